Background: an optimization exercise with open tools, aiming at small area, a short achievable clock period and few clock cycles per item. Do not read the settings as production practice. Where RTL was checked, it was by simulation tests only, not by an equivalence proof against the original. The runs stand in the order in which they began. Some may have run side by side, so a run need not build on the results above it, and the first need not be the original design. Some runs may be left out. An edit can pass the tests and still lose a function that they never use. The RTL of runs 3 to 7 and 11 was laid out without a check of its function. No activity file was given, so power comes from the tool's default toggle rates.

$ cat config.mk
export PLATFORM = sky130hd
export DESIGN_NAME = smolbit_capture
export DESIGN_NICKNAME = smolbit_capture
export VERILOG_FILES = /design/flow/design.v
export SDC_FILE = /design/flow/constraint.sdc
export NUM_CORES = 4
export LEC_CHECK = 0
export CAP_MARGIN = 20
export CORE_MARGIN = 2
export CORE_UTILIZATION = 40
export SLEW_MARGIN = 20
$ cat constraint.sdc
create_clock -name core_clock -period 7.0 [get_ports {clk}]
set_input_delay 1.4000 -clock core_clock [delete_from_list [all_inputs] [get_ports {clk}]]
set_output_delay 1.4000 -clock core_clock [all_outputs]
set_load 0.01 [all_outputs]
$ cat design.v
module smolbit_capture (
    input  wire        clk,
    input  wire        rst,
    input  wire        start,
    output wire        ready,
    input  wire [17:0] start_pc,
    input  wire [17:0] frame_end,
    output reg         done,
    output reg         fault,
    output reg  [17:0] body_end,
    output reg  [17:0] next_pc,
    output reg         mem_req,
    output reg  [12:0] mem_addr,
    input  wire        mem_rvalid,
    input  wire [31:0] mem_rdata
);
    localparam [2:0] T_NOP = 3'd0, T_MANIP = 3'd1, T_PAGE = 3'd2, T_ARITH = 3'd3,
                     T_DISP = 3'd4, T_BLOCK = 3'd5, T_END = 3'd6, T_IO = 3'd7;
    localparam [2:0] S_IDLE  = 3'd0,
                     S_FETCH = 3'd1,    
                     S_WAIT  = 3'd2,    
                     S_READ  = 3'd3,    
                     S_SKIP  = 3'd4;    
    localparam [2:0] F_TAG   = 3'd0,    
                     F_SEL   = 3'd1,    
                     F_LDIW  = 3'd2,    
                     F_FORM  = 3'd3,    
                     F_DPML  = 3'd4;    
    reg [2:0]  state;
    reg [2:0]  field;
    reg [2:0]  tag;
    reg [17:0] pc;
    reg [17:0] fend;
    reg [17:0] tag_pc;       
    reg [15:0] depth;
    reg [19:0] skip_len;
    reg [63:0] win;
    reg [12:0] win_base;
    reg        win_lo_ok, win_hi_ok;
    reg        fetch_hi;     
    assign ready = (state == S_IDLE);
    wire [12:0] pc_word   = pc[17:5];
    wire        win_ok    = win_lo_ok && win_hi_ok && (win_base == pc_word);
    wire [63:0] win_shift = win << pc[4:0];
    wire [31:0] bits      = win_shift[63:32];
    reg [4:0] fwidth;
    always @(*) begin
        case (field)
            F_TAG:  fwidth = 5'd3;
            F_SEL:  fwidth = (tag == T_DISP || tag == T_IO) ? 5'd2 : 5'd3;
            F_LDIW: fwidth = 5'd2;
            F_FORM: fwidth = 5'd1;
            default: fwidth = 5'd16;
        endcase
    end
    wire [19:0] read_end = {2'b00, pc} + {15'd0, fwidth};
    wire [19:0] skip_end = {2'b00, pc} + skip_len;
    wire [2:0]  v3  = bits[31:29];
    wire [1:0]  v2  = bits[31:30];
    wire        v1  = bits[31];
    wire [15:0] v16 = bits[31:16];
    always @(posedge clk) begin
        done    <= 1'b0;
        mem_req <= 1'b0;
        if (rst) begin
            state     <= S_IDLE;
            win_lo_ok <= 1'b0;
            win_hi_ok <= 1'b0;
        end else begin
            case (state)
            S_IDLE: begin
                if (start) begin
                    pc        <= start_pc;
                    fend      <= frame_end;
                    depth     <= 16'd1;
                    field     <= F_TAG;
                    win_lo_ok <= 1'b0;
                    win_hi_ok <= 1'b0;
                    state     <= S_READ;
                end
            end
            S_FETCH: begin
                mem_req <= 1'b1;
                if (win_base != pc_word || !win_lo_ok) begin
                    if (win_hi_ok && win_base + 13'd1 == pc_word) begin
                        win[63:32] <= win[31:0];
                        win_lo_ok  <= 1'b1;
                        win_base   <= pc_word;
                        win_hi_ok  <= 1'b0;
                        mem_addr   <= pc_word + 13'd1;
                        fetch_hi   <= 1'b1;
                    end else begin
                        win_base  <= pc_word;
                        win_lo_ok <= 1'b0;
                        win_hi_ok <= 1'b0;
                        mem_addr  <= pc_word;
                        fetch_hi  <= 1'b0;
                    end
                end else begin
                    mem_addr <= pc_word + 13'd1;
                    fetch_hi <= 1'b1;
                end
                state <= S_WAIT;
            end
            S_WAIT: begin
                if (mem_rvalid) begin
                    if (fetch_hi) begin
                        win[31:0] <= mem_rdata;
                        win_hi_ok <= 1'b1;
                    end else begin
                        win[63:32] <= mem_rdata;
                        win_lo_ok  <= 1'b1;
                    end
                    state <= S_READ;
                end
            end
            S_READ: begin
                if (read_end > {2'b00, fend}) begin
                    fault <= 1'b1;
                    done  <= 1'b1;
                    state <= S_IDLE;
                end else if (!win_ok) begin
                    state <= S_FETCH;
                end else begin
                    pc <= read_end[17:0];
                    case (field)
                    F_TAG: begin
                        tag    <= v3;
                        tag_pc <= pc;
                        case (v3)
                        T_NOP: field <= F_TAG;
                        T_END: begin
                            if (depth == 16'd1) begin
                                fault    <= 1'b0;
                                body_end <= pc;
                                next_pc  <= read_end[17:0];
                                done     <= 1'b1;
                                state    <= S_IDLE;
                            end
                            depth <= depth - 16'd1;
                            field <= F_TAG;
                        end
                        default: field <= F_SEL;
                        endcase
                    end
                    F_SEL: begin
                        field <= F_TAG;
                        case (tag)
                        T_MANIP: begin skip_len <= 20'd4; state <= S_SKIP; end
                        T_PAGE:  ;
                        T_ARITH: begin
                            if (v3 == 3'd5) field <= F_LDIW;
                            else begin skip_len <= 20'd8; state <= S_SKIP; end
                        end
                        T_DISP: begin
                            skip_len <= (v2 == 2'd3) ? 20'd8 : 20'd4;
                            state    <= S_SKIP;
                        end
                        T_BLOCK: begin
                            case (v3)
                            3'd0, 3'd6: begin       
                                skip_len <= 20'd10;
                                depth    <= depth + 16'd1;
                                state    <= S_SKIP;
                            end
                            3'd1, 3'd2: begin       
                                skip_len <= 20'd4;
                                depth    <= depth + 16'd1;
                                state    <= S_SKIP;
                            end
                            3'd3, 3'd4: begin       
                                skip_len <= 20'd4;
                                state    <= S_SKIP;
                            end
                            3'd5: field <= F_FORM;  
                            default: field <= F_DPML;  
                            endcase
                        end
                        default: begin              
                            if (v2[1]) begin skip_len <= 20'd4; state <= S_SKIP; end
                        end
                        endcase
                    end
                    F_LDIW: begin
                        skip_len <= 20'd4 + {15'd0, v2, 3'b000} + 20'd8;
                        field    <= F_TAG;
                        state    <= S_SKIP;
                    end
                    F_FORM: begin
                        skip_len <= v1 ? 20'd8 : 20'd12;
                        depth    <= depth + 16'd1;
                        field    <= F_TAG;
                        state    <= S_SKIP;
                    end
                    default: begin              
                        skip_len <= {1'b0, v16, 3'b000};
                        field    <= F_TAG;
                        state    <= S_SKIP;
                    end
                    endcase
                end
            end
            S_SKIP: begin
                if (skip_end > {2'b00, fend}) begin
                    fault <= 1'b1;
                    done  <= 1'b1;
                    state <= S_IDLE;
                end else begin
                    pc    <= skip_end[17:0];
                    state <= S_READ;
                end
            end
            default: state <= S_IDLE;
            endcase
        end
    end
endmodule
$ cat run.sh
#!/bin/bash
# synth_recipe.tcl (not shown) runs the flow's synth.tcl, then flattens the netlist and writes it again
# the make line also repeats each setting of config.mk as NAME=value (left out here)
make -C /OpenROAD-flow-scripts/flow DESIGN_CONFIG=/design/flow/config.mk WORK_HOME=/design/flow/orfs CLKGATE_MAP_FILE= SYNTH_SCRIPT=/design/flow/synth_recipe.tcl finish
==> results of run 1 <==
[kinds of logic (layout without fill, tap and decap cells)]
family | Yosys count | count (layout) | share of synthesized area [%]
xor+xnor | 79 | 79 | 5.23
mux | 128 | 128 | 14.0
buf+inv | 103 | 229 | 3.25
compound gates | 206 | 206 | 10.9
fa+ha+maj | 64 | 64 | 6.11
simple gates | 366 | 366 | 13.6
flops | 211 | 211 | 46.9
[path summary, 6_finish.rpt]
check | slack (ns) | end | from
worst max-delay path | 1.07 | next_pc[8]$_DFFE_PP_ | field[0]$_SDFFCE_PP0P_
worst min-delay path | 0.54 | win_hi_ok$_SDFFE_PP0P_ | win_hi_ok$_SDFFE_PP0P_
worst max register to register | 1.07 | next_pc[8]$_DFFE_PP_ | field[0]$_SDFFCE_PP0P_
worst min register to register | 0.54 | win_hi_ok$_SDFFE_PP0P_ | win_hi_ok$_SDFFE_PP0P_
[stage by stage]
step	worst slack [ns]	utilization (%)	area, um^2	std cells
finish	1.07	48.5	15900	1725
floorplan	0.0116	-	13400	1157
CTS	1.12	48.5	15900	1725
global placement	1.21	46.1	15100	1680
detailed placement	1.17	46.1	15100	1680
global route	0.586	48.5	15900	1725
[registers in the layout, summed over array words and instances, names as in the netlist]
signal and cells:
win 64, body_end 18, fend 18, next_pc 18, pc 18, skip_len 18, depth 16, mem_addr 13
win_base 13, field 3, state 3, tag 3, done 1, fault 1, fetch_hi 1, mem_req 1
win_hi_ok 1, win_lo_ok 1
[worst max-delay path, delay by kind of cell (launching register included)]
kind	cells	cell delay, ns
AO/OA/AOI/OAI	5	2.02
AND/OR/NAND/NOR	7	1.61
adder cells (fa/ha/maj)	3	0.80
flip-flops	1	0.53
buffers and inverters	1	0.34
XOR/XNOR	1	0.27
[layout make-up]
type | count | share of cell area, %
clock inverter | 19 | 1.03
sequential | 211 | 39.5
multi-input combinational | 843 | 42.3
inverter | 40 | 0.947
clock buffer | 26 | 3.97
timing repair buffer | 144 | 8.78
tap | 442 | 3.49
[cell usage in the layout, fill, tap and decap left out, types with 4 or more instances in the layout]
master           count
a21o_1              17
a31oi_1             10
nand3_1             26
and4_1               6
nor4_1               7
nor3_1              22
nand4_1             22
and3_1              13
or2_2                5
clkdlybuf4s50_1    124
nor3b_1              5
mux4_1               9
clkinvlp_4           4
and2_1               8
nand2b_1             9
mux2_2              54
a211o_1              6
nand3b_1             4
nand2_1            107
clkbuf_16           25
nor2_1              82
mux2i_1             34
a22oi_1             19
or3_1                7
xor2_1              22
a211oi_1             7
o21a_1               4
dfxtp_1              7
edfxtp_1           204
nor3_2               4
o21ai_0             24
clkinv_1             8
buf_4               20
a21oi_1             58
nor2b_1             23
inv_1               37
mux4_2              30
ha_1                62
o211ai_1            11
xnor2_1             56
[Yosys cell counts (8+ instances only)]
cell,instances
edfxtp_1,204
o211ai_1,11
nor2_1,82
clkbuf_1,42
xnor2_1,56
a22oi_1,19
buf_2,9
nand3_1,26
a211oi_1,8
nand4_1,22
nor3_1,24
o21ai_0,24
and2_1,8
inv_1,37
mux2i_1,34
mux4_2,30
nand2b_1,9
mux4_1,9
mux2_2,54
a21oi_1,58
a31oi_1,10
ha_1,62
nand2_1,107
xor2_1,22
a21o_1,17
nor2b_1,24
and3_1,13
[power by group through the flow]
| stage | registers (uW) | clock network, uW | logic, uW |
|---|---|---|---|
| floorplan | 1500 | 0 | 454 |
| detailed placement | 1520 | 0 | 629 |
| global route | 1500 | 1340 | 693 |
| finish | 1500 | 1260 | 629 |
| CTS | 1500 | 1300 | 631 |
| global placement | 1520 | 0 | 622 |
[layer usage]
layer / global-route usage [%] / share of wire, % / vias to the layer above
li1: - / - / 4627
met5: 0 / 0 / -
met2: 32.5 / 48 / 256
met1: 25.3 / 44 / 4546
met3: 2.63 / 4.7 / 67
met4: 6.14 / 3.3 / 0
==> out/metrics.cfg, run 1 <==
[run_status]
outcome = finished clean

[power]
p_sw_share_pct = 27.5
power_switching_uw = 931
p_clk_share_pct = 37.3
seq_power_share_pct = 44.2
finalPower_uw = 3390
internal_power_uw = 2460
vdd_drop_max_v = 0.000181
pwr_density_cell_nw_per_um2 = 214
leakagePower_uw = 0.00572
power_frac_comb_pct = 18.6

[grt]
grt_pass1_wl_um = 53300
grt_max_degree = 61
antenna_found_initial = 0
first_global_vias = 9369
grtUsageTotal_pct = 19.1
gr-total-overflow = 0

[setup_path]
path_cells = nor2b_1, a311oi_1, ha_1, fa_1, a41o_1, and2_1, nand2_1, xnor2_1, ha_1, a21o_1, a211o_1, o41ai_1, nand2_1, nor3_1, nand2_1, nor3_2, buf_4
cp_slowest_stage_delay_ns = 0.96
crit_type = register to register
cp.required_ns = 7.19
crit_fanout = 24
arrival_ns = 6.12
slowest_stage = o41ai_1
critPathMostFrequentCell = nand2_1
end_kind = register
reg2reg_depth = 17
critPathLaunchType = register

[layout]
fillers = 2983
multi_input_area_um2 = 6700
fin_nets = 1401
final-seq-area_um2 = 6270
area_delta_synth_final_pct = 18.7
drive_above_1_share_pct = 13.8
antennaDiodeCount = 0

[sta]
fin_crit_ns = 5.93
fmax_mhz = 169
rsz0062_at_grt = no
worst_pin_slew_ns = 1.11
setup_viol = 0
hold_ws_ns = 0.538
setup_tns_ns = 0
timing.final.hold_violations = 0
drv_slew = 0
skew_ns = 0.0109
relSlewSlack_pct = 24.8
fin_crit_sh_pct = 84.7

[route]
drtPass1Iterations = 5
routed-via-count = 9496
via_per_inst = 5.50
drt_iter0_drc = 639
post-route-drc-count = 0
wl_per_cell_um = 19.6
routed_wl_um = 33800
ant_nets = 0

[synthesis]
yosysTopAreaCell = edfxtp_1
synth_area_leaders = edfxtp_1 (46%), ha_1 (5.8%), mux4_2 (5.1%)
yosysWarnings = 1
yosysSeqAreaShare_pct = 46.9
synth_edf_count = 204
synth_top_area_share_pct = 45.8
async_reset_ff_share_pct = 0
synthFlopType = edfxtp_1
synth_cell_types = 83
syn_area_per_cell_um2 = 11.5
syn-num-nets = 1293
netlist_area_um2 = 13400
synth_cells = 1157
ys_seq_elements = 211

[clock_tree]
clk_pin_slew_ns = 0.06
cts_buffer_depth = 3
cts_root_buffer = clkbuf_16
tritoncts = done
post_cts_buffers = 0
cts_buffers = 25
htree_levels = 1
holdBufCountCts = 0
ctsResizeCount = 0
worstSkewPairLatency_ns = 0.53
cts.sinks = 211

[die]
initial_utilization_pct = 40.9
io-pin-count = 125
row_count = 66
die_x_um = 187
die_y_um = 187
dieArea_um2 = 34900
core-area_um2 = 32700

[place]
dp_hpwl_um = 25200
numPortBuffers = 124
gp_congestion = 0.872

[job]
maxCapViolations = 0

[min_path]
min_path_cells = 2
hold_path_class = register to register

Testbench counts, summed over its fixed seeds: cycles 162,988, captures 480.
==> run 2, diff against run 1 <==
==> design.v (replaced) <==
module smolbit_capture (
    input  wire        clk,
    input  wire        rst,
    input  wire        start,
    output wire        ready,
    input  wire [17:0] start_pc,
    input  wire [17:0] frame_end,
    output reg         done,
    output reg         fault,
    output wire [17:0] body_end,
    output wire [17:0] next_pc,
    output wire        mem_req,
    output wire [12:0] mem_addr,
    input  wire        mem_rvalid,
    input  wire [31:0] mem_rdata
);
    localparam [1:0] M_INSN = 2'd0, M_DPMH = 2'd1, M_DPML = 2'd2;
    reg        busy;
    reg [1:0]  mode;
    reg [17:0] pc;
    reg [17:0] rem;          
    reg [14:0] dm1;          
    reg [7:0]  nhi;          
    reg [31:0] w0, w1;       
    reg        v0, v1;
    reg        out;          
    reg        oslot;        
    reg        ostale;       
    assign ready    = ~busy;
    assign next_pc  = pc;
    assign body_end = pc - 18'd3;
    wire [12:0] pw = pc[17:5];
    wire [4:0]  po = pc[4:0];
    wire [38:0] win = {w0, w1[31:25]} << po;
    wire [7:0]  b   = win[38:31];
    reg [19:0] len;
    reg [3:0]  need;
    reg        opener, closer;
    reg [1:0]  nmode;
    always @(*) begin
        len = 20'd3; need = 4'd3; opener = 1'b0; closer = 1'b0; nmode = M_INSN;
        case (mode)
        M_DPMH: begin len = 20'd8; need = 4'd8; nmode = M_DPML; end
        M_DPML: begin len = {1'b0, nhi, b, 3'b000} + 20'd8; need = 4'd8; end
        default:
            case (b[7:5])
            3'd0: ;
            3'd1: len = 20'd10;
            3'd2: len = 20'd6;
            3'd3: begin
                need = 4'd6;
                if (b[4:2] == 3'd5) begin
                    need = 4'd8;
                    len = 20'd20 + {15'd0, b[1:0], 3'b000};
                end else len = 20'd14;
            end
            3'd4: begin need = 4'd5; len = (b[4:3] == 2'd3) ? 20'd13 : 20'd9; end
            3'd5: begin
                need = 4'd6;
                case (b[4:2])
                3'd0, 3'd6: begin len = 20'd16; opener = 1'b1; end
                3'd1, 3'd2: begin len = 20'd10; opener = 1'b1; end
                3'd3, 3'd4: len = 20'd10;
                3'd5: begin need = 4'd7; len = b[1] ? 20'd15 : 20'd19; opener = 1'b1; end
                default: begin len = 20'd6; nmode = M_DPMH; end
                endcase
            end
            3'd6: closer = 1'b1;
            default: begin need = 4'd5; len = b[4] ? 20'd9 : 20'd5; end
            endcase
        endcase
    end
    wire [5:0]  need_end = {1'b0, po} + {2'b00, need};
    wire        dv    = busy && v0 && (v1 || need_end <= 6'd32);
    wire [20:0] rdiff = {3'b000, rem} - {1'b0, len};
    wire        flt   = rdiff[20];
    wire        fin   = closer && dm1 == 15'd0;
    wire [19:0] osum  = {15'd0, po} + len;
    wire [14:0] adv   = osum[19:5];           
    wire        adv0  = adv == 15'd0;
    wire        adv1  = adv == 15'd1;
    wire        arr   = mem_rvalid && out && !ostale;
    wire        pend0 = out && !ostale && !oslot && !mem_rvalid;
    wire        pend1 = out && !ostale &&  oslot && !mem_rvalid;
    wire        want0 = !v0 && !(arr && !oslot) && !pend0;
    wire        want1 = !v1 && !(arr &&  oslot) && !pend1;
    wire        rslot = !want0;
    assign mem_req  = busy && (want0 || want1) && (!out || mem_rvalid);
    assign mem_addr = rslot ? pw + 13'd1 : pw;
    always @(posedge clk) begin
        done <= 1'b0;
        if (rst) begin
            busy <= 1'b0;
            out  <= 1'b0;
            v0   <= 1'b0;
            v1   <= 1'b0;
        end else if (!busy) begin
            if (mem_rvalid) out <= 1'b0;
            if (start) begin
                busy   <= 1'b1;
                mode   <= M_INSN;
                pc     <= start_pc;
                rem    <= frame_end - start_pc;
                dm1    <= 15'd0;
                v0     <= 1'b0;
                v1     <= 1'b0;
                ostale <= 1'b1;
            end
        end else begin
            if (!dv || adv0) begin
                if (arr && !oslot) begin w0 <= mem_rdata; v0 <= 1'b1; end
                if (arr &&  oslot) begin w1 <= mem_rdata; v1 <= 1'b1; end
            end else if (adv1) begin
                if (arr && oslot) w0 <= mem_rdata; else w0 <= w1;
                v0 <= v1 || (arr && oslot);
                v1 <= 1'b0;
            end else begin
                v0 <= 1'b0;
                v1 <= 1'b0;
            end
            if (mem_req) begin
                out    <= 1'b1;
                oslot  <= rslot && (!dv || adv0);
                ostale <= dv && !adv0 && !(adv1 && rslot);
            end else if (mem_rvalid) begin
                out    <= 1'b0;
            end else if (dv && !adv0) begin
                oslot  <= 1'b0;
                ostale <= ostale || !(adv1 && oslot);
            end
            if (dv) begin
                pc   <= {pw + adv[12:0], osum[4:0]};
                rem  <= rdiff[17:0];
                mode <= nmode;
                nhi  <= b;
                if (opener) dm1 <= dm1 + 15'd1;
                if (closer) dm1 <= dm1 - 15'd1;
                if (flt || fin) begin
                    busy  <= 1'b0;
                    done  <= 1'b1;
                    fault <= flt;
                end
            end
        end
    end
endmodule
==> out/metrics.cfg, run 2 <==
[sta]
drv_slew = 0
timing.final.hold_violations = 0
worst_pin_slew_ns = 0.776
relSlewSlack_pct = 48.2
fin_ws_ns = 0.426
setup_tns_ns = 0
setup_viol = 0
fmax_mhz = 152
fin_crit_ns = 6.57
fin_crit_sh_pct = 93.9
skew_ns = 0.0112

[setup_path]
crit_type = register to register
cp.required_ns = 7.17
critPathMostFrequentCell = buf_4
critPathLaunchType = register
end_kind = register
slowest_stage = or4_1
arrival_ns = 6.75
cp_slowest_stage_delay_ns = 0.60
crit_fanout = 25

[die]
dieArea_um2 = 31600
core-area_um2 = 29600
die_y_um = 178
initial_utilization_pct = 40.7
io-pin-count = 125
row_count = 63
die_x_um = 178

[layout]
final_cell_mix = edfxtp_1 (128), clkdlybuf4s50_1 (124), inv_1 (85)
reg.largest.list = w0: 32 flops, w1: 32 flops
final-seq-area_um2 = 3950
layout_commonest_cell = edfxtp_1
antennaDiodeCount = 0
final_util_pct = 49.3
drive_above_1_share_pct = 18.4
fillers = 2788
fin_nets = 1479
area_delta_synth_final_pct = 21.2
multi_input_area_um2 = 7480

[power]
power_switching_uw = 781
finalPower_uw = 2510
leakagePower_uw = 0.00559
p_sw_share_pct = 31.1
p_clk_share_pct = 36.0
pwr_density_cell_nw_per_um2 = 172
seq_power_share_pct = 37.1
power_frac_comb_pct = 26.8
internal_power_uw = 1730
vdd_drop_max_v = 0.000112

[place]
post-place-ws_ns = 0.167
numPortBuffers = 124
gp_congestion = 0.907
dp_hpwl_um = 24500

[synthesis]
synth_top_area_share_pct = 31.9
ys_seq_elements = 133
yosysMostFrequentCell = edfxtp_1
synth_area_leaders = edfxtp_1 (32%), mux4_2 (8.4%), ha_1 (7.8%)
synth_edf_count = 128
async_reset_ff_share_pct = 0
synthFlopType = edfxtp_1
yosysSeqAreaShare_pct = 32.7
syn-num-nets = 1330
yosysTopAreaCell = edfxtp_1
synth_cell_types = 87
syn_area_per_cell_um2 = 10.3
yosysWarnings = 1
netlist_area_um2 = 12100
netlist_top_cells_count = edfxtp_1 (128), inv_1 (85), nand2_1 (81)
synth_cells = 1177

[route]
drtPass1Iterations = 5
via_per_inst = 5.69
routed_wl_um = 33000
routed-via-count = 9837
wl_per_cell_um = 19.1
drt_iter0_drc = 655
ant_nets = 0
post-route-drc-count = 0

[job]
maxCapViolations = 0

[clock_tree]
cts_buffers = 17
cts_root_buffer = clkbuf_16
cts_buffer_depth = 2
worstSkewPairLatency_ns = 0.43
cts.sinks = 133
holdBufCountCts = 0
tritoncts = done
htree_levels = 4
clk_pin_slew_ns = 0.07

[grt]
grtUsageTotal_pct = 20.4
gr-total-overflow = 0
grt_pass1_wl_um = 50300
grt_max_degree = 64
antenna_found_initial = 1
first_global_vias = 9258

[run_status]
outcome = finished clean

[min_path]
hold_path_class = register to register

[run 2: cell count changes in the layout (fill, tap and decap cells not counted), sizes merged, moves of 12 or more]
| cell | before | now |
|---|---|---|
| a21boi | 1 | 13 |
| buf | 20 | 61 |
| clkinv | 14 | 2 |
| edfxtp | 204 | 128 |
| ha | 62 | 75 |
| inv | 39 | 99 |
| mux2i | 34 | 21 |
| nand2 | 109 | 81 |
| nor2 | 82 | 70 |
| o21ai | 25 | 65 |
| o22ai | 3 | 19 |
[run 2: worst paths after layout]
check                                   endpoint            start  cells past startpoint  slack [ns]
worst max-delay path            w0[18]$_DFFE_PP_  pc[0]$_DFFE_PP_                     26        0.43
worst min-delay path              out$_SDFF_PP0_   out$_SDFF_PP0_                      2        0.50
worst max register to register  w0[18]$_DFFE_PP_  pc[0]$_DFFE_PP_                     26        0.43
worst min register to register    out$_SDFF_PP0_   out$_SDFF_PP0_                      2        0.50
[run 2: layout make-up]
type	count	area share, %
multi-input combinational	897	51.2
clock inverter	15	1.07
sequential	133	27.0
timing repair buffer	187	12.2
tap	390	3.34
inverter	90	2.33
clock buffer	17	2.91
[run 2: layer usage]
layer  global-route usage (%)  part of all wire [%]  vias to the layer above  wire, um
met5                        0                     0                        -         0
met4                     5.19                   2.2                        0       720
met3                     3.15                   4.9                       42      1620
met2                     34.7                    49                      319     16200
met1                     26.9                    44                     4771     14500
li1                         -                     -                     4705         -
[run 2: critical path, delay by kind of cell (launching register included)]
kind | cells | cell delay (ns)
compound gates | 9 | 1.29
buf+inv | 5 | 1.01
flops | 1 | 0.43
mux | 2 | 0.71
simple gates | 9 | 2.45
fa+ha+maj | 1 | 0.37
[run 2: logic make-up after synthesis]
group	count (synthesis)	synth area share [%]
simple gates	342	15.3
compound gates	257	13.9
buf+inv	147	5.80
flops	133	32.7
mux	131	17.2
xor+xnor	86	6.36
fa+ha+maj	81	8.77
[run 2: power groups by stage]
stage	clock network [uW]	logic [uW]	registers [uW]
3_5_place_dp	0	651	953
6_report	906	675	933
4_1_cts	922	655	936
2_1_floorplan	0	442	943
5_1_grt	953	739	936
3_3_place_gp	0	646	952
[run 2: timing repair]
action / 4_1_cts / 5_1_grt
gates resized for setup: 0 / 13
endpoints found under the hold margin: 0 / 0
setup endpoints to repair: 0 / 64
setup buffers: 0 / 16
[run 2: stage by stage]
| step | cells | instance area [um^2] | hold WS, ns |
|---|---|---|---|
| 2_1_floorplan | 1177 | 12100 | 0.462 |
| 3_3_place_gp | 1678 | 13800 | 0.493 |
| 3_5_place_dp | 1678 | 13800 | 0.491 |
| 4_1_cts | 1710 | 14400 | 0.504 |
| 5_1_grt | 1729 | 14600 | 0.544 |
| 6_report | 1729 | 14600 | 0.496 |
Testbench counts for the RTL of run 2, summed over its fixed seeds: cycles 48,975, captures 480.
==> run 3, diff against run 2 <==
--- a/design.v
+++ b/design.v
@@ -15,5 +15,5 @@
     input  wire [31:0] mem_rdata
 );
-    localparam [1:0] M_INSN = 2'd0, M_DPMH = 2'd1, M_DPML = 2'd2;
+    localparam [1:0] M_INSN = 2'd0, M_DPMH = 2'd1, M_DPML = 2'd2, M_INIT = 2'd3;
     reg        busy;
     reg [1:0]  mode;
@@ -21,5 +21,5 @@
     reg [17:0] rem;          
     reg [14:0] dm1;          
-    reg [7:0]  nhi;          
+    reg [6:0]  nhi;          
     reg [31:0] w0, w1;       
     reg        v0, v1;
@@ -34,50 +34,52 @@
     wire [38:0] win = {w0, w1[31:25]} << po;
     wire [7:0]  b   = win[38:31];
-    reg [19:0] len;
+    reg [18:0] len;
     reg [3:0]  need;
     reg        opener, closer;
     reg [1:0]  nmode;
     always @(*) begin
-        len = 20'd3; need = 4'd3; opener = 1'b0; closer = 1'b0; nmode = M_INSN;
+        len = 19'd3; need = 4'd3; opener = 1'b0; closer = 1'b0; nmode = M_INSN;
         case (mode)
-        M_DPMH: begin len = 20'd8; need = 4'd8; nmode = M_DPML; end
-        M_DPML: begin len = {1'b0, nhi, b, 3'b000} + 20'd8; need = 4'd8; end
+        M_INIT: len = {1'b0, pc};
+        M_DPMH: begin len = b[7] ? 19'h40000 : 19'd8; need = 4'd8; nmode = M_DPML; end
+        M_DPML: begin len = {1'b0, nhi, b, 3'b000} + 19'd8; need = 4'd8; end
         default:
             case (b[7:5])
             3'd0: ;
-            3'd1: len = 20'd10;
-            3'd2: len = 20'd6;
+            3'd1: len = 19'd10;
+            3'd2: len = 19'd6;
             3'd3: begin
                 need = 4'd6;
                 if (b[4:2] == 3'd5) begin
                     need = 4'd8;
-                    len = 20'd20 + {15'd0, b[1:0], 3'b000};
-                end else len = 20'd14;
+                    len = 19'd20 + {14'd0, b[1:0], 3'b000};
+                end else len = 19'd14;
             end
-            3'd4: begin need = 4'd5; len = (b[4:3] == 2'd3) ? 20'd13 : 20'd9; end
+            3'd4: begin need = 4'd5; len = (b[4:3] == 2'd3) ? 19'd13 : 19'd9; end
             3'd5: begin
                 need = 4'd6;
                 case (b[4:2])
-                3'd0, 3'd6: begin len = 20'd16; opener = 1'b1; end
-                3'd1, 3'd2: begin len = 20'd10; opener = 1'b1; end
-                3'd3, 3'd4: len = 20'd10;
-                3'd5: begin need = 4'd7; len = b[1] ? 20'd15 : 20'd19; opener = 1'b1; end
-                default: begin len = 20'd6; nmode = M_DPMH; end
+                3'd0, 3'd6: begin len = 19'd16; opener = 1'b1; end
+                3'd1, 3'd2: begin len = 19'd10; opener = 1'b1; end
+                3'd3, 3'd4: len = 19'd10;
+                3'd5: begin need = 4'd7; len = b[1] ? 19'd15 : 19'd19; opener = 1'b1; end
+                default: begin len = 19'd6; nmode = M_DPMH; end
                 endcase
             end
             3'd6: closer = 1'b1;
-            default: begin need = 4'd5; len = b[4] ? 20'd9 : 20'd5; end
+            default: begin need = 4'd5; len = b[4] ? 19'd9 : 19'd5; end
             endcase
         endcase
     end
     wire [5:0]  need_end = {1'b0, po} + {2'b00, need};
-    wire        dv    = busy && v0 && (v1 || need_end <= 6'd32);
-    wire [20:0] rdiff = {3'b000, rem} - {1'b0, len};
-    wire        flt   = rdiff[20];
+    wire        init  = mode == M_INIT;
+    wire        dv    = busy && v0 && (v1 || need_end <= 6'd32) && !init;
+    wire [18:0] rdiff = {1'b0, rem} - len;
+    wire        flt   = rdiff[18];
     wire        fin   = closer && dm1 == 15'd0;
-    wire [19:0] osum  = {15'd0, po} + len;
-    wire [14:0] adv   = osum[19:5];           
-    wire        adv0  = adv == 15'd0;
-    wire        adv1  = adv == 15'd1;
+    wire [18:0] osum  = {14'd0, po} + len;
+    wire [13:0] adv   = osum[18:5];           
+    wire        adv0  = adv == 14'd0;
+    wire        adv1  = adv == 14'd1;
     wire        arr   = mem_rvalid && out && !ostale;
     wire        pend0 = out && !ostale && !oslot && !mem_rvalid;
@@ -99,7 +101,7 @@
             if (start) begin
                 busy   <= 1'b1;
-                mode   <= M_INSN;
+                mode   <= M_INIT;
                 pc     <= start_pc;
-                rem    <= frame_end - start_pc;
+                rem    <= frame_end;
                 dm1    <= 15'd0;
                 v0     <= 1'b0;
@@ -129,9 +131,18 @@
                 ostale <= ostale || !(adv1 && oslot);
             end
+            if (init) begin
+                rem  <= rdiff[17:0];
+                mode <= M_INSN;
+                if (flt) begin
+                    busy  <= 1'b0;
+                    done  <= 1'b1;
+                    fault <= 1'b1;
+                end
+            end
             if (dv) begin
                 pc   <= {pw + adv[12:0], osum[4:0]};
                 rem  <= rdiff[17:0];
                 mode <= nmode;
-                nhi  <= b;
+                nhi  <= b[6:0];
                 if (opener) dm1 <= dm1 + 15'd1;
                 if (closer) dm1 <= dm1 - 15'd1;
--- a/config.mk
+++ b/config.mk
@@ -6,4 +6,5 @@
 export NUM_CORES = 4
 export LEC_CHECK = 0
+export ABC_CLOCK_PERIOD_IN_PS = 3500
 export CAP_MARGIN = 20
 export CORE_MARGIN = 2
==> out/metrics.cfg, run 3 <==
[setup_path]
crit_cells = 23
critPathLaunchType = register
crit_fanout = 36
critPathMostFrequentCell = o21ai_0
crit_family = simple AND/OR/NAND/NOR gates
reg2reg_slack_ns = 0.45
cp_slowest_stage_delay_ns = 0.62
end_kind = register
arrival_ns = 6.77
path_cells = buf_4, clkbuf_16, mux4_2, o22ai_1, nor4_4, nor3b_4, o21ai_0, o21ai_0, a22o_1, ha_1, inv_1, fa_1, nor2b_1, o21ai_0, nand2b_1, a21oi_2, or4_1, or4b_4, a2111oi_4, nor2_2, or4_1, buf_4, a21oi_1
slowest_stage = or4_1
reg2reg_depth = 23
crit_type = register to register
cp.required_ns = 7.22
timing.rr.end = w0[31]$_DFFE_PP_
worstReg2RegStart = pc[0]$_DFFE_PP_
path_buf_inv = 4

[run_status]
outcome = finished clean

[synthesis]
syn-num-nets = 1475
synth_xor_area_share_pct = 5.16
synth_cell_types = 87
synth_fa_ha_area_share_pct = 7.06
async_reset_ff_share_pct = 0
synth_compound_area_share_pct = 19.9
ys_seq_elements = 132
syn_area_per_cell_um2 = 9.15
synth_top_area_share_pct = 31.2
netlist_top_cells_count = nand2_1 (175), edfxtp_1 (127), nor2_1 (126)
yosysTopAreaCell = edfxtp_1
yosysSeqAreaShare_pct = 32.0
synthSimpleGateAreaFrac_pct = 18.7
synth_cells = 1337
yosysMostFrequentCell = nand2_1
synth_area_leaders = edfxtp_1 (31%), mux4_2 (7.0%), ha_1 (6.2%)
synthFlopType = edfxtp_1
synth_comb_area_leader = compound AO/OA/AOI/OAI gates
netlist_area_um2 = 12200
yosysWarnings = 1
synth_mux_area_share_pct = 10.8
synth_edf_count = 127

[layout]
fin_nets = 1579
layout_commonest_cell = nand2_1
reg.largest.list = w0: 32 flops, w1: 32 flops
area_delta_synth_final_pct = 19.2
drive_above_1_share_pct = 13.6
final_cell_mix = nand2_1 (175), edfxtp_1 (127), nor2_1 (126)
antennaDiodeCount = 0

[min_path]
min_path_cells = 2
hold_path_class = register to register
hold_end = out$_SDFF_PP0_
hold_path_startpoint = out$_SDFF_PP0_

[sta]
setup_viol = 0
drv_slew = 0
fmax_mhz = 153
setup_tns_ns = 0
timing.final.hold_violations = 0
fin_crit_ns = 6.55
fin_crit_sh_pct = 93.6
fin_ws_ns = 0.448
hold_ws_ns = 0.527
relSlewSlack_pct = 32.9
worst_pin_slew_ns = 1.01
skew_ns = 0.0120
rsz0062_at_grt = no

[power]
p_sw_share_pct = 34.3
internal_power_uw = 1750
pwr_density_cell_nw_per_um2 = 183
leakagePower_uw = 0.00529
vdd_drop_max_v = 0.000135
seq_power_share_pct = 35.8
power_frac_comb_pct = 33.5
p_clk_share_pct = 30.7
power_switching_uw = 914

[clock_tree]
tritoncts = done
cts_root_buffer = clkbuf_16
htree_levels = 4
cts_buffers = 17
cts_buffer_depth = 2
worstSkewPairLatency_ns = 0.43
clk_pin_slew_ns = 0.06
holdBufCountCts = 0
cts.sinks = 132

[die]
die_y_um = 179
dieArea_um2 = 32000
row_count = 64
io-pin-count = 125
initial_utilization_pct = 40.3
core-area_um2 = 30300
die_x_um = 179

[route]
wl_per_cell_um = 20.7
ant_nets = 0
routed-via-count = 11300
via_per_inst = 6.11
routed_wl_um = 38200
post-route-drc-count = 0
drt_iter0_drc = 1132
drtPass1Iterations = 5

[grt]
gr-total-overflow = 0
first_global_vias = 10400
grt_pass1_wl_um = 59100
grtUsageTotal_pct = 23.7
antenna_found_initial = 0
grt_max_degree = 46

[place]
dp_hpwl_um = 27200
post-place-ws_ns = 0.152
numPortBuffers = 124
gp_congestion = 0.931

[job]
maxCapViolations = 0

## run 3: worst max path at each step
stage               slack, ns             from          endpoint
CTS                      0.12  pc[0]$_DFFE_PP_  pc[17]$_DFFE_PP_
detailed placement       0.15  pc[0]$_DFFE_PP_  pc[17]$_DFFE_PP_
global route            0.008  pc[0]$_DFFE_PP_  pc[17]$_DFFE_PP_
floorplan                0.06  pc[0]$_DFFE_PP_  pc[17]$_DFFE_PP_
global placement         0.26  pc[0]$_DFFE_PP_  pc[17]$_DFFE_PP_
finish                   0.45  pc[0]$_DFFE_PP_  w0[31]$_DFFE_PP_
## run 3: final cells by class
cell class	count	area [um^2]
clock buffer	17	425
clock inverter	14	87.6
fill	2795	15800
inverter	66	248
multi-input combinational	1042	7630
sequential	132	3920
tap	396	495
timing repair buffer	182	1780
## run 3: layer usage
| layer | routed length [um] | vias up | track usage (%) |
|---|---|---|---|
| met2 | 17600 | 543 | 36.6 |
| met4 | 338 | 0 | 4.71 |
| li1 | - | 5258 | - |
| met1 | 17300 | 5471 | 35.3 |
| met3 | 2980 | 31 | 3.37 |
| met5 | 0 | - | 0 |
## run 3: stage by stage
| stage | util [%] | instance area, um^2 | power (uW) | instances |
|---|---|---|---|---|
| 2_1_floorplan | - | 12200 | 1550 | 1337 |
| 3_3_place_gp | 45.9 | 13900 | 1830 | 1814 |
| 3_5_place_dp | 46.0 | 14000 | 1830 | 1815 |
| 4_1_cts | 47.7 | 14500 | 2650 | 1846 |
| 5_1_grt | 48.0 | 14600 | 2780 | 1849 |
| 6_report | 48.0 | 14600 | 2660 | 1849 |
## run 3: cell families after synthesis
| family | Yosys count |
|---|---|
| mux | 80 |
| simple gates | 476 |
| compound gates | 348 |
| buf+inv | 163 |
| flops | 132 |
| xor+xnor | 72 |
| fa+ha+maj | 66 |
## run 3: worst min-delay path, cell delays in order (launching register included)
cell      delay (ns)
dfxtp_1         0.32
nand2b_1        0.09
a21oi_1         0.07
## run 3: power groups by stage
stage               clock network, uW  registers, uW  logic, uW
floorplan                           0            950        604
global placement                    0            967        863
detailed placement                  0            969        866
CTS                               830            952        871
global route                      856            957        972
finish                            817            952        892
## run 3: what timing repair did
item | 4_1_cts | 5_1_grt
setup buffers | 0 | 2
setup endpoints to repair | 0 | 3
gates resized for setup | 0 | 16
hold endpoints to repair | 0 | 0
==> run 4, diff against run 3 <==
==> design.v (replaced) <==
module smolbit_capture (
    input  wire        clk,
    input  wire        rst,
    input  wire        start,
    output wire        ready,
    input  wire [17:0] start_pc,
    input  wire [17:0] frame_end,
    output reg         done,
    output reg         fault,
    output wire [17:0] body_end,
    output wire [17:0] next_pc,
    output wire        mem_req,
    output wire [12:0] mem_addr,
    input  wire        mem_rvalid,
    input  wire [31:0] mem_rdata
);
    localparam [2:0] M_INSN = 3'd0, M_DPMH = 3'd1, M_DPML = 3'd2, M_SKIP = 3'd3, M_INIT = 3'd4;
    reg        busy;
    reg [2:0]  mode;
    reg [17:0] pc;
    reg [18:0] rem;          
    reg [14:0] dm1;          
    reg [14:0] dpmn;         
    reg [31:0] we, wo;       
    reg        ve, vo;
    reg        out;          
    reg        orel;         
    reg        ostale;       
    assign ready    = ~busy;
    assign next_pc  = pc;
    assign body_end = pc - 18'd3;
    wire [12:0] pw  = pc[17:5];
    wire [4:0]  po  = pc[4:0];
    wire [12:0] pw1 = pw + 13'd1;
    wire [31:0] wcur = pw[0] ? wo : we;
    wire [31:0] wnxt = pw[0] ? we : wo;
    wire        vcur = pw[0] ? vo : ve;
    wire        vnxt = pw[0] ? ve : vo;
    wire [38:0] win = {wcur, wnxt[31:25]} << po;
    wire [7:0]  b   = win[38:31];
    reg [5:0]  len;
    reg        opener, closer;
    reg [2:0]  nmode;
    always @(*) begin
        len = 6'd3; opener = 1'b0; closer = 1'b0; nmode = M_INSN;
        case (mode)
        M_DPMH: begin len = 6'd8; nmode = M_DPML; end
        M_DPML: begin len = 6'd8; nmode = M_SKIP; end
        default:
            case (b[7:5])
            3'd0: ;
            3'd1: len = 6'd10;
            3'd2: len = 6'd6;
            3'd3: len = (b[4:2] == 3'd5) ? 6'd20 + {1'b0, b[1:0], 3'b000} : 6'd14;
            3'd4: len = (b[4:3] == 2'd3) ? 6'd13 : 6'd9;
            3'd5:
                case (b[4:2])
                3'd0, 3'd6: begin len = 6'd16; opener = 1'b1; end
                3'd1, 3'd2: begin len = 6'd10; opener = 1'b1; end
                3'd3, 3'd4: len = 6'd10;
                3'd5: begin len = b[1] ? 6'd15 : 6'd19; opener = 1'b1; end
                default: begin len = 6'd6; nmode = M_DPMH; end
                endcase
            3'd6: closer = 1'b1;
            default: len = b[4] ? 6'd9 : 6'd5;
            endcase
        endcase
    end
    wire        init  = mode == M_INIT;
    wire        skip  = mode == M_SKIP;
    wire        rneg  = rem[18];
    wire        rge3  = !rneg && (rem[17:2] != 16'd0 || rem[1:0] == 2'd3);
    wire        dv    = busy && !init && !skip && !rneg && vcur && (vnxt || po <= 5'd24);
    wire        fin   = closer && dm1 == 15'd0 && rge3;
    wire [6:0]  osum  = {2'b00, po} + {1'b0, len};
    wire        adv0  = osum[6:5] == 2'd0;
    wire        adv1  = osum[6:5] == 2'd1;
    wire [12:0] pw2   = {pw[12:1] + 12'd1, pw[0]};
    wire [12:0] pwn   = osum[6] ? pw2 : osum[5] ? pw1 : pw;
    wire [6:0]  rlo   = {1'b0, rem[5:0]} - {1'b0, len};
    wire [12:0] rhi   = rem[18:6];
    wire [12:0] rhi1  = rhi - 13'd1;
    wire [18:0] rstep = {rlo[6] ? rhi1 : rhi, rlo[5:0]};
    wire [18:0] rwide = rem - (init ? {1'b0, pc} : {1'b0, dpmn, 3'b000});
    wire [17:0] pskip = pc + {dpmn, 3'b000};
    wire [8:0]  osk   = {4'd0, po} + {1'b0, dpmn[4:0], 3'b000};
    wire        sk0   = dpmn[14:5] == 10'd0 && osk[8:5] == 4'd0;
    wire        sk1   = dpmn[14:5] == 10'd0 && osk[8:5] == 4'd1;
    wire        mv    = dv || skip;
    wire        m0    = skip ? sk0 : adv0;
    wire        m1    = skip ? sk1 : adv1;
    wire        arr   = mem_rvalid && out && !ostale;
    wire        aslot = pw[0] ^ orel;         
    wire        pend0 = out && !ostale && !orel && !mem_rvalid;
    wire        pend1 = out && !ostale &&  orel && !mem_rvalid;
    wire        want0 = !vcur && !(arr && !orel) && !pend0;
    wire        want1 = !vnxt && !(arr &&  orel) && !pend1;
    wire        rslot = !want0;
    assign mem_req  = busy && (want0 || want1) && (!out || mem_rvalid);
    assign mem_addr = rslot ? pw1 : pw;
    always @(posedge clk) begin
        done <= 1'b0;
        if (arr && !aslot) we <= mem_rdata;
        if (arr &&  aslot) wo <= mem_rdata;
        if (rst) begin
            busy <= 1'b0;
            out  <= 1'b0;
            ve   <= 1'b0;
            vo   <= 1'b0;
        end else if (!busy) begin
            if (mem_rvalid) out <= 1'b0;
            if (start) begin
                busy   <= 1'b1;
                mode   <= M_INIT;
                pc     <= start_pc;
                rem    <= {1'b0, frame_end};
                dm1    <= 15'd0;
                ve     <= 1'b0;
                vo     <= 1'b0;
                ostale <= 1'b1;
            end
        end else begin
            if (mv && !m0) begin
                if (!m1 || !pw[0]) ve <= 1'b0; else if (arr && !aslot) ve <= 1'b1;
                if (!m1 ||  pw[0]) vo <= 1'b0; else if (arr &&  aslot) vo <= 1'b1;
            end else begin
                if (arr && !aslot) ve <= 1'b1;
                if (arr &&  aslot) vo <= 1'b1;
            end
            if (mem_req) begin
                out    <= 1'b1;
                orel   <= rslot && (!mv || m0);
                ostale <= mv && !m0 && !(m1 && rslot);
            end else if (mem_rvalid) begin
                out    <= 1'b0;
            end else if (mv && !m0) begin
                orel   <= 1'b0;
                ostale <= ostale || !(m1 && orel);
            end
            if (rneg) begin
                busy  <= 1'b0;
                done  <= 1'b1;
                fault <= 1'b1;
            end
            if (init || (skip && !rneg)) begin
                rem  <= rwide;
                mode <= M_INSN;
            end
            if (skip) pc <= pskip;
            if (dv) begin
                pc   <= {pwn, osum[4:0]};
                rem  <= rstep;
                mode <= nmode;
                if (mode == M_DPMH) begin
                    dpmn[14:8] <= b[6:0];
                    if (b[7]) rem[18] <= 1'b1;
                end
                if (mode == M_DPML) dpmn[7:0] <= b;
                if (opener) dm1 <= dm1 + 15'd1;
                if (closer) dm1 <= dm1 - 15'd1;
                if (fin) begin
                    busy  <= 1'b0;
                    done  <= 1'b1;
                    fault <= 1'b0;
                end
            end
        end
    end
endmodule
--- a/config.mk
+++ b/config.mk
@@ -6,5 +6,4 @@
 export NUM_CORES = 4
 export LEC_CHECK = 0
-export ABC_CLOCK_PERIOD_IN_PS = 3500
 export CAP_MARGIN = 20
 export CORE_MARGIN = 2
==> out/metrics.cfg, run 4 <==
[run_status]
outcome = finished clean

[layout]
final_area_um2 = 13800
reg.largest.list = we: 32 flops, wo: 32 flops, rem: 19 flops
area_delta_synth_final_pct = 18.6
fin_nets = 1395
layout_commonest_cell = edfxtp_1
drive_above_1_share_pct = 9.94
fillers = 2694
final_cell_mix = edfxtp_1 (137), clkdlybuf4s50_1 (124), nor2_1 (106)
antennaDiodeCount = 0
fin_cells = 1652

[synthesis]
synth_cells = 1153
ys_seq_elements = 142
yosysSeqAreaShare_pct = 36.2
synth_edf_count = 137
netlist_area_um2 = 11600
synth_area_leaders = edfxtp_1 (35%), mux4_2 (9.5%), ha_1 (6.8%)
yosysTopAreaCell = edfxtp_1
synth_top_area_share_pct = 35.4
syn_area_per_cell_um2 = 10.1
yosysWarnings = 1
async_reset_ff_share_pct = 0
netlist_top_cells_count = edfxtp_1 (137), nor2_1 (107), nand2_1 (92)
yosysMostFrequentCell = edfxtp_1
synth_cell_types = 80
synthFlopType = edfxtp_1
syn-num-nets = 1293

[die]
row_count = 62
die_y_um = 175
core-area_um2 = 28700
dieArea_um2 = 30500
die_x_um = 175
initial_utilization_pct = 40.5
io-pin-count = 125

[clock_tree]
ctsResizeCount = 0
worstSkewPairLatency_ns = 0.43
cts_root_buffer = clkbuf_16
cts_buffer_depth = 2
tritoncts = done
post_cts_buffers = 0
holdBufCountCts = 0
cts.sinks = 142
htree_levels = 4
clk_pin_slew_ns = 0.07
cts_buffers = 17

[route]
routed_wl_um = 34200
wl_met2_um = 16000
drtPass1Iterations = 7
routed.top_layer = met4
drt_iter0_drc = 802
via_per_inst = 5.85
post-route-drc-count = 0
wl_met3_um = 1940
wl_met1_um = 15600
ant_nets = 0
routed-via-count = 9671
wl_per_cell_um = 20.7

[setup_path]
reg2reg_slack_ns = 0.75
crit_fanout = 32
critPathLaunchType = register
cp.required_ns = 7.15
worstReg2RegStart = pc[2]$_DFFE_PP_
end_kind = register
timing.rr.end = ostale$_SDFFCE_PN1P_
crit_type = register to register
reg2reg_depth = 17
arrival_ns = 6.40

[sta]
fin_crit_ns = 6.25
fin_crit_sh_pct = 89.3
setup_tns_ns = 0
setup_viol = 0
relSlewSlack_pct = 35.5
timing.final.hold_violations = 0
fmax_mhz = 160
rsz0062_at_grt = no
skew_ns = 0.0129
worst_pin_slew_ns = 0.967
drv_slew = 0

[power]
power_switching_uw = 828
internal_power_uw = 1800
pwr_density_cell_nw_per_um2 = 190
p_sw_share_pct = 31.5
seq_power_share_pct = 39.1
power_frac_comb_pct = 27.1
p_clk_share_pct = 33.8
leakagePower_uw = 0.00501
vdd_drop_max_v = 0.000185

[min_path]
hold_path_startpoint = out$_SDFF_PP0_
hold_end = out$_SDFF_PP0_
min_path_cells = 2
hold_path_class = register to register

[job]
maxCapViolations = 0

[grt]
first_global_vias = 9505
antenna_found_initial = 0
gr-total-overflow = 0
grt_pass1_wl_um = 54200
grtUsageTotal_pct = 22.8
grt_max_degree = 48

[place]
dp_hpwl_um = 25600
gp_congestion = 0.977
numPortBuffers = 124
placed_cells = 1620
dpl-instance-area_um2 = 13200

==> run 4: worst max-delay path by stage <==
| stage | cells past startpoint | from | to | slack, ns |
|---|---|---|---|---|
| floorplan | 21 | pc[5]$_DFFE_PP_ | rem[10]$_DFFE_PP_ | 1.57 |
| global placement | 17 | pc[2]$_DFFE_PP_ | ostale$_SDFFCE_PN1P_ | 0.95 |
| detailed placement | 17 | pc[2]$_DFFE_PP_ | ostale$_SDFFCE_PN1P_ | 0.80 |
| CTS | 17 | pc[2]$_DFFE_PP_ | ostale$_SDFFCE_PN1P_ | 0.77 |
| global route | 17 | pc[2]$_DFFE_PP_ | ostale$_SDFFCE_PN1P_ | 0.23 |
| finish | 17 | pc[2]$_DFFE_PP_ | ostale$_SDFFCE_PN1P_ | 0.75 |
==> run 4: cells by family after synthesis <==
group / Yosys count / share of synthesized area (%)
mux: 100 / 14.0
fa+ha+maj: 68 / 7.64
flops: 142 / 36.2
simple gates: 393 / 17.0
xor+xnor: 86 / 6.48
buf+inv: 111 / 4.23
compound gates: 253 / 14.5
==> run 4: power groups by stage <==
| stage | Clock [uW] | Sequential (uW) | Combinational, uW |
|---|---|---|---|
| CTS | 901 | 1030 | 712 |
| detailed placement | 0 | 1050 | 707 |
| finish | 887 | 1030 | 711 |
| floorplan | 0 | 1020 | 500 |
| global placement | 0 | 1040 | 702 |
| global route | 936 | 1030 | 785 |
==> run 4: worst max-delay path: stages (launching register included) <==
cell	delay, ns
edfxtp_1	0.86
buf_4	0.47
mux4_2	0.26
o22ai_1	0.12
a211oi_4	0.49
nor4bb_1	0.42
nor2_1	0.07
o311ai_0	0.76
inv_1	0.20
fa_1	0.47
a21oi_1	0.15
o21bai_1	0.12
a21oi_1	0.46
nand2_1	0.09
mux2_1	0.33
a21oi_1	0.38
a21oi_1	0.13
a2bb2oi_1	0.15
==> run 4: cell type report <==
cell class	instances	area [um^2]	area share, %
inverters	47	179	1.30
well taps	384	480	3.48
multi-input cells	900	6930	50.2
clock inverters	13	129	0.934
repair buffers	147	1430	10.3
clock buffers	19	433	3.14
flip-flops and latches	142	4220	30.6
==> run 4: metal layers <==
layer | vias to the layer above | track usage (%)
met5 | - | 0
met2 | 359 | 37.2
met3 | 48 | 3.57
met1 | 4661 | 31.5
met4 | 0 | 6.42
li1 | 4603 | -
==> run 4: metrics by stage <==
stage	hold WS [ns]	setup slack, ns	utilization, %	total power [uW]
after floorplan	0.456	1.57	-	1520
after global placement	0.471	0.951	46.1	1750
after detailed placement	0.480	0.801	46.1	1750
after CTS	0.494	0.774	48.1	2640
after global routing	0.507	0.226	48.1	2750
final	0.497	0.751	48.1	2630
==> run 5, diff against run 4 <==
--- a/design.v
+++ b/design.v
@@ -15,10 +15,11 @@
     input  wire [31:0] mem_rdata
 );
-    localparam [2:0] M_INSN = 3'd0, M_DPMH = 3'd1, M_DPML = 3'd2, M_SKIP = 3'd3, M_INIT = 3'd4;
+    localparam [1:0] M_INSN = 2'd0, M_DPMH = 2'd1, M_DPML = 2'd2, M_SKIP = 2'd3;
+    localparam [14:0] D1 = 15'h0001;    
     reg        busy;
-    reg [2:0]  mode;
-    reg [17:0] pc;
-    reg [18:0] rem;          
-    reg [14:0] dm1;          
+    reg [1:0]  mode;
+    reg [18:0] pc;           
+    reg [17:0] fend;
+    reg [14:0] depth;        
     reg [14:0] dpmn;         
     reg [31:0] we, wo;       
@@ -27,10 +28,13 @@
     reg        orel;         
     reg        ostale;       
+    wire [13:0] pw  = pc[18:5];
+    wire [4:0]  po  = pc[4:0];
+    wire [13:0] pw1 = pw + 14'd1;
+    wire [13:0] pw2 = {pw[13:1] + 13'd1, pw[0]};
+    wire [5:0]  po3 = {1'b0, po} + 6'd3;
+    wire [18:0] np3 = {po3[5] ? pw1 : pw, po3[4:0]};
     assign ready    = ~busy;
-    assign next_pc  = pc;
-    assign body_end = pc - 18'd3;
-    wire [12:0] pw  = pc[17:5];
-    wire [4:0]  po  = pc[4:0];
-    wire [12:0] pw1 = pw + 13'd1;
+    assign body_end = pc[17:0];
+    assign next_pc  = np3[17:0];
     wire [31:0] wcur = pw[0] ? wo : we;
     wire [31:0] wnxt = pw[0] ? we : wo;
@@ -41,5 +45,5 @@
     reg [5:0]  len;
     reg        opener, closer;
-    reg [2:0]  nmode;
+    reg [1:0]  nmode;
     always @(*) begin
         len = 6'd3; opener = 1'b0; closer = 1'b0; nmode = M_INSN;
@@ -67,27 +71,16 @@
         endcase
     end
-    wire        init  = mode == M_INIT;
     wire        skip  = mode == M_SKIP;
-    wire        rneg  = rem[18];
-    wire        rge3  = !rneg && (rem[17:2] != 16'd0 || rem[1:0] == 2'd3);
-    wire        dv    = busy && !init && !skip && !rneg && vcur && (vnxt || po <= 5'd24);
-    wire        fin   = closer && dm1 == 15'd0 && rge3;
+    wire        past  = pc[18] || pc[17:0] > fend;
+    wire        fits3 = !np3[18] && np3[17:0] <= fend;
+    wire        dv    = busy && !skip && !past && vcur && (vnxt || po <= 5'd24);
+    wire        fin   = closer && depth == D1 && fits3;
     wire [6:0]  osum  = {2'b00, po} + {1'b0, len};
-    wire        adv0  = osum[6:5] == 2'd0;
-    wire        adv1  = osum[6:5] == 2'd1;
-    wire [12:0] pw2   = {pw[12:1] + 12'd1, pw[0]};
-    wire [12:0] pwn   = osum[6] ? pw2 : osum[5] ? pw1 : pw;
-    wire [6:0]  rlo   = {1'b0, rem[5:0]} - {1'b0, len};
-    wire [12:0] rhi   = rem[18:6];
-    wire [12:0] rhi1  = rhi - 13'd1;
-    wire [18:0] rstep = {rlo[6] ? rhi1 : rhi, rlo[5:0]};
-    wire [18:0] rwide = rem - (init ? {1'b0, pc} : {1'b0, dpmn, 3'b000});
-    wire [17:0] pskip = pc + {dpmn, 3'b000};
+    wire [13:0] pwn   = osum[6] ? pw2 : osum[5] ? pw1 : pw;
+    wire [18:0] pskip = pc + {4'd0, dpmn, 3'b000};
     wire [8:0]  osk   = {4'd0, po} + {1'b0, dpmn[4:0], 3'b000};
-    wire        sk0   = dpmn[14:5] == 10'd0 && osk[8:5] == 4'd0;
-    wire        sk1   = dpmn[14:5] == 10'd0 && osk[8:5] == 4'd1;
     wire        mv    = dv || skip;
-    wire        m0    = skip ? sk0 : adv0;
-    wire        m1    = skip ? sk1 : adv1;
+    wire        m0    = skip ? dpmn[14:5] == 10'd0 && osk[8:5] == 4'd0 : osum[6:5] == 2'd0;
+    wire        m1    = skip ? dpmn[14:5] == 10'd0 && osk[8:5] == 4'd1 : osum[6:5] == 2'd1;
     wire        arr   = mem_rvalid && out && !ostale;
     wire        aslot = pw[0] ^ orel;         
@@ -98,5 +91,5 @@
     wire        rslot = !want0;
     assign mem_req  = busy && (want0 || want1) && (!out || mem_rvalid);
-    assign mem_addr = rslot ? pw1 : pw;
+    assign mem_addr = rslot ? pw1[12:0] : pw[12:0];
     always @(posedge clk) begin
         done <= 1'b0;
@@ -112,8 +105,8 @@
             if (start) begin
                 busy   <= 1'b1;
-                mode   <= M_INIT;
-                pc     <= start_pc;
-                rem    <= {1'b0, frame_end};
-                dm1    <= 15'd0;
+                mode   <= M_INSN;
+                pc     <= {1'b0, start_pc};
+                fend   <= frame_end;
+                depth  <= D1;
                 ve     <= 1'b0;
                 vo     <= 1'b0;
@@ -138,29 +131,26 @@
                 ostale <= ostale || !(m1 && orel);
             end
-            if (rneg) begin
+            if (past) begin
                 busy  <= 1'b0;
                 done  <= 1'b1;
                 fault <= 1'b1;
             end
-            if (init || (skip && !rneg)) begin
-                rem  <= rwide;
+            if (skip) begin
+                pc   <= pskip;
                 mode <= M_INSN;
             end
-            if (skip) pc <= pskip;
             if (dv) begin
-                pc   <= {pwn, osum[4:0]};
-                rem  <= rstep;
                 mode <= nmode;
-                if (mode == M_DPMH) begin
-                    dpmn[14:8] <= b[6:0];
-                    if (b[7]) rem[18] <= 1'b1;
-                end
-                if (mode == M_DPML) dpmn[7:0] <= b;
-                if (opener) dm1 <= dm1 + 15'd1;
-                if (closer) dm1 <= dm1 - 15'd1;
+                if (mode == M_DPMH) dpmn[14:8] <= b[6:0];
+                if (mode == M_DPML) dpmn[7:0]  <= b;
+                if (opener) depth <= {depth[13:0], depth[14] ^ depth[13]};
+                if (closer) depth <= {depth[0] ^ depth[14], depth[14:1]};
                 if (fin) begin
                     busy  <= 1'b0;
                     done  <= 1'b1;
                     fault <= 1'b0;
+                end else begin
+                    pc <= {pwn, osum[4:0]};
+                    if (mode == M_DPMH && b[7]) pc[18] <= 1'b1;
                 end
             end
==> out/metrics.cfg, run 5 <==
[place]
post-place-ws_ns = 1.05
numPortBuffers = 124
dp_hpwl_um = 21800
gp_congestion = 0.967

[power]
power_switching_uw = 758
seq_power_share_pct = 39.2
leakagePower_uw = 0.00449
pwr_density_cell_nw_per_um2 = 207
p_clk_share_pct = 37.1
power_frac_comb_pct = 23.7
internal_power_uw = 1820
p_sw_share_pct = 29.4
vdd_drop_max_v = 0.000136

[clock_tree]
clk_pin_slew_ns = 0.06
cts_root_buffer = clkbuf_16
cts_buffers = 17
cts_buffer_depth = 2
holdBufCountCts = 0
htree_levels = 4
post_cts_buffers = 0
worstSkewPairLatency_ns = 0.42
cts.sinks = 141
tritoncts = done
ctsResizeCount = 0

[layout]
antennaDiodeCount = 0
area_delta_synth_final_pct = 19.9
layout_commonest_cell = edfxtp_1
fin_nets = 1180
final_cell_mix = edfxtp_1 (136), clkdlybuf4s50_1 (124), nor2_1 (79)
drive_above_1_share_pct = 11.6
final_util_pct = 49.1
reg.largest.list = we: 32 flops, wo: 32 flops, pc: 19 flops

[setup_path]
end_kind = register
path_cells = buf_4, mux2_1, mux4_2, a21oi_1, o311ai_0, mux2_2, o21bai_1, mux2_2, a21oi_1, a21oi_1, o221ai_1, ha_1, inv_1, o21bai_1, a21oi_1, nor4_4, mux2_2, o31ai_1, nand3_1, a31o_1
crit_type = register to register
path_buf_inv = 2
arrival_ns = 6.19
slowest_stage = edfxtp_1
critPathMostFrequentCell = a21oi_1
cp.required_ns = 7.18
crit_family = multiplexers
critPathLaunchType = register
crit_fanout = 14
cp_slowest_stage_delay_ns = 0.79

[synthesis]
async_reset_ff_share_pct = 0
synth_edf_count = 136
yosysMostFrequentCell = edfxtp_1
ys_seq_elements = 141
synth_cell_types = 84
yosysTopAreaCell = edfxtp_1
syn_area_per_cell_um2 = 10.9
yosysWarnings = 1
netlist_area_um2 = 10400
synth_cells = 949
synth_top_area_share_pct = 39.4
synth_area_leaders = edfxtp_1 (39%), mux4_2 (9.8%), ha_1 (7.6%)
synthFlopType = edfxtp_1
syn-num-nets = 1086
netlist_top_cells_count = edfxtp_1 (136), nor2_1 (80), nand2_1 (69)
yosysSeqAreaShare_pct = 40.4

[sta]
setup_tns_ns = 0
skew_ns = 0.0111
hold_ws_ns = 0.529
fmax_mhz = 166
drv_slew = 0
setup_viol = 0
fin_crit_ns = 6.02
fin_crit_sh_pct = 85.9
timing.final.hold_violations = 0
worst_pin_slew_ns = 1.09
rsz0062_at_grt = no
relSlewSlack_pct = 27.2
fin_ws_ns = 0.984

[grt]
first_global_vias = 7942
grt_max_degree = 42
antenna_found_initial = 0
grtUsageTotal_pct = 21.7
gr-total-overflow = 0
grt_pass1_wl_um = 45200

[route]
via_per_inst = 5.82
routed-via-count = 8066
wl_met3_um = 1430
drtPass1Iterations = 6
wl_met1_um = 12500
wl_met2_um = 14200
ant_nets = 0
routed_wl_um = 28800
wl_per_cell_um = 20.8
post-route-drc-count = 0
drt_iter0_drc = 769
routed.top_layer = met4

[die]
dieArea_um2 = 27200
initial_utilization_pct = 40.9
io-pin-count = 125
die_x_um = 165
row_count = 58
die_y_um = 165
core-area_um2 = 25300

[job]
maxCapViolations = 0

[run_status]
outcome = finished clean

[min_path]
hold_path_class = register to register

-- run 5: logic make-up after synthesis --
logic type / after synthesis / share of synthesized area [%]
DFF: 141 / 40.4
adders and majority gates: 65 / 7.99
muxes: 95 / 14.8
buffers and inverters: 118 / 5.49
AOI/OAI and AO/OA: 189 / 12.9
and+or+nand+nor: 286 / 13.8
xor gates and xnor gates: 55 / 4.65
-- run 5: per-layer routing --
| layer | track usage (%) | vias up |
|---|---|---|
| li1 | - | 3788 |
| met1 | 28.2 | 3945 |
| met2 | 36.9 | 290 |
| met3 | 3.64 | 43 |
| met4 | 6.92 | 0 |
| met5 | 0 | - |
-- run 5: power groups by stage --
stage          Clock, uW  Sequential [uW]  Combinational [uW]
4_1_cts              973             1010                 609
2_1_floorplan          0              999                 422
3_3_place_gp           0             1030                 603
5_1_grt             1010             1010                 669
3_5_place_dp           0             1030                 605
6_report             955             1010                 610
-- run 5: area by class of cell --
type                    instances  area, um^2
clock buffers                  17         425
flip-flops and latches        141        4180
well taps                     330         413
inverters                      49         184
repair buffers                144        1420
clock inverters                15         184
fillers                      2324       12900
multi-input cells             690        5620
-- run 5: worst register-to-register path, stage by stage, from the launching register on --
cell      delay, ns
edfxtp_1       0.79
buf_4          0.37
mux2_1         0.38
mux4_2         0.49
a21oi_1        0.15
o311ai_0       0.28
mux2_2         0.46
o21bai_1       0.18
mux2_2         0.28
a21oi_1        0.13
a21oi_1        0.08
o221ai_1       0.18
ha_1           0.15
inv_1          0.07
o21bai_1       0.25
a21oi_1        0.16
nor4_4         0.44
mux2_2         0.42
o31ai_1        0.19
nand3_1        0.10
a31o_1         0.22
-- run 5: worst paths after layout --
kind	slack, ns	start	cells past startpoint	endpoint
setup / recovery	0.98	pc[5]$_DFFE_PP_	20	pc[15]$_DFFE_PP_
hold / removal	0.53	vo$_SDFFE_PP0N_	2	vo$_SDFFE_PP0N_
setup reg to reg	0.98	pc[5]$_DFFE_PP_	20	pc[15]$_DFFE_PP_
hold reg to reg	0.53	vo$_SDFFE_PP0N_	2	vo$_SDFFE_PP0N_
-- run 5: per-stage QoR --
| stage | cell area (um^2) | power (uW) | std cells |
|---|---|---|---|
| detailed placement | 11800 | 1630 | 1354 |
| global route | 12400 | 2690 | 1386 |
| CTS | 12400 | 2590 | 1386 |
| finish | 12400 | 2570 | 1386 |
| global placement | 11800 | 1630 | 1354 |
| floorplan | 10400 | 1420 | 949 |
==> run 6, diff against run 5 <==
--- a/design.v
+++ b/design.v
@@ -32,5 +32,5 @@
     wire [13:0] pw1 = pw + 14'd1;
     wire [13:0] pw2 = {pw[13:1] + 13'd1, pw[0]};
-    wire [5:0]  po3 = {1'b0, po} + 6'd3;
+    wire [5:0]  po3 = {1'b0, po} + 7'd3;
     wire [18:0] np3 = {po3[5] ? pw1 : pw, po3[4:0]};
     assign ready    = ~busy;
@@ -43,29 +43,31 @@
     wire [38:0] win = {wcur, wnxt[31:25]} << po;
     wire [7:0]  b   = win[38:31];
-    reg [5:0]  len;
+    reg [6:0]  len;
     reg        opener, closer;
     reg [1:0]  nmode;
     always @(*) begin
-        len = 6'd3; opener = 1'b0; closer = 1'b0; nmode = M_INSN;
+        len = 7'd3; opener = 1'b0; closer = 1'b0; nmode = M_INSN;
         case (mode)
-        M_DPMH: begin len = 6'd8; nmode = M_DPML; end
-        M_DPML: begin len = 6'd8; nmode = M_SKIP; end
+        M_DPMH: begin len = 7'd8; nmode = M_DPML; end
+        M_DPML:
+            if (dpmn[14:8] == 7'd0 && b[7:3] == 5'd0) len = 7'd8 + {1'b0, b[2:0], 3'b000};
+            else begin len = 7'd8; nmode = M_SKIP; end
         default:
             case (b[7:5])
             3'd0: ;
-            3'd1: len = 6'd10;
-            3'd2: len = 6'd6;
-            3'd3: len = (b[4:2] == 3'd5) ? 6'd20 + {1'b0, b[1:0], 3'b000} : 6'd14;
-            3'd4: len = (b[4:3] == 2'd3) ? 6'd13 : 6'd9;
+            3'd1: len = 7'd10;
+            3'd2: len = 7'd6;
+            3'd3: len = (b[4:2] == 3'd5) ? 7'd20 + {2'b00, b[1:0], 3'b000} : 7'd14;
+            3'd4: len = (b[4:3] == 2'd3) ? 7'd13 : 7'd9;
             3'd5:
                 case (b[4:2])
-                3'd0, 3'd6: begin len = 6'd16; opener = 1'b1; end
-                3'd1, 3'd2: begin len = 6'd10; opener = 1'b1; end
-                3'd3, 3'd4: len = 6'd10;
-                3'd5: begin len = b[1] ? 6'd15 : 6'd19; opener = 1'b1; end
-                default: begin len = 6'd6; nmode = M_DPMH; end
+                3'd0, 3'd6: begin len = 7'd16; opener = 1'b1; end
+                3'd1, 3'd2: begin len = 7'd10; opener = 1'b1; end
+                3'd3, 3'd4: len = 7'd10;
+                3'd5: begin len = b[1] ? 7'd15 : 7'd19; opener = 1'b1; end
+                default: begin len = 7'd6; nmode = M_DPMH; end
                 endcase
             3'd6: closer = 1'b1;
-            default: len = b[4] ? 6'd9 : 6'd5;
+            default: len = b[4] ? 7'd9 : 7'd5;
             endcase
         endcase
@@ -76,5 +78,5 @@
     wire        dv    = busy && !skip && !past && vcur && (vnxt || po <= 5'd24);
     wire        fin   = closer && depth == D1 && fits3;
-    wire [6:0]  osum  = {2'b00, po} + {1'b0, len};
+    wire [6:0]  osum  = {2'b00, po} + len;
     wire [13:0] pwn   = osum[6] ? pw2 : osum[5] ? pw1 : pw;
     wire [18:0] pskip = pc + {4'd0, dpmn, 3'b000};
@@ -90,6 +92,6 @@
     wire        want1 = !vnxt && !(arr &&  orel) && !pend1;
     wire        rslot = !want0;
-    assign mem_req  = busy && (want0 || want1) && (!out || mem_rvalid);
-    assign mem_addr = rslot ? pw1[12:0] : pw[12:0];
+    assign mem_req  = (busy ? want0 || want1 : start) && (!out || mem_rvalid);
+    assign mem_addr = !busy ? start_pc[17:5] : rslot ? pw1[12:0] : pw[12:0];
     always @(posedge clk) begin
         done <= 1'b0;
@@ -104,4 +106,6 @@
             if (mem_rvalid) out <= 1'b0;
             if (start) begin
+                if (mem_req) out <= 1'b1;
+                orel   <= 1'b0;
                 busy   <= 1'b1;
                 mode   <= M_INSN;
@@ -111,5 +115,5 @@
                 ve     <= 1'b0;
                 vo     <= 1'b0;
-                ostale <= 1'b1;
+                ostale <= !mem_req;
             end
         end else begin
--- a/config.mk
+++ b/config.mk
@@ -6,6 +6,8 @@
 export NUM_CORES = 4
 export LEC_CHECK = 0
+export ABC_CLOCK_PERIOD_IN_PS = 4000
 export CAP_MARGIN = 20
 export CORE_MARGIN = 2
 export CORE_UTILIZATION = 40
+export SETUP_SLACK_MARGIN = 3.0
 export SLEW_MARGIN = 20
==> out/metrics.cfg, run 6 <==
[run_status]
outcome = finished clean

[synthesis]
netlist_area_um2 = 11100
synth_top_area_share_pct = 36.6
syn-num-nets = 1175
synth_cell_types = 82
yosysMostFrequentCell = edfxtp_1
yosysWarnings = 1
syn_area_per_cell_um2 = 10.7
synth_edf_count = 136
yosysSeqAreaShare_pct = 37.5
async_reset_ff_share_pct = 0
yosysTopAreaCell = edfxtp_1
ys_seq_elements = 141
synth_cells = 1037
synthFlopType = edfxtp_1
synth_area_leaders = edfxtp_1 (37%), mux4_2 (12%), ha_1 (7.2%)
netlist_top_cells_count = edfxtp_1 (136), nand2_1 (75), nor2_1 (75)

[sta]
hold_ws_ns = 0.537
worst_pin_slew_ns = 0.892
skew_ns = 0.0153
setup_tns_ns = 0
relSlewSlack_pct = 39.9
fin_crit_sh_pct = 79.6
setup_viol = 0
rsz0062_at_grt = yes
fmax_mhz = 179
drv_slew = 0
timing.final.hold_violations = 0
fin_crit_ns = 5.58

[grt]
grt_max_degree = 39
first_global_vias = 9250
gr-total-overflow = 0
grt_pass1_wl_um = 53300
antenna_found_initial = 0
grtUsageTotal_pct = 24.0

[place]
dp_hpwl_um = 24300
gp_congestion = 0.903
numPortBuffers = 124
placed_cells = 1489
dpl-instance-area_um2 = 12800

[route]
routed_wl_um = 35500
drtPass1Iterations = 5
wl_per_cell_um = 21.4
ant_nets = 0
routed-via-count = 9742
drt_iter0_drc = 1060
post-route-drc-count = 0
via_per_inst = 5.88

[clock_tree]
cts_buffers = 17
htree_levels = 4
cts_root_buffer = clkbuf_16
cts.sinks = 141
tritoncts = done
worstSkewPairLatency_ns = 0.44
clk_pin_slew_ns = 0.07
cts_buffer_depth = 2

[layout]
fillers = 2329
fin_nets = 1404
multi_input_area_um2 = 7190
antennaDiodeCount = 0
reg.largest.list = we: 32 flops, wo: 32 flops, pc: 19 flops
drive_above_1_share_pct = 33.4
fin_cells = 1657
area_delta_synth_final_pct = 38.3
final_cell_mix = edfxtp_1 (136), buf_4 (116), clkdlybuf4s50_1 (98)
final-seq-area_um2 = 4180
layout_commonest_cell = edfxtp_1
final_area_um2 = 15400

[setup_path]
timing.rr.end = pc[15]$_DFFE_PP_
arrival_ns = 5.86
reg2reg_slack_ns = 1.43
cp.required_ns = 7.29
crit_type = register to register
worstReg2RegStart = pc[5]$_DFFE_PP_
critPathLaunchType = register
cp-startpoint = pc[5]$_DFFE_PP_
end_kind = register
crit_fanout = 5
crit_end = pc[15]$_DFFE_PP_
reg2reg_depth = 20

[power]
leakagePower_uw = 0.00587
pwr_density_cell_nw_per_um2 = 189
vdd_drop_max_v = 0.000132

[die]
core-area_um2 = 27600
initial_utilization_pct = 40.3
row_count = 61
die_y_um = 171
dieArea_um2 = 29200
die_x_um = 171
io-pin-count = 125

[job]
maxCapViolations = 0

[min_path]
hold_path_class = register to register

run 6: worst max-delay path, cell delays in order, from the launching register on:
cell	delay, ns
edfxtp_1	0.45
buf_6	0.17
buf_16	0.14
buf_8	0.12
mux4_2	0.43
mux4_2	0.46
mux4_2	0.60
or2_4	0.31
o31ai_4	0.19
a22oi_2	0.12
ha_1	0.31
inv_2	0.05
o21bai_4	0.12
a21oi_2	0.09
a211o_1	0.25
a21bo_2	0.23
a211o_1	0.33
a21bo_4	0.27
a2111oi_4	0.37
mux2_4	0.33
o21ai_1	0.10
run 6: repair_timing:
action | in CTS | in global routing
setup endpoints to repair | 125 | 90
hold buffers | 0 | 0
pin swaps | 35 | 42
setup buffers | 73 | 60
cloned | 3 | 0
gates resized for setup | 205 | 85
run 6: how the worst min path moves through the flow:
stage | start | endpoint | depth (start not counted)
final | vo$_SDFFE_PP0N_ | vo$_SDFFE_PP0N_ | 2
after global routing | vo$_SDFFE_PP0N_ | vo$_SDFFE_PP0N_ | 2
after CTS | vo$_SDFFE_PP0N_ | vo$_SDFFE_PP0N_ | 2
after detailed placement | vo$_SDFFE_PP0N_ | vo$_SDFFE_PP0N_ | 2
after global placement | vo$_SDFFE_PP0N_ | vo$_SDFFE_PP0N_ | 2
after floorplan | vo$_SDFFE_PP0N_ | vo$_SDFFE_PP0N_ | 2
run 6: logic make-up (layout without fill, tap and decap cells):
logic type      count (synthesis)  count (layout)  synth area share (%)
simple gates                  294             294                  12.8
flops                         141             141                  37.5
fa+ha+maj                      66              66                  7.55
mux                           118             118                  17.6
xor+xnor                       53              53                  4.17
buf+inv                       124             366                  5.57
compound gates                241             241                  14.7
run 6: report_power, final:
| part | switching, uW | internal, uW | total [uW] | leakage [uW] |
|---|---|---|---|---|
| Combinational | 476 | 456 | 932 | 0.00428 |
| Sequential | 38.1 | 969 | 1010 | 0.00129 |
| Clock | 407 | 571 | 977 | 0.000291 |
run 6: final cells by class:
cell class,count,share of cell area [%]
multi-input combinational,772,46.7
timing repair buffer,287,17.8
tap,378,3.07
sequential,141,27.1
clock inverter,13,1.15
clock buffer,19,2.81
inverter,47,1.32
run 6: per-stage QoR:
stage | power, uW | util (%) | setup slack [ns]
CTS | 2840 | 52.9 | 1.53
global route | 3030 | 55.8 | 1.28
finish | 2920 | 55.8 | 1.43
floorplan | 1510 | - | 1.74
detailed placement | 1750 | 46.3 | 0.692
global placement | 1740 | 46.3 | 0.824
run 6: metal layers:
metal	vias up	global-route usage, %	routed length, um
met3	92	4.12	2210
met2	441	39.9	17200
met5	-	0	0
met1	4775	30.3	14500
met4	0	11.5	1560
li1	4434	-	-
==> run 7, diff against run 6 <==
--- a/config.mk
+++ b/config.mk
@@ -6,8 +6,6 @@
 export NUM_CORES = 4
 export LEC_CHECK = 0
-export ABC_CLOCK_PERIOD_IN_PS = 4000
 export CAP_MARGIN = 20
 export CORE_MARGIN = 2
 export CORE_UTILIZATION = 40
-export SETUP_SLACK_MARGIN = 3.0
 export SLEW_MARGIN = 20
==> out/metrics.cfg, run 7 <==
[synthesis]
async_reset_ff_share_pct = 0
yosysWarnings = 1
synth_edf_count = 136
synth_top_area_share_pct = 36.6
syn-num-nets = 1175
synth_cell_types = 82
synth_cells = 1037
netlist_area_um2 = 11100
ys_seq_elements = 141
yosysSeqAreaShare_pct = 37.5
netlist_top_cells_count = edfxtp_1 (136), nand2_1 (75), nor2_1 (75)
yosysTopAreaCell = edfxtp_1
yosysMostFrequentCell = edfxtp_1
synthFlopType = edfxtp_1
synth_area_leaders = edfxtp_1 (37%), mux4_2 (12%), ha_1 (7.2%)
syn_area_per_cell_um2 = 10.7

[die]
die_y_um = 171
die_x_um = 171
row_count = 61
core-area_um2 = 27600
initial_utilization_pct = 40.3
dieArea_um2 = 29200
io-pin-count = 125

[sta]
relSlewSlack_pct = 37.2
hold_ws_ns = 0.541
drv_slew = 0
timing.final.hold_violations = 0
fin_crit_ns = 6.49
rsz0062_at_grt = no
worst_pin_slew_ns = 0.916
setup_viol = 0
skew_ns = 0.0152
fmax_mhz = 154
fin_crit_sh_pct = 92.8
setup_tns_ns = 0

[power]
power_switching_uw = 826
vdd_drop_max_v = 0.000101
p_clk_share_pct = 35.8
p_sw_share_pct = 30.7
seq_power_share_pct = 37.8
internal_power_uw = 1870
power_frac_comb_pct = 26.4
leakagePower_uw = 0.00490
pwr_density_cell_nw_per_um2 = 201

[clock_tree]
cts_buffers = 17
cts.sinks = 141
tritoncts = done
cts_buffer_depth = 2
clk_pin_slew_ns = 0.06
htree_levels = 4
worstSkewPairLatency_ns = 0.44
cts_root_buffer = clkbuf_16

[layout]
antennaDiodeCount = 0
fin_nets = 1281
area_delta_synth_final_pct = 20.1
final_area_um2 = 13400
fin_cells = 1533
drive_above_1_share_pct = 14.5
final_util_pct = 48.4
final_cell_mix = edfxtp_1 (136), clkdlybuf4s50_1 (124), nand2_1 (75)
layout_commonest_cell = edfxtp_1
reg.largest.list = we: 32 flops, wo: 32 flops, pc: 19 flops

[job]
maxCapViolations = 0

[route]
via_per_inst = 5.83
routed_wl_um = 32500
ant_nets = 0
routed-via-count = 8941
drt_iter0_drc = 786
wl_per_cell_um = 21.2
post-route-drc-count = 0
drtPass1Iterations = 5

[grt]
antenna_found_initial = 0
grtUsageTotal_pct = 22.6
gr-total-overflow = 0
grt_pass1_wl_um = 50100
grt_max_degree = 39
first_global_vias = 8752

[min_path]
hold_path_class = register to register

[place]
dp_hpwl_um = 24600
dpl-instance-area_um2 = 12700
gp_congestion = 0.932
numPortBuffers = 124
placed_cells = 1497

[setup_path]
critPathLaunchType = register
cp.required_ns = 7.29
crit_fanout = 34
crit_type = register to register
end_kind = register
arrival_ns = 6.78

[run_status]
outcome = finished clean

run 7: cell counts after synthesis:
No cell type changed its count.
run 7: final timing paths:
path                                       from                to  slack (ns)  cells after the start
worst min register to register  vo$_SDFFE_PP0N_   vo$_SDFFE_PP0N_        0.54                      2
worst min-delay path            vo$_SDFFE_PP0N_   vo$_SDFFE_PP0N_        0.54                      2
worst max register to register  pc[5]$_DFFE_PP_  pc[15]$_DFFE_PP_        0.51                     22
worst max-delay path            pc[5]$_DFFE_PP_  pc[15]$_DFFE_PP_        0.51                     22
run 7: final cells by class:
cell class,count,area [um^2]
Clock buffer,17,425
Timing Repair Buffer,164,1590
Sequential cell,141,4180
Multi-Input combinational cell,772,6350
Inverter,47,176
Tap cell,378,473
Clock inverter,14,184
Fill cell,2589,14200
run 7: layer usage:
metal  up-vias  part of all wire [%]  GRT usage (%)
met5         -                     0              0
met4         0                   3.5           8.84
met3        63                   5.5           3.47
met2       337                    49           38.5
met1      4361                    42           29.0
li1       4180                     -              -
run 7: power by group through the flow:
stage,clock network [uW],registers [uW],logic [uW]
after floorplan,0,1010,480
after global placement,0,1040,697
after detailed placement,0,1040,700
after CTS,978,1020,704
after global routing,1010,1020,774
final,965,1020,711
run 7: logic make-up after synthesis:
| logic type | share of synthesized area, % |
|---|---|
| multiplexers | 17.6 |
| AND/OR/NAND/NOR | 12.8 |
| flip-flops | 37.5 |
| XOR/XNOR | 4.17 |
| adder cells (fa/ha/maj) | 7.55 |
| AO/OA/AOI/OAI | 14.7 |
| buffers and inverters | 5.57 |
run 7: stage by stage:
| step | worst slack (ns) | total power, uW |
|---|---|---|
| after global placement | 0.678 | 1730 |
| after global routing | 0.00356 | 2810 |
| after detailed placement | 0.529 | 1740 |
| after CTS | 0.485 | 2700 |
| final | 0.506 | 2690 |
| after floorplan | 1.30 | 1490 |
run 7: worst max-delay path, stage by stage (launching register included):
cell,delay [ns]
edfxtp_1,0.64
buf_12,0.30
mux4_2,0.60
a22o_1,0.26
a211oi_1,0.27
a211o_1,0.25
clkinv_1,0.26
nor2_1,0.36
a21oi_1,0.12
o32ai_1,0.24
a31o_2,0.19
a22oi_1,0.07
ha_1,0.29
inv_1,0.06
o21bai_1,0.22
a21oi_1,0.15
a211o_1,0.31
a21bo_2,0.23
a211o_1,0.32
a21bo_2,0.28
a2111oi_2,0.41
mux2_1,0.37
o21ai_1,0.13
run 7: what timing repair did:
item / in CTS / in global routing
setup buffers: 0 / 5
gates resized for setup: 0 / 0
hold buffers: 0 / 0
setup endpoints to repair: 0 / 1
==> run 8, diff against run 7 <==
--- a/design.v
+++ b/design.v
@@ -23,4 +23,5 @@
     reg [14:0] depth;        
     reg [14:0] dpmn;         
+    reg        xw;           
     reg [31:0] we, wo;       
     reg        ve, vo;
@@ -31,5 +32,4 @@
     wire [4:0]  po  = pc[4:0];
     wire [13:0] pw1 = pw + 14'd1;
-    wire [13:0] pw2 = {pw[13:1] + 13'd1, pw[0]};
     wire [5:0]  po3 = {1'b0, po} + 7'd3;
     wire [18:0] np3 = {po3[5] ? pw1 : pw, po3[4:0]};
@@ -76,13 +76,13 @@
     wire        past  = pc[18] || pc[17:0] > fend;
     wire        fits3 = !np3[18] && np3[17:0] <= fend;
-    wire        dv    = busy && !skip && !past && vcur && (vnxt || po <= 5'd24);
+    wire        dv    = busy && !skip && !xw && !past && vcur && (vnxt || po <= 5'd24);
     wire        fin   = closer && depth == D1 && fits3;
     wire [6:0]  osum  = {2'b00, po} + len;
-    wire [13:0] pwn   = osum[6] ? pw2 : osum[5] ? pw1 : pw;
+    wire [13:0] pwn   = osum[6] || osum[5] ? pw1 : pw;
     wire [18:0] pskip = pc + {4'd0, dpmn, 3'b000};
     wire [8:0]  osk   = {4'd0, po} + {1'b0, dpmn[4:0], 3'b000};
-    wire        mv    = dv || skip;
-    wire        m0    = skip ? dpmn[14:5] == 10'd0 && osk[8:5] == 4'd0 : osum[6:5] == 2'd0;
-    wire        m1    = skip ? dpmn[14:5] == 10'd0 && osk[8:5] == 4'd1 : osum[6:5] == 2'd1;
+    wire        mv    = dv || skip || xw;
+    wire        m0    = skip ? dpmn[14:5] == 10'd0 && osk[8:5] == 4'd0 : !xw && osum[6:5] == 2'd0;
+    wire        m1    = skip ? dpmn[14:5] == 10'd0 && osk[8:5] == 4'd1 : xw || osum[6:5] != 2'd0;
     wire        arr   = mem_rvalid && out && !ostale;
     wire        aslot = pw[0] ^ orel;         
@@ -110,4 +110,5 @@
                 busy   <= 1'b1;
                 mode   <= M_INSN;
+                xw     <= 1'b0;
                 pc     <= {1'b0, start_pc};
                 fend   <= frame_end;
@@ -144,4 +145,8 @@
                 mode <= M_INSN;
             end
+            if (xw) begin
+                pc[18:5] <= pw1;
+                xw       <= 1'b0;
+            end
             if (dv) begin
                 mode <= nmode;
@@ -156,4 +161,5 @@
                 end else begin
                     pc <= {pwn, osum[4:0]};
+                    xw <= osum[6];
                     if (mode == M_DPMH && b[7]) pc[18] <= 1'b1;
                 end
==> out/metrics.cfg, run 8 <==
[layout]
final_cell_mix = edfxtp_1 (137), clkdlybuf4s50_1 (124), nor2_1 (87)
reg.largest.list = we: 32 flops, wo: 32 flops, pc: 19 flops
fin_cells = 1429
fin_nets = 1213
layout_commonest_cell = edfxtp_1
drive_above_1_share_pct = 13.1
fillers = 2440
antennaDiodeCount = 0
multi_input_area_um2 = 6000
final-seq-area_um2 = 4210
area_delta_synth_final_pct = 18.9

[setup_path]
cp_slowest_stage_delay_ns = 0.99
crit_fanout = 35
slowest_stage = edfxtp_1
worstReg2RegStart = pc[0]$_DFFE_PP_
path_cells = buf_12, mux4_2, mux2i_1, mux4_2, a211oi_2, nor2b_1, and2_1, o21ai_0, a21oi_1, ha_1, inv_1, fa_1, inv_1, a21oi_1, o21bai_1, a21oi_1, xnor2_1, o31ai_4, a2111oi_0, o22ai_1
cp.required_ns = 7.16
crit_type = register to register
crit_family = compound AO/OA/AOI/OAI gates
arrival_ns = 6.16
end_kind = register
reg2reg_depth = 20
critPathMostFrequentCell = a21oi_1
reg2reg_slack_ns = 0.99
critPathLaunchType = register
timing.rr.end = ostale$_DFFE_PP_
path_buf_inv = 3

[power]
pwr_density_cell_nw_per_um2 = 203
vdd_drop_max_v = 0.000145
internal_power_uw = 1820
leakagePower_uw = 0.00464
seq_power_share_pct = 39.1
p_sw_share_pct = 30.2
power_frac_comb_pct = 25.9
power_switching_uw = 788
p_clk_share_pct = 35.0

[die]
dieArea_um2 = 28400
die_x_um = 168
initial_utilization_pct = 40.5
die_y_um = 168
core-area_um2 = 26700
io-pin-count = 125
row_count = 60

[sta]
relSlewSlack_pct = 30.2
rsz0062_at_grt = no
skew_ns = 0.0132
worst_pin_slew_ns = 1.02
setup_viol = 0
timing.final.hold_violations = 0
drv_slew = 0
fin_crit_ns = 6.01
fmax_mhz = 167
setup_tns_ns = 0
fin_crit_sh_pct = 85.8

[clock_tree]
cts_buffer_depth = 2
ctsResizeCount = 0
htree_levels = 4
cts_root_buffer = clkbuf_16
cts_buffers = 17
cts.sinks = 142
post_cts_buffers = 0
tritoncts = done
holdBufCountCts = 0
worstSkewPairLatency_ns = 0.42
clk_pin_slew_ns = 0.06

[grt]
gr-total-overflow = 0
grtUsageTotal_pct = 21.3
grt_max_degree = 60
grt_pass1_wl_um = 46700
first_global_vias = 8247
antenna_found_initial = 0

[route]
routed_wl_um = 30300
drtPass1Iterations = 6
wl_per_cell_um = 21.2
post-route-drc-count = 0
ant_nets = 0
drt_iter0_drc = 736
via_per_inst = 5.86
routed-via-count = 8367

[synthesis]
netlist_area_um2 = 10800
synth_mux_area_share_pct = 17.4
yosysWarnings = 1
synthFlopType = edfxtp_1
synth_xor_area_share_pct = 4.45
yosysSeqAreaShare_pct = 38.9
ys_seq_elements = 142
synth_cell_types = 73
synth_comb_area_leader = multiplexers
synth_area_leaders = edfxtp_1 (38%), mux4_2 (12%), ha_1 (7.3%)
yosysTopAreaCell = edfxtp_1
synth_edf_count = 137
synth_compound_area_share_pct = 13.7
netlist_top_cells_count = edfxtp_1 (137), nor2_1 (89), ha_1 (63)
synth_fa_ha_area_share_pct = 7.65
synth_top_area_share_pct = 38.0
syn_area_per_cell_um2 = 11.0
syn-num-nets = 1125
async_reset_ff_share_pct = 0
yosysMostFrequentCell = edfxtp_1
synth_cells = 988
synthSimpleGateAreaFrac_pct = 12.1

[min_path]
min_path_cells = 2
hold_end = out$_SDFF_PP0_
hold_path_startpoint = out$_SDFF_PP0_
hold_path_class = register to register

[place]
numPortBuffers = 124
placed_cells = 1398
dp_hpwl_um = 22900
gp_congestion = 0.922

[run_status]
outcome = finished clean

[job]
maxCapViolations = 0

[run 8: changes by cell type after synthesis, sizes merged, moves of 5 or more]
cell   previous run  this run
mux2i            43        48
nor3             22        12
or3               1         6
nor2             75        89
nand3            30        25
o21ai            51        35
inv              46        52
nand2            75        48
and2             12         7
[run 8: cell type report]
type,instances,area share (%)
clock inverter,14,1.22
timing repair buffer,146,11.2
tap,341,3.31
inverter,54,1.57
sequential,142,32.7
multi-input combinational,715,46.6
clock buffer,17,3.31
[run 8: power by group through the flow]
stage / clock, uW / combinational, uW / sequential (uW)
finish: 914 / 676 / 1020
global route: 965 / 737 / 1030
CTS: 933 / 676 / 1020
detailed placement: 0 / 672 / 1040
global placement: 0 / 668 / 1040
floorplan: 0 / 469 / 1010
[run 8: how the worst max path moves through the flow]
stage / from / cells past startpoint / end
2_1_floorplan: pc[0]$_DFFE_PP_ / 21 / pc[10]$_DFFE_PP_
3_3_place_gp: pc[0]$_DFFE_PP_ / 19 / orel$_SDFFCE_PN0P_
3_5_place_dp: pc[0]$_DFFE_PP_ / 20 / ostale$_DFFE_PP_
4_1_cts: pc[0]$_DFFE_PP_ / 20 / ostale$_DFFE_PP_
5_1_grt: pc[0]$_DFFE_PP_ / 20 / ostale$_DFFE_PP_
6_report: pc[0]$_DFFE_PP_ / 20 / ostale$_DFFE_PP_
[run 8: worst register-to-register path: cells and delay by family (launching register included)]
family,cells,cell delay (ns)
XOR/XNOR,1,0.25
flip-flops,1,0.99
AO/OA/AOI/OAI,9,2.06
adder cells (fa/ha/maj),2,0.60
multiplexers,3,0.89
buffers and inverters,3,0.46
AND/OR/NAND/NOR,2,0.48
[run 8: layer usage]
metal | wire, um | vias to the layer above | GRT usage [%]
li1 | - | 3944 | -
met1 | 12900 | 4071 | 27.1
met2 | 15300 | 304 | 37.5
met3 | 1340 | 48 | 2.88
met4 | 760 | 0 | 7.20
met5 | 0 | - | 0
[run 8: kinds of logic (layout without fill, tap and decap cells)]
| logic type | Yosys count | count (layout) |
|---|---|---|
| compound gates | 217 | 217 |
| mux | 116 | 116 |
| xor+xnor | 55 | 55 |
| flops | 142 | 142 |
| buf+inv | 131 | 231 |
| fa+ha+maj | 65 | 65 |
| simple gates | 262 | 262 |
[run 8: metrics by stage]
step	util (%)	total power (uW)	setup slack (ns)	hold WS, ns	instance area, um^2
floorplan	-	1480	1.60	0.454	10800
global placement	46.0	1710	1.24	0.473	12300
detailed placement	46.0	1710	0.985	0.478	12300
CTS	48.2	2630	0.956	0.487	12900
global route	48.2	2730	0.575	0.512	12900
finish	48.2	2610	0.995	0.486	12900
Testbench counts for the RTL of run 8, summed over its fixed seeds: cycles 49,102, captures 480.
==> run 9, diff against run 8 <==
--- a/config.mk
+++ b/config.mk
@@ -9,3 +9,4 @@
 export CORE_MARGIN = 2
 export CORE_UTILIZATION = 40
+export SETUP_SLACK_MARGIN = 2.5
 export SLEW_MARGIN = 20
==> out/metrics.cfg, run 9 <==
[setup_path]
cp.required_ns = 7.19
path_cells = buf_12, buf_8, mux4_2, mux2_4, a221o_1, mux4_2, or2_4, buf_4, nor4_4, nand2_1, o31ai_1, ha_1, a21oi_4, xnor2_2, o31ai_4, a211oi_2, o31a_1
timing.rr.end = ostale$_DFFE_PP_
crit_end = ostale$_DFFE_PP_
crit_type = register to register
slowest_stage = mux4_2
reg2reg_depth = 17
cp-startpoint = pc[5]$_DFFE_PP_
worstReg2RegStart = pc[5]$_DFFE_PP_
critPathMostFrequentCell = mux4_2
crit_fanout = 6
critPathLaunchType = register
arrival_ns = 5.21
cp_slowest_stage_delay_ns = 0.52
reg2reg_slack_ns = 1.98
end_kind = register

[synthesis]
netlist_area_um2 = 10800
yosysTopAreaCell = edfxtp_1
async_reset_ff_share_pct = 0
yosysWarnings = 1
ys_seq_elements = 142
netlist_top_cells_count = edfxtp_1 (137), nor2_1 (89), ha_1 (63)
synth_cells = 988
syn-num-nets = 1125
synthFlopType = edfxtp_1
synth_area_leaders = edfxtp_1 (38%), mux4_2 (12%), ha_1 (7.3%)
syn_area_per_cell_um2 = 11.0
yosysMostFrequentCell = edfxtp_1
yosysSeqAreaShare_pct = 38.9
synth_edf_count = 137
synth_cell_types = 73
synth_top_area_share_pct = 38.0

[layout]
multi_input_area_um2 = 6460
final_cell_mix = edfxtp_1 (137), clkdlybuf4s50_1 (122), buf_4 (94)
fillers = 2360
layout_commonest_cell = edfxtp_1
drive_above_1_share_pct = 25.0
area_delta_synth_final_pct = 31.7
antennaDiodeCount = 0
fin_nets = 1306
final-seq-area_um2 = 4210
final_util_pct = 53.3
reg.largest.list = we: 32 flops, wo: 32 flops, pc: 19 flops

[route]
ant_nets = 0
post-route-drc-count = 0
drt_iter0_drc = 813
via_per_inst = 5.95
routed-via-count = 9068
drtPass1Iterations = 5
routed_wl_um = 32800
wl_per_cell_um = 21.5

[sta]
worst_pin_slew_ns = 0.822
drv_slew = 0
setup_tns_ns = 0
rsz0062_at_grt = yes
fin_crit_sh_pct = 71.7
timing.final.hold_violations = 0
skew_ns = 0.0315
setup_viol = 0
fmax_mhz = 199
relSlewSlack_pct = 45.1
fin_crit_ns = 5.02

[grt]
grt_max_degree = 38
grt_pass1_wl_um = 50700
grt_util_met2_pct = 38.7
antenna_found_initial = 0
grtUsageTotal_pct = 23.1
grt_use_met1_pct = 28.9
first_global_vias = 8935
use_met3_pct = 4.28
gr-total-overflow = 0
top_usage_layer = met2

[power]
leakagePower_uw = 0.00528
pwr_density_cell_nw_per_um2 = 201
vdd_drop_max_v = 0.000130

[die]
io-pin-count = 125
core-area_um2 = 26700
dieArea_um2 = 28400
die_y_um = 168
initial_utilization_pct = 40.5
row_count = 60
die_x_um = 168

[clock_tree]
cts_buffers = 17
cts.sinks = 142
clk_pin_slew_ns = 0.07
cts_root_buffer = clkbuf_16
holdBufCountCts = 0
tritoncts = done
cts_buffer_depth = 2
htree_levels = 4
worstSkewPairLatency_ns = 0.45

[run_status]
outcome = finished clean

[place]
gp_congestion = 0.890
dp_hpwl_um = 23000
numPortBuffers = 124

[min_path]
hold_path_class = register to register
min_path_cells = 2

[job]
maxCapViolations = 0

run 9: cell count changes in the layout (fill, tap and decap cells not counted), moves of 4 or more:
cell,previous run,this run
nor2_1,87,81
a21oi_4,0,4
buf_12,3,7
a21oi_1,53,46
mux2i_1,48,43
buf_6,0,7
buf_4,19,94
nand3_1,25,21
o21ai_0,35,29
nor2_2,2,6
run 9: logic make-up after synthesis:
logic type / share of synthesized area [%]
compound gates: 13.7
xor+xnor: 4.45
simple gates: 12.1
flops: 38.9
fa+ha+maj: 7.65
mux: 17.4
buf+inv: 5.72
run 9: timing repair:
item | 4_1_cts | 5_1_grt
pin swaps | 22 | 21
endpoints found under the setup margin | 83 | 60
setup buffers | 63 | 28
gates resized for setup | 45 | 43
gates cloned | 5 | 0
run 9: stage by stage:
step	setup WS (ns)	hold WS [ns]	total power (uW)	cell area, um^2	instances
floorplan	2.14	0.454	1500	10900	988
CTS	2.03	0.494	2820	13800	1495
finish	1.98	0.489	2860	14200	1523
detailed placement	1.06	0.485	1720	12300	1395
global route	1.85	0.533	2980	14200	1523
global placement	1.03	0.470	1720	12300	1395
run 9: how the worst min path moves through the flow:
| stage | start | to | slack, ns |
|---|---|---|---|
| after floorplan | out$_SDFF_PP0_ | out$_SDFF_PP0_ | 0.45 |
| after CTS | out$_SDFF_PP0_ | out$_SDFF_PP0_ | 0.49 |
| after global placement | out$_SDFF_PP0_ | out$_SDFF_PP0_ | 0.47 |
| after detailed placement | out$_SDFF_PP0_ | out$_SDFF_PP0_ | 0.49 |
| final | out$_SDFF_PP0_ | out$_SDFF_PP0_ | 0.49 |
| after global routing | out$_SDFF_PP0_ | out$_SDFF_PP0_ | 0.53 |
run 9: layer usage:
metal  routed length [um]  part of all wire (%)
met4                 1630                   5.0
met1                13300                    41
met5                    0                     0
met3                 1980                   6.1
met2                15800                    48
run 9: report_power, final:
part	switching [uW]	total, uW	leakage (uW)	internal (uW)
clock network	423	968	0.000299	545
registers	42.6	1020	0.00130	977
logic	434	877	0.00368	443
total	900	2860	0.00528	1960
run 9: area by class of cell:
class / count / share of cell area, %
Inverter: 54 / 1.45
Tap cell: 341 / 2.99
Timing Repair Buffer: 238 / 16.3
Multi-Input combinational cell: 716 / 45.3
Clock inverter: 15 / 1.32
Sequential cell: 142 / 29.6
Clock buffer: 17 / 2.99
run 9: critical path: cells and delay by family (launching register included):
kind | cells | cell delay, ns
xor gates and xnor gates | 1 | 0.11
buffers and inverters | 3 | 0.40
and+or+nand+nor | 3 | 0.74
adders and majority gates | 1 | 0.37
AOI/OAI and AO/OA | 6 | 1.42
muxes | 3 | 1.30
DFF | 1 | 0.41
==> run 10, diff against run 9 <==
--- a/config.mk
+++ b/config.mk
@@ -8,5 +8,5 @@
 export CAP_MARGIN = 20
 export CORE_MARGIN = 2
-export CORE_UTILIZATION = 40
-export SETUP_SLACK_MARGIN = 2.5
+export CORE_UTILIZATION = 55
+export SETUP_SLACK_MARGIN = 3.0
 export SLEW_MARGIN = 20
==> out/metrics.cfg, run 10 <==
[grt]
grtUsageTotal_pct = 31.0
grt_pass1_wl_um = 48300
grt_max_degree = 44
gr-total-overflow = 0
antenna_found_initial = 0
first_global_vias = 8723

[power]
internal_power_uw = 2030
seq_power_share_pct = 34.2
p_sw_share_pct = 31.7
pwr_density_cell_nw_per_um2 = 199
p_clk_share_pct = 33.9
vdd_drop_max_v = 0.000179
power_switching_uw = 941
leakagePower_uw = 0.00566
power_frac_comb_pct = 32.0

[place]
post-place-ws_ns = 1.37
placed_cells = 1316
gp_congestion = 0.936
numPortBuffers = 124
dp_hpwl_um = 21500

[sta]
worst_pin_slew_ns = 0.957
drv_slew = 0
skew_ns = 0.0181
fin_crit_ns = 5.08
rsz0062_at_grt = yes
setup_viol = 0
relSlewSlack_pct = 35.6
fin_crit_sh_pct = 72.6
setup_tns_ns = 0
fin_ws_ns = 1.92
fmax_mhz = 197
timing.final.hold_violations = 0
hold_ws_ns = 0.486

[setup_path]
crit_end = ostale$_DFFE_PP_
crit_family = compound AO/OA/AOI/OAI gates
cp-startpoint = pc[5]$_DFFE_PP_
timing.rr.end = ostale$_DFFE_PP_
slowest_stage = mux4_2
crit_cells = 21
reg2reg_depth = 21
arrival_ns = 5.28
cp.required_ns = 7.20
worstReg2RegStart = pc[5]$_DFFE_PP_
path_cells = buf_6, buf_12, buf_16, mux4_2, mux2i_1, mux4_2, a211oi_4, buf_4, buf_4, and2_1, nand3_1, a31oi_1, ha_1, buf_6, a21oi_4, o21bai_1, a21oi_2, nand3b_1, o31ai_4, a211oi_2, o31a_1
crit_type = register to register
path_buf_inv = 6
crit_fanout = 7
critPathLaunchType = register
cp_slowest_stage_delay_ns = 0.55
reg2reg_slack_ns = 1.92
end_kind = register

[layout]
drive_above_1_share_pct = 32.0
area_delta_synth_final_pct = 37.7
layout_commonest_cell = edfxtp_1
fin_nets = 1351
reg.largest.list = we: 32 flops, wo: 32 flops, pc: 19 flops
antennaDiodeCount = 0
final_cell_mix = edfxtp_1 (137), buf_4 (121), clkdlybuf4s50_1 (98)
fin_cells = 1492

[clock_tree]
cts.sinks = 142
tritoncts = done
clk_pin_slew_ns = 0.07
cts_buffer_depth = 2
cts_root_buffer = clkbuf_16
worstSkewPairLatency_ns = 0.44
cts_buffers = 17
htree_levels = 4

[die]
row_count = 51
initial_utilization_pct = 55.8
dieArea_um2 = 20800
io-pin-count = 125
die_y_um = 144
die_x_um = 144
core-area_um2 = 19400

[synthesis]
synth_edf_count = 137
yosysMostFrequentCell = edfxtp_1
yosysWarnings = 1
ys_seq_elements = 142
synthFlopType = edfxtp_1
yosysSeqAreaShare_pct = 38.9
synth_area_leaders = edfxtp_1 (38%), mux4_2 (12%), ha_1 (7.3%)
synth_top_area_share_pct = 38.0
netlist_top_cells_count = edfxtp_1 (137), nor2_1 (89), ha_1 (63)
syn_area_per_cell_um2 = 11.0
netlist_area_um2 = 10800
synth_cells = 988
syn-num-nets = 1125
synth_cell_types = 73
yosysTopAreaCell = edfxtp_1
async_reset_ff_share_pct = 0

[route]
routed-via-count = 9342
routed_wl_um = 33500
wl_per_cell_um = 22.4
post-route-drc-count = 0
via_per_inst = 6.26
ant_nets = 0
drt_iter0_drc = 828
drtPass1Iterations = 9

[run_status]
outcome = finished clean

[min_path]
hold_path_class = register to register

[job]
maxCapViolations = 0

## run 10: power groups by stage
stage	clock network (uW)	logic [uW]	registers [uW]
finish	1010	950	1020
global route	1050	1010	1020
CTS	1020	827	1010
detailed placement	0	678	1040
global placement	0	677	1040
floorplan	0	486	1010
## run 10: worst min-delay path by stage
stage                              start             end  slack, ns  cells after the start
after floorplan           out$_SDFF_PP0_  out$_SDFF_PP0_       0.45                      2
after global placement    out$_SDFF_PP0_  out$_SDFF_PP0_       0.47                      2
after detailed placement  out$_SDFF_PP0_  out$_SDFF_PP0_       0.48                      2
after CTS                 out$_SDFF_PP0_  out$_SDFF_PP0_       0.49                      2
after global routing      out$_SDFF_PP0_  out$_SDFF_PP0_       0.52                      2
final                     out$_SDFF_PP0_  out$_SDFF_PP0_       0.49                      2
## run 10: stage by stage
step / total power (uW) / area (um^2) / util, %
after floorplan: 1500 / 11000 / -
after global placement: 1720 / 12200 / 63.1
after detailed placement: 1720 / 12200 / 63.1
after CTS: 2860 / 14000 / 72.4
after global routing: 3080 / 14900 / 76.9
final: 2970 / 14900 / 76.9
## run 10: repair_timing
action | 4_1_cts | 5_1_grt
hold endpoints to repair | 0 | 0
cloned | 4 | 3
pin swaps | 38 | 62
gates resized for setup | 107 | 113
endpoints found under the setup margin | 105 | 71
hold buffers | 0 | 0
setup buffers | 81 | 56
## run 10: cell families after synthesis
kind of cell | after synthesis | share of synthesized area (%)
xor+xnor | 55 | 4.45
fa+ha+maj | 65 | 7.65
simple gates | 262 | 12.1
buf+inv | 131 | 5.72
compound gates | 217 | 13.7
mux | 116 | 17.4
flops | 142 | 38.9
## run 10: worst reg2reg max path, stage by stage, from the launching register on
cell and delay (ns):
edfxtp_1 0.44, buf_6 0.17, buf_12 0.12, buf_16 0.14, mux4_2 0.38, mux2i_1 0.08
mux4_2 0.55, a211oi_4 0.34, buf_4 0.19, buf_4 0.16, and2_1 0.21, nand3_1 0.11
a31oi_1 0.22, ha_1 0.32, buf_6 0.16, a21oi_4 0.17, o21bai_1 0.11, a21oi_2 0.24
nand3b_1 0.16, o31ai_4 0.16, a211oi_2 0.13, o31a_1 0.28
## run 10: cell type report
cell class,count,area [um^2]
clock buffers,17,425
repair buffers,283,2740
well taps,265,332
flip-flops and latches,142,4210
fillers,1282,4490
multi-input cells,716,6770
inverters,54,214
clock inverters,15,215
## run 10: per-layer routing
metal  GRT usage, %  vias to the layer above  wire length [um]
met5              0                        -                 0
met4           16.2                        0              2000
met3           4.74                      130              1980
met2           53.4                      478             16700
met1           37.9                     4507             12800
li1               -                     4227                 -
==> run 11, diff against run 10 <==
--- a/design.v
+++ b/design.v
@@ -32,42 +32,84 @@
     wire [4:0]  po  = pc[4:0];
     wire [13:0] pw1 = pw + 14'd1;
-    wire [5:0]  po3 = {1'b0, po} + 7'd3;
+    wire [5:0]  po3 = {1'b0, po} + 6'd3;
     wire [18:0] np3 = {po3[5] ? pw1 : pw, po3[4:0]};
     assign ready    = ~busy;
     assign body_end = pc[17:0];
     assign next_pc  = np3[17:0];
-    wire [31:0] wcur = pw[0] ? wo : we;
-    wire [31:0] wnxt = pw[0] ? we : wo;
     wire        vcur = pw[0] ? vo : ve;
     wire        vnxt = pw[0] ? ve : vo;
-    wire [38:0] win = {wcur, wnxt[31:25]} << po;
-    wire [7:0]  b   = win[38:31];
+    wire [63:0] ring = {we, wo};
+    reg  [14:0] rb;          
+    reg  [7:0]  b;
+    integer k, m;
+    always @(*) begin
+        rb = 15'd0;
+        for (k = 0; k < 8; k = k + 1)
+            for (m = 0; m < 15; m = m + 1)
+                rb[14 - m] = rb[14 - m] | (pc[5:3] == k && ring[63 - ((8 * k + m) % 64)]);
+        b = 8'd0;
+        for (k = 0; k < 8; k = k + 1)
+            for (m = 0; m < 8; m = m + 1)
+                b[7 - m] = b[7 - m] | (pc[2:0] == k && rb[14 - (k + m)]);
+    end
+    reg  [32:0] ge;
+    integer t;
+    always @(*)
+        for (t = 0; t < 33; t = t + 1) ge[t] = {1'b0, po} >= t;
     reg [6:0]  len;
+    reg        c1, c2;
     reg        opener, closer;
     reg [1:0]  nmode;
     always @(*) begin
-        len = 7'd3; opener = 1'b0; closer = 1'b0; nmode = M_INSN;
+        len = 7'd3; c1 = ge[29]; c2 = 1'b0;
+        opener = 1'b0; closer = 1'b0; nmode = M_INSN;
         case (mode)
-        M_DPMH: begin len = 7'd8; nmode = M_DPML; end
+        M_DPMH: begin len = 7'd8; c1 = ge[24]; nmode = M_DPML; end
         M_DPML:
-            if (dpmn[14:8] == 7'd0 && b[7:3] == 5'd0) len = 7'd8 + {1'b0, b[2:0], 3'b000};
-            else begin len = 7'd8; nmode = M_SKIP; end
+            if (dpmn[14:8] == 7'd0 && b[7:3] == 5'd0) begin
+                case (b[2:0])
+                3'd0: begin len = 7'd8;  c1 = ge[24]; end
+                3'd1: begin len = 7'd16; c1 = ge[16]; end
+                3'd2: begin len = 7'd24; c1 = ge[8]; end
+                3'd3: begin len = 7'd32; c1 = 1'b1; end
+                3'd4: begin len = 7'd40; c1 = 1'b1; c2 = ge[24]; end
+                3'd5: begin len = 7'd48; c1 = 1'b1; c2 = ge[16]; end
+                3'd6: begin len = 7'd56; c1 = 1'b1; c2 = ge[8]; end
+                default: begin len = 7'd64; c1 = 1'b1; c2 = 1'b1; end
+                endcase
+            end else begin
+                len = 7'd8; c1 = ge[24]; nmode = M_SKIP;
+            end
         default:
             case (b[7:5])
             3'd0: ;
-            3'd1: len = 7'd10;
-            3'd2: len = 7'd6;
-            3'd3: len = (b[4:2] == 3'd5) ? 7'd20 + {2'b00, b[1:0], 3'b000} : 7'd14;
-            3'd4: len = (b[4:3] == 2'd3) ? 7'd13 : 7'd9;
+            3'd1: begin len = 7'd10; c1 = ge[22]; end
+            3'd2: begin len = 7'd6;  c1 = ge[26]; end
+            3'd3:
+                if (b[4:2] == 3'd5)
+                    case (b[1:0])
+                    2'd0: begin len = 7'd20; c1 = ge[12]; end
+                    2'd1: begin len = 7'd28; c1 = ge[4]; end
+                    2'd2: begin len = 7'd36; c1 = 1'b1; c2 = ge[28]; end
+                    default: begin len = 7'd44; c1 = 1'b1; c2 = ge[20]; end
+                    endcase
+                else begin len = 7'd14; c1 = ge[18]; end
+            3'd4:
+                if (b[4:3] == 2'd3) begin len = 7'd13; c1 = ge[19]; end
+                else begin len = 7'd9; c1 = ge[23]; end
             3'd5:
                 case (b[4:2])
-                3'd0, 3'd6: begin len = 7'd16; opener = 1'b1; end
-                3'd1, 3'd2: begin len = 7'd10; opener = 1'b1; end
-                3'd3, 3'd4: len = 7'd10;
-                3'd5: begin len = b[1] ? 7'd15 : 7'd19; opener = 1'b1; end
-                default: begin len = 7'd6; nmode = M_DPMH; end
+                3'd0, 3'd6: begin len = 7'd16; c1 = ge[16]; opener = 1'b1; end
+                3'd1, 3'd2: begin len = 7'd10; c1 = ge[22]; opener = 1'b1; end
+                3'd3, 3'd4: begin len = 7'd10; c1 = ge[22]; end
+                3'd5:
+                    if (b[1]) begin len = 7'd15; c1 = ge[17]; opener = 1'b1; end
+                    else begin len = 7'd19; c1 = ge[13]; opener = 1'b1; end
+                default: begin len = 7'd6; c1 = ge[26]; nmode = M_DPMH; end
                 endcase
             3'd6: closer = 1'b1;
-            default: len = b[4] ? 7'd9 : 7'd5;
+            default:
+                if (b[4]) begin len = 7'd9; c1 = ge[23]; end
+                else begin len = 7'd5; c1 = ge[27]; end
             endcase
         endcase
@@ -76,19 +118,15 @@
     wire        past  = pc[18] || pc[17:0] > fend;
     wire        fits3 = !np3[18] && np3[17:0] <= fend;
-    wire        dv    = busy && !skip && !xw && !past && vcur && (vnxt || po <= 5'd24);
-    wire        fin   = closer && depth == D1 && fits3;
-    wire [6:0]  osum  = {2'b00, po} + len;
-    wire [13:0] pwn   = osum[6] || osum[5] ? pw1 : pw;
+    wire        dv    = busy && !skip && !xw && vcur && (vnxt || po <= 5'd24);
+    wire        fin   = closer && depth == D1;
+    wire [4:0]  pon   = po + len[4:0];
     wire [18:0] pskip = pc + {4'd0, dpmn, 3'b000};
-    wire [8:0]  osk   = {4'd0, po} + {1'b0, dpmn[4:0], 3'b000};
     wire        mv    = dv || skip || xw;
-    wire        m0    = skip ? dpmn[14:5] == 10'd0 && osk[8:5] == 4'd0 : !xw && osum[6:5] == 2'd0;
-    wire        m1    = skip ? dpmn[14:5] == 10'd0 && osk[8:5] == 4'd1 : xw || osum[6:5] != 2'd0;
+    wire        m0    = !skip && !xw && !c1;
+    wire        m1    = !skip && (xw || c1);
     wire        arr   = mem_rvalid && out && !ostale;
     wire        aslot = pw[0] ^ orel;         
-    wire        pend0 = out && !ostale && !orel && !mem_rvalid;
-    wire        pend1 = out && !ostale &&  orel && !mem_rvalid;
-    wire        want0 = !vcur && !(arr && !orel) && !pend0;
-    wire        want1 = !vnxt && !(arr &&  orel) && !pend1;
+    wire        want0 = !vcur && !(out && !ostale && !orel);
+    wire        want1 = !vnxt && !(out && !ostale &&  orel);
     wire        rslot = !want0;
     assign mem_req  = (busy ? want0 || want1 : start) && (!out || mem_rvalid);
@@ -108,4 +146,5 @@
                 if (mem_req) out <= 1'b1;
                 orel   <= 1'b0;
+                ostale <= !mem_req;
                 busy   <= 1'b1;
                 mode   <= M_INSN;
@@ -116,5 +155,4 @@
                 ve     <= 1'b0;
                 vo     <= 1'b0;
-                ostale <= !mem_req;
             end
         end else begin
@@ -136,9 +174,4 @@
                 ostale <= ostale || !(m1 && orel);
             end
-            if (past) begin
-                busy  <= 1'b0;
-                done  <= 1'b1;
-                fault <= 1'b1;
-            end
             if (skip) begin
                 pc   <= pskip;
@@ -158,10 +191,16 @@
                     busy  <= 1'b0;
                     done  <= 1'b1;
-                    fault <= 1'b0;
+                    fault <= !fits3;
                 end else begin
-                    pc <= {pwn, osum[4:0]};
-                    xw <= osum[6];
+                    pc[4:0] <= pon;
+                    if (c1) pc[18:5] <= pw1;
+                    xw <= c2;
                     if (mode == M_DPMH && b[7]) pc[18] <= 1'b1;
                 end
+            end
+            if (past) begin
+                busy  <= 1'b0;
+                done  <= 1'b1;
+                fault <= 1'b1;
             end
         end
--- a/config.mk
+++ b/config.mk
@@ -8,5 +8,5 @@
 export CAP_MARGIN = 20
 export CORE_MARGIN = 2
-export CORE_UTILIZATION = 55
-export SETUP_SLACK_MARGIN = 3.0
+export CORE_UTILIZATION = 40
+export SETUP_SLACK_MARGIN = 2.5
 export SLEW_MARGIN = 20
==> out/metrics.cfg, run 11 <==
[synthesis]
async_reset_ff_share_pct = 0
synthFlopType = edfxtp_1
syn-num-nets = 1209
yosysWarnings = 1
ys_seq_elements = 142
yosysTopAreaCell = edfxtp_1
syn_area_per_cell_um2 = 9.91
synth_cells = 1071
yosysSeqAreaShare_pct = 39.7
synth_cell_types = 88
netlist_area_um2 = 10600
netlist_top_cells_count = edfxtp_1 (137), nor2_1 (83), a21oi_1 (67)
synth_area_leaders = edfxtp_1 (39%), ha_1 (7.5%), mux2i_1 (4.4%)
synth_top_area_share_pct = 38.8
synth_edf_count = 137
yosysMostFrequentCell = edfxtp_1

[setup_path]
cp-startpoint = pc[3]$_DFFE_PP_
crit_type = register to register
worstReg2RegStart = pc[3]$_DFFE_PP_
end_kind = register
arrival_ns = 4.82
critPathLaunchType = register
cp.required_ns = 7.18
crit_fanout = 6

[layout]
area_delta_synth_final_pct = 32.8
final-seq-area_um2 = 4210
antennaDiodeCount = 0
final_cell_mix = edfxtp_1 (137), clkdlybuf4s50_1 (118), buf_4 (91)
layout_commonest_cell = edfxtp_1
reg.largest.list = we: 32 flops, wo: 32 flops, pc: 19 flops
fillers = 2256
drive_above_1_share_pct = 20.8
fin_nets = 1388
multi_input_area_um2 = 6310

[route]
routed.top_layer = met4
ant_nets = 0
wl_met1_um = 14200
wl_met2_um = 16700
drtPass1Iterations = 5
wl_per_cell_um = 21.3
routed-via-count = 9421
post-route-drc-count = 0
wl_met3_um = 1790
drt_iter0_drc = 745
via_per_inst = 5.90
routed_wl_um = 34100

[die]
io-pin-count = 125
initial_utilization_pct = 40.7
die_x_um = 167
dieArea_um2 = 27900
core-area_um2 = 26100
row_count = 59
die_y_um = 167

[clock_tree]
cts_root_buffer = clkbuf_16
cts_buffer_depth = 2
worstSkewPairLatency_ns = 0.43
cts_buffers = 17
tritoncts = done
cts.sinks = 142
holdBufCountCts = 0
htree_levels = 4
clk_pin_slew_ns = 0.07

[grt]
grt_max_degree = 41
grtUsageTotal_pct = 23.7
first_global_vias = 9468
antenna_found_initial = 0
grt_pass1_wl_um = 52200
gr-total-overflow = 0

[place]
gp_congestion = 0.920
post-place-ws_ns = 1.55
dp_hpwl_um = 22400
numPortBuffers = 124

[job]
maxCapViolations = 0

[sta]
setup_tns_ns = 0
hold_ws_ns = 0.502
fin_crit_ns = 4.64
fmax_mhz = 215
fin_ws_ns = 2.36
worst_pin_slew_ns = 0.874
rsz0062_at_grt = yes
fin_crit_sh_pct = 66.3
setup_viol = 0
timing.final.hold_violations = 0
relSlewSlack_pct = 41.6
drv_slew = 0
skew_ns = 0.0108

[power]
pwr_density_cell_nw_per_um2 = 201
vdd_drop_max_v = 0.000116
leakagePower_uw = 0.00541

[min_path]
hold_path_startpoint = out$_SDFF_PP0_
hold_path_class = register to register

[run_status]
outcome = finished clean

-- run 11: cell count changes in the layout (fill, tap and decap cells not counted), sizes merged, moves of 8 or more --
cell | previous run | this run
buf | 161 | 111
o21ai | 35 | 49
nor3 | 12 | 23
mux4 | 57 | 6
dlygate4sd2 | 12 | 4
nand2 | 48 | 63
a21o | 13 | 24
clkdlybuf4s50 | 98 | 118
a21oi | 54 | 67
nand2b | 10 | 18
-- run 11: timing repair --
item                       in CTS  in global routing
setup endpoints to repair      70                 30
pin swaps                      27                 38
gates cloned                    5                  2
setup buffers                  66                 26
resized for setup              70                 89
-- run 11: metrics by stage --
step | utilization, % | instance area (um^2) | instances | total power (uW)
2_1_floorplan | - | 10600 | 1071 | 1480
3_3_place_gp | 45.9 | 12000 | 1467 | 1710
3_5_place_dp | 45.9 | 12000 | 1467 | 1710
4_1_cts | 51.6 | 13400 | 1570 | 2750
5_1_grt | 54.1 | 14100 | 1598 | 2950
6_report | 54.1 | 14100 | 1598 | 2830
-- run 11: power breakdown --
part           switching, uW  internal (uW)
clock network            398            533
registers               39.1            977
logic                    463            423
total                    900           1930
-- run 11: kinds of logic after synthesis --
kind of cell | after synthesis | share of synthesized area (%)
muxes | 65 | 7.01
AOI/OAI and AO/OA | 287 | 18.5
adders and majority gates | 66 | 7.92
DFF | 142 | 39.7
xor gates and xnor gates | 56 | 4.62
buffers and inverters | 138 | 6.34
and+or+nand+nor | 317 | 15.9
-- run 11: layout make-up --
type	instances	share of cell area [%]
tap	335	2.97
inverter	57	1.59
clock buffer	18	3.04
sequential	142	29.9
clock inverter	14	1.14
multi-input combinational	793	44.7
timing repair buffer	239	16.7
-- run 11: path summary, 6_finish.rpt --
kind / endpoint / slack [ns] / cells after the start
max: pc[3]$_DFFE_PP_ / 2.36 / 18
min: out$_SDFF_PP0_ / 0.50 / 2
max reg2reg: pc[3]$_DFFE_PP_ / 2.36 / 18
min reg2reg: out$_SDFF_PP0_ / 0.50 / 2
-- run 11: worst max-delay path: stages, from the launching register on --
cell and delay, ns:
edfxtp_1 0.43, buf_8 0.18, buf_12 0.13, mux2_4 0.28, mux4_2 0.55, nor2_4 0.18
o22ai_1 0.11, a211o_1 0.32, or3_4 0.39, a21o_1 0.18, nand2_1 0.06, a21oi_1 0.06
o31a_1 0.33, buf_4 0.14, ha_1 0.26, a21o_1 0.19, a21oi_2 0.16, xnor2_1 0.08
a221o_1 0.32
-- run 11: per-layer routing --
layer / vias to the layer above / GRT usage, %
li1: 4404 / -
met5: - / 0
met1: 4541 / 29.3
met4: 0 / 9.71
met3: 100 / 3.80
met2: 376 / 41.0
==> run 12, diff against run 11 <==
--- a/design.v
+++ b/design.v
@@ -122,7 +122,8 @@
     wire [4:0]  pon   = po + len[4:0];
     wire [18:0] pskip = pc + {4'd0, dpmn, 3'b000};
+    wire [8:0]  osk   = {4'd0, po} + {1'b0, dpmn[4:0], 3'b000};
     wire        mv    = dv || skip || xw;
-    wire        m0    = !skip && !xw && !c1;
-    wire        m1    = !skip && (xw || c1);
+    wire        m0    = skip ? dpmn[14:5] == 10'd0 && osk[8:5] == 4'd0 : !xw && !c1;
+    wire        m1    = skip ? dpmn[14:5] == 10'd0 && osk[8:5] == 4'd1 : xw || c1;
     wire        arr   = mem_rvalid && out && !ostale;
     wire        aslot = pw[0] ^ orel;         
==> out/metrics.cfg, run 12 <==
[setup_path]
path_cells = buf_6, buf_12, buf_16, mux2_4, mux4_2, o21ai_2, o221ai_2, nor4_4, buf_6, inv_6, xnor2_4, nor2_4, o21ai_1, o21ai_1, a21oi_2, fa_2, a21o_1, a21oi_2, xnor2_2, xnor2_1, o221ai_1
reg2reg_slack_ns = 2.46
crit_fanout = 9
arrival_ns = 4.71
cp.required_ns = 7.17
slowest_stage = mux4_2
cp_slowest_stage_delay_ns = 0.55
timing.rr.end = pc[4]$_DFFE_PP_
path_buf_inv = 5
crit_type = register to register
end_kind = register
reg2reg_depth = 21
worstReg2RegStart = pc[3]$_DFFE_PP_
crit_family = compound AO/OA/AOI/OAI gates
critPathLaunchType = register

[grt]
grt_util_met2_pct = 40.1
use_met3_pct = 3.73
grtUsageTotal_pct = 23.8
grt_max_degree = 37
grt_pass1_wl_um = 51800
top_usage_layer = met2
grt_use_met1_pct = 30.8
gr-total-overflow = 0
first_global_vias = 9092
antenna_found_initial = 0

[layout]
drive_above_1_share_pct = 19.2
multi_input_area_um2 = 6160
layout_commonest_cell = edfxtp_1
final-seq-area_um2 = 4220
antennaDiodeCount = 0
fillers = 2330
final_cell_mix = edfxtp_1 (137), clkdlybuf4s50_1 (118), nor2_1 (79)
final_util_pct = 52.8
area_delta_synth_final_pct = 29.5
reg.largest.list = we: 32 flops, wo: 32 flops, pc: 19 flops
fin_nets = 1370

[synthesis]
ys_seq_elements = 142
synth_top_area_share_pct = 38.6
yosysSeqAreaShare_pct = 39.6
synth_cells = 1072
async_reset_ff_share_pct = 0
syn-num-nets = 1210
yosysWarnings = 1
syn_area_per_cell_um2 = 9.93
netlist_top_cells_count = edfxtp_1 (137), nor2_1 (86), nand2_1 (74)
synthFlopType = edfxtp_1
yosysTopAreaCell = edfxtp_1
netlist_area_um2 = 10600
synth_cell_types = 92
synth_area_leaders = edfxtp_1 (39%), ha_1 (7.5%), xnor2_1 (3.4%)
synth_edf_count = 137
yosysMostFrequentCell = edfxtp_1

[min_path]
min_path_cells = 2
hold_path_startpoint = out$_SDFF_PP0_
hold_end = out$_SDFF_PP0_
hold_path_class = register to register

[sta]
drv_slew = 0
hold_ws_ns = 0.479
rsz0062_at_grt = yes
fmax_mhz = 220
skew_ns = 0.0146
worst_pin_slew_ns = 1.20
fin_ws_ns = 2.46
setup_viol = 0
fin_crit_sh_pct = 64.9
setup_tns_ns = 0
fin_crit_ns = 4.54
timing.final.hold_violations = 0
relSlewSlack_pct = 19.7

[route]
routed-via-count = 9415
ant_nets = 0
drtPass1Iterations = 26
via_per_inst = 5.96
drt_iter0_drc = 955
routed_wl_um = 34100
post-route-drc-count = 0
wl_per_cell_um = 21.6

[clock_tree]
holdBufCountCts = 0
cts_buffers = 17
clk_pin_slew_ns = 0.07
cts_buffer_depth = 2
tritoncts = done
cts.sinks = 142
htree_levels = 4
worstSkewPairLatency_ns = 0.44
cts_root_buffer = clkbuf_16

[power]
leakagePower_uw = 0.00515
finalPower_uw = 2760
vdd_drop_max_v = 0.000168
pwr_density_cell_nw_per_um2 = 200

[die]
initial_utilization_pct = 40.7
die_y_um = 167
io-pin-count = 125
dieArea_um2 = 27900
core-area_um2 = 26100
die_x_um = 167
row_count = 59

[job]
maxCapViolations = 0

[place]
post-place-ws_ns = 1.64
gp_congestion = 0.928
dp_hpwl_um = 22400
numPortBuffers = 124

[run_status]
outcome = finished clean

==> run 12: cell types whose count changed after synthesis, sizes merged, moves of 8 or more <==
cell    before  now
nand2b      18    9
mux2i       47   34
nand3       22   34
nor3        23   14
nand2       63   75
o21ai       49   59
nor2        84   92
==> run 12: stage by stage <==
stage,instance area [um^2],std cells
final,13800,1580
after global routing,13800,1580
after CTS,13300,1543
after detailed placement,12000,1466
after global placement,12000,1466
after floorplan,10600,1072
==> run 12: cells by family (layout without fill, tap and decap cells) <==
family | after synthesis | count (layout) | synth area share [%]
buffers and inverters | 139 | 310 | 6.13
multiplexers | 59 | 59 | 7.07
AND/OR/NAND/NOR | 327 | 327 | 16.5
flip-flops | 142 | 142 | 39.6
XOR/XNOR | 59 | 59 | 4.85
AO/OA/AOI/OAI | 280 | 282 | 18.0
adder cells (fa/ha/maj) | 66 | 66 | 7.90
==> run 12: worst register-to-register path: stages, from the launching register on <==
cell and delay (ns):
edfxtp_1 0.38, buf_6 0.16, buf_12 0.13, buf_16 0.13
mux2_4 0.29, mux4_2 0.55, o21ai_2 0.21, o221ai_2 0.15
nor4_4 0.27, buf_6 0.17, inv_6 0.07, xnor2_4 0.14
nor2_4 0.11, o21ai_1 0.06, o21ai_1 0.17, a21oi_2 0.10
fa_2 0.36, a21o_1 0.18, a21oi_2 0.19, xnor2_2 0.10
xnor2_1 0.21, o221ai_1 0.16
==> run 12: layer usage <==
layer / wire, um / vias to the layer above
met1: 13800 / 4503
met3: 2570 / 84
met4: 1130 / 0
met5: 0 / -
li1: - / 4346
met2: 16600 / 482
==> run 12: power breakdown <==
part           internal [uW]  switching [uW]
combinational            395             451
clock                    473             428
sequential               975            35.6
==> run 12: how the worst max path moves through the flow <==
stage / from / endpoint / slack, ns / cells past startpoint
after global placement: pc[5]$_DFFE_PP_ / pc[4]$_DFFE_PP_ / 1.69 / 17
after CTS: pc[5]$_DFFE_PP_ / pc[4]$_DFFE_PP_ / 2.47 / 20
final: pc[3]$_DFFE_PP_ / pc[4]$_DFFE_PP_ / 2.46 / 21
after floorplan: pc[3]$_DFFE_PP_ / pc[4]$_DFFE_PP_ / 2.65 / 19
after global routing: pc[3]$_DFFE_PP_ / pc[5]$_DFFE_PP_ / 2.31 / 18
after detailed placement: pc[5]$_DFFE_PP_ / pc[4]$_DFFE_PP_ / 1.64 / 17
==> run 12: timing repair <==
item	4_1_cts	5_1_grt
resized for setup	53	54
setup endpoints to repair	53	26
pin swaps	13	38
setup buffers	39	34
cloned	6	3
==> run 12: final cells by class <==
cell class / instances / area share, %
multi-input cells: 793 / 44.6
flip-flops and latches: 142 / 30.6
repair buffers: 217 / 15.8
clock buffers: 17 / 3.08
well taps: 335 / 3.04
inverters: 60 / 1.75
clock inverters: 15 / 1.05
repair inverters: 1 / 0.0363
Testbench counts for the RTL of run 12, summed over its fixed seeds: cycles 49,102, captures 480.
==> run 13, diff against run 12 <==
--- a/design.v
+++ b/design.v
@@ -17,4 +17,5 @@
     localparam [1:0] M_INSN = 2'd0, M_DPMH = 2'd1, M_DPML = 2'd2, M_SKIP = 2'd3;
     localparam [14:0] D1 = 15'h0001;    
+    localparam [14:0] D2 = 15'h0002;    
     reg        busy;
     reg [1:0]  mode;
@@ -57,11 +58,20 @@
     always @(*)
         for (t = 0; t < 33; t = t + 1) ge[t] = {1'b0, po} >= t;
+    function cross1(input [32:0] g, input integer L);
+        cross1 = L >= 32 ? 1'b1 : g[32 - L];
+    endfunction
+    wire        dz1 = depth == D1;
+    wire        dz2 = depth == D2;
     reg [6:0]  len;
     reg        c1, c2;
-    reg        opener, closer;
+    reg        opener;
+    reg [1:0]  ncl;          
     reg [1:0]  nmode;
+    reg        a_end, b_end;
     always @(*) begin
         len = 7'd3; c1 = ge[29]; c2 = 1'b0;
-        opener = 1'b0; closer = 1'b0; nmode = M_INSN;
+        opener = 1'b0; ncl = 2'd0; nmode = M_INSN;
+        a_end = b[7:5] == 3'd6;
+        b_end = 1'b0;
         case (mode)
         M_DPMH: begin len = 7'd8; c1 = ge[24]; nmode = M_DPML; end
@@ -83,5 +93,24 @@
         default:
             case (b[7:5])
-            3'd0: ;
+            3'd0, 3'd6: begin
+                ncl = {1'b0, a_end};
+                b_end = b[4:2] == 3'd6;
+                if (!(a_end && dz1))
+                    case (b[4:2])
+                    3'd0, 3'd6:
+                        if (!(b_end && (a_end ? dz2 : dz1))) begin
+                            len = 7'd6; c1 = cross1(ge, 6); ncl = a_end ? (b_end ? 2'd2 : 2'd1) : {1'b0, b_end};
+                        end
+                    3'd1: begin len = 7'd13; c1 = cross1(ge, 13); end
+                    3'd2: begin len = 7'd9;  c1 = cross1(ge, 9); end
+                    3'd4:
+                        if (b[1:0] == 2'd3) begin len = 7'd16; c1 = cross1(ge, 16); end
+                        else begin len = 7'd12; c1 = cross1(ge, 12); end
+                    3'd7:
+                        if (b[1]) begin len = 7'd12; c1 = cross1(ge, 12); end
+                        else begin len = 7'd8; c1 = cross1(ge, 8); end
+                    default: ;
+                    endcase
+            end
             3'd1: begin len = 7'd10; c1 = ge[22]; end
             3'd2: begin len = 7'd6;  c1 = ge[26]; end
@@ -108,8 +137,19 @@
                 default: begin len = 7'd6; c1 = ge[26]; nmode = M_DPMH; end
                 endcase
-            3'd6: closer = 1'b1;
             default:
                 if (b[4]) begin len = 7'd9; c1 = ge[23]; end
-                else begin len = 7'd5; c1 = ge[27]; end
+                else begin
+                    len = 7'd5; c1 = ge[27];
+                    b_end = b[2:0] == 3'd6;
+                    case (b[2:0])
+                    3'd0, 3'd6:
+                        if (!(b_end && dz1)) begin
+                            len = 7'd8; c1 = cross1(ge, 8); ncl = {1'b0, b_end};
+                        end
+                    3'd1: begin len = 7'd15; c1 = cross1(ge, 15); end
+                    3'd2: begin len = 7'd11; c1 = cross1(ge, 11); end
+                    default: ;
+                    endcase
+                end
             endcase
         endcase
@@ -119,11 +159,10 @@
     wire        fits3 = !np3[18] && np3[17:0] <= fend;
     wire        dv    = busy && !skip && !xw && vcur && (vnxt || po <= 5'd24);
-    wire        fin   = closer && depth == D1;
+    wire        fin   = mode == M_INSN && a_end && dz1;
     wire [4:0]  pon   = po + len[4:0];
     wire [18:0] pskip = pc + {4'd0, dpmn, 3'b000};
-    wire [8:0]  osk   = {4'd0, po} + {1'b0, dpmn[4:0], 3'b000};
     wire        mv    = dv || skip || xw;
-    wire        m0    = skip ? dpmn[14:5] == 10'd0 && osk[8:5] == 4'd0 : !xw && !c1;
-    wire        m1    = skip ? dpmn[14:5] == 10'd0 && osk[8:5] == 4'd1 : xw || c1;
+    wire        m0    = !skip && !xw && !c1;
+    wire        m1    = !skip && (xw || c1);
     wire        arr   = mem_rvalid && out && !ostale;
     wire        aslot = pw[0] ^ orel;         
@@ -188,5 +227,6 @@
                 if (mode == M_DPML) dpmn[7:0]  <= b;
                 if (opener) depth <= {depth[13:0], depth[14] ^ depth[13]};
-                if (closer) depth <= {depth[0] ^ depth[14], depth[14:1]};
+                if (ncl == 2'd1) depth <= {depth[0] ^ depth[14], depth[14:1]};
+                if (ncl == 2'd2) depth <= {depth[1] ^ depth[0] ^ depth[14], depth[0] ^ depth[14], depth[14:2]};
                 if (fin) begin
                     busy  <= 1'b0;
==> out/metrics.cfg, run 13 <==
[grt]
grt_max_degree = 47
antenna_found_initial = 0
grtUsageTotal_pct = 26.1
gr-total-overflow = 0
first_global_vias = 9992
grt_pass1_wl_um = 58200

[die]
die_y_um = 170
core-area_um2 = 27100
dieArea_um2 = 29000
io-pin-count = 125
initial_utilization_pct = 40.9
die_x_um = 170
row_count = 60

[place]
dp_hpwl_um = 25900
post-place-ws_ns = 1.16
numPortBuffers = 124
placed_cells = 1605
gp_congestion = 0.906

[synthesis]
synth_area_leaders = edfxtp_1 (37%), ha_1 (7.9%), nand2_1 (3.9%)
synth_compound_area_share_pct = 20.0
synth_mux_area_share_pct = 6.56
netlist_top_cells_count = edfxtp_1 (137), nand2_1 (115), nor2_1 (99)
yosysSeqAreaShare_pct = 38.1
synth_top_area_share_pct = 37.1
async_reset_ff_share_pct = 0
yosysWarnings = 1
synthSimpleGateAreaFrac_pct = 16.0
netlist_area_um2 = 11100
yosysMostFrequentCell = edfxtp_1
synth_cell_types = 89
syn_area_per_cell_um2 = 9.43
synth_comb_area_leader = compound AO/OA/AOI/OAI gates
yosysTopAreaCell = edfxtp_1
synthFlopType = edfxtp_1
synth_fa_ha_area_share_pct = 8.36
ys_seq_elements = 142
synth_cells = 1174
synth_edf_count = 137
synth_xor_area_share_pct = 4.76
syn-num-nets = 1318

[power]
leakagePower_uw = 0.00576
power_switching_uw = 1050
internal_power_uw = 2030
pwr_density_cell_nw_per_um2 = 203
seq_power_share_pct = 33.1
p_clk_share_pct = 30.5
p_sw_share_pct = 34.1
power_frac_comb_pct = 36.3
vdd_drop_max_v = 0.000167
finalPower_uw = 3090

[layout]
fin_cells = 1758
layout_commonest_cell = edfxtp_1
fin_nets = 1517
drive_above_1_share_pct = 25.5
final_cell_mix = edfxtp_1 (137), clkdlybuf4s50_1 (113), nand2_1 (109)
reg.largest.list = we: 32 flops, wo: 32 flops, pc: 19 flops
antennaDiodeCount = 0
area_delta_synth_final_pct = 37.4

[setup_path]
crit_fanout = 8
critPathLaunchType = register
slowest_stage = edfxtp_1
cp.required_ns = 7.15
arrival_ns = 5.19
cp_slowest_stage_delay_ns = 0.48
critPathMostFrequentCell = buf_6
crit_type = register to register
reg2reg_slack_ns = 1.97
end_kind = register

[sta]
relSlewSlack_pct = 29.2
fin_ws_ns = 1.97
drv_slew = 0
fmax_mhz = 199
hold_ws_ns = 0.519
fin_crit_sh_pct = 71.9
skew_ns = 0.0152
setup_viol = 0
setup_tns_ns = 0
timing.final.hold_violations = 0
fin_crit_ns = 5.03
worst_pin_slew_ns = 1.06
rsz0062_at_grt = yes

[clock_tree]
htree_levels = 4
cts_buffers = 17
clk_pin_slew_ns = 0.07
cts.sinks = 142
cts_root_buffer = clkbuf_16
cts_buffer_depth = 2
worstSkewPairLatency_ns = 0.43
tritoncts = done

[route]
ant_nets = 0
routed_wl_um = 38100
post-route-drc-count = 0
via_per_inst = 5.88
drt_iter0_drc = 1075
wl_per_cell_um = 21.7
drtPass1Iterations = 6
routed-via-count = 10300

[job]
maxCapViolations = 0

[min_path]
hold_path_class = register to register

[run_status]
outcome = finished clean

## run 13: layer usage
metal  vias to the layer above  track usage [%]  wire length, um
li1                       4777                -                -
met1                      4946             32.9            15700
met2                       510             45.0            18400
met3                       110             3.81             2470
met4                         0             10.3             1500
met5                         -                0                0
## run 13: final timing paths
| path | end | from | depth (start not counted) |
|---|---|---|---|
| setup / recovery | pc[5]$_DFFE_PP_ | pc[3]$_DFFE_PP_ | 30 |
| hold / removal | out$_SDFF_PP0_ | out$_SDFF_PP0_ | 2 |
| setup reg to reg | pc[5]$_DFFE_PP_ | pc[3]$_DFFE_PP_ | 30 |
| hold reg to reg | out$_SDFF_PP0_ | out$_SDFF_PP0_ | 2 |
## run 13: final cells by class
type / count / area, um^2
clock buffer: 18 / 429
clock inverter: 14 / 156
fill: 2356 / 11900
inverter: 64 / 263
multi-input combinational: 877 / 6960
sequential: 142 / 4210
tap: 372 / 465
timing repair buffer: 271 / 2730
## run 13: logic make-up (layout without fill, tap and decap cells)
group	Yosys count	in the layout
and+or+nand+nor	362	362
AOI/OAI and AO/OA	324	324
buffers and inverters	155	367
DFF	142	142
adders and majority gates	73	73
muxes	60	60
xor gates and xnor gates	58	58
## run 13: power groups by stage
stage / logic, uW / clock network [uW] / registers (uW)
after floorplan: 552 / 0 / 1010
after global placement: 802 / 0 / 1040
after detailed placement: 799 / 0 / 1040
after CTS: 1000 / 959 / 1020
after global routing: 1190 / 993 / 1030
final: 1120 / 943 / 1020
## run 13: timing repair
item	4_1_cts	5_1_grt
endpoints found under the setup margin	77	68
resized for setup	157	82
hold buffers	0	0
pin swaps	46	47
setup buffers	79	36
gates cloned	4	2
## run 13: critical path, delay by kind of cell, from the launching register on
kind | cells | cell delay (ns)
AOI/OAI and AO/OA | 9 | 1.71
buffers and inverters | 17 | 2.09
and+or+nand+nor | 4 | 0.45
DFF | 1 | 0.48
## run 13: per-stage QoR
step / utilization (%) / cell area, um^2
after floorplan: - / 11200
after global placement: 46.5 / 12600
after detailed placement: 46.5 / 12600
after CTS: 53.5 / 14500
after global routing: 56.1 / 15200
final: 56.1 / 15200
Testbench counts for the RTL of run 13, summed over its fixed seeds: cycles 42,876, captures 480.
==> run 14, diff against run 13 <==
--- a/config.mk
+++ b/config.mk
@@ -9,4 +9,4 @@
 export CORE_MARGIN = 2
 export CORE_UTILIZATION = 40
-export SETUP_SLACK_MARGIN = 2.5
+export SETUP_SLACK_MARGIN = 3.0
 export SLEW_MARGIN = 20
==> out/metrics.cfg, run 14 <==
[power]
vdd_drop_max_v = 0.000173
finalPower_uw = 3100
pwr_density_cell_nw_per_um2 = 204
leakagePower_uw = 0.00587

[die]
initial_utilization_pct = 40.9
die_y_um = 170
dieArea_um2 = 29000
die_x_um = 170
io-pin-count = 125
row_count = 60
core-area_um2 = 27100

[synthesis]
synth_area_leaders = edfxtp_1 (37%), ha_1 (7.9%), nand2_1 (3.9%)
synth_mux_area_share_pct = 6.56
synth_comb_area_leader = compound AO/OA/AOI/OAI gates
yosysWarnings = 1
synth_top_area_share_pct = 37.1
synth_edf_count = 137
syn_area_per_cell_um2 = 9.43
async_reset_ff_share_pct = 0
synth_xor_area_share_pct = 4.76
synthFlopType = edfxtp_1
synth_cells = 1174
yosysSeqAreaShare_pct = 38.1
synth_fa_ha_area_share_pct = 8.36
synth_cell_types = 89
yosysMostFrequentCell = edfxtp_1
netlist_top_cells_count = edfxtp_1 (137), nand2_1 (115), nor2_1 (99)
ys_seq_elements = 142
synth_compound_area_share_pct = 20.0
netlist_area_um2 = 11100
syn-num-nets = 1318
yosysTopAreaCell = edfxtp_1
synthSimpleGateAreaFrac_pct = 16.0

[grt]
grt_util_met2_pct = 42.8
grtUsageTotal_pct = 25.1
top_usage_layer = met2
grt_use_met1_pct = 32.0
grt_max_degree = 37
first_global_vias = 9837
grt_pass1_wl_um = 56000
gr-total-overflow = 0
antenna_found_initial = 0
use_met3_pct = 3.95

[job]
maxCapViolations = 0

[sta]
fin_crit_ns = 5.12
fin_crit_sh_pct = 73.1
setup_viol = 0
setup_tns_ns = 0
rsz0062_at_grt = yes
hold_ws_ns = 0.514
relSlewSlack_pct = 29.8
skew_ns = 0.0153
worst_pin_slew_ns = 1.05
timing.final.hold_violations = 0
fmax_mhz = 195
drv_slew = 0

[route]
routed_wl_um = 38100
wl_per_cell_um = 21.6
routed-via-count = 10400
drtPass1Iterations = 7
drt_iter0_drc = 1257
ant_nets = 0
via_per_inst = 5.90
post-route-drc-count = 0

[setup_path]
cp-startpoint = pc[3]$_DFFE_PP_
crit_end = pc[4]$_DFFE_PP_
cp_slowest_stage_delay_ns = 0.54
path_buf_inv = 2
crit_cells = 22
slowest_stage = mux4_2
crit_family = compound AO/OA/AOI/OAI gates
arrival_ns = 5.31
reg2reg_slack_ns = 1.88
critPathLaunchType = register
crit_type = register to register
end_kind = register
worstReg2RegStart = pc[3]$_DFFE_PP_
reg2reg_depth = 22
crit_fanout = 5
timing.rr.end = pc[4]$_DFFE_PP_
cp.required_ns = 7.19
path_cells = buf_4, mux2_2, mux4_2, o21bai_2, o2111ai_2, nor4_4, inv_2, and4_4, nor2_4, nor3_2, o21ai_1, and2_4, a21oi_2, nor2_1, a2111oi_2, ha_2, fa_2, a21o_1, a21oi_2, xnor2_1, xnor2_1, a221o_1

[layout]
final_cell_mix = edfxtp_1 (137), buf_4 (113), nand2_1 (106)
antennaDiodeCount = 0
layout_commonest_cell = edfxtp_1
final_util_pct = 56.1
drive_above_1_share_pct = 26.9
area_delta_synth_final_pct = 37.3
fin_nets = 1524
reg.largest.list = we: 32 flops, wo: 32 flops, pc: 19 flops

[place]
gp_congestion = 0.953
dp_hpwl_um = 25600
numPortBuffers = 124

[clock_tree]
cts.sinks = 142
holdBufCountCts = 0
htree_levels = 4
worstSkewPairLatency_ns = 0.44
cts_buffers = 17
tritoncts = done
cts_buffer_depth = 2
clk_pin_slew_ns = 0.08
cts_root_buffer = clkbuf_16

[min_path]
hold_path_class = register to register
hold_path_startpoint = out$_SDFF_PP0_

[run_status]
outcome = finished clean

run 14: layout make-up:
type,instances,area [um^2]
timing repair inverter,1,7.51
inverter,64,280
timing repair buffer,275,2610
clock inverter,15,200
sequential,142,4210
tap,372,465
multi-input combinational,879,7000
clock buffer,17,425
fill,2352,11900
run 14: per-layer routing:
| metal | share of wire (%) | wire [um] |
|---|---|---|
| met5 | 0 | 0 |
| met2 | 48 | 18300 |
| met1 | 41 | 15700 |
| met3 | 7.2 | 2760 |
| met4 | 3.6 | 1380 |
run 14: logic make-up after synthesis:
family / after synthesis
and+or+nand+nor: 362
DFF: 142
adders and majority gates: 73
AOI/OAI and AO/OA: 324
buffers and inverters: 155
muxes: 60
xor gates and xnor gates: 58
run 14: what timing repair did:
item                                    4_1_cts  5_1_grt
gates cloned                                  0        5
setup buffers                                73       55
endpoints found under the setup margin       95       82
resized for setup                           130      127
pin swaps                                    36       57
run 14: through the flow:
stage          setup slack (ns)  cells  cell area (um^2)
3_3_place_gp               1.05   1600             12600
2_1_floorplan              2.16   1174             11200
4_1_cts                    2.04   1705             14200
3_5_place_dp              0.756   1600             12600
5_1_grt                    1.74   1765             15200
6_report                   1.88   1765             15200
run 14: worst min-delay path: stages, from the launching register on:
cell and delay [ns]:
dfxtp_1 0.32, nand2b_1 0.08, a21oi_1 0.07
run 14: power breakdown:
part | switching (uW) | internal [uW]
clock network | 429 | 576
registers | 42.1 | 977
logic | 593 | 478
run 14: how the worst min path moves through the flow:
stage | to | cells past startpoint
6_report | out$_SDFF_PP0_ | 2
2_1_floorplan | out$_SDFF_PP0_ | 2
3_5_place_dp | out$_SDFF_PP0_ | 2
4_1_cts | out$_SDFF_PP0_ | 2
5_1_grt | out$_SDFF_PP0_ | 2
3_3_place_gp | out$_SDFF_PP0_ | 2
==> run 15, diff against run 14 <==
--- a/config.mk
+++ b/config.mk
@@ -9,4 +9,4 @@
 export CORE_MARGIN = 2
 export CORE_UTILIZATION = 40
-export SETUP_SLACK_MARGIN = 3.0
+export SETUP_SLACK_MARGIN = 1.2
 export SLEW_MARGIN = 20
==> out/metrics.cfg, run 15 <==
[run_status]
outcome = finished clean

[power]
pwr_density_cell_nw_per_um2 = 210
leakagePower_uw = 0.00493
vdd_drop_max_v = 0.000167
finalPower_uw = 2780

[clock_tree]
cts_buffers = 17
cts.sinks = 142
cts_buffer_depth = 2
htree_levels = 4
clk_pin_slew_ns = 0.07
holdBufCountCts = 0
worstSkewPairLatency_ns = 0.43
tritoncts = done
cts_root_buffer = clkbuf_16

[die]
io-pin-count = 125
initial_utilization_pct = 40.9
die_y_um = 170
row_count = 60
die_x_um = 170
core-area_um2 = 27100
dieArea_um2 = 29000

[grt]
grt_max_degree = 37
antenna_found_initial = 0
gr-total-overflow = 0
first_global_vias = 9305
grt_pass1_wl_um = 53400
grtUsageTotal_pct = 23.8

[synthesis]
synthFlopType = edfxtp_1
synth_cell_types = 89
syn_area_per_cell_um2 = 9.43
synth_area_leaders = edfxtp_1 (37%), ha_1 (7.9%), nand2_1 (3.9%)
netlist_top_cells_count = edfxtp_1 (137), nand2_1 (115), nor2_1 (99)
yosysMostFrequentCell = edfxtp_1
syn-num-nets = 1318
synth_cells = 1174
yosysWarnings = 1
netlist_area_um2 = 11100
synth_edf_count = 137
yosysSeqAreaShare_pct = 38.1
async_reset_ff_share_pct = 0
synth_top_area_share_pct = 37.1
yosysTopAreaCell = edfxtp_1
ys_seq_elements = 142

[place]
dpl-instance-area_um2 = 12500
gp_congestion = 0.887
dp_hpwl_um = 25600
numPortBuffers = 124

[layout]
antennaDiodeCount = 0
final_area_um2 = 13300
area_delta_synth_final_pct = 19.9
drive_above_1_share_pct = 10.2
fillers = 2502
layout_commonest_cell = edfxtp_1
fin_nets = 1405
final_cell_mix = edfxtp_1 (137), clkdlybuf4s50_1 (124), nand2_1 (115)
reg.largest.list = we: 32 flops, wo: 32 flops, pc: 19 flops

[route]
via_per_inst = 5.85
drtPass1Iterations = 7
routed-via-count = 9626
wl_per_cell_um = 21.0
post-route-drc-count = 0
drt_iter0_drc = 933
ant_nets = 0
routed_wl_um = 34600

[setup_path]
arrival_ns = 4.20
critPathMostFrequentCell = and3_1
crit_family = simple AND/OR/NAND/NOR gates
path_buf_inv = 2
path_cells = buf_4, ha_1, and3_1, and3_1, and3_1, and3_1, and3_1, nand2_1, xor2_1, a21oi_1, clkdlybuf4s50_1
cp.required_ns = 5.60
end_kind = output port
crit_fanout = 13
cp_slowest_stage_delay_ns = 0.57
crit_type = register to output port
critPathLaunchType = register
slowest_stage = clkdlybuf4s50_1

[min_path]
hold_path_class = register to register

[sta]
fin_crit_ns = 5.60
setup_viol = 0
rsz0062_at_grt = yes
drv_slew = 0
skew_ns = 0.0186
fin_crit_sh_pct = 80.0
setup_tns_ns = 0
timing.final.hold_violations = 0
worst_pin_slew_ns = 0.969
relSlewSlack_pct = 34.8
fmax_mhz = 178

[job]
maxCapViolations = 0

## run 15: area by class of cell
type | instances | area (um^2) | share of cell area [%]
Clock buffer | 17 | 425 | 3.20
Clock inverter | 15 | 188 | 1.41
Inverter | 64 | 246 | 1.86
Multi-Input combinational cell | 877 | 6210 | 46.8
Sequential cell | 142 | 4210 | 31.7
Tap cell | 372 | 465 | 3.50
Timing Repair Buffer | 159 | 1530 | 11.5
## run 15: cells by family after synthesis
logic type                 after synthesis  share of synthesized area [%]
AOI/OAI and AO/OA                      324                           20.0
xor gates and xnor gates                58                           4.76
adders and majority gates               73                           8.36
buffers and inverters                  155                           6.26
DFF                                    142                           38.1
muxes                                   60                           6.56
and+or+nand+nor                        362                           16.0
## run 15: layer usage
metal  global-route usage, %  share of wire, %  up-vias
met5                       0                 0        -
met4                    9.44               3.6        0
met3                    4.14               5.9       79
met2                    40.0                47      395
met1                    30.4                43     4620
li1                        -                 -     4532
## run 15: report_power, final
part	internal, uW	switching, uW
combinational	343	486
clock	486	449
sequential	976	44.4
## run 15: what timing repair did
item | in CTS | in global routing
setup endpoints to repair | 6 | 6
endpoints found under the hold margin | 0 | 0
pin swaps | 0 | 2
resized for setup | 1 | 15
cloned | 0 | 0
setup buffers | 4 | 4
## run 15: worst paths after layout
check / start / end / slack (ns) / cells after the start
setup / recovery: pc[5]$_DFFE_PP_ / mem_addr[12] / 1.40 / 11
hold / removal: out$_SDFF_PP0_ / out$_SDFF_PP0_ / 0.51 / 2
setup reg to reg: pc[3]$_DFFE_PP_ / pc[4]$_DFFE_PP_ / 1.48 / 19
hold reg to reg: out$_SDFF_PP0_ / out$_SDFF_PP0_ / 0.51 / 2
## run 15: worst min-delay path: stages, from the launching register on
cell      delay, ns
dfxtp_1        0.32
nand2b_1       0.09
a21oi_1        0.06
## run 15: stage by stage
stage          util, %  instances  setup WS [ns]  hold WS, ns
6_report          49.0       1646           1.40        0.512
5_1_grt           49.0       1646           1.19        0.541
2_1_floorplan        -       1174           2.04        0.463
4_1_cts           48.7       1642           1.25        0.501
3_3_place_gp      46.3       1606           1.05        0.488
3_5_place_dp      46.3       1606          0.815        0.488
==> run 16, diff against run 15 <==
--- a/config.mk
+++ b/config.mk
@@ -9,4 +9,4 @@
 export CORE_MARGIN = 2
 export CORE_UTILIZATION = 40
-export SETUP_SLACK_MARGIN = 1.2
+export SETUP_SLACK_MARGIN = 2.0
 export SLEW_MARGIN = 20
==> out/metrics.cfg, run 16 <==
[job]
maxCapViolations = 0

[die]
io-pin-count = 125
initial_utilization_pct = 40.9
die_y_um = 170
row_count = 60
dieArea_um2 = 29000
core-area_um2 = 27100
die_x_um = 170

[layout]
drive_above_1_share_pct = 18.7
fin_nets = 1460
antennaDiodeCount = 0
layout_commonest_cell = edfxtp_1
reg.largest.list = we: 32 flops, wo: 32 flops, pc: 19 flops
area_delta_synth_final_pct = 28.1
final_util_pct = 52.4
final_cell_mix = edfxtp_1 (137), clkdlybuf4s50_1 (121), nand2_1 (113)

[route]
ant_nets = 0
routed_wl_um = 36300
via_per_inst = 5.89
drt_iter0_drc = 1017
drtPass1Iterations = 8
wl_per_cell_um = 21.3
routed-via-count = 10000
post-route-drc-count = 0

[grt]
grt_use_met1_pct = 31.4
first_global_vias = 9505
grtUsageTotal_pct = 24.5
grt_util_met2_pct = 40.9
gr-total-overflow = 0
top_usage_layer = met2
grt_max_degree = 37
grt_pass1_wl_um = 54900
use_met3_pct = 4.14
antenna_found_initial = 0

[synthesis]
yosysTopAreaCell = edfxtp_1
synthSimpleGateAreaFrac_pct = 16.0
ys_seq_elements = 142
synth_top_area_share_pct = 37.1
netlist_top_cells_count = edfxtp_1 (137), nand2_1 (115), nor2_1 (99)
netlist_area_um2 = 11100
synthFlopType = edfxtp_1
synth_compound_area_share_pct = 20.0
synth_fa_ha_area_share_pct = 8.36
synth_cells = 1174
synth_comb_area_leader = compound AO/OA/AOI/OAI gates
syn-num-nets = 1318
synth_area_leaders = edfxtp_1 (37%), ha_1 (7.9%), nand2_1 (3.9%)
synth_mux_area_share_pct = 6.56
synth_cell_types = 89
async_reset_ff_share_pct = 0
yosysSeqAreaShare_pct = 38.1
yosysWarnings = 1
syn_area_per_cell_um2 = 9.43
synth_edf_count = 137
yosysMostFrequentCell = edfxtp_1
synth_xor_area_share_pct = 4.76

[setup_path]
end_kind = register
critPathLaunchType = register
crit_fanout = 7
arrival_ns = 5.25
crit_type = register to register
cp.required_ns = 7.18

[sta]
rsz0062_at_grt = yes
fin_crit_sh_pct = 72.5
drv_slew = 0
fin_ws_ns = 1.92
worst_pin_slew_ns = 0.994
setup_tns_ns = 0
relSlewSlack_pct = 33.7
fmax_mhz = 197
setup_viol = 0
fin_crit_ns = 5.08
hold_ws_ns = 0.510
skew_ns = 0.0190
timing.final.hold_violations = 0

[run_status]
outcome = finished clean

[clock_tree]
cts.sinks = 142
cts_buffers = 17
tritoncts = done
cts_root_buffer = clkbuf_16
htree_levels = 4
worstSkewPairLatency_ns = 0.43
clk_pin_slew_ns = 0.07
cts_buffer_depth = 2

[power]
leakagePower_uw = 0.00533
vdd_drop_max_v = 0.000165
pwr_density_cell_nw_per_um2 = 207

[place]
gp_congestion = 0.887
post-place-ws_ns = 0.815
dp_hpwl_um = 25600
numPortBuffers = 124

[min_path]
hold_path_class = register to register

[run 16: cell type report]
class,instances,area (um^2)
clock inverter,15,188
sequential,142,4210
multi-input combinational,877,6560
timing repair buffer,214,2060
clock buffer,17,425
inverter,64,272
tap,372,465
fill,2440,12900
[run 16: power breakdown]
| group | total, uW | switching (uW) | internal [uW] |
|---|---|---|---|
| combinational | 981 | 544 | 437 |
| clock | 939 | 452 | 486 |
| sequential | 1020 | 42.2 | 976 |
[run 16: cell families after synthesis]
family          after synthesis
simple gates                362
fa+ha+maj                    73
flops                       142
buf+inv                     155
mux                          60
compound gates              324
xor+xnor                     58
[run 16: critical path, stage by stage, from the launching register on]
cell and delay [ns]:
edfxtp_1 0.44, buf_6 0.15, buf_8 0.13, mux2_1 0.30, mux4_2 0.53, buf_4 0.17
buf_4 0.13, nand3_1 0.08, o211ai_2 0.11, nor4_4 0.31, bufinv_8 0.26, nor3_4 0.23
and3_4 0.22, nor3_1 0.05, a221o_1 0.28, nor2_1 0.13, nor3_2 0.08, fa_2 0.38
a21o_1 0.20, a21oi_2 0.13, xnor2_1 0.14, xnor2_1 0.08, a221o_1 0.29
[run 16: final timing paths]
check             startpoint         endpoint  slack [ns]  cells past startpoint
max          pc[3]$_DFFE_PP_  pc[4]$_DFFE_PP_        1.92                     22
min           out$_SDFF_PP0_   out$_SDFF_PP0_        0.51                      2
max reg2reg  pc[3]$_DFFE_PP_  pc[4]$_DFFE_PP_        1.92                     22
min reg2reg   out$_SDFF_PP0_   out$_SDFF_PP0_        0.51                      2
[run 16: repair_timing]
item,4_1_cts,5_1_grt
pin swaps,14,37
hold buffers,0,0
setup buffers,21,39
hold endpoints to repair,0,0
endpoints found under the setup margin,65,42
gates resized for setup,58,72
cloned,2,1
[run 16: routing by layer]
layer	part of all wire, %	wire length (um)	up-vias
met5	0	0	-
met4	3.9	1410	0
met3	6.0	2190	85
met2	48	17300	420
met1	42	15400	4854
li1	-	-	4660
[run 16: stage by stage]
stage | instance area [um^2] | total power (uW) | instances
2_1_floorplan | 11100 | 1550 | 1174
3_3_place_gp | 12500 | 1840 | 1606
3_5_place_dp | 12500 | 1830 | 1606
4_1_cts | 13600 | 2840 | 1661
5_1_grt | 14200 | 3070 | 1701
6_report | 14200 | 2940 | 1701
==> run 17, diff against run 16 <==
--- a/config.mk
+++ b/config.mk
@@ -8,5 +8,5 @@
 export CAP_MARGIN = 20
 export CORE_MARGIN = 2
-export CORE_UTILIZATION = 40
+export CORE_UTILIZATION = 50
 export SETUP_SLACK_MARGIN = 2.0
 export SLEW_MARGIN = 20
==> out/metrics.cfg, run 17 <==
[grt]
grt_pass1_wl_um = 52700
antenna_found_initial = 0
first_global_vias = 9696
grtUsageTotal_pct = 28.4
grt_max_degree = 37
gr-total-overflow = 0

[layout]
fin_nets = 1443
final_cell_mix = edfxtp_1 (137), clkdlybuf4s50_1 (122), nand2_1 (113)
fillers = 1824
drive_above_1_share_pct = 16.7
antennaDiodeCount = 0
layout_commonest_cell = edfxtp_1
reg.largest.list = we: 32 flops, wo: 32 flops, pc: 19 flops
area_delta_synth_final_pct = 24.5

[die]
dieArea_um2 = 23400
row_count = 54
die_x_um = 153
die_y_um = 153
core-area_um2 = 21800
initial_utilization_pct = 50.9
io-pin-count = 125

[place]
gp_congestion = 0.957
dp_hpwl_um = 24400
numPortBuffers = 124

[setup_path]
critPathLaunchType = register
cp_slowest_stage_delay_ns = 0.58
path_cells = buf_6, mux2_1, mux4_2, nor2_4, a211oi_4, a2111oi_4, buf_4, and4_4, nor2_2, nor3_2, o21ai_2, buf_4, buf_4, buf_4, buf_4, a31oi_2, nor3_1, ha_1, a21o_1, a21oi_2, xnor2_2, xnor2_1, a221o_1
path_buf_inv = 6
slowest_stage = mux4_2
critPathMostFrequentCell = buf_4
crit_family = compound AO/OA/AOI/OAI gates
reg2reg_slack_ns = 2.05
crit_fanout = 7
end_kind = register
cp.required_ns = 7.18
crit_type = register to register
arrival_ns = 5.13

[run_status]
outcome = finished clean

[sta]
setup_tns_ns = 0
drv_slew = 0
timing.final.hold_violations = 0
fin_crit_ns = 4.95
relSlewSlack_pct = 35.8
worst_pin_slew_ns = 0.959
hold_ws_ns = 0.501
setup_viol = 0
fmax_mhz = 202
skew_ns = 0.00894
rsz0062_at_grt = yes
fin_crit_sh_pct = 70.6

[synthesis]
ys_seq_elements = 142
synth_cell_types = 89
yosysMostFrequentCell = edfxtp_1
syn-num-nets = 1318
synthFlopType = edfxtp_1
yosysWarnings = 1
async_reset_ff_share_pct = 0
synth_edf_count = 137
netlist_top_cells_count = edfxtp_1 (137), nand2_1 (115), nor2_1 (99)
netlist_area_um2 = 11100
yosysTopAreaCell = edfxtp_1
synth_area_leaders = edfxtp_1 (37%), ha_1 (7.9%), nand2_1 (3.9%)
synth_cells = 1174
yosysSeqAreaShare_pct = 38.1
syn_area_per_cell_um2 = 9.43
synth_top_area_share_pct = 37.1

[route]
wl_per_cell_um = 21.1
ant_nets = 0
post-route-drc-count = 0
drtPass1Iterations = 6
routed-via-count = 9824
routed_wl_um = 33500
drt_iter0_drc = 700
via_per_inst = 6.17

[clock_tree]
htree_levels = 4
tritoncts = done
cts.sinks = 142
clk_pin_slew_ns = 0.07
cts_buffers = 17
cts_buffer_depth = 2
holdBufCountCts = 0
worstSkewPairLatency_ns = 0.43
cts_root_buffer = clkbuf_16

[power]
leakagePower_uw = 0.00516
p_clk_share_pct = 31.9
vdd_drop_max_v = 0.000155
power_switching_uw = 990
seq_power_share_pct = 35.5
internal_power_uw = 1870
pwr_density_cell_nw_per_um2 = 207
p_sw_share_pct = 34.6
power_frac_comb_pct = 32.6

[min_path]
hold_path_class = register to register

[job]
maxCapViolations = 0

[run 17: changes by cell type in the layout (fill, tap and decap cells not counted), moves of 3 or more]
cell	delta
nor3_1	+4
nor3_2	-3
clkinv_8	-4
buf_4	-12
[run 17: through the flow]
stage / cells / util, % / area (um^2) / setup WS, ns / total power, uW
2_1_floorplan: 1174 / - / 11100 / 2.04 / 1550
3_3_place_gp: 1513 / 57.1 / 12400 / 1.16 / 1820
3_5_place_dp: 1513 / 57.1 / 12400 / 1.05 / 1820
4_1_cts: 1570 / 61.7 / 13400 / 1.93 / 2790
5_1_grt: 1592 / 63.4 / 13800 / 1.81 / 2980
6_report: 1592 / 63.4 / 13800 / 2.05 / 2860
[run 17: worst paths after layout]
| kind | to | startpoint | depth (start not counted) |
|---|---|---|---|
| setup / recovery | pc[4]$_DFFE_PP_ | pc[3]$_DFFE_PP_ | 23 |
| setup reg to reg | pc[4]$_DFFE_PP_ | pc[3]$_DFFE_PP_ | 23 |
| hold reg to reg | out$_SDFF_PP0_ | out$_SDFF_PP0_ | 2 |
| hold / removal | out$_SDFF_PP0_ | out$_SDFF_PP0_ | 2 |
[run 17: timing repair]
item | in CTS | in global routing
gates resized for setup | 59 | 49
pin swaps | 21 | 23
setup endpoints to repair | 62 | 54
setup buffers | 25 | 22
hold endpoints to repair | 0 | 0
[run 17: layout make-up]
| type | instances | area (um^2) | area share (%) |
|---|---|---|---|
| multi-input combinational | 877 | 6500 | 47.2 |
| sequential | 142 | 4210 | 30.6 |
| timing repair buffer | 197 | 1880 | 13.7 |
| clock buffer | 17 | 425 | 3.08 |
| tap | 280 | 350 | 2.54 |
| inverter | 64 | 251 | 1.82 |
| clock inverter | 15 | 161 | 1.17 |
[run 17: logic make-up (layout without fill, tap and decap cells)]
logic type                 count (synthesis)  count (layout)  share of synthesized area [%]
adders and majority gates                 73              73                           8.36
AOI/OAI and AO/OA                        324             324                           20.0
and+or+nand+nor                          362             362                           16.0
muxes                                     60              60                           6.56
buffers and inverters                    155             293                           6.26
xor gates and xnor gates                  58              58                           4.76
DFF                                      142             142                           38.1
[run 17: power groups by stage]
stage	Clock, uW	Combinational [uW]	Sequential, uW
finish	910	931	1010
floorplan	0	539	1010
CTS	922	855	1010
detailed placement	0	782	1040
global placement	0	785	1040
global route	955	1000	1020
[run 17: per-layer routing]
metal / GRT usage (%) / wire, um / part of all wire [%] / vias to the layer above
li1: - / - / - / 4611
met1: 35.4 / 13800 / 41 / 4733
met2: 49.0 / 16500 / 49 / 377
met3: 3.46 / 1730 / 5.1 / 103
met4: 14.1 / 1480 / 4.4 / 0
met5: 0 / 0 / 0 / -
[run 17: tightest hold or removal path, stage by stage, from the launching register on]
cell	delay, ns
dfxtp_1	0.31
nand2b_1	0.08
a21oi_1	0.07
==> run 18, diff against run 17 <==
--- a/design.v
+++ b/design.v
@@ -156,6 +156,6 @@
     end
     wire        skip  = mode == M_SKIP;
-    wire        past  = pc[18] || pc[17:0] > fend;
     wire        fits3 = !np3[18] && np3[17:0] <= fend;
+    wire        past  = !fits3;
     wire        dv    = busy && !skip && !xw && vcur && (vnxt || po <= 5'd24);
     wire        fin   = mode == M_INSN && a_end && dz1;
==> out/metrics.cfg, run 18 <==
[run_status]
outcome = finished clean

[synthesis]
netlist_top_cells_count = edfxtp_1 (137), nand2_1 (102), a21oi_1 (83)
syn_area_per_cell_um2 = 9.45
synth_top_area_share_pct = 37.6
yosysTopAreaCell = edfxtp_1
yosysWarnings = 1
async_reset_ff_share_pct = 0
yosysSeqAreaShare_pct = 38.5
syn-num-nets = 1285
netlist_area_um2 = 11000
ys_seq_elements = 142
synth_edf_count = 137
synth_cell_types = 89
synth_area_leaders = edfxtp_1 (38%), ha_1 (5.9%), a21oi_1 (3.8%)
synthFlopType = edfxtp_1
synth_cells = 1159
yosysMostFrequentCell = edfxtp_1

[layout]
reg.largest.list = we: 32 flops, wo: 32 flops, pc: 19 flops
drive_above_1_share_pct = 17.3
fin_nets = 1429
final_area_um2 = 13700
final_cell_mix = edfxtp_1 (137), clkdlybuf4s50_1 (123), nand2_1 (101)
area_delta_synth_final_pct = 24.8
antennaDiodeCount = 0
layout_commonest_cell = edfxtp_1
final_util_pct = 63.0

[route]
post-route-drc-count = 0
wl_per_cell_um = 20.8
drtPass1Iterations = 8
ant_nets = 0
drt_iter0_drc = 1081
via_per_inst = 6.14
routed-via-count = 9797
routed_wl_um = 33200

[setup_path]
critPathMostFrequentCell = buf_4
crit_fanout = 6
reg2reg_depth = 25
critPathLaunchType = register
cp.required_ns = 7.18
cp_slowest_stage_delay_ns = 0.47
crit_type = register to register
slowest_stage = edfxtp_1
end_kind = register
arrival_ns = 5.29

[clock_tree]
clk_pin_slew_ns = 0.07
worstSkewPairLatency_ns = 0.43
cts.sinks = 142
tritoncts = done
cts_root_buffer = clkbuf_16
cts_buffer_depth = 2
cts_buffers = 17
htree_levels = 4

[sta]
timing.final.hold_violations = 0
drv_slew = 0
setup_viol = 0
skew_ns = 0.00981
setup_tns_ns = 0
rsz0062_at_grt = yes
relSlewSlack_pct = 30.4
worst_pin_slew_ns = 1.04
fmax_mhz = 196
hold_ws_ns = 0.502
fin_crit_sh_pct = 73.1
fin_crit_ns = 5.11

[power]
vdd_drop_max_v = 0.000165
leakagePower_uw = 0.00517
finalPower_uw = 2840
pwr_density_cell_nw_per_um2 = 208

[place]
gp_congestion = 0.989
dp_hpwl_um = 23400
numPortBuffers = 124
dpl-instance-area_um2 = 12300

[die]
die_x_um = 152
initial_utilization_pct = 50.5
io-pin-count = 125
row_count = 54
dieArea_um2 = 23100
die_y_um = 152
core-area_um2 = 21700

[grt]
gr-total-overflow = 0
antenna_found_initial = 0
grt_pass1_wl_um = 51900
first_global_vias = 9167
grtUsageTotal_pct = 28.3
grt_max_degree = 34

[min_path]
min_path_cells = 2
hold_path_class = register to register

[job]
maxCapViolations = 0

[run 18: metal layers]
layer	wire length [um]	global-route usage, %	vias up	part of all wire, %
met5	0	0	-	0
met4	1060	9.75	0	3.2
met3	2170	4.56	65	6.6
met2	16000	47.5	461	48
met1	13900	37.2	4659	42
li1	-	-	4612	-
[run 18: final cells by class]
class,instances,area [um^2]
fill,1834,8020
sequential,142,4210
clock buffer,17,425
inverter,64,258
clock inverter,14,144
timing repair buffer,220,2060
multi-input combinational,858,6210
tap,280,350
[run 18: timing repair]
action / in CTS / in global routing
pin swaps: 5 / 18
gates resized for setup: 29 / 45
gates cloned: 0 / 1
setup buffers: 26 / 42
hold buffers: 0 / 0
endpoints found under the setup margin: 74 / 53
[run 18: kinds of logic after synthesis]
logic type	count (synthesis)	synth area share [%]
simple gates	346	15.7
compound gates	331	20.8
buf+inv	159	6.80
flops	142	38.5
mux	67	7.14
xor+xnor	59	4.72
fa+ha+maj	55	6.40
[run 18: path summary, 6_finish.rpt]
| kind | start | to | slack, ns |
|---|---|---|---|
| setup / recovery | pc[5]$_DFFE_PP_ | pc[4]$_DFFE_PP_ | 1.89 |
| hold / removal | out$_SDFF_PP0_ | out$_SDFF_PP0_ | 0.50 |
| setup reg to reg | pc[5]$_DFFE_PP_ | pc[4]$_DFFE_PP_ | 1.89 |
| hold reg to reg | out$_SDFF_PP0_ | out$_SDFF_PP0_ | 0.50 |
[run 18: worst max-delay path, delay by kind of cell (launching register included)]
family	cells	cell delay (ns)
AND/OR/NAND/NOR	3	0.52
multiplexers	2	0.53
buffers and inverters	8	1.20
XOR/XNOR	2	0.22
flip-flops	1	0.47
adder cells (fa/ha/maj)	1	0.26
AO/OA/AOI/OAI	9	1.66
[run 18: through the flow]
stage | setup slack, ns | cells
2_1_floorplan | 2.00 | 1159
3_3_place_gp | 0.906 | 1495
3_5_place_dp | 0.888 | 1495
4_1_cts | 1.95 | 1552
5_1_grt | 1.77 | 1595
6_report | 1.89 | 1595
[run 18: where the power goes]
group	internal (uW)	switching, uW	total (uW)
Combinational	414	503	918
Clock	500	408	908
Sequential	975	40.7	1020
Total	1890	952	2840
Testbench counts for the RTL of run 18, summed over its fixed seeds: cycles 42,876, captures 480.
==> run 19, diff against run 18 <==
--- a/config.mk
+++ b/config.mk
@@ -8,5 +8,5 @@
 export CAP_MARGIN = 20
 export CORE_MARGIN = 2
-export CORE_UTILIZATION = 50
+export CORE_UTILIZATION = 40
 export SETUP_SLACK_MARGIN = 2.0
 export SLEW_MARGIN = 20
==> out/metrics.cfg, run 19 <==
[route]
drt_iter0_drc = 853
routed_wl_um = 34700
wl_per_cell_um = 21.2
ant_nets = 0
drtPass1Iterations = 5
via_per_inst = 5.95
post-route-drc-count = 0
routed-via-count = 9750

[place]
post-place-ws_ns = 0.932
numPortBuffers = 124
dp_hpwl_um = 24500
gp_congestion = 0.952

[synthesis]
yosysSeqAreaShare_pct = 38.5
synth_area_leaders = edfxtp_1 (38%), ha_1 (5.9%), a21oi_1 (3.8%)
yosysMostFrequentCell = edfxtp_1
synth_cells = 1159
async_reset_ff_share_pct = 0
ys_seq_elements = 142
yosysWarnings = 1
synthFlopType = edfxtp_1
yosysTopAreaCell = edfxtp_1
synth_edf_count = 137
netlist_top_cells_count = edfxtp_1 (137), nand2_1 (102), a21oi_1 (83)
syn-num-nets = 1285
netlist_area_um2 = 11000
synth_cell_types = 89
synth_top_area_share_pct = 37.6
syn_area_per_cell_um2 = 9.45

[grt]
antenna_found_initial = 0
first_global_vias = 9323
grt_pass1_wl_um = 53300
gr-total-overflow = 0
grtUsageTotal_pct = 23.9
grt_max_degree = 43

[layout]
final_cell_mix = edfxtp_1 (137), clkdlybuf4s50_1 (124), nand2_1 (102)
reg.largest.list = we: 32 flops, wo: 32 flops, pc: 19 flops
fillers = 2466
area_delta_synth_final_pct = 24.9
antennaDiodeCount = 0
drive_above_1_share_pct = 16.6
fin_nets = 1412
layout_commonest_cell = edfxtp_1

[setup_path]
cp.required_ns = 5.60
critPathLaunchType = register
end_kind = output port
crit_type = register to output port
reg2reg_depth = 23
crit_fanout = 7
reg2reg_slack_ns = 2.11
worstReg2RegStart = pc[3]$_DFFE_PP_
timing.rr.end = pc[4]$_DFFE_PP_
arrival_ns = 3.50

[clock_tree]
cts_buffers = 17
clk_pin_slew_ns = 0.07
cts_root_buffer = clkbuf_16
cts.sinks = 142
cts_buffer_depth = 2
htree_levels = 4
worstSkewPairLatency_ns = 0.44
tritoncts = done

[job]
maxCapViolations = 0

[power]
leakagePower_uw = 0.00511
pwr_density_cell_nw_per_um2 = 209
seq_power_share_pct = 35.3
p_sw_share_pct = 34.0
power_switching_uw = 971
internal_power_uw = 1890
p_clk_share_pct = 32.3
vdd_drop_max_v = 0.000168
power_frac_comb_pct = 32.4

[min_path]
hold_path_startpoint = out$_SDFF_PP0_
hold_end = out$_SDFF_PP0_
hold_path_class = register to register
min_path_cells = 2

[run_status]
outcome = finished clean

[sta]
fin_crit_sh_pct = 70.0
timing.final.hold_violations = 0
drv_slew = 0
setup_viol = 0
setup_tns_ns = 0
fin_crit_ns = 4.90
worst_pin_slew_ns = 0.944
skew_ns = 0.0156
rsz0062_at_grt = yes
fmax_mhz = 204
relSlewSlack_pct = 36.6
fin_ws_ns = 2.10

[die]
row_count = 60
dieArea_um2 = 28700
io-pin-count = 125
die_x_um = 169
initial_utilization_pct = 40.6
core-area_um2 = 27000
die_y_um = 169

==> run 19: cell counts after synthesis <==
No cell type changed its count.
==> run 19: timing repair <==
action | CTS | global route
setup buffers | 21 | 27
gates resized for setup | 23 | 59
setup endpoints to repair | 76 | 47
hold endpoints to repair | 0 | 0
pin swaps | 4 | 15
gates cloned | 0 | 1
hold buffers | 0 | 0
==> run 19: worst max path at each step <==
stage                    startpoint                       to  slack [ns]  depth (start not counted)
detailed placement  pc[3]$_DFFE_PP_          pc[4]$_DFFE_PP_        0.93                         17
global placement    pc[3]$_DFFE_PP_          pc[4]$_DFFE_PP_        0.96                         17
floorplan           pc[5]$_DFFE_PP_  depth[11]$_SDFFCE_PN0P_        2.00                         25
finish              pc[6]$_DFFE_PP_              next_pc[16]        2.10                          8
CTS                 pc[5]$_DFFE_PP_          pc[4]$_DFFE_PP_        1.89                         20
global route        pc[3]$_DFFE_PP_          pc[4]$_DFFE_PP_        1.87                         23
==> run 19: metal layers <==
layer / track usage [%] / vias up / wire length, um
met2: 39.7 / 451 / 16300
met4: 8.40 / 0 / 1010
met1: 31.3 / 4666 / 14700
met5: 0 / - / 0
li1: - / 4562 / -
met3: 4.29 / 71 / 2620
==> run 19: logic make-up (layout without fill, tap and decap cells) <==
logic type	after synthesis	in the layout	synth area share, %
simple gates	346	346	15.7
compound gates	331	331	20.8
buf+inv	159	299	6.80
flops	142	142	38.5
mux	67	67	7.14
xor+xnor	59	59	4.72
fa+ha+maj	55	55	6.40
==> run 19: worst max-delay path, cell delays in order, from the launching register on <==
cell	delay, ns
edfxtp_1	0.54
and3_1	0.37
and3_2	0.33
and3_1	0.24
and3_1	0.33
nand3_2	0.22
nor2_1	0.20
xor2_1	0.25
clkdlybuf4s50_1	0.59
==> run 19: cell type report <==
type | instances | area (um^2) | share of cell area (%)
sequential | 142 | 4210 | 30.8
timing repair buffer | 203 | 1930 | 14.1
clock buffer | 19 | 443 | 3.24
inverter | 64 | 256 | 1.88
clock inverter | 13 | 128 | 0.933
tap | 341 | 427 | 3.12
multi-input combinational | 858 | 6280 | 45.9
==> run 19: per-stage QoR <==
| stage | util (%) | cells | power [uW] | hold slack (ns) | instance area, um^2 |
|---|---|---|---|---|---|
| final | 50.7 | 1640 | 2860 | 0.516 | 13700 |
| after global routing | 50.7 | 1640 | 2980 | 0.554 | 13700 |
| after CTS | 49.0 | 1612 | 2790 | 0.517 | 13200 |
| after detailed placement | 45.9 | 1559 | 1830 | 0.507 | 12400 |
| after global placement | 45.9 | 1559 | 1830 | 0.499 | 12400 |
| after floorplan | - | 1159 | 1560 | 0.463 | 11000 |
==> run 19: power groups by stage <==
stage	clock, uW	sequential [uW]	combinational [uW]
5_1_grt	971	1010	997
2_1_floorplan	0	1010	553
4_1_cts	940	1010	838
6_report	924	1010	927
3_5_place_dp	0	1040	789
3_3_place_gp	0	1040	792

[port drivers added, routing unchanged]
Ports are ideal in the flow. The routed layouts listed here were re-timed in OpenROAD. Step 1 assumes that a clkbuf_16 drives the clock port and a buf_2 every other input. Step 2 adds t to the input delays and takes it off the output delays; t is the mean of the earliest and latest rising clock arrival at the registers after step 1. Input paths then give back, and output paths get back, about the clock's delay inside the block. Three values: no drivers, after step 1, after step 2; two values: the first two.
run | t (ns) | slack for setup (ns) | clock arrival spread, ns | slew at the worst register clock pin (ns) | cell pins on the clock port's net
run 1 | 0.571 | 1.074 / 1.074 / 1.074 | 0.011 / 0.012 | 0.06 / 0.06 | 1
run 2 | 0.474 | 0.426 / 0.426 / 0.426 | 0.011 / 0.011 | 0.07 / 0.07 | 1
run 3 | 0.470 | 0.448 / 0.448 / 0.448 | 0.012 / 0.012 | 0.07 / 0.07 | 1
run 4 | 0.472 | 0.751 / 0.751 / 0.751 | 0.013 / 0.013 | 0.07 / 0.07 | 1
run 5 | 0.467 | 0.984 / 0.984 / 0.984 | 0.011 / 0.012 | 0.07 / 0.07 | 1
run 6 | 0.478 | 1.425 / 1.425 / 1.425 | 0.015 / 0.015 | 0.07 / 0.07 | 1
run 7 | 0.479 | 0.506 / 0.506 / 0.506 | 0.016 / 0.015 | 0.07 / 0.07 | 1
run 8 | 0.464 | 0.995 / 0.995 / 0.995 | 0.013 / 0.014 | 0.07 / 0.07 | 1
run 9 | 0.479 | 1.979 / 1.979 / 1.979 | 0.031 / 0.032 | 0.08 / 0.08 | 1
run 10 | 0.484 | 1.921 / 1.921 / 1.921 | 0.018 / 0.018 | 0.07 / 0.07 | 1
run 11 | 0.478 | 2.358 / 2.358 / 2.358 | 0.010 / 0.011 | 0.07 / 0.07 | 1
run 12 | 0.482 | 2.456 / 2.454 / 2.456 | 0.016 / 0.016 | 0.07 / 0.07 | 1
run 13 | 0.477 | 1.965 / 1.965 / 1.965 | 0.016 / 0.017 | 0.07 / 0.07 | 1
run 14 | 0.483 | 1.885 / 1.885 / 1.885 | 0.015 / 0.015 | 0.08 / 0.08 | 1
run 15 | 0.477 | 1.397 / 1.346 / 1.478 | 0.018 / 0.019 | 0.08 / 0.08 | 1
run 16 | 0.477 | 1.924 / 1.924 / 1.924 | 0.019 / 0.019 | 0.08 / 0.08 | 1
run 17 | 0.473 | 2.055 / 2.055 / 2.055 | 0.009 / 0.009 | 0.07 / 0.07 | 1
run 18 | 0.474 | 1.886 / 1.886 / 1.886 | 0.011 / 0.011 | 0.07 / 0.07 | 1
run 19 | 0.489 | 2.102 / 2.049 / 2.106 | 0.015 / 0.016 | 0.08 / 0.08 | 1
After both steps every run listed still meets setup and hold.
